From an optimization exercise on the open Yosys and OpenROAD flow, aimed at small area and few clock cycles; shortcuts taken in it are not production practice.
RTL that was checked went through simulation tests only; none was proved equivalent to the original.
Order is by start time. A run may have started before the one above it ended, and the first run may already hold edits.
Not every run is shown, and edits may drop behaviour that the tests do not exercise.
No functional check of the RTL was part of runs 2 to 5 and 9.
Power and IR drop assume default switching activity.

<file path="flow/run.sh">
#!/bin/bash
# synth_recipe.tcl (not shown) runs the flow's synth.tcl, then flattens the netlist and writes it again
# the make line also repeats each setting of config.mk as NAME=value (left out here)
make -C /OpenROAD-flow-scripts/flow DESIGN_CONFIG=/design/flow/config.mk WORK_HOME=/design/flow/orfs CLKGATE_MAP_FILE= SYNTH_SCRIPT=/design/flow/synth_recipe.tcl finish
</file>
<file path="flow/config.mk">
export PLATFORM = sky130hd
export DESIGN_NAME = lifx_assembler
export DESIGN_NICKNAME = lifx_assembler
export VERILOG_FILES = /design/flow/design.v
export SDC_FILE = /design/flow/constraint.sdc
export NUM_CORES = 4
export LEC_CHECK = 0
export CAP_MARGIN = 20
export CORE_AREA = 5 5 395 395
export DIE_AREA = 0 0 400 400
export SLEW_MARGIN = 20
</file>
<file path="flow/constraint.sdc">
create_clock -name core_clock -period 8.0 [get_ports {clk}]
set_input_delay 1.6000 -clock core_clock [delete_from_list [all_inputs] [get_ports {clk}]]
set_output_delay 1.6000 -clock core_clock [all_outputs]
set_load 0.01 [all_outputs]
</file>
<file path="flow/design.v">
module lifx_registry (
    input  wire [15:0] mtype,
    output reg         known,
    output reg  [6:0]  plen,
    output wire [6:0]  last_idx
);
    always @(*) begin
        known = 1'b1;
        case (mtype)
            16'd2:   plen = 7'd0;    
            16'd3:   plen = 7'd5;    
            16'd12:  plen = 7'd0;    
            16'd13:  plen = 7'd14;   
            16'd14:  plen = 7'd0;    
            16'd15:  plen = 7'd20;   
            16'd16:  plen = 7'd0;    
            16'd17:  plen = 7'd14;   
            16'd18:  plen = 7'd0;    
            16'd19:  plen = 7'd20;   
            16'd20:  plen = 7'd0;    
            16'd21:  plen = 7'd6;    
            16'd22:  plen = 7'd2;    
            16'd23:  plen = 7'd0;    
            16'd24:  plen = 7'd32;   
            16'd25:  plen = 7'd32;   
            16'd32:  plen = 7'd0;    
            16'd33:  plen = 7'd12;   
            16'd34:  plen = 7'd0;    
            16'd35:  plen = 7'd24;   
            16'd45:  plen = 7'd0;    
            16'd48:  plen = 7'd0;    
            16'd49:  plen = 7'd56;   
            16'd50:  plen = 7'd56;   
            16'd51:  plen = 7'd0;    
            16'd52:  plen = 7'd56;   
            16'd53:  plen = 7'd56;   
            16'd54:  plen = 7'd0;    
            16'd55:  plen = 7'd56;   
            16'd56:  plen = 7'd56;   
            16'd58:  plen = 7'd64;   
            16'd59:  plen = 7'd64;   
            16'd101: plen = 7'd0;    
            16'd102: plen = 7'd13;   
            16'd103: plen = 7'd21;   
            16'd107: plen = 7'd52;   
            16'd116: plen = 7'd0;    
            16'd117: plen = 7'd6;    
            16'd118: plen = 7'd2;    
            16'd119: plen = 7'd25;   
            16'd120: plen = 7'd0;    
            16'd121: plen = 7'd2;    
            16'd122: plen = 7'd2;    
            default: begin
                known = 1'b0;
                plen  = 7'd0;
            end
        endcase
    end
    assign last_idx = 7'd35 + plen;
endmodule
module lifx_assembler (
    input  wire         clk,
    input  wire         rst,
    input  wire         req_valid,
    output wire         req_ready,
    input  wire [11:0]  hdr_protocol,
    input  wire         hdr_addressable,
    input  wire         hdr_tagged,
    input  wire [1:0]   hdr_origin,
    input  wire [31:0]  hdr_source,
    input  wire [63:0]  hdr_target,
    input  wire [47:0]  hdr_site_id,
    input  wire         hdr_res_required,
    input  wire         hdr_ack_required,
    input  wire [7:0]   hdr_sequence,
    input  wire [63:0]  hdr_timestamp,
    input  wire [15:0]  pld_type,
    input  wire [511:0] pld_data,
    output wire         tx_valid,
    output wire         tx_last,
    output wire [7:0]   tx_data,
    input  wire         tx_ready,
    output wire         res_valid,
    output wire [3:0]   res_status
);
    localparam [3:0] ST_OK           = 4'd0;
    localparam [3:0] ST_UNKNOWN_TYPE = 4'd5;
    wire       reg_known;
    wire [6:0] reg_plen;
    wire [6:0] reg_last;
    lifx_registry u_registry (
        .mtype    (pld_type),
        .known    (reg_known),
        .plen     (reg_plen),
        .last_idx (reg_last)
    );
    reg  [6:0] idx;                       
    wire offer = req_valid && !rst;
    assign tx_valid  = offer && reg_known;
    assign tx_last   = (idx == reg_last);
    wire   tx_fire   = tx_valid && tx_ready;
    assign req_ready = !rst && (!reg_known || (tx_ready && tx_last));
    assign res_valid  = offer && req_ready;
    assign res_status = reg_known ? ST_OK : ST_UNKNOWN_TYPE;
    always @(posedge clk) begin
        if (rst)
            idx <= 7'd0;
        else if (tx_fire)
            idx <= tx_last ? 7'd0 : idx + 7'd1;
    end
    wire [15:0] size = 16'd36 + {9'd0, reg_plen};
    wire [287:0] hdr_bytes;
    assign hdr_bytes[15:0]    = size;
    assign hdr_bytes[31:16]   = {hdr_origin, hdr_tagged, hdr_addressable, hdr_protocol};
    assign hdr_bytes[63:32]   = hdr_source;
    assign hdr_bytes[127:64]  = hdr_target;
    assign hdr_bytes[175:128] = hdr_site_id;
    assign hdr_bytes[183:176] = {6'b000000, hdr_ack_required, hdr_res_required};
    assign hdr_bytes[191:184] = hdr_sequence;
    assign hdr_bytes[255:192] = hdr_timestamp;
    assign hdr_bytes[271:256] = pld_type;
    assign hdr_bytes[287:272] = 16'h0000;
    wire [799:0] frame = {pld_data[511:0], hdr_bytes};
    wire [7:0]  lo_hot = 8'd1  << idx[2:0];
    wire [15:0] hi_hot = 16'd1 << idx[6:3];
    wire [7:0]  sel;
    genvar gb, gj;
    generate
        for (gb = 0; gb < 8; gb = gb + 1) begin : g_bit
            wire [99:0] terms;
            for (gj = 0; gj < 100; gj = gj + 1) begin : g_byte
                assign terms[gj] = lo_hot[gj % 8] & hi_hot[gj / 8] & frame[8*gj + gb];
            end
            assign sel[gb] = |terms;
        end
    endgenerate
    wire is_13_17 = (pld_type == 16'd13)  || (pld_type == 16'd17);
    wire is_15_19 = (pld_type == 16'd15)  || (pld_type == 16'd19);
    wire is_res0  = (pld_type == 16'd102) || (pld_type == 16'd103) ||
                    (pld_type == 16'd119);
    wire is_107   = (pld_type == 16'd107);
    wire reserved = (is_13_17 && (idx == 7'd48 || idx == 7'd49)) ||
                    (is_15_19 && (idx >= 7'd44 && idx <= 7'd51)) ||
                    (is_res0  && (idx == 7'd36)) ||
                    (is_107   && (idx == 7'd44 || idx == 7'd45 ||
                                  (idx >= 7'd80 && idx <= 7'd87)));
    assign tx_data = reserved ? 8'h00 : sel;
endmodule
</file>
==> out/metrics.csv, run 1 <==
metric,value,unit
hold_buffers,0,
finish.net_count,2599,
layoutNonFillerInstCount,3962,
critical_path.startpoint_type,primary input,
synth.top_cell.area_share,35.3,%
setup_violations_final,0,
portion_of_the_clock_cycle_consumed_by_the_worst_path_in_the_final_layout,94.7,%
layout-drive-gt1-share,13.1,%
routed_wirelength,188000,µm
grt_usage,22.1,%
number_of_global_route_vias_before_repair,14800,
maxSlewViolCount,0,
power,614,µW
status,no timing/DRC/antenna violations,
yosysTopAreaCell,a22oi_1,
yosys-top-cells-count,"a22oi_1, nor2_1, nand2_1",
std_cell_rows,143,
path_clk_slew,0.04,ns
clock_tree_from_tritoncts,built,
cp_data_required_time,6.40,ns
hp_class,reg -> reg,
cts_made_buffers,3,
postSynth.topFlopCell,dfxtp_1,
vias,16000,
finalWeightedCongestion,1.03,
antenna_found_initial,279,
final_core_utilization,12.1,%
critical_path.max_fanout,8,
synth_cells,935,
yosys.cell_count.top_type,a22oi_1,
syn2layout_area_growth,189,%
cts_htree_levels,1,
post-place-ws,0.0657,ns
netlist_top_cells_area,"a22oi_1, a221oi_1, nor2_1, nand4_1, a22o_1",
report.final.hold_viol_count,0,
largest_register_ff_count,7,
edff_count_synth,0,
actual_transition_at_the_worst_max_transition_pin,1.20,ns
clock.fmax,0.132,GHz
synth_seq_area_share,2.21,%
max_flop_register,idx,
ir_worst_vdd,0.0501,mV
synthDistinctLibCells,79,
cell_area_after_technology_mapping,0.00635,mm²
die_h,400,µm
overflow,0,
dr.pass1.iters,6,
fp.coreArea,0.152,mm²
port-buffer-count,779,
detailedRoute.firstIterationViolations,2350,
cts_buffer_depth,2,
drt.antenna.violating_nets,0,
pin_count_of_the_biggest_net_entering_global_routing,26,
synth-seq-cells,7,
max-slew-margin-rel,20.0,%
synthArstFlopShare,0,%
top_level_ports,782,
grt_setup_unrepaired,false,
worst-endpoint-arrival,5.97,ns
leakage_power_summed_over_all_cells,5.93,nW
regs_by_ff_count,idx x7,
count_of_unresolved_drc_violations_after_routing,0,
crit_path_end_kind,output pin,
starting_utilization_of_the_core_area,4.19,%
cts_root_buffer,clkbuf_16,
via_per_inst,4.04,
fp.dieArea,0.160,mm²
grt_first_pass_wirelength,216000,µm
worst-setup-path-type,in -> out,
max_cap_violations,0,
tritoncts_num_sinks,7,
die-width,400,µm
worst_clock_skew,0.00149,ns
avg_synthesized_cell_area,6.79,µm²
post_detailed_route_wirelength_per_cell,47.3,µm
timing.final.ws_setup,0.425,ns
layout_min_cycle_time,7.57,ns
insertion_delay,0.23,ns
placed_cells,3842,
p_per_area,33.5,mW/mm²
detailed_place_hpwl,168000,µm
fillCellCount,17600,
yosysWarningCount,2,
==> worst max-delay path, cell delays in order <==
cell	delay, ns
clkdlybuf4s50_1	0.56
inv_1	0.20
ha_1	0.36
mux2i_1	0.12
o221a_2	0.30
o21ai_0	0.38
and2_1	0.28
ha_1	0.27
nand2b_1	0.10
and4_1	0.21
o31ai_1	0.49
nand2_1	0.17
a311oi_2	0.55
a21oi_1	0.18
buf_4	0.18
==> cells in the final DEF (no fill, tap or decap), types with 6 or more instances in the layout <==
cell type,count
clkdlybuf4s50_1,776
a22oi_1,299
buf_4,143
diode_2,116
nand2_1,68
nor2_1,47
nand4_1,43
a221oi_1,35
a22o_1,30
nand3_1,30
nor3_1,24
nor2_2,24
nor3_4,17
nor4_1,16
ha_1,16
nand2b_1,15
a21oi_1,15
inv_1,14
mux2i_1,11
nor3_2,11
and3_1,9
nor2_4,9
o211ai_1,8
nand3b_1,8
a31oi_1,8
o21ai_0,7
xnor2_1,7
dfxtp_1,7
nand4b_1,6
or4_1,6
or3_1,6
o21ai_1,6
nor3b_1,6
xor2_1,6
==> logic make-up (layout without fill, tap and decap cells) <==
kind of cell / count (synthesis) / count (layout) / share of synthesized area [%]
AO/OA/AOI/OAI: 441 / 441 / 53.3
AND/OR/NAND/NOR: 382 / 382 / 32.4
flip-flops: 7 / 7 / 2.21
other: 1 / 118 / 0.0590
adder cells (fa/ha/maj): 16 / 16 / 3.15
XOR/XNOR: 14 / 14 / 2.15
multiplexers: 15 / 15 / 2.44
buffers and inverters: 59 / 939 / 4.31
==> power breakdown <==
group	total, mW	switching [mW]	leakage, nW	internal, mW
sequential	0.0351	0.00000364	0.0563	0.0351
clock	0.0865	0.0201	0.0388	0.0664
combinational	0.492	0.150	5.83	0.342
total	0.614	0.170	5.93	0.444
==> metal layers <==
metal  routed length, µm  track usage, %
met5                1050               0
met4               11500            11.1
met3               26600            12.3
met2               81200            34.2
met1               67100            24.3
==> timing repair <==
| action | 4_1_cts | 5_1_grt |
|---|---|---|
| setup endpoints to repair | 0 | 2 |
| setup buffers | 0 | 0 |
| gates resized for setup | 0 | 1 |
==> worst paths after layout <==
kind | startpoint | endpoint | slack [ns] | cells past startpoint
min | idx[1]$_SDFFE_PP0P_ | idx[1]$_SDFFE_PP0P_ | 0.61 | 2
max | pld_type[1] | req_ready | 0.43 | 15
max reg2reg | idx[2]$_SDFFE_PP0P_ | idx[5]$_SDFFE_PP0P_ | 5.86 | 4
min reg2reg | idx[1]$_SDFFE_PP0P_ | idx[1]$_SDFFE_PP0P_ | 0.61 | 2
==> per-stage QoR <==
| stage | TNS [ns] | cell area [µm²] | hold slack, ns |
|---|---|---|---|
| global route | 0 | 18100 | 0.685 |
| finish | 0 | 18300 | 0.615 |
| global placement | -0.235 | 17900 | 0.605 |
| floorplan | 0 | 6360 | 0.557 |
| CTS | 0 | 18000 | 0.618 |
| detailed placement | 0 | 18000 | 0.612 |
==> area by class of cell <==
type / count / area [µm²] / area share [%]
multi-input cells: 870 / 6350 / 34.6
well taps: 2030 / 2540 / 13.9
inverters: 14 / 52.6 / 0.287
repair buffers: 921 / 8880 / 48.5
diodes: 116 / 290 / 1.58
clock buffers: 4 / 78.8 / 0.430
flip-flops and latches: 7 / 140 / 0.765
Testbench counts, summed over its fixed seeds: cycles 77,707.
==> inputs of run 2 (changes only) <==
--- a/flow/design.v
+++ b/flow/design.v
@@ -125,12 +125,19 @@
     wire [15:0] hi_hot = 16'd1 << idx[6:3];
     wire [7:0]  sel;
-    genvar gb, gj;
+    genvar gb, gh, gl;
     generate
         for (gb = 0; gb < 8; gb = gb + 1) begin : g_bit
-            wire [99:0] terms;
-            for (gj = 0; gj < 100; gj = gj + 1) begin : g_byte
-                assign terms[gj] = lo_hot[gj % 8] & hi_hot[gj / 8] & frame[8*gj + gb];
+            wire [12:0] grp;
+            for (gh = 0; gh < 13; gh = gh + 1) begin : g_grp
+                wire [7:0] terms;
+                for (gl = 0; gl < 8; gl = gl + 1) begin : g_byte
+                    if (8*gh + gl < 100)
+                        assign terms[gl] = lo_hot[gl] & frame[8*(8*gh + gl) + gb];
+                    else
+                        assign terms[gl] = 1'b0;
+                end
+                assign grp[gh] = hi_hot[gh] & (|terms);
             end
-            assign sel[gb] = |terms;
+            assign sel[gb] = |grp;
         end
     endgenerate
==> flow/flow/run.sh (new file) <==
#!/bin/bash
# Standard layout, with the port buffers made of the smallest buffer cell
# (buf_1) instead of the cell buffer_ports picks by default.
set -euo pipefail
bash standard.sh 'BUFFER_PORTS_ARGS=-buffer_cell sky130_fd_sc_hd__buf_1' finish > orfs_make.log 2>&1
==> flow/standard.sh (new file) <==
#!/bin/bash
# synth_recipe.tcl (not shown) runs the flow's synth.tcl, then flattens the netlist and writes it again
# the make line also repeats each setting of config.mk as NAME=value (left out here)
make -C /OpenROAD-flow-scripts/flow DESIGN_CONFIG=/design/flow/config.mk WORK_HOME=/design/flow/orfs CLKGATE_MAP_FILE= SYNTH_SCRIPT=/design/flow/synth_recipe.tcl "${@:-finish}"
--- a/flow/config.mk
+++ b/flow/config.mk
@@ -7,5 +7,5 @@
 export LEC_CHECK = 0
 export CAP_MARGIN = 20
-export CORE_AREA = 5 5 395 395
-export DIE_AREA = 0 0 400 400
+export CORE_AREA = 5 5 155 155
+export DIE_AREA = 0 0 160 160
 export SLEW_MARGIN = 20
removed: flow/run.sh
==> run 2 against run 1 <==
  * Area after synthesis is 2.0% lower
  * Synthesized cell count is 5.8% lower
  * The flow now stops in I/O pin placement (3_2_place_iop)
==> out/metrics.csv, run 2 <==
metric,value,unit,change
starting_utilization_of_the_core_area,28.4,%,+24 points
die_h,160,µm,-60%
yosysWarningCount,2,,unchanged
synth_seq_area_share,2.25,%,+0.045 points
haltStage,I/O pin placement (3_2_place_iop),,
postSynth.topFlopCell,dfxtp_1,,
synth.top_cell.area_share,29.1,%,-6.2 points
yosysTopAreaCell,a222oi_1,,
synth_cells,881,,-5.8%
die-width,160,µm,-60%
synth-seq-cells,7,,unchanged
edff_count_synth,0,,unchanged
synthArstFlopShare,0,%,unchanged
yosys-top-cells-count,"a222oi_1, clkbuf_1, nand2_1",,
yosys.cell_count.top_type,a222oi_1,,
error,[ERROR PPL-0024] Number of IO pins (782) exceeds maximum number of available positions (572). Increase the die perimeter from 640.00um to 1063.52um.,,
cell_area_after_technology_mapping,0.00623,mm²,-2.0%
netlist_top_cells_area,"a222oi_1, a221oi_1, a21oi_1, a21o_1, clkbuf_1",,
status,stopped before the end,,
std_cell_rows,54,,-62%
avg_synthesized_cell_area,7.07,µm²,+4.0%
synthDistinctLibCells,66,,-16%
run 2: kinds of logic after synthesis:
group                    synth area share, %
flip-flops                              2.25
AND/OR/NAND/NOR                         15.8
buffers and inverters                   8.70
AO/OA/AOI/OAI                           65.6
multiplexers                            2.95
other                                 0.0602
XOR/XNOR                                1.41
adder cells (fa/ha/maj)                 3.22
==> inputs of run 3 (changes only) <==
--- a/flow/config.mk
+++ b/flow/config.mk
@@ -7,5 +7,5 @@
 export LEC_CHECK = 0
 export CAP_MARGIN = 20
-export CORE_AREA = 5 5 155 155
-export DIE_AREA = 0 0 160 160
+export CORE_AREA = 5 5 275 275
+export DIE_AREA = 0 0 280 280
 export SLEW_MARGIN = 20
==> run 3 against run 2 <==
  * The run now finishes clean
  * Synthesized cell count is the same
  * Area after synthesis did not move
==> out/metrics.csv, run 3 <==
metric,value,unit,change
count_of_unresolved_drc_violations_after_routing,0,,
pin_count_of_the_biggest_net_entering_global_routing,82,,
critical-path-top-cell-by-count,nor2_1,,
cts_buffer_depth,2,,
dr.pass1.iters,12,,
fp.dieArea,0.0784,mm²,
portion_of_the_clock_cycle_consumed_by_the_worst_path_in_the_final_layout,88.9,%,
post_detailed_route_wirelength_per_cell,31.9,µm,
ir_worst_vdd,0.0638,mV,
setup_violations_final,0,,
hp_class,reg -> reg,,
yosysWarningCount,2,,unchanged
detailedRoute.firstIterationViolations,1779,,
buffers_inserted_during_post_cts_setup_optimization,0,,
fillCellCount,8516,,
synth.top_cell.area_share,29.1,%,unchanged
worst-endpoint-arrival,5.51,ns,
yosys-top-cells-count,"a222oi_1, clkbuf_1, nand2_1",,
max_flop_register,idx,,
grt_setup_unrepaired,false,,
crit_path_start,pld_type[0],,
p_per_area,39.5,mW/mm²,
yosys.cell_count.top_type,a222oi_1,,
grt_usage,18.8,%,
syn2layout_area_growth,66.9,%,
worst_clock_skew,0.00190,ns,
path_clk_slew,0.04,ns,
port-buffer-count,779,,
edff_count_synth,0,,unchanged
die_h,280,µm,+75%
layout_min_cycle_time,7.11,ns,
layout-drive-gt1-share,4.57,%,
cpPeakStageDelay,0.54,ns,
number_of_global_route_vias_before_repair,12000,,
detailed_place_hpwl,68800,µm,
cts_resized,0,,
largest_register_ff_count,7,,
fp.coreArea,0.0726,mm²,
critical_path.max_fanout,12,,
fin_setup_tns,0,ns,
report.final.hold_viol_count,0,,
finalWeightedCongestion,0.919,,
starting_utilization_of_the_core_area,8.58,%,-20 points
clock_tree_from_tritoncts,built,,
antenna_found_initial,49,,
worst-setup-path-type,in -> out,,
grt_first_pass_wirelength,102000,µm,
cts_made_buffers,3,,
final_core_utilization,14.3,%,
postSynth.topFlopCell,dfxtp_1,,
cp_data_required_time,6.40,ns,
power.sequential.fraction,9.0,%,
top_level_ports,782,,
maxSlewViolCount,0,,
power,411,µW,
multiInputGateArea,0.00565,mm²,
cts_root_buffer,clkbuf_16,,
std_cell_rows,99,,+83%
synth_cells,881,,unchanged
drt.antenna.violating_nets,0,,
status,no timing/DRC/antenna violations,,
placed_cells,2530,,
hold_buffers,0,,
finish.net_count,2358,,
r2r_start,idx[2]$_SDFFE_PP0P_,,
hold-worst-slack,0.596,ns,
netlist_top_cells_area,"a222oi_1, a221oi_1, a21oi_1, a21o_1, clkbuf_1",,
actual_transition_at_the_worst_max_transition_pin,1.16,ns,
cts_htree_levels,1,,
layoutNonFillerInstCount,2552,,
worst-r2r-setup-slack,5.15,ns,
synthDistinctLibCells,66,,unchanged
synthArstFlopShare,0,%,unchanged
max_cap_violations,0,,
avg_synthesized_cell_area,7.07,µm²,unchanged
netSwitchingPower,170,µW,
tritoncts_num_sinks,7,,
layout.cells.most_common_list,"buf_1, a222oi_1, nand2_1, a21oi_1, a221oi_1",,
overflow,0,,
die-width,280,µm,+75%
layout.cells.most_common,buf_1,,
clock.fmax,0.141,GHz,
combinationalPowerShare,69.9,%,
netSwitchingFraction,41.3,%,
register_area,144,µm²,
vias,12800,,
clkPwrFrac,21.1,%,
slowest_stage,a221oi_2,,
critical_path.startpoint_type,primary input,,
via_per_inst,5.00,,
critical_path.cell_chain,buf_1 -> inv_1 -> ha_1 -> nor2_1 -> a2111oi_1 -> a311oi_2 -> a221oi_2 -> ha_1 -> nand2b_1 -> nor2_1 -> a211oi_1 -> nor3_1 -> o211ai_1 -> a21oi_2 -> a21oi_1 -> nor2_1 -> buf_1,,
max-slew-margin-rel,22.8,%,
critical_path.endpoint,req_ready,,
worstHoldPathCells,2,,
regs_by_ff_count,idx x7,,
leakage_power_summed_over_all_cells,2.93,nW,
yosysTopAreaCell,a222oi_1,,
insertion_delay,0.23,ns,
synth_seq_area_share,2.25,%,unchanged
r2r.worst_path.cells,8,,
crit_path_end_kind,output pin,,
r2r_end,idx[5]$_SDFFE_PP0P_,,
synth-seq-cells,7,,unchanged
cell_area_after_technology_mapping,0.00623,mm²,unchanged
cellInternalPower,241,µW,
routed_wirelength,81500,µm,
run 3: cell counts after synthesis:
No cell type changed its count.
run 3: cells by family (layout without fill, tap and decap cells):
logic type                 Yosys count  in the layout  synth area share, %
and+or+nand+nor                    196            196                 15.8
xor gates and xnor gates            10             10                 1.41
AOI/OAI and AO/OA                  499            499                 65.6
DFF                                  7              7                 2.25
other                                1             20               0.0602
buffers and inverters              135            828                 8.70
muxes                               17             17                 2.95
adders and majority gates           16             16                 3.22
run 3: metrics by stage:
step	cell area (µm²)	worst slack (ns)
floorplan	6230	2.05
global placement	10300	0.927
detailed placement	10300	0.959
CTS	10300	0.941
global route	10400	0.422
finish	10400	0.888
run 3: final cells by class:
type | count | share of cell area (%)
antenna | 18 | 0.434
clock buffer | 4 | 0.759
inverter | 13 | 0.494
multi-input combinational | 740 | 54.4
sequential | 7 | 1.38
tap | 959 | 11.5
timing repair buffer | 811 | 31.0
run 3: worst min-delay path by stage:
stage	from	end
finish	idx[0]$_SDFFE_PP0P_	idx[0]$_SDFFE_PP0P_
floorplan	idx[0]$_SDFFE_PP0P_	idx[0]$_SDFFE_PP0P_
detailed placement	idx[0]$_SDFFE_PP0P_	idx[0]$_SDFFE_PP0P_
CTS	idx[0]$_SDFFE_PP0P_	idx[0]$_SDFFE_PP0P_
global placement	idx[0]$_SDFFE_PP0P_	idx[0]$_SDFFE_PP0P_
global route	idx[0]$_SDFFE_PP0P_	idx[0]$_SDFFE_PP0P_
run 3: metal layers:
metal / up-vias / wire (µm) / share of wire (%) / track usage (%)
li1: 5349 / - / - / -
met1: 6079 / 31400 / 39 / 22.8
met2: 1078 / 37700 / 46 / 31.9
met3: 202 / 9280 / 11 / 6.51
met4: 46 / 2800 / 3.4 / 4.74
met5: - / 305 / 0.37 / 1.71
run 3: power groups by stage:
stage / clock network [mW] / logic, mW / registers (mW)
2_1_floorplan: 0 / 0.0874 / 0.0363
3_3_place_gp: 0 / 0.281 / 0.0372
3_5_place_dp: 0 / 0.281 / 0.0372
4_1_cts: 0.0874 / 0.284 / 0.0367
5_1_grt: 0.0885 / 0.308 / 0.0369
6_report: 0.0868 / 0.287 / 0.0368
run 3: worst max-delay path, delay by kind of cell:
family / cells / cell delay [ns]
and+or+nand+nor: 5 / 0.60
AOI/OAI and AO/OA: 7 / 2.00
buffers and inverters: 3 / 0.63
adders and majority gates: 2 / 0.67
==> inputs of run 4 (changes only) <==
==> flow/design.v (replaced) <==
module lifx_registry (
    input  wire [15:0] mtype,
    output wire        known,
    output wire [3:0]  rsv,         
    output wire [6:0]  size         
);
    wire [6:0] t   = mtype[6:0];
    wire       hi0 = ~|mtype[15:7];
    assign known = hi0 & ((~t[6] & ~t[3] & ~t[2] & t[1]) | (~t[6] & ~t[5] & ~t[4] & t[3] & t[2]) | (~t[6] & t[4] & ~t[3]) | (~t[6] & ~t[5] & t[4] & ~t[2] & ~t[1]) | (~t[6] & t[5] & ~t[3] & ~t[2]) | (t[6] & t[5] & ~t[3] & t[2] & t[0]) | (t[6] & t[5] & ~t[3] & t[2] & t[1]) | (t[6] & t[5] & ~t[4] & t[3] & ~t[2] & t[1] & t[0]) | (t[5] & t[4] & t[3] & ~t[2] & ~t[0]) | (t[6] & t[5] & t[4] & t[3] & ~t[2] & ~t[1]) | (~t[6] & t[5] & t[4] & ~t[2] & t[1]) | (t[5] & t[4] & ~t[3] & t[2]) | (~t[6] & ~t[4] & t[3] & t[2] & ~t[1] & t[0]));
    assign rsv[0] = (t[5] & ~t[4] & t[2] & t[1]) | (t[6] & t[2] & t[1] & t[0]);
    assign rsv[1] = (~t[5] & t[4] & ~t[2] & t[1] & t[0]) | (t[3] & t[2] & t[1] & t[0]);
    assign rsv[2] = (t[6] & ~t[4] & ~t[2]);
    assign rsv[3] = (~t[5] & ~t[3] & ~t[2] & ~t[1] & t[0]) | (~t[5] & ~t[4] & ~t[1] & t[0]);
    assign size[0] = (t[5] & ~t[4] & t[2] & t[1]) | (t[6] & t[2] & t[1] & t[0]) | (~t[5] & ~t[4] & ~t[3] & t[0]);
    assign size[1] = (~t[5] & ~t[3] & ~t[1] & t[0]) | (t[6] & t[4] & ~t[1] & t[0]) | (t[6] & t[4] & t[1] & ~t[0]) | (~t[5] & ~t[4] & ~t[1] & t[0]) | (~t[5] & t[4] & t[2] & t[1] & ~t[0]);
    assign size[2] = (~t[6] & ~t[0]) | (t[5] & t[4] & ~t[2]) | (t[4] & t[2] & t[1]) | (~t[6] & t[5] & t[2]) | (t[4] & ~t[0]) | (t[4] & t[3]) | (~t[6] & t[5] & t[1]) | (t[6] & ~t[4] & ~t[1]);
    assign size[3] = (~t[4] & t[1] & t[0]) | (t[5] & t[4] & ~t[3] & ~t[2] & t[1] & ~t[0]) | (~t[5] & ~t[2] & t[1] & t[0]) | (t[5] & t[4] & t[2] & t[0]) | (t[4] & t[2] & ~t[1] & t[0]) | (~t[6] & t[5] & t[3] & ~t[2] & ~t[1]) | (~t[6] & t[5] & t[4] & t[2] & ~t[1]) | (t[5] & t[4] & ~t[3] & ~t[1] & t[0]);
    assign size[4] = (t[5] & t[4] & ~t[3] & ~t[2] & t[1] & ~t[0]) | (t[6] & ~t[4] & t[1]) | (~t[3] & ~t[2] & ~t[1] & t[0]) | (t[5] & t[2] & t[1] & t[0]) | (~t[5] & ~t[4] & t[2] & t[0]) | (~t[6] & t[5] & t[4] & t[2] & ~t[1]) | (t[5] & ~t[4] & ~t[2] & t[0]) | (~t[6] & t[5] & t[3] & ~t[2] & ~t[1]) | (~t[5] & t[4] & ~t[3] & ~t[2] & t[0]);
    assign size[5] = (~t[5] & ~t[3]) | (~t[3] & ~t[2] & ~t[1] & ~t[0]) | (t[2] & t[1] & ~t[0]) | (~t[6] & ~t[4]) | (t[6] & t[4]) | (t[6] & t[2]) | (t[4] & t[3] & t[1]) | (t[4] & ~t[2] & t[1] & t[0]);
    assign size[6] = (~t[6] & t[4] & t[3]) | (~t[6] & t[5] & t[4] & t[2] & ~t[1]) | (t[6] & ~t[4] & t[3]) | (~t[6] & t[5] & t[2] & t[1] & t[0]) | (~t[6] & t[5] & t[4] & ~t[1] & t[0]) | (t[5] & t[4] & ~t[3] & ~t[2] & t[1] & ~t[0]);
endmodule
module lifx_assembler (
    input  wire         clk,
    input  wire         rst,
    input  wire         req_valid,
    output wire         req_ready,
    input  wire [11:0]  hdr_protocol,
    input  wire         hdr_addressable,
    input  wire         hdr_tagged,
    input  wire [1:0]   hdr_origin,
    input  wire [31:0]  hdr_source,
    input  wire [63:0]  hdr_target,
    input  wire [47:0]  hdr_site_id,
    input  wire         hdr_res_required,
    input  wire         hdr_ack_required,
    input  wire [7:0]   hdr_sequence,
    input  wire [63:0]  hdr_timestamp,
    input  wire [15:0]  pld_type,
    input  wire [511:0] pld_data,
    output wire         tx_valid,
    output wire         tx_last,
    output wire [7:0]   tx_data,
    input  wire         tx_ready,
    output wire         res_valid,
    output wire [3:0]   res_status
);
    localparam [3:0] ST_OK           = 4'd0;
    localparam [3:0] ST_UNKNOWN_TYPE = 4'd5;
    wire       reg_known;
    wire [6:0] reg_size;
    wire [6:0] reg_last;
    wire [3:0] reg_rsv;
    lifx_registry u_registry (
        .mtype (pld_type),
        .known (reg_known),
        .size  (reg_size),
        .rsv   (reg_rsv)
    );
    reg  [6:0] idx;                       
    wire [6:0] idx_next = idx + 7'd1;
    wire offer = req_valid && !rst;
    assign tx_valid   = offer && reg_known;
    assign tx_last    = (idx_next == reg_size);    
    wire   tx_fire    = tx_valid && tx_ready;
    assign req_ready  = !rst && (!reg_known || (tx_ready && tx_last));
    assign res_valid  = offer && req_ready;
    assign res_status = reg_known ? ST_OK : ST_UNKNOWN_TYPE;
    always @(posedge clk) begin
        if (rst)
            idx <= 7'd0;
        else if (tx_fire)
            idx <= tx_last ? 7'd0 : idx_next;
    end
    wire [287:0] hdr_bytes;
    assign hdr_bytes[15:0]    = {9'd0, reg_size};
    assign hdr_bytes[31:16]   = {hdr_origin, hdr_tagged, hdr_addressable, hdr_protocol};
    assign hdr_bytes[63:32]   = hdr_source;
    assign hdr_bytes[127:64]  = hdr_target;
    assign hdr_bytes[175:128] = hdr_site_id;
    assign hdr_bytes[183:176] = {6'b000000, hdr_ack_required, hdr_res_required};
    assign hdr_bytes[191:184] = hdr_sequence;
    assign hdr_bytes[255:192] = hdr_timestamp;
    assign hdr_bytes[271:256] = pld_type;
    assign hdr_bytes[287:272] = 16'h0000;
    wire [799:0] frame = {pld_data[511:0], hdr_bytes};
    wire [7:0]  lo_hot = 8'd1  << idx[2:0];
    wire [15:0] hi_hot = 16'd1 << idx[6:3];
    wire [99:0] nsel;
    assign nsel[0] = ~(lo_hot[0] & hi_hot[0]);
    assign nsel[1] = ~(lo_hot[1] & hi_hot[0]);
    assign nsel[2] = ~(lo_hot[2] & hi_hot[0]);
    assign nsel[3] = ~(lo_hot[3] & hi_hot[0]);
    assign nsel[4] = ~(lo_hot[4] & hi_hot[0]);
    assign nsel[5] = ~(lo_hot[5] & hi_hot[0]);
    assign nsel[6] = ~(lo_hot[6] & hi_hot[0]);
    assign nsel[7] = ~(lo_hot[7] & hi_hot[0]);
    assign nsel[8] = ~(lo_hot[0] & hi_hot[1]);
    assign nsel[9] = ~(lo_hot[1] & hi_hot[1]);
    assign nsel[10] = ~(lo_hot[2] & hi_hot[1]);
    assign nsel[11] = ~(lo_hot[3] & hi_hot[1]);
    assign nsel[12] = ~(lo_hot[4] & hi_hot[1]);
    assign nsel[13] = ~(lo_hot[5] & hi_hot[1]);
    assign nsel[14] = ~(lo_hot[6] & hi_hot[1]);
    assign nsel[15] = ~(lo_hot[7] & hi_hot[1]);
    assign nsel[16] = ~(lo_hot[0] & hi_hot[2]);
    assign nsel[17] = ~(lo_hot[1] & hi_hot[2]);
    assign nsel[18] = ~(lo_hot[2] & hi_hot[2]);
    assign nsel[19] = ~(lo_hot[3] & hi_hot[2]);
    assign nsel[20] = ~(lo_hot[4] & hi_hot[2]);
    assign nsel[21] = ~(lo_hot[5] & hi_hot[2]);
    assign nsel[22] = ~(lo_hot[6] & hi_hot[2]);
    assign nsel[23] = ~(lo_hot[7] & hi_hot[2]);
    assign nsel[24] = ~(lo_hot[0] & hi_hot[3]);
    assign nsel[25] = ~(lo_hot[1] & hi_hot[3]);
    assign nsel[26] = ~(lo_hot[2] & hi_hot[3]);
    assign nsel[27] = ~(lo_hot[3] & hi_hot[3]);
    assign nsel[28] = ~(lo_hot[4] & hi_hot[3]);
    assign nsel[29] = ~(lo_hot[5] & hi_hot[3]);
    assign nsel[30] = ~(lo_hot[6] & hi_hot[3]);
    assign nsel[31] = ~(lo_hot[7] & hi_hot[3]);
    assign nsel[32] = ~(lo_hot[0] & hi_hot[4]);
    assign nsel[33] = ~(lo_hot[1] & hi_hot[4]);
    assign nsel[34] = ~(lo_hot[2] & hi_hot[4]);
    assign nsel[35] = ~(lo_hot[3] & hi_hot[4]);
    assign nsel[36] = ~(lo_hot[4] & hi_hot[4]);
    assign nsel[37] = ~(lo_hot[5] & hi_hot[4]);
    assign nsel[38] = ~(lo_hot[6] & hi_hot[4]);
    assign nsel[39] = ~(lo_hot[7] & hi_hot[4]);
    assign nsel[40] = ~(lo_hot[0] & hi_hot[5]);
    assign nsel[41] = ~(lo_hot[1] & hi_hot[5]);
    assign nsel[42] = ~(lo_hot[2] & hi_hot[5]);
    assign nsel[43] = ~(lo_hot[3] & hi_hot[5]);
    assign nsel[44] = ~(lo_hot[4] & hi_hot[5]);
    assign nsel[45] = ~(lo_hot[5] & hi_hot[5]);
    assign nsel[46] = ~(lo_hot[6] & hi_hot[5]);
    assign nsel[47] = ~(lo_hot[7] & hi_hot[5]);
    assign nsel[48] = ~(lo_hot[0] & hi_hot[6]);
    assign nsel[49] = ~(lo_hot[1] & hi_hot[6]);
    assign nsel[50] = ~(lo_hot[2] & hi_hot[6]);
    assign nsel[51] = ~(lo_hot[3] & hi_hot[6]);
    assign nsel[52] = ~(lo_hot[4] & hi_hot[6]);
    assign nsel[53] = ~(lo_hot[5] & hi_hot[6]);
    assign nsel[54] = ~(lo_hot[6] & hi_hot[6]);
    assign nsel[55] = ~(lo_hot[7] & hi_hot[6]);
    assign nsel[56] = ~(lo_hot[0] & hi_hot[7]);
    assign nsel[57] = ~(lo_hot[1] & hi_hot[7]);
    assign nsel[58] = ~(lo_hot[2] & hi_hot[7]);
    assign nsel[59] = ~(lo_hot[3] & hi_hot[7]);
    assign nsel[60] = ~(lo_hot[4] & hi_hot[7]);
    assign nsel[61] = ~(lo_hot[5] & hi_hot[7]);
    assign nsel[62] = ~(lo_hot[6] & hi_hot[7]);
    assign nsel[63] = ~(lo_hot[7] & hi_hot[7]);
    assign nsel[64] = ~(lo_hot[0] & hi_hot[8]);
    assign nsel[65] = ~(lo_hot[1] & hi_hot[8]);
    assign nsel[66] = ~(lo_hot[2] & hi_hot[8]);
    assign nsel[67] = ~(lo_hot[3] & hi_hot[8]);
    assign nsel[68] = ~(lo_hot[4] & hi_hot[8]);
    assign nsel[69] = ~(lo_hot[5] & hi_hot[8]);
    assign nsel[70] = ~(lo_hot[6] & hi_hot[8]);
    assign nsel[71] = ~(lo_hot[7] & hi_hot[8]);
    assign nsel[72] = ~(lo_hot[0] & hi_hot[9]);
    assign nsel[73] = ~(lo_hot[1] & hi_hot[9]);
    assign nsel[74] = ~(lo_hot[2] & hi_hot[9]);
    assign nsel[75] = ~(lo_hot[3] & hi_hot[9]);
    assign nsel[76] = ~(lo_hot[4] & hi_hot[9]);
    assign nsel[77] = ~(lo_hot[5] & hi_hot[9]);
    assign nsel[78] = ~(lo_hot[6] & hi_hot[9]);
    assign nsel[79] = ~(lo_hot[7] & hi_hot[9]);
    assign nsel[80] = ~(lo_hot[0] & hi_hot[10]);
    assign nsel[81] = ~(lo_hot[1] & hi_hot[10]);
    assign nsel[82] = ~(lo_hot[2] & hi_hot[10]);
    assign nsel[83] = ~(lo_hot[3] & hi_hot[10]);
    assign nsel[84] = ~(lo_hot[4] & hi_hot[10]);
    assign nsel[85] = ~(lo_hot[5] & hi_hot[10]);
    assign nsel[86] = ~(lo_hot[6] & hi_hot[10]);
    assign nsel[87] = ~(lo_hot[7] & hi_hot[10]);
    assign nsel[88] = ~(lo_hot[0] & hi_hot[11]);
    assign nsel[89] = ~(lo_hot[1] & hi_hot[11]);
    assign nsel[90] = ~(lo_hot[2] & hi_hot[11]);
    assign nsel[91] = ~(lo_hot[3] & hi_hot[11]);
    assign nsel[92] = ~(lo_hot[4] & hi_hot[11]);
    assign nsel[93] = ~(lo_hot[5] & hi_hot[11]);
    assign nsel[94] = ~(lo_hot[6] & hi_hot[11]);
    assign nsel[95] = ~(lo_hot[7] & hi_hot[11]);
    assign nsel[96] = ~(lo_hot[0] & hi_hot[12]);
    assign nsel[97] = ~(lo_hot[1] & hi_hot[12]);
    assign nsel[98] = ~(lo_hot[2] & hi_hot[12]);
    assign nsel[99] = ~(lo_hot[3] & hi_hot[12]);
    wire [7:0] sel;
    wire [7:0] zero;
    wire [96:0] col0_d = {frame[792], frame[784], frame[776], frame[768], frame[760], frame[752], frame[744], frame[736], frame[728], frame[720], frame[712], frame[704], frame[696], frame[688], frame[680], frame[672], frame[664], frame[656], frame[648], frame[640], frame[632], frame[624], frame[616], frame[608], frame[600], frame[592], frame[584], frame[576], frame[568], frame[560], frame[552], frame[544], frame[536], frame[528], frame[520], frame[512], frame[504], frame[496], frame[488], frame[480], frame[472], frame[464], frame[456], frame[448], frame[440], frame[432], frame[424], frame[416], frame[408], frame[400], frame[392], frame[384], frame[376], frame[368], frame[360], frame[352], frame[344], frame[336], frame[328], frame[320], frame[312], frame[304], frame[296], frame[288], frame[264], frame[256], frame[248], frame[240], frame[232], frame[224], frame[216], frame[208], frame[200], frame[192], frame[184], frame[176], frame[168], frame[160], frame[152], frame[144], frame[136], frame[128], frame[120], frame[112], frame[104], frame[96], frame[88], frame[80], frame[72], frame[64], frame[56], frame[48], frame[40], frame[32], frame[24], frame[16], frame[0]};
    wire [96:0] col0_ns = {nsel[99], nsel[98], nsel[97], nsel[96], nsel[95], nsel[94], nsel[93], nsel[92], nsel[91], nsel[90], nsel[89], nsel[88], nsel[87], nsel[86], nsel[85], nsel[84], nsel[83], nsel[82], nsel[81], nsel[80], nsel[79], nsel[78], nsel[77], nsel[76], nsel[75], nsel[74], nsel[73], nsel[72], nsel[71], nsel[70], nsel[69], nsel[68], nsel[67], nsel[66], nsel[65], nsel[64], nsel[63], nsel[62], nsel[61], nsel[60], nsel[59], nsel[58], nsel[57], nsel[56], nsel[55], nsel[54], nsel[53], nsel[52], nsel[51], nsel[50], nsel[49], nsel[48], nsel[47], nsel[46], nsel[45], nsel[44], nsel[43], nsel[42], nsel[41], nsel[40], nsel[39], nsel[38], nsel[37], nsel[36], nsel[33], nsel[32], nsel[31], nsel[30], nsel[29], nsel[28], nsel[27], nsel[26], nsel[25], nsel[24], nsel[23], nsel[22], nsel[21], nsel[20], nsel[19], nsel[18], nsel[17], nsel[16], nsel[15], nsel[14], nsel[13], nsel[12], nsel[11], nsel[10], nsel[9], nsel[8], nsel[7], nsel[6], nsel[5], nsel[4], nsel[3], nsel[2], nsel[0]};
    wire col0_n;
    lifx_bit_select #(.N(97)) u_col0 (.d(col0_d), .nsel(col0_ns), .sel_n(col0_n));
    assign sel[0] = ~col0_n;
    assign zero[0] = ~nsel[1] | ~nsel[34] | ~nsel[35];
    wire [96:0] col1_d = {frame[793], frame[785], frame[777], frame[769], frame[761], frame[753], frame[745], frame[737], frame[729], frame[721], frame[713], frame[705], frame[697], frame[689], frame[681], frame[673], frame[665], frame[657], frame[649], frame[641], frame[633], frame[625], frame[617], frame[609], frame[601], frame[593], frame[585], frame[577], frame[569], frame[561], frame[553], frame[545], frame[537], frame[529], frame[521], frame[513], frame[505], frame[497], frame[489], frame[481], frame[473], frame[465], frame[457], frame[449], frame[441], frame[433], frame[425], frame[417], frame[409], frame[401], frame[393], frame[385], frame[377], frame[369], frame[361], frame[353], frame[345], frame[337], frame[329], frame[321], frame[313], frame[305], frame[297], frame[289], frame[265], frame[257], frame[249], frame[241], frame[233], frame[225], frame[217], frame[209], frame[201], frame[193], frame[185], frame[177], frame[169], frame[161], frame[153], frame[145], frame[137], frame[129], frame[121], frame[113], frame[105], frame[97], frame[89], frame[81], frame[73], frame[65], frame[57], frame[49], frame[41], frame[33], frame[25], frame[17], frame[1]};
    wire [96:0] col1_ns = {nsel[99], nsel[98], nsel[97], nsel[96], nsel[95], nsel[94], nsel[93], nsel[92], nsel[91], nsel[90], nsel[89], nsel[88], nsel[87], nsel[86], nsel[85], nsel[84], nsel[83], nsel[82], nsel[81], nsel[80], nsel[79], nsel[78], nsel[77], nsel[76], nsel[75], nsel[74], nsel[73], nsel[72], nsel[71], nsel[70], nsel[69], nsel[68], nsel[67], nsel[66], nsel[65], nsel[64], nsel[63], nsel[62], nsel[61], nsel[60], nsel[59], nsel[58], nsel[57], nsel[56], nsel[55], nsel[54], nsel[53], nsel[52], nsel[51], nsel[50], nsel[49], nsel[48], nsel[47], nsel[46], nsel[45], nsel[44], nsel[43], nsel[42], nsel[41], nsel[40], nsel[39], nsel[38], nsel[37], nsel[36], nsel[33], nsel[32], nsel[31], nsel[30], nsel[29], nsel[28], nsel[27], nsel[26], nsel[25], nsel[24], nsel[23], nsel[22], nsel[21], nsel[20], nsel[19], nsel[18], nsel[17], nsel[16], nsel[15], nsel[14], nsel[13], nsel[12], nsel[11], nsel[10], nsel[9], nsel[8], nsel[7], nsel[6], nsel[5], nsel[4], nsel[3], nsel[2], nsel[0]};
    wire col1_n;
    lifx_bit_select #(.N(97)) u_col1 (.d(col1_d), .nsel(col1_ns), .sel_n(col1_n));
    assign sel[1] = ~col1_n;
    assign zero[1] = ~nsel[1] | ~nsel[34] | ~nsel[35];
    wire [95:0] col2_d = {frame[794], frame[786], frame[778], frame[770], frame[762], frame[754], frame[746], frame[738], frame[730], frame[722], frame[714], frame[706], frame[698], frame[690], frame[682], frame[674], frame[666], frame[658], frame[650], frame[642], frame[634], frame[626], frame[618], frame[610], frame[602], frame[594], frame[586], frame[578], frame[570], frame[562], frame[554], frame[546], frame[538], frame[530], frame[522], frame[514], frame[506], frame[498], frame[490], frame[482], frame[474], frame[466], frame[458], frame[450], frame[442], frame[434], frame[426], frame[418], frame[410], frame[402], frame[394], frame[386], frame[378], frame[370], frame[362], frame[354], frame[346], frame[338], frame[330], frame[322], frame[314], frame[306], frame[298], frame[290], frame[266], frame[258], frame[250], frame[242], frame[234], frame[226], frame[218], frame[210], frame[202], frame[194], frame[186], frame[170], frame[162], frame[154], frame[146], frame[138], frame[130], frame[122], frame[114], frame[106], frame[98], frame[90], frame[82], frame[74], frame[66], frame[58], frame[50], frame[42], frame[34], frame[26], frame[18], frame[2]};
    wire [95:0] col2_ns = {nsel[99], nsel[98], nsel[97], nsel[96], nsel[95], nsel[94], nsel[93], nsel[92], nsel[91], nsel[90], nsel[89], nsel[88], nsel[87], nsel[86], nsel[85], nsel[84], nsel[83], nsel[82], nsel[81], nsel[80], nsel[79], nsel[78], nsel[77], nsel[76], nsel[75], nsel[74], nsel[73], nsel[72], nsel[71], nsel[70], nsel[69], nsel[68], nsel[67], nsel[66], nsel[65], nsel[64], nsel[63], nsel[62], nsel[61], nsel[60], nsel[59], nsel[58], nsel[57], nsel[56], nsel[55], nsel[54], nsel[53], nsel[52], nsel[51], nsel[50], nsel[49], nsel[48], nsel[47], nsel[46], nsel[45], nsel[44], nsel[43], nsel[42], nsel[41], nsel[40], nsel[39], nsel[38], nsel[37], nsel[36], nsel[33], nsel[32], nsel[31], nsel[30], nsel[29], nsel[28], nsel[27], nsel[26], nsel[25], nsel[24], nsel[23], nsel[21], nsel[20], nsel[19], nsel[18], nsel[17], nsel[16], nsel[15], nsel[14], nsel[13], nsel[12], nsel[11], nsel[10], nsel[9], nsel[8], nsel[7], nsel[6], nsel[5], nsel[4], nsel[3], nsel[2], nsel[0]};
    wire col2_n;
    lifx_bit_select #(.N(96)) u_col2 (.d(col2_d), .nsel(col2_ns), .sel_n(col2_n));
    assign sel[2] = ~col2_n;
    assign zero[2] = ~nsel[1] | ~nsel[22] | ~nsel[34] | ~nsel[35];
    wire [95:0] col3_d = {frame[795], frame[787], frame[779], frame[771], frame[763], frame[755], frame[747], frame[739], frame[731], frame[723], frame[715], frame[707], frame[699], frame[691], frame[683], frame[675], frame[667], frame[659], frame[651], frame[643], frame[635], frame[627], frame[619], frame[611], frame[603], frame[595], frame[587], frame[579], frame[571], frame[563], frame[555], frame[547], frame[539], frame[531], frame[523], frame[515], frame[507], frame[499], frame[491], frame[483], frame[475], frame[467], frame[459], frame[451], frame[443], frame[435], frame[427], frame[419], frame[411], frame[403], frame[395], frame[387], frame[379], frame[371], frame[363], frame[355], frame[347], frame[339], frame[331], frame[323], frame[315], frame[307], frame[299], frame[291], frame[267], frame[259], frame[251], frame[243], frame[235], frame[227], frame[219], frame[211], frame[203], frame[195], frame[187], frame[171], frame[163], frame[155], frame[147], frame[139], frame[131], frame[123], frame[115], frame[107], frame[99], frame[91], frame[83], frame[75], frame[67], frame[59], frame[51], frame[43], frame[35], frame[27], frame[19], frame[3]};
    wire [95:0] col3_ns = {nsel[99], nsel[98], nsel[97], nsel[96], nsel[95], nsel[94], nsel[93], nsel[92], nsel[91], nsel[90], nsel[89], nsel[88], nsel[87], nsel[86], nsel[85], nsel[84], nsel[83], nsel[82], nsel[81], nsel[80], nsel[79], nsel[78], nsel[77], nsel[76], nsel[75], nsel[74], nsel[73], nsel[72], nsel[71], nsel[70], nsel[69], nsel[68], nsel[67], nsel[66], nsel[65], nsel[64], nsel[63], nsel[62], nsel[61], nsel[60], nsel[59], nsel[58], nsel[57], nsel[56], nsel[55], nsel[54], nsel[53], nsel[52], nsel[51], nsel[50], nsel[49], nsel[48], nsel[47], nsel[46], nsel[45], nsel[44], nsel[43], nsel[42], nsel[41], nsel[40], nsel[39], nsel[38], nsel[37], nsel[36], nsel[33], nsel[32], nsel[31], nsel[30], nsel[29], nsel[28], nsel[27], nsel[26], nsel[25], nsel[24], nsel[23], nsel[21], nsel[20], nsel[19], nsel[18], nsel[17], nsel[16], nsel[15], nsel[14], nsel[13], nsel[12], nsel[11], nsel[10], nsel[9], nsel[8], nsel[7], nsel[6], nsel[5], nsel[4], nsel[3], nsel[2], nsel[0]};
    wire col3_n;
    lifx_bit_select #(.N(96)) u_col3 (.d(col3_d), .nsel(col3_ns), .sel_n(col3_n));
    assign sel[3] = ~col3_n;
    assign zero[3] = ~nsel[1] | ~nsel[22] | ~nsel[34] | ~nsel[35];
    wire [95:0] col4_d = {frame[796], frame[788], frame[780], frame[772], frame[764], frame[756], frame[748], frame[740], frame[732], frame[724], frame[716], frame[708], frame[700], frame[692], frame[684], frame[676], frame[668], frame[660], frame[652], frame[644], frame[636], frame[628], frame[620], frame[612], frame[604], frame[596], frame[588], frame[580], frame[572], frame[564], frame[556], frame[548], frame[540], frame[532], frame[524], frame[516], frame[508], frame[500], frame[492], frame[484], frame[476], frame[468], frame[460], frame[452], frame[444], frame[436], frame[428], frame[420], frame[412], frame[404], frame[396], frame[388], frame[380], frame[372], frame[364], frame[356], frame[348], frame[340], frame[332], frame[324], frame[316], frame[308], frame[300], frame[292], frame[268], frame[260], frame[252], frame[244], frame[236], frame[228], frame[220], frame[212], frame[204], frame[196], frame[188], frame[172], frame[164], frame[156], frame[148], frame[140], frame[132], frame[124], frame[116], frame[108], frame[100], frame[92], frame[84], frame[76], frame[68], frame[60], frame[52], frame[44], frame[36], frame[28], frame[20], frame[4]};
    wire [95:0] col4_ns = {nsel[99], nsel[98], nsel[97], nsel[96], nsel[95], nsel[94], nsel[93], nsel[92], nsel[91], nsel[90], nsel[89], nsel[88], nsel[87], nsel[86], nsel[85], nsel[84], nsel[83], nsel[82], nsel[81], nsel[80], nsel[79], nsel[78], nsel[77], nsel[76], nsel[75], nsel[74], nsel[73], nsel[72], nsel[71], nsel[70], nsel[69], nsel[68], nsel[67], nsel[66], nsel[65], nsel[64], nsel[63], nsel[62], nsel[61], nsel[60], nsel[59], nsel[58], nsel[57], nsel[56], nsel[55], nsel[54], nsel[53], nsel[52], nsel[51], nsel[50], nsel[49], nsel[48], nsel[47], nsel[46], nsel[45], nsel[44], nsel[43], nsel[42], nsel[41], nsel[40], nsel[39], nsel[38], nsel[37], nsel[36], nsel[33], nsel[32], nsel[31], nsel[30], nsel[29], nsel[28], nsel[27], nsel[26], nsel[25], nsel[24], nsel[23], nsel[21], nsel[20], nsel[19], nsel[18], nsel[17], nsel[16], nsel[15], nsel[14], nsel[13], nsel[12], nsel[11], nsel[10], nsel[9], nsel[8], nsel[7], nsel[6], nsel[5], nsel[4], nsel[3], nsel[2], nsel[0]};
    wire col4_n;
    lifx_bit_select #(.N(96)) u_col4 (.d(col4_d), .nsel(col4_ns), .sel_n(col4_n));
    assign sel[4] = ~col4_n;
    assign zero[4] = ~nsel[1] | ~nsel[22] | ~nsel[34] | ~nsel[35];
    wire [95:0] col5_d = {frame[797], frame[789], frame[781], frame[773], frame[765], frame[757], frame[749], frame[741], frame[733], frame[725], frame[717], frame[709], frame[701], frame[693], frame[685], frame[677], frame[669], frame[661], frame[653], frame[645], frame[637], frame[629], frame[621], frame[613], frame[605], frame[597], frame[589], frame[581], frame[573], frame[565], frame[557], frame[549], frame[541], frame[533], frame[525], frame[517], frame[509], frame[501], frame[493], frame[485], frame[477], frame[469], frame[461], frame[453], frame[445], frame[437], frame[429], frame[421], frame[413], frame[405], frame[397], frame[389], frame[381], frame[373], frame[365], frame[357], frame[349], frame[341], frame[333], frame[325], frame[317], frame[309], frame[301], frame[293], frame[269], frame[261], frame[253], frame[245], frame[237], frame[229], frame[221], frame[213], frame[205], frame[197], frame[189], frame[173], frame[165], frame[157], frame[149], frame[141], frame[133], frame[125], frame[117], frame[109], frame[101], frame[93], frame[85], frame[77], frame[69], frame[61], frame[53], frame[45], frame[37], frame[29], frame[21], frame[5]};
    wire [95:0] col5_ns = {nsel[99], nsel[98], nsel[97], nsel[96], nsel[95], nsel[94], nsel[93], nsel[92], nsel[91], nsel[90], nsel[89], nsel[88], nsel[87], nsel[86], nsel[85], nsel[84], nsel[83], nsel[82], nsel[81], nsel[80], nsel[79], nsel[78], nsel[77], nsel[76], nsel[75], nsel[74], nsel[73], nsel[72], nsel[71], nsel[70], nsel[69], nsel[68], nsel[67], nsel[66], nsel[65], nsel[64], nsel[63], nsel[62], nsel[61], nsel[60], nsel[59], nsel[58], nsel[57], nsel[56], nsel[55], nsel[54], nsel[53], nsel[52], nsel[51], nsel[50], nsel[49], nsel[48], nsel[47], nsel[46], nsel[45], nsel[44], nsel[43], nsel[42], nsel[41], nsel[40], nsel[39], nsel[38], nsel[37], nsel[36], nsel[33], nsel[32], nsel[31], nsel[30], nsel[29], nsel[28], nsel[27], nsel[26], nsel[25], nsel[24], nsel[23], nsel[21], nsel[20], nsel[19], nsel[18], nsel[17], nsel[16], nsel[15], nsel[14], nsel[13], nsel[12], nsel[11], nsel[10], nsel[9], nsel[8], nsel[7], nsel[6], nsel[5], nsel[4], nsel[3], nsel[2], nsel[0]};
    wire col5_n;
    lifx_bit_select #(.N(96)) u_col5 (.d(col5_d), .nsel(col5_ns), .sel_n(col5_n));
    assign sel[5] = ~col5_n;
    assign zero[5] = ~nsel[1] | ~nsel[22] | ~nsel[34] | ~nsel[35];
    wire [95:0] col6_d = {frame[798], frame[790], frame[782], frame[774], frame[766], frame[758], frame[750], frame[742], frame[734], frame[726], frame[718], frame[710], frame[702], frame[694], frame[686], frame[678], frame[670], frame[662], frame[654], frame[646], frame[638], frame[630], frame[622], frame[614], frame[606], frame[598], frame[590], frame[582], frame[574], frame[566], frame[558], frame[550], frame[542], frame[534], frame[526], frame[518], frame[510], frame[502], frame[494], frame[486], frame[478], frame[470], frame[462], frame[454], frame[446], frame[438], frame[430], frame[422], frame[414], frame[406], frame[398], frame[390], frame[382], frame[374], frame[366], frame[358], frame[350], frame[342], frame[334], frame[326], frame[318], frame[310], frame[302], frame[294], frame[270], frame[262], frame[254], frame[246], frame[238], frame[230], frame[222], frame[214], frame[206], frame[198], frame[190], frame[174], frame[166], frame[158], frame[150], frame[142], frame[134], frame[126], frame[118], frame[110], frame[102], frame[94], frame[86], frame[78], frame[70], frame[62], frame[54], frame[46], frame[38], frame[30], frame[22], frame[6]};
    wire [95:0] col6_ns = {nsel[99], nsel[98], nsel[97], nsel[96], nsel[95], nsel[94], nsel[93], nsel[92], nsel[91], nsel[90], nsel[89], nsel[88], nsel[87], nsel[86], nsel[85], nsel[84], nsel[83], nsel[82], nsel[81], nsel[80], nsel[79], nsel[78], nsel[77], nsel[76], nsel[75], nsel[74], nsel[73], nsel[72], nsel[71], nsel[70], nsel[69], nsel[68], nsel[67], nsel[66], nsel[65], nsel[64], nsel[63], nsel[62], nsel[61], nsel[60], nsel[59], nsel[58], nsel[57], nsel[56], nsel[55], nsel[54], nsel[53], nsel[52], nsel[51], nsel[50], nsel[49], nsel[48], nsel[47], nsel[46], nsel[45], nsel[44], nsel[43], nsel[42], nsel[41], nsel[40], nsel[39], nsel[38], nsel[37], nsel[36], nsel[33], nsel[32], nsel[31], nsel[30], nsel[29], nsel[28], nsel[27], nsel[26], nsel[25], nsel[24], nsel[23], nsel[21], nsel[20], nsel[19], nsel[18], nsel[17], nsel[16], nsel[15], nsel[14], nsel[13], nsel[12], nsel[11], nsel[10], nsel[9], nsel[8], nsel[7], nsel[6], nsel[5], nsel[4], nsel[3], nsel[2], nsel[0]};
    wire col6_n;
    lifx_bit_select #(.N(96)) u_col6 (.d(col6_d), .nsel(col6_ns), .sel_n(col6_n));
    assign sel[6] = ~col6_n;
    assign zero[6] = ~nsel[1] | ~nsel[22] | ~nsel[34] | ~nsel[35];
    wire [94:0] col7_d = {frame[799], frame[791], frame[783], frame[775], frame[767], frame[759], frame[751], frame[743], frame[735], frame[727], frame[719], frame[711], frame[703], frame[695], frame[687], frame[679], frame[671], frame[663], frame[655], frame[647], frame[639], frame[631], frame[623], frame[615], frame[607], frame[599], frame[591], frame[583], frame[575], frame[567], frame[559], frame[551], frame[543], frame[535], frame[527], frame[519], frame[511], frame[503], frame[495], frame[487], frame[479], frame[471], frame[463], frame[455], frame[447], frame[439], frame[431], frame[423], frame[415], frame[407], frame[399], frame[391], frame[383], frame[375], frame[367], frame[359], frame[351], frame[343], frame[335], frame[327], frame[319], frame[311], frame[303], frame[295], frame[271], frame[263], frame[255], frame[247], frame[239], frame[231], frame[223], frame[215], frame[207], frame[199], frame[191], frame[175], frame[167], frame[159], frame[151], frame[143], frame[135], frame[127], frame[119], frame[111], frame[103], frame[95], frame[87], frame[79], frame[71], frame[63], frame[55], frame[47], frame[39], frame[31], frame[23]};
    wire [94:0] col7_ns = {nsel[99], nsel[98], nsel[97], nsel[96], nsel[95], nsel[94], nsel[93], nsel[92], nsel[91], nsel[90], nsel[89], nsel[88], nsel[87], nsel[86], nsel[85], nsel[84], nsel[83], nsel[82], nsel[81], nsel[80], nsel[79], nsel[78], nsel[77], nsel[76], nsel[75], nsel[74], nsel[73], nsel[72], nsel[71], nsel[70], nsel[69], nsel[68], nsel[67], nsel[66], nsel[65], nsel[64], nsel[63], nsel[62], nsel[61], nsel[60], nsel[59], nsel[58], nsel[57], nsel[56], nsel[55], nsel[54], nsel[53], nsel[52], nsel[51], nsel[50], nsel[49], nsel[48], nsel[47], nsel[46], nsel[45], nsel[44], nsel[43], nsel[42], nsel[41], nsel[40], nsel[39], nsel[38], nsel[37], nsel[36], nsel[33], nsel[32], nsel[31], nsel[30], nsel[29], nsel[28], nsel[27], nsel[26], nsel[25], nsel[24], nsel[23], nsel[21], nsel[20], nsel[19], nsel[18], nsel[17], nsel[16], nsel[15], nsel[14], nsel[13], nsel[12], nsel[11], nsel[10], nsel[9], nsel[8], nsel[7], nsel[6], nsel[5], nsel[4], nsel[3], nsel[2]};
    wire col7_n;
    lifx_bit_select #(.N(95)) u_col7 (.d(col7_d), .nsel(col7_ns), .sel_n(col7_n));
    assign sel[7] = ~col7_n;
    assign zero[7] = ~nsel[0] | ~nsel[1] | ~nsel[22] | ~nsel[34] | ~nsel[35];
    wire reserved = ((reg_rsv[0]) &
                     ((lo_hot[4] & hi_hot[4])))
                  | ((reg_rsv[1]) &
                     ((lo_hot[4] & hi_hot[5]) | (lo_hot[5] & hi_hot[5]) | (lo_hot[6] & hi_hot[5]) | (lo_hot[7] & hi_hot[5]) | (lo_hot[0] & hi_hot[6]) | (lo_hot[1] & hi_hot[6]) | (lo_hot[2] & hi_hot[6]) | (lo_hot[3] & hi_hot[6])))
                  | ((reg_rsv[2]) &
                     ((lo_hot[4] & hi_hot[5]) | (lo_hot[5] & hi_hot[5]) | (lo_hot[0] & hi_hot[10]) | (lo_hot[1] & hi_hot[10]) | (lo_hot[2] & hi_hot[10]) | (lo_hot[3] & hi_hot[10]) | (lo_hot[4] & hi_hot[10]) | (lo_hot[5] & hi_hot[10]) | (lo_hot[6] & hi_hot[10]) | (lo_hot[7] & hi_hot[10])))
                  | ((reg_rsv[3]) &
                     ((lo_hot[0] & hi_hot[6]) | (lo_hot[1] & hi_hot[6])));
    assign tx_data = (reserved ? 8'h00 : sel) & ~zero;
endmodule
module lifx_bit_select #(parameter N = 8) (
    input  wire [N-1:0] d,
    input  wire [N-1:0] nsel,
    output wire         sel_n
);
    assign sel_n = ~&(d | nsel);
endmodule
--- a/flow/config.mk
+++ b/flow/config.mk
@@ -10,2 +10,4 @@
 export DIE_AREA = 0 0 280 280
 export SLEW_MARGIN = 20
+export SYNTH_HIERARCHICAL = 1
+export SYNTH_MINIMUM_KEEP_SIZE = 0
==> run 4 against run 3 <==
  * Non-clock buffer count down 14
  * Worst setup slack improved by 0.51 ns
  * Final area down 6.1%
  * Register-to-register slack gained 0.17 ns
  * Still clean on timing, DRC and antenna
  * Power shrank 14%
==> out/metrics.csv, run 4 <==
metric,value,unit,change
status,no timing/DRC/antenna violations,,
finish.net_count,2514,,+6.6%
r2r_end,idx[1]$_SDFFE_PP0P_,,
fp.coreArea,0.0726,mm²,unchanged
drt.antenna.violating_nets,0,,unchanged
layout_min_cycle_time,6.61,ns,-0.506 ns
grt_setup_unrepaired,false,,
actual_transition_at_the_worst_max_transition_pin,1.07,ns,-0.0839 ns
power,353,µW,-14%
antenna_found_initial,90,,+84%
die_h,280,µm,unchanged
cell_area_after_technology_mapping,0.00547,mm²,-12%
worst-endpoint-arrival,5.01,ns,-0.50 ns
portion_of_the_clock_cycle_consumed_by_the_worst_path_in_the_final_layout,82.6,%,-6.3 points
setup_violations_final,0,,unchanged
critical_path.endpoint,tx_data[6],,
hold_buffers,0,,unchanged
critical_path.max_fanout,17,,+5
finalWeightedCongestion,0.951,,+3.4%
timing.final.ws_setup,1.39,ns,+0.506 ns
cts_resized,0,,unchanged
syn2layout_area_growth,78.5,%,
postSynth.topFlopCell,dfxtp_1,,
cp_data_required_time,6.40,ns,about the same
post_detailed_route_wirelength_per_cell,39.9,µm,+25%
die-width,280,µm,unchanged
cts_made_buffers,3,,unchanged
multiInputGateArea,0.00514,mm²,-9.0%
edff_count_synth,0,,unchanged
routed_length_on_met1,44000,µm,+40%
synthDistinctLibCells,59,,-11%
netlist_top_cells_area,"o22ai_1, nor2_1, nand2_1, nand4_1, dfxtp_1",,
overflow,0,,unchanged
fin_setup_tns,0,ns,unchanged
cts_htree_levels,1,,unchanged
largest_register_ff_count,7,,unchanged
yosys.cell_count.top_type,o22ai_1,,
clock_tree_from_tritoncts,built,,
clock.fmax,0.151,GHz,+7.7%
avg_synthesized_cell_area,5.65,µm²,-20%
path_clk_slew,0.04,ns,about the same
crit_path_end_kind,output pin,,
tritoncts_num_sinks,7,,unchanged
maxSlewViolCount,0,,unchanged
buffers_inserted_during_post_cts_setup_optimization,0,,unchanged
fillCellCount,8788,,+3.2%
p_per_area,36.2,mW/mm²,-8.4%
max_cap_violations,0,,unchanged
dr_wl_met3,13500,µm,+45%
worst-r2r-setup-slack,5.32,ns,+0.17 ns
r2r.worst_path.cells,7,,-1
register_area,140,µm²,-2.6%
cts_root_buffer,clkbuf_16,,
layout.cells.most_common_list,"buf_1, o22ai_1, nor2_1, nand2_1, nand4_1",,
via_per_inst,4.75,,-4.9%
wl_met2,47600,µm,+26%
vias,13000,,+2.1%
top_level_ports,782,,unchanged
cts_buffer_depth,2,,unchanged
regs_by_ff_count,idx x7,,
ir_worst_vdd,0.0760,mV,+19%
synth_seq_area_share,2.56,%,+0.31 points
insertion_delay,0.23,ns,about the same
std_cell_rows,99,,unchanged
worst-setup-path-type,in -> out,,
count_of_unresolved_drc_violations_after_routing,0,,unchanged
max-slew-margin-rel,28.4,%,+5.6 points
grt_first_pass_wirelength,132000,µm,+29%
yosysTopAreaCell,o22ai_1,,
layout-drive-gt1-share,2.07,%,-2.5 points
leakage_power_summed_over_all_cells,2.64,nW,-10%
post-place-ws,1.45,ns,+0.489 ns
detailedRoute.firstIterationViolations,1442,,-19%
dr.pass1.iters,6,,-6
synth.top_cell.area_share,42.6,%,+13 points
routed_wirelength,109000,µm,+34%
crit_path_start,pld_type[4],,
layout.cells.most_common,buf_1,,
max_flop_register,idx,,
critical_path.startpoint_type,primary input,,
port-buffer-count,779,,unchanged
worst_clock_skew,0.000478,ns,-0.00142 ns
number_of_global_route_vias_before_repair,12200,,+1.9%
synth-seq-cells,7,,unchanged
r2r_start,idx[2]$_SDFFE_PP0P_,,
fp.dieArea,0.0784,mm²,unchanged
synthArstFlopShare,0,%,unchanged
yosysWarningCount,7,,+5
hold-worst-slack,0.563,ns,-0.0330 ns
detailed_place_hpwl,97300,µm,+42%
synth_cells,968,,+9.9%
maxUsedRoutingLayer,met5,,
hp_class,reg -> reg,,
report.final.hold_viol_count,0,,unchanged
grt_usage,25.9,%,+7.1 points
pin_count_of_the_biggest_net_entering_global_routing,21,,-74%
yosys-top-cells-count,"o22ai_1, nor2_1, nand2_1",,
starting_utilization_of_the_core_area,7.53,%,-1.0 points
## run 4: through the flow
step	cells	util, %	area [µm²]
floorplan	969	-	5470
global placement	2695	13.2	9570
detailed placement	2695	13.2	9570
CTS	2699	13.3	9650
global route	2717	13.4	9700
finish	2740	13.4	9750
## run 4: kinds of logic after synthesis
family	after synthesis	share of synthesized area, %
and+or+nand+nor	457	38.0
AOI/OAI and AO/OA	444	52.2
buffers and inverters	39	3.43
xor gates and xnor gates	12	1.92
DFF	7	2.56
adders and majority gates	6	1.37
muxes	2	0.412
other	1	0.0686
## run 4: worst max-delay path: stages
cell	delay [ns]
buf_1	0.63
inv_1	0.30
o311ai_0	0.89
o22ai_1	0.17
nor2_1	0.13
nand4_1	0.12
nor4_1	0.31
nand2_1	0.10
nor4_1	0.54
buf_1	0.21
## run 4: layout make-up
class                   instances  area share [%]
diodes                         40            1.03
clock buffers                   4           0.808
inverters                      10           0.385
multi-input cells             923            52.7
flip-flops and latches          7            1.44
well taps                     959            12.3
repair buffers                797            31.3
## run 4: modules after synthesis, one instance, submodules excluded, excerpt
module          flip-flops and latches  times used  cell area [µm²]  cells
lifx_assembler                       7           1             1370    239
lifx_registry                        0           1              522     91
## run 4: metal layers
metal  track usage (%)  up-vias
li1                  -     5555
met5                 0        -
met1              32.5     6171
met4              7.57       56
met3              11.1      195
met2              40.5     1047
## run 4: worst min-delay path by stage
stage	from	to	slack (ns)	depth (start not counted)
2_1_floorplan	idx[1]$_SDFFE_PP0P_	idx[1]$_SDFFE_PP0P_	0.48	2
3_3_place_gp	idx[1]$_SDFFE_PP0P_	idx[1]$_SDFFE_PP0P_	0.56	2
3_5_place_dp	idx[1]$_SDFFE_PP0P_	idx[1]$_SDFFE_PP0P_	0.56	2
4_1_cts	idx[1]$_SDFFE_PP0P_	idx[1]$_SDFFE_PP0P_	0.56	2
5_1_grt	idx[1]$_SDFFE_PP0P_	idx[1]$_SDFFE_PP0P_	0.63	2
6_report	idx[1]$_SDFFE_PP0P_	idx[1]$_SDFFE_PP0P_	0.56	2
## run 4: power breakdown
group / internal [mW] / switching, mW
combinational: 0.111 / 0.123
clock: 0.0663 / 0.0182
sequential: 0.0351 / 0.00000426
total: 0.212 / 0.141
==> inputs of run 5 (changes only) <==
==> flow/flow/run.sh (replaced) <==
#!/bin/bash
# Standard layout, with the port buffers made of the smallest buffer cell
# (buf_1) instead of the cell buffer_ports picks by default, and with power
# recovery (downsizing gates off the critical paths) after global routing.
set -euo pipefail
bash standard.sh 'BUFFER_PORTS_ARGS=-buffer_cell sky130_fd_sc_hd__buf_1' RECOVER_POWER=100 finish > orfs_make.log 2>&1
--- a/flow/config.mk
+++ b/flow/config.mk
@@ -8,4 +8,5 @@
 export CAP_MARGIN = 20
 export CORE_AREA = 5 5 275 275
+export CTS_BUF_LIST = sky130_fd_sc_hd__clkbuf_2
 export DIE_AREA = 0 0 280 280
 export SLEW_MARGIN = 20
==> run 5 against run 4 <==
  * Clock power is 68% lower
  * Clock skew is 0.00077 ns higher
  * Critical path depth stayed put
  * Sequential share of layout area hardly changed
  * Sequential power hardly changed
  * Worst setup slack worse by 0.068 ns
  * Global-route usage hardly changed
  * Routed wire length is 0.15% lower
==> out/metrics.csv, run 5 <==
metric,value,unit,change
tritoncts_num_sinks,7,,unchanged
worst-setup-path-type,in -> out,,
cp_data_required_time,6.40,ns,about the same
cts_buffer_depth,2,,unchanged
layout.cells.most_common_list,"buf_1, o22ai_1, nor2_1, nand2_1, nand4_1",,
worst-endpoint-arrival,5.07,ns,+0.06 ns
portion_of_the_clock_cycle_consumed_by_the_worst_path_in_the_final_layout,83.4,%,+0.84 points
cts_resized,0,,unchanged
detailed_place_hpwl,97300,µm,unchanged
hold-path-endpoint,idx[1]$_SDFFE_PP0P_,,
r2r_end,idx[1]$_SDFFE_PP0P_,,
drt.antenna.violating_nets,0,,unchanged
cts_made_buffers,3,,unchanged
starting_utilization_of_the_core_area,7.53,%,unchanged
power,296,µW,-16%
postSynth.topFlopCell,dfxtp_1,,
multiInputGateArea,0.00515,mm²,+0.12%
fillCellCount,8797,,+0.10%
status,no timing/DRC/antenna violations,,
grt_usage,25.9,%,about the same
max_cap_violations,0,,unchanged
p_per_area,30.6,mW/mm²,-16%
critical_path.startpoint_type,primary input,,
yosysWarningCount,7,,unchanged
synth_cells,968,,unchanged
hold-worst-slack,0.569,ns,+0.00615 ns
critical_path.max_fanout,17,,unchanged
cell_area_after_technology_mapping,0.00547,mm²,unchanged
clock_tree_from_tritoncts,built,,
path_clk_slew,0.08,ns,+0.04 ns
setup_violations_final,0,,unchanged
post_placement_cell_area,0.00957,mm²,unchanged
fin_setup_tns,0,ns,unchanged
dr.pass1.iters,5,,-1
r2r_start,idx[0]$_SDFFE_PP0P_,,
synth.top_cell.area_share,42.6,%,unchanged
syn2layout_area_growth,77.3,%,
overflow,0,,unchanged
die-width,280,µm,unchanged
synthArstFlopShare,0,%,unchanged
ir_worst_vdd,0.0208,mV,-73%
synth_seq_area_share,2.56,%,unchanged
maxSlewViolCount,0,,unchanged
timing.final.ws_setup,1.33,ns,-0.0676 ns
routed_wirelength,109000,µm,-0.15%
pin_count_of_the_biggest_net_entering_global_routing,21,,unchanged
crit_path_end_kind,output pin,,
synth-seq-cells,7,,unchanged
max-slew-margin-rel,28.0,%,-0.33 points
die_h,280,µm,unchanged
synthDistinctLibCells,59,,unchanged
grt_first_pass_wirelength,132000,µm,about the same
detailedRoute.firstIterationViolations,1405,,-2.6%
actual_transition_at_the_worst_max_transition_pin,1.08,ns,+0.00237 ns
finalWeightedCongestion,0.951,,unchanged
std_cell_rows,99,,unchanged
via_per_inst,4.72,,-0.76%
vias,12900,,-0.94%
post_detailed_route_wirelength_per_cell,39.9,µm,about the same
yosys-top-cells-count,"o22ai_1, nor2_1, nand2_1",,
layout_min_cycle_time,6.67,ns,+0.0676 ns
fp.dieArea,0.0784,mm²,unchanged
hold_path.startpoint,idx[1]$_SDFFE_PP0P_,,
port-buffer-count,779,,unchanged
antenna_found_initial,91,,+1.1%
cts_htree_levels,1,,unchanged
hold_buffers,0,,unchanged
register_area,140,µm²,unchanged
layout.cells.most_common,buf_1,,
insertion_delay,0.23,ns,about the same
yosys.cell_count.top_type,o22ai_1,,
grt_setup_unrepaired,false,,
fp.coreArea,0.0726,mm²,unchanged
worstHoldPathCells,2,,unchanged
layout.cell_area.non_filler,0.00969,mm²,-0.67%
layout-drive-gt1-share,2.18,%,+0.11 points
top_level_ports,782,,unchanged
report.final.hold_viol_count,0,,unchanged
finish.net_count,2514,,unchanged
regs_by_ff_count,idx x7,,
edff_count_synth,0,,unchanged
hp_class,reg -> reg,,
netlist_top_cells_area,"o22ai_1, nor2_1, nand2_1, nand4_1, dfxtp_1",,
clock.fmax,0.150,GHz,-1.0%
buffers_inserted_during_post_cts_setup_optimization,0,,unchanged
yosysTopAreaCell,o22ai_1,,
leakage_power_summed_over_all_cells,2.61,nW,-0.87%
worst_clock_skew,0.00125,ns,+0.000773 ns
worst-r2r-setup-slack,5.18,ns,-0.14 ns
count_of_unresolved_drc_violations_after_routing,0,,unchanged
largest_register_ff_count,7,,unchanged
post-place-ws,1.45,ns,unchanged
r2r.worst_path.cells,7,,unchanged
number_of_global_route_vias_before_repair,12200,,-0.082%
cts_root_buffer,clkbuf_2,,
max_flop_register,idx,,
avg_synthesized_cell_area,5.65,µm²,unchanged
[run 5: metrics by stage]
stage                     cells  utilization [%]
after floorplan             969                -
after global placement     2695             13.2
after detailed placement   2695             13.2
after CTS                  2699             13.2
after global routing       2718             13.3
final                      2735             13.3
[run 5: critical path, stage by stage]
cell and delay, ns:
clkbuf_1 0.63, inv_1 0.32, o311ai_0 0.97, o22ai_1 0.17, nor2_1 0.14, nand4_1 0.12, nor4_1 0.30, nand2_1 0.11
nor4_1 0.50, buf_1 0.21
[run 5: area by class of cell]
type,count,area share [%]
multi-input combinational,923,53.1
timing repair buffer,797,31.5
sequential,7,1.45
tap,959,12.4
clock buffer,4,0.207
antenna,35,0.904
inverter,10,0.387
[run 5: worst max path at each step]
stage,from,end,slack [ns],depth (start not counted)
finish,pld_type[4],tx_data[6],1.33,10
global route,pld_type[4],tx_data[6],1.10,10
CTS,pld_type[4],tx_data[6],1.43,10
detailed placement,pld_type[4],tx_data[6],1.45,10
global placement,pld_type[4],tx_data[6],1.46,10
floorplan,pld_type[2],res_valid,2.57,9
[run 5: cell families (layout without fill, tap and decap cells)]
kind of cell / count (synthesis) / count (layout) / share of synthesized area, %
fa+ha+maj: 6 / 6 / 1.37
buf+inv: 39 / 811 / 3.43
xor+xnor: 12 / 12 / 1.92
compound gates: 444 / 444 / 52.2
mux: 2 / 2 / 0.412
flops: 7 / 7 / 2.56
other cells: 1 / 37 / 0.0686
simple gates: 457 / 457 / 38.0
[run 5: Yosys stat by module, one instance, submodules excluded, a selection]
module | cells inside | area [µm²]
lifx_assembler | 239 | 1370
lifx_registry | 91 | 522
[run 5: layer usage]
metal	global-route usage [%]	share of wire, %	up-vias
li1	-	-	5537
met4	7.57	3.4	54
met1	32.6	40	6118
met5	0	0.32	-
met2	40.6	44	1013
met3	10.8	12	180
[run 5: power breakdown]
part           leakage, nW  internal [mW]  switching [mW]
logic                 2.54          0.111           0.123
clock network       0.0168         0.0133          0.0140
registers           0.0563         0.0348      0.00000448
--- run 6: outline of the changes from run 5 ---
flow/design.v: 255 -> 1260 lines; modules unchanged: 1
  lifx_assembler: edited, 227 -> 1221 lines, shown in part
  lifx_oai22: new, 6 lines
  lifx_nor: new, 6 lines
  lifx_nand: new, 6 lines
  removed: lifx_bit_select
==> module lifx_assembler as of run 6, first 52 of 1221 lines <==
module lifx_assembler (
    input  wire         clk,
    input  wire         rst,
    input  wire         req_valid,
    output wire         req_ready,
    input  wire [11:0]  hdr_protocol,
    input  wire         hdr_addressable,
    input  wire         hdr_tagged,
    input  wire [1:0]   hdr_origin,
    input  wire [31:0]  hdr_source,
    input  wire [63:0]  hdr_target,
    input  wire [47:0]  hdr_site_id,
    input  wire         hdr_res_required,
    input  wire         hdr_ack_required,
    input  wire [7:0]   hdr_sequence,
    input  wire [63:0]  hdr_timestamp,
    input  wire [15:0]  pld_type,
    input  wire [511:0] pld_data,
    output wire         tx_valid,
    output wire         tx_last,
    output wire [7:0]   tx_data,
    input  wire         tx_ready,
    output wire         res_valid,
    output wire [3:0]   res_status
);
    localparam [3:0] ST_OK           = 4'd0;
    localparam [3:0] ST_UNKNOWN_TYPE = 4'd5;
    wire       reg_known;
    wire [6:0] reg_size;
    wire [6:0] reg_last;
    wire [3:0] reg_rsv;
    lifx_registry u_registry (
        .mtype (pld_type),
        .known (reg_known),
        .size  (reg_size),
        .rsv   (reg_rsv)
    );
    reg  [6:0] idx;                       
    wire [6:0] idx_next = idx + 7'd1;
    wire offer = req_valid && !rst;
    assign tx_valid   = offer && reg_known;
    assign tx_last    = (idx_next == reg_size);    
    wire   tx_fire    = tx_valid && tx_ready;
    assign req_ready  = !rst && (!reg_known || (tx_ready && tx_last));
    assign res_valid  = offer && req_ready;
    assign res_status = reg_known ? ST_OK : ST_UNKNOWN_TYPE;
    always @(posedge clk) begin
        if (rst)
            idx <= 7'd0;
        else if (tx_fire)
            idx <= tx_last ? 7'd0 : idx_next;
    end
==> module lifx_oai22 as of run 6 <==
module lifx_oai22 (
    input  wire a1, a2, b1, b2,
    output wire y
);
    assign y = ~((a1 | a2) & (b1 | b2));
endmodule
==> module lifx_nor as of run 6 <==
module lifx_nor #(parameter N = 2) (
    input  wire [N-1:0] a,
    output wire         y
);
    assign y = ~|a;
endmodule
==> module lifx_nand as of run 6 <==
module lifx_nand #(parameter N = 2) (
    input  wire [N-1:0] a,
    output wire         y
);
    assign y = ~&a;
endmodule
==> flow/flow/run.sh (replaced) <==
#!/bin/bash
# The standard layout (standard.sh), with three changes to how the layout
# is made:
#  - the port buffers are the smallest buffer cell (buf_1) instead of the cell
#    buffer_ports picks by default;
#  - before floorplanning, every combinational cell is given the smallest drive
#    strength of its function (flow/downsize.tcl); the flow's repair steps
#    size cells up again where timing, slew or load need it;
#  - power recovery (downsizing gates off the critical paths) after global
#    routing.
# Each ORFS step writes its full log under orfs/logs/; make's output goes to
# orfs_make.log.
set -euo pipefail
here=$(pwd)
bash standard.sh \
  'BUFFER_PORTS_ARGS=-buffer_cell sky130_fd_sc_hd__buf_1' \
  "PRE_FLOORPLAN_TCL=$here/flow/downsize.tcl" \
  RECOVER_POWER=100 \
  finish > orfs_make.log 2>&1
==> flow/flow/downsize.tcl (new file) <==
# Before floorplanning: give every combinational cell the smallest drive
# strength of its function (same cell name but for the _N size suffix). The
# flow's own timing and design repair size cells up again where needed.
set ds_count 0
set ds_saved 0.0
foreach inst [get_cells *] {
  set lc [get_lib_cells -of_objects $inst]
  set name [get_name $lc]
  if {![regexp {^(sky130_fd_sc_hd__[a-z0-9]+)_([0-9]+)$} $name -> base size]} { continue }
  if {[regexp {^sky130_fd_sc_hd__(df|edf|sdf|dl|sdl|einv|ebuf)} $base]} { continue }
  if {[regexp {^sky130_fd_sc_hd__(buf|clkbuf|clkdlybuf|dlygate|dlymetal|inv|clkinv|conb|lpflow|probe|diode|tap|fill|decap)} $base]} { continue }
  set best $lc
  set best_area [get_property $lc area]
  foreach cand [get_lib_cells ${base}_*] {
    set cn [get_name $cand]
    if {![regexp "^${base}_\[0-9\]+\$" $cn]} { continue }
    if {[get_property $cand dont_use]} { continue }
    set ca [get_property $cand area]
    if {$ca < $best_area} { set best $cand; set best_area $ca }
  }
  if {$best ne $lc} {
    set ds_saved [expr {$ds_saved + [get_property $lc area] - $best_area}]
    replace_cell $inst $best
    incr ds_count
  }
}
puts "downsize: replaced $ds_count cells, [format %.1f $ds_saved] um2 less"
==> run 6 against run 5 <==
  * Still clean on timing, DRC and antenna
  * Global-route usage is 5.3 points lower
  * Combinational power rose by 3%
  * Register-to-register slack better by 0.12 ns
  * Core utilization down 0.24 points
  * Synthesized cell count decreased by 13%
  * Clock skew grew 0.0020 ns
  * Sequential cell count unchanged
  * Clock-buffer cell count did not move
  * Sequential power is essentially flat
  * First-iteration DRC count decreased by 24%
  * Critical path depth unchanged
  * Clock power up 4%
==> out/metrics.csv, run 6 <==
metric,value,unit,change
layout_min_cycle_time,7.57,ns,+0.891 ns
leakage_power_summed_over_all_cells,2.65,nW,+1.5%
starting_utilization_of_the_core_area,6.91,%,-0.62 points
path_clk_slew,0.08,ns,about the same
number_of_global_route_vias_before_repair,11800,,-3.3%
max-slew-margin-rel,16.1,%,-12 points
clock_tree_from_tritoncts,built,,
critical-path-top-cell-by-count,nor4_1,,
worst-setup-path-type,in -> out,,
actual_transition_at_the_worst_max_transition_pin,1.25,ns,+0.170 ns
worst_clock_skew,0.00325,ns,+0.00199 ns
std_cell_rows,99,,unchanged
yosysWarningCount,7,,unchanged
number_of_cells_on_the_critical_path,10,,unchanged
insertion_delay,0.25,ns,+0.02 ns
dr.pass1.iters,6,,+1
placed_cells,2593,,-3.8%
worst-path-buf-inv,2,,-1
post_placement_cell_area,0.00945,mm²,-1.2%
cpPeakStageDelay,1.03,ns,+0.06 ns
finalWeightedCongestion,1.06,,+11%
hold_buffers,0,,unchanged
critical_path.max_fanout,17,,unchanged
port-buffer-count,779,,unchanged
hold-worst-slack,0.607,ns,+0.0381 ns
synth_cells,839,,-13%
crit_path_end_kind,output pin,,
fillCellCount,8599,,-2.3%
cts_root_buffer,clkbuf_2,,
timing.final.ws_setup,0.434,ns,-0.891 ns
ir_worst_vdd,0.0287,mV,+38%
critical_path.startpoint_type,primary input,,
portion_of_the_clock_cycle_consumed_by_the_worst_path_in_the_final_layout,94.6,%,+11 points
cts_made_buffers,3,,unchanged
layout.cell_area.non_filler,0.00951,mm²,-1.8%
fin_setup_tns,0,ns,unchanged
buffers_inserted_during_post_cts_setup_optimization,0,,unchanged
grt_first_pass_wirelength,109000,µm,-18%
top_level_ports,782,,unchanged
power,305,µW,+3.1%
layout.cells.most_common_list,"buf_1, o22ai_1, nand2_1, nor4_1, buf_4",,
hp_class,reg -> reg,,
routed_wirelength,88100,µm,-19%
tritoncts_num_sinks,7,,unchanged
detailedRoute.firstIterationViolations,1070,,-24%
max_flop_register,idx,,
drt.antenna.violating_nets,0,,unchanged
final_core_utilization,13.1,%,-0.24 points
fp.coreArea,0.0726,mm²,unchanged
via_per_inst,4.66,,-1.3%
grt_usage,20.6,%,-5.3 points
detailed_place_hpwl,78800,µm,-19%
cp_data_required_time,6.40,ns,about the same
cts_buffer_depth,2,,unchanged
overflow,0,,unchanged
setup_violations_final,0,,unchanged
largest_register_ff_count,7,,unchanged
clock.fmax,0.132,GHz,-12%
worst-endpoint-arrival,5.97,ns,+0.90 ns
critical_path.cell_chain,clkbuf_1 -> nand2_1 -> nor4_1 -> a31o_2 -> nand3b_1 -> o22ai_1 -> nor4_1 -> nand4_1 -> nor4_1 -> buf_1,,
p_per_area,32.1,mW/mm²,+5.0%
regs_by_ff_count,idx x7,,
layout.cells.most_common,buf_1,,
max_cap_violations,0,,unchanged
status,no timing/DRC/antenna violations,,
slowest_stage,nor4_1,,
cts_htree_levels,1,,unchanged
grt_setup_unrepaired,false,,
cts_resized,0,,unchanged
layout-drive-gt1-share,4.76,%,+2.6 points
finish.net_count,2411,,-4.1%
layoutNonFillerInstCount,2615,,-4.4%
fp.dieArea,0.0784,mm²,unchanged
report.final.hold_viol_count,0,,unchanged
post-place-ws,0.439,ns,-1.01 ns
vias,12200,,-5.6%
post_detailed_route_wirelength_per_cell,33.7,µm,-16%
worstHoldPathCells,2,,unchanged
die_h,280,µm,unchanged
maxSlewViolCount,0,,unchanged
count_of_unresolved_drc_violations_after_routing,0,,unchanged
die-width,280,µm,unchanged
pin_count_of_the_biggest_net_entering_global_routing,22,,+4.8%
antenna_found_initial,38,,-58%
path_delay_family,simple AND/OR/NAND/NOR gates,,
r2r.worst_path.cells,8,,+1
run 6: cell count changes in the layout (fill, tap and decap cells not counted), sizes merged, moves of 6 or more:
cell / change
nor2: -183
nor4: +83
buf: +26
nand4: -22
diode: -17
o22ai: +12
o22a: -7
nand3: +6
o31ai: -6
run 6: power breakdown:
group / leakage [nW] / internal, mW / switching [mW]
registers: 0.0563 / 0.0348 / 0.00000404
logic: 2.58 / 0.109 / 0.133
clock network: 0.0167 / 0.0133 / 0.0151
run 6: final timing paths:
| path | start | to | slack [ns] |
|---|---|---|---|
| min | idx[0]$_SDFFE_PP0P_ | idx[0]$_SDFFE_PP0P_ | 0.61 |
| max | pld_type[4] | tx_data[4] | 0.43 |
| min reg2reg | idx[0]$_SDFFE_PP0P_ | idx[0]$_SDFFE_PP0P_ | 0.61 |
| max reg2reg | idx[2]$_SDFFE_PP0P_ | idx[5]$_SDFFE_PP0P_ | 5.30 |
run 6: per-layer routing:
| layer | GRT usage, % | vias to the layer above | wire, µm |
|---|---|---|---|
| li1 | - | 5300 | - |
| met2 | 33.2 | 985 | 39200 |
| met3 | 5.92 | 157 | 8820 |
| met5 | 0 | - | 134 |
| met1 | 27.3 | 5712 | 37400 |
| met4 | 4.55 | 20 | 2540 |
run 6: final cells by class:
cell class / instances / area, µm² / area share, %
Multi-Input combinational cell: 791 / 4800 / 50.5
Sequential cell: 7 / 140 / 1.47
Antenna cell: 18 / 45.0 / 0.474
Timing Repair Buffer: 824 / 3260 / 34.3
Tap cell: 959 / 1200 / 12.6
Inverter: 12 / 45.0 / 0.474
Clock buffer: 4 / 20.0 / 0.210
run 6: worst reg2reg max path, cell delays in order (launching register included):
cell,delay (ns)
dfxtp_1,0.65
inv_1,0.13
ha_1,0.36
xnor2_1,0.15
a211oi_1,0.26
o2111ai_1,0.21
o31ai_1,0.54
or3_1,0.19
o21ai_0,0.10
Testbench counts for the RTL of run 6, summed over its fixed seeds: cycles 77,707.
==> inputs of run 7 (changes only) <==
--- a/flow/flow/run.sh
+++ b/flow/flow/run.sh
@@ -1,4 +1,4 @@
 #!/bin/bash
-# The standard layout (standard.sh), with three changes to how the layout
+# The standard layout (standard.sh), with these changes to how the layout
 # is made:
 #  - the port buffers are the smallest buffer cell (buf_1) instead of the cell
==> run 7 against run 6 <==
  * Largest power group unchanged
  * Global-route usage unchanged
  * First-iteration DRC count unchanged
  * Worst hold slack unchanged
  * Register-to-register slack about the same
  * Power unchanged
  * Clock power about the same
  * Highest routed layer unchanged
  * Core utilization unchanged
  * Sequential share of layout area unchanged
  * Worst setup slack unchanged
  * Critical path type unchanged
==> out/metrics.csv, run 7 <==
metric,value,unit,change
status,no timing/DRC/antenna violations,,
actual_transition_at_the_worst_max_transition_pin,1.25,ns,unchanged
fp.dieArea,0.0784,mm²,unchanged
post_detailed_route_wirelength_per_cell,33.7,µm,unchanged
power,305,µW,unchanged
detailedRoute.firstIterationViolations,1070,,unchanged
largest_register_ff_count,7,,unchanged
overflow,0,,unchanged
drt.antenna.violating_nets,0,,unchanged
clock.fmax,0.132,GHz,unchanged
report.final.hold_viol_count,0,,unchanged
p_per_area,32.1,mW/mm²,unchanged
worst-r2r-setup-slack,5.30,ns,about the same
grt_usage,20.6,%,unchanged
worst-endpoint-arrival,5.97,ns,about the same
layout.cells.most_common_list,"buf_1, o22ai_1, nand2_1, nor4_1, buf_4",,
hp_class,reg -> reg,,
cp_data_required_time,6.40,ns,about the same
buffers_inserted_during_post_cts_setup_optimization,0,,unchanged
cts_htree_levels,1,,unchanged
cts_buffer_depth,2,,unchanged
starting_utilization_of_the_core_area,6.91,%,unchanged
finish.net_count,2411,,unchanged
antenna_found_initial,38,,unchanged
pin_count_of_the_biggest_net_entering_global_routing,22,,unchanged
max-slew-margin-rel,16.1,%,unchanged
worst_clock_skew,0.00325,ns,unchanged
hold_path.startpoint,idx[0]$_SDFFE_PP0P_,,
hold-path-endpoint,idx[0]$_SDFFE_PP0P_,,
worst-setup-path-type,in -> out,,
detailed_place_hpwl,78800,µm,unchanged
cts_made_buffers,3,,unchanged
layout_min_cycle_time,7.57,ns,unchanged
synth_cells,839,,unchanged
count_of_unresolved_drc_violations_after_routing,0,,unchanged
layoutNonFillerInstCount,2615,,unchanged
tritoncts_num_sinks,7,,unchanged
max_cap_violations,0,,unchanged
hold_buffers,0,,unchanged
top_level_ports,782,,unchanged
r2r_start,idx[2]$_SDFFE_PP0P_,,
std_cell_rows,99,,unchanged
cts_root_buffer,clkbuf_2,,
cts_resized,0,,unchanged
critical_path.max_fanout,17,,unchanged
layout-drive-gt1-share,4.76,%,unchanged
finalWeightedCongestion,1.06,,unchanged
leakage_power_summed_over_all_cells,2.65,nW,unchanged
number_of_global_route_vias_before_repair,11800,,unchanged
port-buffer-count,779,,unchanged
crit_path_end_kind,output pin,,
critical_path.startpoint_type,primary input,,
routed_wirelength,88100,µm,unchanged
fp.coreArea,0.0726,mm²,unchanged
die_h,280,µm,unchanged
die-width,280,µm,unchanged
path_clk_slew,0.08,ns,about the same
ir_worst_vdd,0.0287,mV,unchanged
fillCellCount,8599,,unchanged
maxSlewViolCount,0,,unchanged
r2r_end,idx[5]$_SDFFE_PP0P_,,
layout.cells.most_common,buf_1,,
grt_setup_unrepaired,false,,
insertion_delay,0.25,ns,about the same
max_flop_register,idx,,
worstHoldPathCells,2,,unchanged
vias,12200,,unchanged
dr.pass1.iters,6,,unchanged
grt_first_pass_wirelength,109000,µm,unchanged
via_per_inst,4.66,,unchanged
setup_violations_final,0,,unchanged
yosysWarningCount,7,,unchanged
fin_setup_tns,0,ns,unchanged
r2r.worst_path.cells,8,,unchanged
clock_tree_from_tritoncts,built,,
placed_cells,2593,,unchanged
portion_of_the_clock_cycle_consumed_by_the_worst_path_in_the_final_layout,94.6,%,unchanged
regs_by_ff_count,idx x7,,
-- run 7: report_power, final --
group          leakage [nW]  switching (mW)  internal (mW)  total, mW
clock network        0.0167          0.0151         0.0133     0.0284
logic                  2.58           0.133          0.109      0.242
registers            0.0563      0.00000404         0.0348     0.0348
-- run 7: critical path: stages --
cell      delay [ns]
clkbuf_1        0.62
nand2_1         0.23
nor4_1          0.36
a31o_2          0.17
nand3b_1        0.18
o22ai_1         0.12
nor4_1          1.03
nand4_1         0.46
nor4_1          0.84
buf_1           0.32
-- run 7: per-stage QoR --
stage | util, % | hold WS, ns | setup slack, ns | cell area [µm²]
after floorplan | - | 0.511 | 2.44 | 5020
after global placement | 13.0 | 0.554 | 0.309 | 9420
after detailed placement | 13.0 | 0.568 | 0.439 | 9450
after CTS | 13.1 | 0.587 | 0.441 | 9470
after global routing | 13.1 | 0.646 | 0.205 | 9490
final | 13.1 | 0.607 | 0.434 | 9510
-- run 7: metal layers --
layer  global-route usage, %  up-vias  part of all wire [%]
met4                    4.55       20                   2.9
met1                    27.3     5712                    42
met2                    33.2      985                    44
met5                       0        -                  0.15
li1                        -     5300                     -
met3                    5.92      157                    10
-- run 7: layout make-up --
type                       instances  area (µm²)  share of cell area [%]
multi-input combinational        791        4800                    50.5
timing repair buffer             824        3260                    34.3
tap                              959        1200                    12.6
sequential                         7         140                    1.47
inverter                          12        45.0                   0.474
antenna                           18        45.0                   0.474
clock buffer                       4        20.0                   0.210
-- run 7: how the worst max path moves through the flow --
stage / from / endpoint
detailed placement: pld_type[1] / tx_data[5]
global route: pld_type[4] / tx_data[4]
CTS: pld_type[1] / tx_data[5]
finish: pld_type[4] / tx_data[4]
floorplan: pld_type[2] / res_valid
global placement: pld_type[4] / tx_data[4]
==> inputs of run 8 (changes only) <==
--- a/flow/design.v
+++ b/flow/design.v
@@ -1,22 +1,459 @@
-module lifx_registry (
-    input  wire [15:0] mtype,
-    output wire        known,
-    output wire [3:0]  rsv,         
-    output wire [6:0]  size         
-);
-    wire [6:0] t   = mtype[6:0];
-    wire       hi0 = ~|mtype[15:7];
-    assign known = hi0 & ((~t[6] & ~t[3] & ~t[2] & t[1]) | (~t[6] & ~t[5] & ~t[4] & t[3] & t[2]) | (~t[6] & t[4] & ~t[3]) | (~t[6] & ~t[5] & t[4] & ~t[2] & ~t[1]) | (~t[6] & t[5] & ~t[3] & ~t[2]) | (t[6] & t[5] & ~t[3] & t[2] & t[0]) | (t[6] & t[5] & ~t[3] & t[2] & t[1]) | (t[6] & t[5] & ~t[4] & t[3] & ~t[2] & t[1] & t[0]) | (t[5] & t[4] & t[3] & ~t[2] & ~t[0]) | (t[6] & t[5] & t[4] & t[3] & ~t[2] & ~t[1]) | (~t[6] & t[5] & t[4] & ~t[2] & t[1]) | (t[5] & t[4] & ~t[3] & t[2]) | (~t[6] & ~t[4] & t[3] & t[2] & ~t[1] & t[0]));
-    assign rsv[0] = (t[5] & ~t[4] & t[2] & t[1]) | (t[6] & t[2] & t[1] & t[0]);
-    assign rsv[1] = (~t[5] & t[4] & ~t[2] & t[1] & t[0]) | (t[3] & t[2] & t[1] & t[0]);
-    assign rsv[2] = (t[6] & ~t[4] & ~t[2]);
-    assign rsv[3] = (~t[5] & ~t[3] & ~t[2] & ~t[1] & t[0]) | (~t[5] & ~t[4] & ~t[1] & t[0]);
-    assign size[0] = (t[5] & ~t[4] & t[2] & t[1]) | (t[6] & t[2] & t[1] & t[0]) | (~t[5] & ~t[4] & ~t[3] & t[0]);
-    assign size[1] = (~t[5] & ~t[3] & ~t[1] & t[0]) | (t[6] & t[4] & ~t[1] & t[0]) | (t[6] & t[4] & t[1] & ~t[0]) | (~t[5] & ~t[4] & ~t[1] & t[0]) | (~t[5] & t[4] & t[2] & t[1] & ~t[0]);
-    assign size[2] = (~t[6] & ~t[0]) | (t[5] & t[4] & ~t[2]) | (t[4] & t[2] & t[1]) | (~t[6] & t[5] & t[2]) | (t[4] & ~t[0]) | (t[4] & t[3]) | (~t[6] & t[5] & t[1]) | (t[6] & ~t[4] & ~t[1]);
-    assign size[3] = (~t[4] & t[1] & t[0]) | (t[5] & t[4] & ~t[3] & ~t[2] & t[1] & ~t[0]) | (~t[5] & ~t[2] & t[1] & t[0]) | (t[5] & t[4] & t[2] & t[0]) | (t[4] & t[2] & ~t[1] & t[0]) | (~t[6] & t[5] & t[3] & ~t[2] & ~t[1]) | (~t[6] & t[5] & t[4] & t[2] & ~t[1]) | (t[5] & t[4] & ~t[3] & ~t[1] & t[0]);
-    assign size[4] = (t[5] & t[4] & ~t[3] & ~t[2] & t[1] & ~t[0]) | (t[6] & ~t[4] & t[1]) | (~t[3] & ~t[2] & ~t[1] & t[0]) | (t[5] & t[2] & t[1] & t[0]) | (~t[5] & ~t[4] & t[2] & t[0]) | (~t[6] & t[5] & t[4] & t[2] & ~t[1]) | (t[5] & ~t[4] & ~t[2] & t[0]) | (~t[6] & t[5] & t[3] & ~t[2] & ~t[1]) | (~t[5] & t[4] & ~t[3] & ~t[2] & t[0]);
-    assign size[5] = (~t[5] & ~t[3]) | (~t[3] & ~t[2] & ~t[1] & ~t[0]) | (t[2] & t[1] & ~t[0]) | (~t[6] & ~t[4]) | (t[6] & t[4]) | (t[6] & t[2]) | (t[4] & t[3] & t[1]) | (t[4] & ~t[2] & t[1] & t[0]);
-    assign size[6] = (~t[6] & t[4] & t[3]) | (~t[6] & t[5] & t[4] & t[2] & ~t[1]) | (t[6] & ~t[4] & t[3]) | (~t[6] & t[5] & t[2] & t[1] & t[0]) | (~t[6] & t[5] & t[4] & ~t[1] & t[0]) | (t[5] & t[4] & ~t[3] & ~t[2] & t[1] & ~t[0]);
+module lifx_registry(mtype, known, rsv, size);
+  input [15:0] mtype;
+  wire [15:0] mtype;
+  output known;
+  wire known;
+  output [3:0] rsv;
+  wire [3:0] rsv;
+  output [6:0] size;
+  wire [6:0] size;
+  wire _000_;
+  wire _001_;
+  wire _002_;
+  wire _003_;
+  wire _004_;
+  wire _005_;
+  wire _006_;
+  wire _007_;
+  wire _008_;
+  wire _009_;
+  wire _010_;
+  wire _011_;
+  wire _012_;
+  wire _013_;
+  wire _014_;
+  wire _015_;
+  wire _016_;
+  wire _017_;
+  wire _018_;
+  wire _019_;
+  wire _020_;
+  wire _021_;
+  wire _022_;
+  wire _023_;
+  wire _024_;
+  wire _025_;
+  wire _026_;
+  wire _027_;
+  wire _028_;
+  wire _029_;
+  wire _030_;
+  wire _031_;
+  wire _032_;
+  wire _033_;
+  wire _034_;
+  wire _035_;
+  wire _036_;
+  wire _037_;
+  wire _038_;
+  wire _039_;
+  wire _040_;
+  wire _041_;
+  wire _042_;
+  wire _043_;
+  wire _044_;
+  wire _045_;
+  wire _046_;
+  wire _047_;
+  wire _048_;
+  wire _049_;
+  wire _050_;
+  wire _051_;
+  wire _052_;
+  wire _053_;
+  wire _054_;
+  wire _055_;
+  wire _056_;
+  lifx_g_nor2_1 _057_ (
+    .A(mtype[1]),
+    .B(mtype[0]),
+    .Y(_000_)
+  );
+  lifx_g_clkinv_1 _058_ (
+    .A(mtype[0]),
+    .Y(_001_)
+  );
+  lifx_g_clkinv_1 _059_ (
+    .A(mtype[4]),
+    .Y(_002_)
+  );
+  lifx_g_clkinv_1 _060_ (
+    .A(mtype[2]),
+    .Y(_003_)
+  );
+  lifx_g_nor2_1 _061_ (
+    .A(_002_),
+    .B(_003_),
+    .Y(_004_)
+  );
+  lifx_g_clkinv_1 _062_ (
+    .A(mtype[1]),
+    .Y(_005_)
+  );
+  lifx_g_clkinv_1 _063_ (
+    .A(mtype[3]),
+    .Y(_006_)
+  );
+  lifx_g_nor2_1 _064_ (
+    .A(mtype[1]),
+    .B(mtype[4]),
+    .Y(_007_)
+  );
+  lifx_g_a21oi_1 _065_ (
+    .A1(_005_),
+    .A2(_006_),
+    .B1(_007_),
+    .Y(_008_)
+  );
+  lifx_g_a21boi_0 _066_ (
+    .A1(_001_),
+    .A2(_004_),
+    .B1_N(_008_),
+    .Y(_009_)
+  );
+  lifx_g_nor2_1 _067_ (
+    .A(_005_),
+    .B(_001_),
+    .Y(_010_)
+  );
+  lifx_g_clkinv_1 _068_ (
+    .A(_010_),
+    .Y(_011_)
+  );
+  lifx_g_nand2_1 _069_ (
+    .A(_011_),
+    .B(mtype[4]),
+    .Y(_012_)
+  );
+  lifx_g_nor2_1 _070_ (
+    .A(_000_),
+    .B(_012_),
+    .Y(_013_)
+  );
+  lifx_g_nand2_1 _071_ (
+    .A(_013_),
+    .B(mtype[6]),
+    .Y(_014_)
+  );
+  lifx_g_o31ai_1 _072_ (
+    .A1(mtype[5]),
+    .A2(_000_),
+    .A3(_009_),
+    .B1(_014_),
+    .Y(size[1])
+  );
+  lifx_g_nor2_1 _073_ (
+    .A(mtype[5]),
+    .B(_001_),
+    .Y(_015_)
+  );
+  lifx_g_nor2_1 _074_ (
+    .A(mtype[4]),
+    .B(_003_),
+    .Y(_016_)
+  );
+  lifx_g_o32ai_1 _075_ (
+    .A1(mtype[1]),
+    .A2(mtype[6]),
+    .A3(_016_),
+    .B1(_003_),
+    .B2(_011_),
+    .Y(_017_)
+  );
+  lifx_g_clkinv_1 _076_ (
+    .A(mtype[5]),
+    .Y(_018_)
+  );
+  lifx_g_nor2_1 _077_ (
+    .A(mtype[3]),
+    .B(mtype[2]),
+    .Y(_019_)
+  );
+  lifx_g_nor2_1 _078_ (
+    .A(_018_),
+    .B(_019_),
+    .Y(_020_)
+  );
+  lifx_g_nor3_1 _079_ (
+    .A(mtype[3]),
+    .B(mtype[2]),
+    .C(_018_),
+    .Y(_021_)
+  );
+  lifx_g_a22oi_1 _080_ (
+    .A1(_017_),
+    .A2(_020_),
+    .B1(_013_),
+    .B2(_021_),
+    .Y(_022_)
+  );
+  lifx_g_nand3_1 _081_ (
+    .A(_015_),
+    .B(mtype[1]),
+    .C(_003_),
+    .Y(_023_)
+  );
+  lifx_g_nand3_1 _082_ (
+    .A(_010_),
+    .B(mtype[3]),
+    .C(mtype[2]),
+    .Y(_024_)
+  );
+  lifx_g_nand2_1 _083_ (
+    .A(_005_),
+    .B(mtype[0]),
+    .Y(_025_)
+  );
+  lifx_g_o211ai_1 _084_ (
+    .A1(_002_),
+    .A2(_023_),
+    .B1(_024_),
+    .C1(_025_),
+    .Y(_026_)
+  );
+  lifx_g_nand2_1 _085_ (
+    .A(_026_),
+    .B(_019_),
+    .Y(_027_)
+  );
+  lifx_g_nor2_1 _086_ (
+    .A(mtype[4]),
+    .B(_018_),
+    .Y(_028_)
+  );
+  lifx_g_clkinv_1 _087_ (
+    .A(mtype[6]),
+    .Y(_029_)
+  );
+  lifx_g_nor2_1 _088_ (
+    .A(mtype[4]),
+    .B(_029_),
+    .Y(_030_)
+  );
+  lifx_g_a32oi_1 _089_ (
+    .A1(_028_),
+    .A2(mtype[0]),
+    .A3(_003_),
+    .B1(mtype[1]),
+    .B2(_030_),
+    .Y(_031_)
+  );
+  lifx_g_nand3_1 _090_ (
+    .A(_022_),
+    .B(_027_),
+    .C(_031_),
+    .Y(_032_)
+  );
+  lifx_g_a21o_2 _091_ (
+    .A1(_015_),
+    .A2(_016_),
+    .B1(_032_),
+    .X(size[4])
+  );
+  lifx_g_a21oi_1 _092_ (
+    .A1(mtype[0]),
+    .A2(mtype[6]),
+    .B1(_028_),
+    .Y(_033_)
+  );
+  lifx_g_nor3_1 _093_ (
+    .A(_005_),
+    .B(_003_),
+    .C(_033_),
+    .Y(rsv[0])
+  );
+  lifx_g_clkinv_1 _094_ (
+    .A(_015_),
+    .Y(_034_)
+  );
+  lifx_g_nor2_1 _095_ (
+    .A(mtype[4]),
+    .B(_034_),
+    .Y(_035_)
+  );
+  lifx_g_a21o_2 _096_ (
+    .A1(_006_),
+    .A2(_035_),
+    .B1(rsv[0]),
+    .X(size[0])
+  );
+  lifx_g_nor3_1 _097_ (
+    .A(_004_),
+    .B(_008_),
+    .C(_034_),
+    .Y(rsv[3])
+  );
+  lifx_g_clkinv_1 _098_ (
+    .A(_030_),
+    .Y(_036_)
+  );
+  lifx_g_nor2_1 _099_ (
+    .A(mtype[2]),
+    .B(_036_),
+    .Y(rsv[2])
+  );
+  lifx_g_a211oi_1 _100_ (
+    .A1(mtype[1]),
+    .A2(mtype[3]),
+    .B1(mtype[6]),
+    .C1(_002_),
+    .Y(_037_)
+  );
+  lifx_g_a21oi_1 _101_ (
+    .A1(_032_),
+    .A2(mtype[5]),
+    .B1(mtype[3]),
+    .Y(_038_)
+  );
+  lifx_g_o21bai_1 _102_ (
+    .A1(rsv[2]),
+    .A2(_037_),
+    .B1_N(_038_),
+    .Y(size[5])
+  );
+  lifx_g_o21ai_0 _103_ (
+    .A1(_002_),
+    .A2(_023_),
+    .B1(_024_),
+    .Y(rsv[1])
+  );
+  lifx_g_a21oi_1 _104_ (
+    .A1(_025_),
+    .A2(mtype[5]),
+    .B1(_006_),
+    .Y(_039_)
+  );
+  lifx_g_nand2_1 _105_ (
+    .A(_005_),
+    .B(_018_),
+    .Y(_040_)
+  );
+  lifx_g_a21oi_1 _106_ (
+    .A1(_039_),
+    .A2(_040_),
+    .B1(_002_),
+    .Y(_041_)
+  );
+  lifx_g_o22ai_1 _107_ (
+    .A1(_006_),
+    .A2(_003_),
+    .B1(mtype[6]),
+    .B2(_041_),
+    .Y(_042_)
+  );
+  lifx_g_a22oi_1 _108_ (
+    .A1(_019_),
+    .A2(_040_),
+    .B1(_039_),
+    .B2(_016_),
+    .Y(_043_)
+  );
+  lifx_g_nor4_1 _109_ (
+    .A(mtype[10]),
+    .B(mtype[9]),
+    .C(mtype[12]),
+    .D(mtype[11]),
+    .Y(_044_)
+  );
+  lifx_g_nor3_1 _110_ (
+    .A(mtype[14]),
+    .B(mtype[13]),
+    .C(mtype[15]),
+    .Y(_045_)
+  );
+  lifx_g_nor2_1 _111_ (
+    .A(mtype[8]),
+    .B(mtype[7]),
+    .Y(_046_)
+  );
+  lifx_g_nand3_1 _112_ (
+    .A(_044_),
+    .B(_045_),
+    .C(_046_),
+    .Y(_047_)
+  );
+  lifx_g_nand2_1 _113_ (
+    .A(_010_),
+    .B(_002_),
+    .Y(_048_)
+  );
+  lifx_g_o211ai_1 _114_ (
+    .A1(mtype[3]),
+    .A2(_000_),
+    .B1(_048_),
+    .C1(_012_),
+    .Y(_049_)
+  );
+  lifx_g_a21oi_1 _115_ (
+    .A1(_049_),
+    .A2(_020_),
+    .B1(_029_),
+    .Y(_050_)
+  );
+  lifx_g_a211oi_1 _116_ (
+    .A1(_042_),
+    .A2(_043_),
+    .B1(_047_),
+    .C1(_050_),
+    .Y(known)
+  );
+  lifx_g_o22ai_1 _117_ (
+    .A1(mtype[1]),
+    .A2(mtype[4]),
+    .B1(_001_),
+    .B2(_029_),
+    .Y(_051_)
+  );
+  lifx_g_nor2_1 _118_ (
+    .A(mtype[6]),
+    .B(_002_),
+    .Y(_052_)
+  );
+  lifx_g_o21ai_0 _119_ (
+    .A1(_030_),
+    .A2(_052_),
+    .B1(mtype[3]),
+    .Y(_053_)
+  );
+  lifx_g_o21ai_0 _120_ (
+    .A1(_051_),
+    .A2(_022_),
+    .B1(_053_),
+    .Y(size[6])
+  );
+  lifx_g_nand3_1 _121_ (
+    .A(_004_),
+    .B(_005_),
+    .C(mtype[0]),
+    .Y(_054_)
+  );
+  lifx_g_nand4_1 _122_ (
+    .A(_022_),
+    .B(_023_),
+    .C(_048_),
+    .D(_054_),
+    .Y(size[3])
+  );
+  lifx_g_a31oi_1 _123_ (
+    .A1(mtype[0]),
+    .A2(_003_),
+    .A3(_007_),
+    .B1(_035_),
+    .Y(_055_)
+  );
+  lifx_g_o22ai_1 _124_ (
+    .A1(_005_),
+    .A2(_036_),
+    .B1(mtype[6]),
+    .B2(_055_),
+    .Y(_056_)
+  );
+  lifx_g_a31oi_1 _125_ (
+    .A1(_038_),
+    .A2(mtype[4]),
+    .A3(_026_),
+    .B1(_056_),
+    .Y(size[2])
+  );
 endmodule
 module lifx_assembler (
@@ -45,31 +482,38 @@
     output wire [3:0]   res_status
 );
-    localparam [3:0] ST_OK           = 4'd0;
-    localparam [3:0] ST_UNKNOWN_TYPE = 4'd5;
     wire       reg_known;
     wire [6:0] reg_size;
-    wire [6:0] reg_last;
     wire [3:0] reg_rsv;
     lifx_registry u_registry (
         .mtype (pld_type),
         .known (reg_known),
-        .size  (reg_size),
-        .rsv   (reg_rsv)
+        .rsv   (reg_rsv),
+        .size  (reg_size)
+    );
+    reg  [6:0]  idx;
+    wire [6:0]  idx_d;
+    wire        nknown;
+    wire [99:0] nsel;
+    wire [7:0]  mask;
+    lifx_control u_control (
+        .idx       (idx),
+        .known     (reg_known),
+        .size      (reg_size),
+        .rsv       (reg_rsv),
+        .req_valid (req_valid),
+        .rst       (rst),
+        .tx_ready  (tx_ready),
+        .idx_d     (idx_d),
+        .tx_valid  (tx_valid),
+        .tx_last   (tx_last),
+        .req_ready (req_ready),
+        .res_valid (res_valid),
+        .nknown    (nknown),
+        .nsel      (nsel),
+        .mask      (mask)
     );
-    reg  [6:0] idx;                       
-    wire [6:0] idx_next = idx + 7'd1;
-    wire offer = req_valid && !rst;
-    assign tx_valid   = offer && reg_known;
-    assign tx_last    = (idx_next == reg_size);    
-    wire   tx_fire    = tx_valid && tx_ready;
-    assign req_ready  = !rst && (!reg_known || (tx_ready && tx_last));
-    assign res_valid  = offer && req_ready;
-    assign res_status = reg_known ? ST_OK : ST_UNKNOWN_TYPE;
-    always @(posedge clk) begin
-        if (rst)
-            idx <= 7'd0;
-        else if (tx_fire)
-            idx <= tx_last ? 7'd0 : idx_next;
-    end
+    always @(posedge clk)
+        idx <= idx_d;
+    assign res_status = {1'b0, nknown, 1'b0, nknown};
     wire [287:0] hdr_bytes;
     assign hdr_bytes[15:0]    = {9'd0, reg_size};
@@ -84,109 +528,4 @@
     assign hdr_bytes[287:272] = 16'h0000;
     wire [799:0] frame = {pld_data[511:0], hdr_bytes};
-    wire [7:0]  lo_hot = 8'd1  << idx[2:0];
-    wire [15:0] hi_hot = 16'd1 << idx[6:3];
-    wire [99:0] nsel;
-    assign nsel[0] = ~(lo_hot[0] & hi_hot[0]);
-    assign nsel[1] = ~(lo_hot[1] & hi_hot[0]);
-    assign nsel[2] = ~(lo_hot[2] & hi_hot[0]);
-    assign nsel[3] = ~(lo_hot[3] & hi_hot[0]);
-    assign nsel[4] = ~(lo_hot[4] & hi_hot[0]);
-    assign nsel[5] = ~(lo_hot[5] & hi_hot[0]);
-    assign nsel[6] = ~(lo_hot[6] & hi_hot[0]);
-    assign nsel[7] = ~(lo_hot[7] & hi_hot[0]);
-    assign nsel[8] = ~(lo_hot[0] & hi_hot[1]);
-    assign nsel[9] = ~(lo_hot[1] & hi_hot[1]);
-    assign nsel[10] = ~(lo_hot[2] & hi_hot[1]);
-    assign nsel[11] = ~(lo_hot[3] & hi_hot[1]);
-    assign nsel[12] = ~(lo_hot[4] & hi_hot[1]);
-    assign nsel[13] = ~(lo_hot[5] & hi_hot[1]);
-    assign nsel[14] = ~(lo_hot[6] & hi_hot[1]);
-    assign nsel[15] = ~(lo_hot[7] & hi_hot[1]);
-    assign nsel[16] = ~(lo_hot[0] & hi_hot[2]);
-    assign nsel[17] = ~(lo_hot[1] & hi_hot[2]);
-    assign nsel[18] = ~(lo_hot[2] & hi_hot[2]);
-    assign nsel[19] = ~(lo_hot[3] & hi_hot[2]);
-    assign nsel[20] = ~(lo_hot[4] & hi_hot[2]);
-    assign nsel[21] = ~(lo_hot[5] & hi_hot[2]);
-    assign nsel[22] = ~(lo_hot[6] & hi_hot[2]);
-    assign nsel[23] = ~(lo_hot[7] & hi_hot[2]);
-    assign nsel[24] = ~(lo_hot[0] & hi_hot[3]);
-    assign nsel[25] = ~(lo_hot[1] & hi_hot[3]);
-    assign nsel[26] = ~(lo_hot[2] & hi_hot[3]);
-    assign nsel[27] = ~(lo_hot[3] & hi_hot[3]);
-    assign nsel[28] = ~(lo_hot[4] & hi_hot[3]);
-    assign nsel[29] = ~(lo_hot[5] & hi_hot[3]);
-    assign nsel[30] = ~(lo_hot[6] & hi_hot[3]);
-    assign nsel[31] = ~(lo_hot[7] & hi_hot[3]);
-    assign nsel[32] = ~(lo_hot[0] & hi_hot[4]);
-    assign nsel[33] = ~(lo_hot[1] & hi_hot[4]);
-    assign nsel[34] = ~(lo_hot[2] & hi_hot[4]);
-    assign nsel[35] = ~(lo_hot[3] & hi_hot[4]);
-    assign nsel[36] = ~(lo_hot[4] & hi_hot[4]);
-    assign nsel[37] = ~(lo_hot[5] & hi_hot[4]);
-    assign nsel[38] = ~(lo_hot[6] & hi_hot[4]);
-    assign nsel[39] = ~(lo_hot[7] & hi_hot[4]);
-    assign nsel[40] = ~(lo_hot[0] & hi_hot[5]);
-    assign nsel[41] = ~(lo_hot[1] & hi_hot[5]);
-    assign nsel[42] = ~(lo_hot[2] & hi_hot[5]);
-    assign nsel[43] = ~(lo_hot[3] & hi_hot[5]);
-    assign nsel[44] = ~(lo_hot[4] & hi_hot[5]);
-    assign nsel[45] = ~(lo_hot[5] & hi_hot[5]);
-    assign nsel[46] = ~(lo_hot[6] & hi_hot[5]);
-    assign nsel[47] = ~(lo_hot[7] & hi_hot[5]);
-    assign nsel[48] = ~(lo_hot[0] & hi_hot[6]);
-    assign nsel[49] = ~(lo_hot[1] & hi_hot[6]);
-    assign nsel[50] = ~(lo_hot[2] & hi_hot[6]);
-    assign nsel[51] = ~(lo_hot[3] & hi_hot[6]);
-    assign nsel[52] = ~(lo_hot[4] & hi_hot[6]);
-    assign nsel[53] = ~(lo_hot[5] & hi_hot[6]);
-    assign nsel[54] = ~(lo_hot[6] & hi_hot[6]);
-    assign nsel[55] = ~(lo_hot[7] & hi_hot[6]);
-    assign nsel[56] = ~(lo_hot[0] & hi_hot[7]);
-    assign nsel[57] = ~(lo_hot[1] & hi_hot[7]);
-    assign nsel[58] = ~(lo_hot[2] & hi_hot[7]);
-    assign nsel[59] = ~(lo_hot[3] & hi_hot[7]);
-    assign nsel[60] = ~(lo_hot[4] & hi_hot[7]);
-    assign nsel[61] = ~(lo_hot[5] & hi_hot[7]);
-    assign nsel[62] = ~(lo_hot[6] & hi_hot[7]);
-    assign nsel[63] = ~(lo_hot[7] & hi_hot[7]);
-    assign nsel[64] = ~(lo_hot[0] & hi_hot[8]);
-    assign nsel[65] = ~(lo_hot[1] & hi_hot[8]);
-    assign nsel[66] = ~(lo_hot[2] & hi_hot[8]);
-    assign nsel[67] = ~(lo_hot[3] & hi_hot[8]);
-    assign nsel[68] = ~(lo_hot[4] & hi_hot[8]);
-    assign nsel[69] = ~(lo_hot[5] & hi_hot[8]);
-    assign nsel[70] = ~(lo_hot[6] & hi_hot[8]);
-    assign nsel[71] = ~(lo_hot[7] & hi_hot[8]);
-    assign nsel[72] = ~(lo_hot[0] & hi_hot[9]);
-    assign nsel[73] = ~(lo_hot[1] & hi_hot[9]);
-    assign nsel[74] = ~(lo_hot[2] & hi_hot[9]);
-    assign nsel[75] = ~(lo_hot[3] & hi_hot[9]);
-    assign nsel[76] = ~(lo_hot[4] & hi_hot[9]);
-    assign nsel[77] = ~(lo_hot[5] & hi_hot[9]);
-    assign nsel[78] = ~(lo_hot[6] & hi_hot[9]);
-    assign nsel[79] = ~(lo_hot[7] & hi_hot[9]);
-    assign nsel[80] = ~(lo_hot[0] & hi_hot[10]);
-    assign nsel[81] = ~(lo_hot[1] & hi_hot[10]);
-    assign nsel[82] = ~(lo_hot[2] & hi_hot[10]);
-    assign nsel[83] = ~(lo_hot[3] & hi_hot[10]);
-    assign nsel[84] = ~(lo_hot[4] & hi_hot[10]);
-    assign nsel[85] = ~(lo_hot[5] & hi_hot[10]);
-    assign nsel[86] = ~(lo_hot[6] & hi_hot[10]);
-    assign nsel[87] = ~(lo_hot[7] & hi_hot[10]);
-    assign nsel[88] = ~(lo_hot[0] & hi_hot[11]);
-    assign nsel[89] = ~(lo_hot[1] & hi_hot[11]);
-    assign nsel[90] = ~(lo_hot[2] & hi_hot[11]);
-    assign nsel[91] = ~(lo_hot[3] & hi_hot[11]);
-    assign nsel[92] = ~(lo_hot[4] & hi_hot[11]);
-    assign nsel[93] = ~(lo_hot[5] & hi_hot[11]);
-    assign nsel[94] = ~(lo_hot[6] & hi_hot[11]);
-    assign nsel[95] = ~(lo_hot[7] & hi_hot[11]);
-    assign nsel[96] = ~(lo_hot[0] & hi_hot[12]);
-    assign nsel[97] = ~(lo_hot[1] & hi_hot[12]);
-    assign nsel[98] = ~(lo_hot[2] & hi_hot[12]);
-    assign nsel[99] = ~(lo_hot[3] & hi_hot[12]);
-    wire [7:0] mask;
-    assign mask[0] = reserved | ~nsel[1] | ~nsel[34] | ~nsel[35];
     wire b0_l0_0;
     lifx_oai22 u_b0_l0_0 (.a1(frame[0]), .a2(nsel[0]), .b1(frame[16]), .b2(nsel[2]), .y(b0_l0_0));
@@ -326,5 +665,4 @@
     lifx_nand #(.N(1)) u_b0_l4_0 (.a({b0_l3_0}), .y(b0_l4_0));
     lifx_nor #(.N(2)) u_b0_out (.a({b0_l4_0, mask[0]}), .y(tx_data[0]));
-    assign mask[1] = reserved | ~nsel[1] | ~nsel[34] | ~nsel[35];
     wire b1_l0_0;
     lifx_oai22 u_b1_l0_0 (.a1(frame[1]), .a2(nsel[0]), .b1(frame[17]), .b2(nsel[2]), .y(b1_l0_0));
@@ -464,5 +802,4 @@
     lifx_nand #(.N(1)) u_b1_l4_0 (.a({b1_l3_0}), .y(b1_l4_0));
     lifx_nor #(.N(2)) u_b1_out (.a({b1_l4_0, mask[1]}), .y(tx_data[1]));
-    assign mask[2] = reserved | ~nsel[1] | ~nsel[22] | ~nsel[34] | ~nsel[35];
     wire b2_l0_0;
     lifx_oai22 u_b2_l0_0 (.a1(frame[2]), .a2(nsel[0]), .b1(frame[18]), .b2(nsel[2]), .y(b2_l0_0));
@@ -592,5 +929,4 @@
     lifx_nand #(.N(4)) u_b2_l2_2 (.a({b2_l1_8, b2_l1_9, b2_l1_10, b2_l1_11}), .y(b2_l2_2));
     lifx_nor #(.N(4)) u_b2_out (.a({b2_l2_0, b2_l2_1, b2_l2_2, mask[2]}), .y(tx_data[2]));
-    assign mask[3] = reserved | ~nsel[1] | ~nsel[22] | ~nsel[34] | ~nsel[35];
     wire b3_l0_0;
     lifx_oai22 u_b3_l0_0 (.a1(frame[3]), .a2(nsel[0]), .b1(frame[19]), .b2(nsel[2]), .y(b3_l0_0));
@@ -720,5 +1056,4 @@
     lifx_nand #(.N(4)) u_b3_l2_2 (.a({b3_l1_8, b3_l1_9, b3_l1_10, b3_l1_11}), .y(b3_l2_2));
     lifx_nor #(.N(4)) u_b3_out (.a({b3_l2_0, b3_l2_1, b3_l2_2, mask[3]}), .y(tx_data[3]));
-    assign mask[4] = reserved | ~nsel[1] | ~nsel[22] | ~nsel[34] | ~nsel[35];
     wire b4_l0_0;
     lifx_oai22 u_b4_l0_0 (.a1(frame[4]), .a2(nsel[0]), .b1(frame[20]), .b2(nsel[2]), .y(b4_l0_0));
@@ -848,5 +1183,4 @@
     lifx_nand #(.N(4)) u_b4_l2_2 (.a({b4_l1_8, b4_l1_9, b4_l1_10, b4_l1_11}), .y(b4_l2_2));
     lifx_nor #(.N(4)) u_b4_out (.a({b4_l2_0, b4_l2_1, b4_l2_2, mask[4]}), .y(tx_data[4]));
-    assign mask[5] = reserved | ~nsel[1] | ~nsel[22] | ~nsel[34] | ~nsel[35];
     wire b5_l0_0;
     lifx_oai22 u_b5_l0_0 (.a1(frame[5]), .a2(nsel[0]), .b1(frame[21]), .b2(nsel[2]), .y(b5_l0_0));
@@ -976,5 +1310,4 @@
     lifx_nand #(.N(4)) u_b5_l2_2 (.a({b5_l1_8, b5_l1_9, b5_l1_10, b5_l1_11}), .y(b5_l2_2));
     lifx_nor #(.N(4)) u_b5_out (.a({b5_l2_0, b5_l2_1, b5_l2_2, mask[5]}), .y(tx_data[5]));
-    assign mask[6] = reserved | ~nsel[1] | ~nsel[22] | ~nsel[34] | ~nsel[35];
     wire b6_l0_0;
     lifx_oai22 u_b6_l0_0 (.a1(frame[6]), .a2(nsel[0]), .b1(frame[22]), .b2(nsel[2]), .y(b6_l0_0));
@@ -1104,5 +1437,4 @@
     lifx_nand #(.N(4)) u_b6_l2_2 (.a({b6_l1_8, b6_l1_9, b6_l1_10, b6_l1_11}), .y(b6_l2_2));
     lifx_nor #(.N(4)) u_b6_out (.a({b6_l2_0, b6_l2_1, b6_l2_2, mask[6]}), .y(tx_data[6]));
-    assign mask[7] = reserved | ~nsel[0] | ~nsel[1] | ~nsel[22] | ~nsel[34] | ~nsel[35];
     wire b7_l0_0;
     lifx_oai22 u_b7_l0_0 (.a1(frame[23]), .a2(nsel[2]), .b1(frame[31]), .b2(nsel[3]), .y(b7_l0_0));
@@ -1232,12 +1564,4 @@
     lifx_nand #(.N(4)) u_b7_l2_2 (.a({b7_l1_8, b7_l1_9, b7_l1_10, b7_l1_11}), .y(b7_l2_2));
     lifx_nor #(.N(4)) u_b7_out (.a({b7_l2_0, b7_l2_1, b7_l2_2, mask[7]}), .y(tx_data[7]));
-    wire reserved = ((reg_rsv[0]) &
-                     ((lo_hot[4] & hi_hot[4])))
-                  | ((reg_rsv[1]) &
-                     ((lo_hot[4] & hi_hot[5]) | (lo_hot[5] & hi_hot[5]) | (lo_hot[6] & hi_hot[5]) | (lo_hot[7] & hi_hot[5]) | (lo_hot[0] & hi_hot[6]) | (lo_hot[1] & hi_hot[6]) | (lo_hot[2] & hi_hot[6]) | (lo_hot[3] & hi_hot[6])))
-                  | ((reg_rsv[2]) &
-                     ((lo_hot[4] & hi_hot[5]) | (lo_hot[5] & hi_hot[5]) | (lo_hot[0] & hi_hot[10]) | (lo_hot[1] & hi_hot[10]) | (lo_hot[2] & hi_hot[10]) | (lo_hot[3] & hi_hot[10]) | (lo_hot[4] & hi_hot[10]) | (lo_hot[5] & hi_hot[10]) | (lo_hot[6] & hi_hot[10]) | (lo_hot[7] & hi_hot[10])))
-                  | ((reg_rsv[3]) &
-                     ((lo_hot[0] & hi_hot[6]) | (lo_hot[1] & hi_hot[6])));
 endmodule
 module lifx_oai22 (
@@ -1259,2 +1583,1314 @@
     assign y = ~&a;
 endmodule
+module lifx_control(idx, known, size, rsv, req_valid, rst, tx_ready, idx_d, tx_valid, tx_last, req_ready, res_valid, nknown, nsel, mask);
+  input [6:0] idx;
+  wire [6:0] idx;
+  input known;
+  wire known;
+  input [6:0] size;
+  wire [6:0] size;
+  input [3:0] rsv;
+  wire [3:0] rsv;
+  input req_valid;
+  wire req_valid;
+  input rst;
+  wire rst;
+  input tx_ready;
+  wire tx_ready;
+  output [6:0] idx_d;
+  wire [6:0] idx_d;
+  output tx_valid;
+  wire tx_valid;
+  output tx_last;
+  wire tx_last;
+  output req_ready;
+  wire req_ready;
+  output res_valid;
+  wire res_valid;
+  output nknown;
+  wire nknown;
+  output [99:0] nsel;
+  wire [99:0] nsel;
+  output [7:0] mask;
+  wire [7:0] mask;
+  wire _000_;
+  wire _001_;
+  wire _002_;
+  wire _003_;
+  wire _004_;
+  wire _005_;
+  wire _006_;
+  wire _007_;
+  wire _008_;
+  wire _009_;
+  wire _010_;
+  wire _011_;
+  wire _012_;
+  wire _013_;
+  wire _014_;
+  wire _015_;
+  wire _016_;
+  wire _017_;
+  wire _018_;
+  wire _019_;
+  wire _020_;
+  wire _021_;
+  wire _022_;
+  wire _023_;
+  wire _024_;
+  wire _025_;
+  wire _026_;
+  wire _027_;
+  wire _028_;
+  wire _029_;
+  wire _030_;
+  wire _031_;
+  wire _032_;
+  wire _033_;
+  wire _034_;
+  wire _035_;
+  wire _036_;
+  wire _037_;
+  wire _038_;
+  wire _039_;
+  wire _040_;
+  wire _041_;
+  wire _042_;
+  wire _043_;
+  wire _044_;
+  wire _045_;
+  wire _046_;
+  wire _047_;
+  wire _048_;
+  wire _049_;
+  wire _050_;
+  wire _051_;
+  wire _052_;
+  wire _053_;
+  wire _054_;
+  wire _055_;
+  wire _056_;
+  wire _057_;
+  wire _058_;
+  wire _059_;
+  wire _060_;
+  wire _061_;
+  wire _062_;
+  wire _063_;
+  wire _064_;
+  wire _065_;
+  wire _066_;
+  wire _067_;
+  wire _068_;
+  wire _069_;
+  wire _070_;
+  wire _071_;
+  wire _072_;
+  wire _073_;
+  wire _074_;
+  wire _075_;
+  wire _076_;
+  wire _077_;
+  wire _078_;
+  wire _079_;
+  wire _080_;
+  wire _081_;
+  wire _082_;
+  wire _083_;
+  wire _084_;
+  wire _085_;
+  wire _086_;
+  wire _087_;
+  wire _088_;
+  wire _089_;
+  wire _090_;
+  wire _091_;
+  wire _092_;
+  lifx_g_clkinv_1 _093_ (
+    .A(idx[0]),
+    .Y(_000_)
+  );
+  lifx_g_nand2_1 _094_ (
+    .A(_000_),
+    .B(idx[1]),
+    .Y(_001_)
+  );
+  lifx_g_clkinv_1 _095_ (
+    .A(idx[2]),
+    .Y(_002_)
+  );
+  lifx_g_nor2_1 _096_ (
+    .A(idx[3]),
+    .B(_002_),
+    .Y(_003_)
+  );
+  lifx_g_clkinv_1 _097_ (
+    .A(_003_),
+    .Y(_004_)
+  );
+  lifx_g_nor2_1 _098_ (
+    .A(_001_),
+    .B(_004_),
+    .Y(_005_)
+  );
+  lifx_g_clkinv_1 _099_ (
+    .A(idx[6]),
+    .Y(_006_)
+  );
+  lifx_g_clkinv_1 _100_ (
+    .A(idx[4]),
+    .Y(_007_)
+  );
+  lifx_g_nor3_1 _101_ (
+    .A(idx[5]),
+    .B(_006_),
+    .C(_007_),
+    .Y(_008_)
+  );
+  lifx_g_nand2_1 _102_ (
+    .A(_005_),
+    .B(_008_),
+    .Y(nsel[86])
+  );
+  lifx_g_clkinv_1 _103_ (
+    .A(idx[5]),
+    .Y(_009_)
+  );
+  lifx_g_nor3_1 _104_ (
+    .A(idx[6]),
+    .B(_009_),
+    .C(_007_),
+    .Y(_010_)
+  );
+  lifx_g_nand2_1 _105_ (
+    .A(_005_),
+    .B(_010_),
+    .Y(nsel[54])
+  );
+  lifx_g_nor2_1 _106_ (
+    .A(idx[0]),
+    .B(idx[1]),
+    .Y(_011_)
+  );
+  lifx_g_clkinv_1 _107_ (
+    .A(_011_),
+    .Y(_012_)
+  );
+  lifx_g_nor2_1 _108_ (
+    .A(_012_),
+    .B(_004_),
+    .Y(_013_)
+  );
+  lifx_g_nand2_1 _109_ (
+    .A(_013_),
+    .B(_008_),
+    .Y(nsel[84])
+  );
+  lifx_g_nor2_1 _110_ (
+    .A(idx[3]),
+    .B(idx[2]),
+    .Y(_014_)
+  );
+  lifx_g_nand2_1 _111_ (
+    .A(_014_),
+    .B(idx[1]),
+    .Y(_015_)
+  );
+  lifx_g_nor2_1 _112_ (
+    .A(_000_),
+    .B(_015_),
+    .Y(_016_)
+  );
+  lifx_g_nand2_1 _113_ (
+    .A(_016_),
+    .B(_008_),
+    .Y(nsel[83])
+  );
+  lifx_g_nor2_1 _114_ (
+    .A(idx[0]),
+    .B(_015_),
+    .Y(_017_)
+  );
+  lifx_g_nand2_1 _115_ (
+    .A(_017_),
+    .B(_008_),
+    .Y(nsel[82])
+  );
+  lifx_g_clkinv_1 _116_ (
+    .A(_014_),
+    .Y(_018_)
+  );
+  lifx_g_nor2_1 _117_ (
+    .A(idx[1]),
+    .B(_000_),
+    .Y(_019_)
+  );
+  lifx_g_clkinv_1 _118_ (
+    .A(_019_),
+    .Y(_020_)
+  );
+  lifx_g_nor2_1 _119_ (
+    .A(_018_),
+    .B(_020_),
+    .Y(_021_)
+  );
+  lifx_g_nand2_1 _120_ (
+    .A(_021_),
+    .B(_008_),
+    .Y(nsel[81])
+  );
+  lifx_g_nor2_1 _121_ (
+    .A(_012_),
+    .B(_018_),
+    .Y(_022_)
+  );
+  lifx_g_nand2_1 _122_ (
+    .A(_022_),
+    .B(_008_),
+    .Y(nsel[80])
+  );
+  lifx_g_clkinv_1 _123_ (
+    .A(idx[3]),
+    .Y(_023_)
+  );
+  lifx_g_nor2_1 _124_ (
+    .A(_023_),
+    .B(_002_),
+    .Y(_024_)
+  );
+  lifx_g_clkinv_1 _125_ (
+    .A(_024_),
+    .Y(_025_)
+  );
+  lifx_g_nor2_1 _126_ (
+    .A(_020_),
+    .B(_025_),
+    .Y(_026_)
+  );
+  lifx_g_nor3_1 _127_ (
+    .A(idx[6]),
+    .B(idx[4]),
+    .C(_009_),
+    .Y(_027_)
+  );
+  lifx_g_nand2_1 _128_ (
+    .A(_026_),
+    .B(_027_),
+    .Y(nsel[45])
+  );
+  lifx_g_nor2_1 _129_ (
+    .A(_012_),
+    .B(_025_),
+    .Y(_028_)
+  );
+  lifx_g_nand2_1 _130_ (
+    .A(_028_),
+    .B(_027_),
+    .Y(nsel[44])
+  );
+  lifx_g_nand2_1 _131_ (
+    .A(_016_),
+    .B(_010_),
+    .Y(nsel[51])
+  );
+  lifx_g_nand2_1 _132_ (
+    .A(_017_),
+    .B(_010_),
+    .Y(nsel[50])
+  );
+  lifx_g_nand2_1 _133_ (
+    .A(_013_),
+    .B(_027_),
+    .Y(nsel[36])
+  );
+  lifx_g_nand2_1 _134_ (
+    .A(_022_),
+    .B(_010_),
+    .Y(nsel[48])
+  );
+  lifx_g_nand2_1 _135_ (
+    .A(_013_),
+    .B(rsv[0]),
+    .Y(_029_)
+  );
+  lifx_g_nand2_1 _136_ (
+    .A(_024_),
+    .B(rsv[1]),
+    .Y(_030_)
+  );
+  lifx_g_nand3_1 _137_ (
+    .A(_029_),
+    .B(_015_),
+    .C(_030_),
+    .Y(_031_)
+  );
+  lifx_g_nand2_1 _138_ (
+    .A(_031_),
+    .B(_027_),
+    .Y(_032_)
+  );
+  lifx_g_nor3_1 _139_ (
+    .A(idx[6]),
+    .B(idx[5]),
+    .C(_007_),
+    .Y(_033_)
+  );
+  lifx_g_nand2_1 _140_ (
+    .A(_005_),
+    .B(_033_),
+    .Y(nsel[22])
+  );
+  lifx_g_clkinv_1 _141_ (
+    .A(idx[1]),
+    .Y(_034_)
+  );
+  lifx_g_a32o_1 _142_ (
+    .A1(_027_),
+    .A2(_024_),
+    .A3(_034_),
+    .B1(_008_),
+    .B2(_023_),
+    .X(_035_)
+  );
+  lifx_g_nand2_1 _143_ (
+    .A(_035_),
+    .B(rsv[2]),
+    .Y(_036_)
+  );
+  lifx_g_nand2_1 _144_ (
+    .A(_010_),
+    .B(_014_),
+    .Y(_037_)
+  );
+  lifx_g_a21oi_1 _145_ (
+    .A1(_034_),
+    .A2(rsv[3]),
+    .B1(rsv[1]),
+    .Y(_038_)
+  );
+  lifx_g_nor3_1 _146_ (
+    .A(idx[6]),
+    .B(idx[5]),
+    .C(idx[4]),
+    .Y(_039_)
+  );
+  lifx_g_nand2_1 _147_ (
+    .A(_021_),
+    .B(_039_),
+    .Y(nsel[1])
+  );
+  lifx_g_o21a_1 _148_ (
+    .A1(_037_),
+    .A2(_038_),
+    .B1(nsel[1]),
+    .X(_040_)
+  );
+  lifx_g_nand4_1 _149_ (
+    .A(_032_),
+    .B(nsel[22]),
+    .C(_036_),
+    .D(_040_),
+    .Y(mask[2])
+  );
+  lifx_g_nor2_1 _150_ (
+    .A(_000_),
+    .B(_034_),
+    .Y(_041_)
+  );
+  lifx_g_clkinv_1 _151_ (
+    .A(_041_),
+    .Y(_042_)
+  );
+  lifx_g_nor2_1 _152_ (
+    .A(_042_),
+    .B(_025_),
+    .Y(_043_)
+  );
+  lifx_g_nand2_1 _153_ (
+    .A(_043_),
+    .B(_027_),
+    .Y(nsel[47])
+  );
+  lifx_g_nor2_1 _154_ (
+    .A(_001_),
+    .B(_025_),
+    .Y(_044_)
+  );
+  lifx_g_nand2_1 _155_ (
+    .A(_044_),
+    .B(_027_),
+    .Y(nsel[46])
+  );
+  lifx_g_nand3_1 _156_ (
+    .A(_032_),
+    .B(_036_),
+    .C(_040_),
+    .Y(mask[0])
+  );
+  lifx_g_nand2_1 _157_ (
+    .A(_022_),
+    .B(_039_),
+    .Y(nsel[0])
+  );
+  lifx_g_nor2_1 _158_ (
+    .A(_004_),
+    .B(_020_),
+    .Y(_045_)
+  );
+  lifx_g_nand2_1 _159_ (
+    .A(_045_),
+    .B(_039_),
+    .Y(nsel[5])
+  );
+  lifx_g_nand2_1 _160_ (
+    .A(_045_),
+    .B(_033_),
+    .Y(nsel[21])
+  );
+  lifx_g_nor3_1 _161_ (
+    .A(idx[5]),
+    .B(idx[4]),
+    .C(_006_),
+    .Y(_046_)
+  );
+  lifx_g_nand2_1 _162_ (
+    .A(_028_),
+    .B(_046_),
+    .Y(nsel[76])
+  );
+  lifx_g_nand2_1 _163_ (
+    .A(_013_),
+    .B(_010_),
+    .Y(nsel[52])
+  );
+  lifx_g_nor2_1 _164_ (
+    .A(_004_),
+    .B(_042_),
+    .Y(_047_)
+  );
+  lifx_g_nand2_1 _165_ (
+    .A(_047_),
+    .B(_008_),
+    .Y(nsel[87])
+  );
+  lifx_g_nand2_1 _166_ (
+    .A(_013_),
+    .B(_046_),
+    .Y(nsel[68])
+  );
+  lifx_g_nand2_1 _167_ (
+    .A(_002_),
+    .B(idx[3]),
+    .Y(_048_)
+  );
+  lifx_g_nor2_1 _168_ (
+    .A(_048_),
+    .B(_042_),
+    .Y(_049_)
+  );
+  lifx_g_nand2_1 _169_ (
+    .A(_049_),
+    .B(_010_),
+    .Y(nsel[59])
+  );
+  lifx_g_nor2_1 _170_ (
+    .A(_001_),
+    .B(_048_),
+    .Y(_050_)
+  );
+  lifx_g_nand2_1 _171_ (
+    .A(_050_),
+    .B(_027_),
+    .Y(nsel[42])
+  );
+  lifx_g_nor2_1 _172_ (
+    .A(_048_),
+    .B(_012_),
+    .Y(_051_)
+  );
+  lifx_g_nand2_1 _173_ (
+    .A(_051_),
+    .B(_046_),
+    .Y(nsel[72])
+  );
+  lifx_g_nor2_1 _174_ (
+    .A(_048_),
+    .B(_020_),
+    .Y(_052_)
+  );
+  lifx_g_nand2_1 _175_ (
+    .A(_052_),
+    .B(_039_),
+    .Y(nsel[9])
+  );
+  lifx_g_nand2_1 _176_ (
+    .A(_043_),
+    .B(_039_),
+    .Y(nsel[15])
+  );
+  lifx_g_nand2_1 _177_ (
+    .A(_016_),
+    .B(_033_),
+    .Y(nsel[19])
+  );
+  lifx_g_nand2_1 _178_ (
+    .A(_045_),
+    .B(_008_),
+    .Y(nsel[85])
+  );
+  lifx_g_nand2_1 _179_ (
+    .A(_017_),
+    .B(_027_),
+    .Y(nsel[34])
+  );
+  lifx_g_nand3b_1 _180_ (
+    .A_N(mask[0]),
+    .B(nsel[22]),
+    .C(nsel[0]),
+    .Y(mask[7])
+  );
+  lifx_g_nand2_1 _181_ (
+    .A(_026_),
+    .B(_033_),
+    .Y(nsel[29])
+  );
+  lifx_g_nand2_1 _182_ (
+    .A(_026_),
+    .B(_046_),
+    .Y(nsel[77])
+  );
+  lifx_g_nand2_1 _183_ (
+    .A(_016_),
+    .B(_027_),
+    .Y(nsel[35])
+  );
+  lifx_g_nand2_1 _184_ (
+    .A(_043_),
+    .B(_033_),
+    .Y(nsel[31])
+  );
+  lifx_g_nand2_1 _185_ (
+    .A(_013_),
+    .B(_039_),
+    .Y(nsel[4])
+  );
+  lifx_g_nand2_1 _186_ (
+    .A(_052_),
+    .B(_008_),
+    .Y(nsel[89])
+  );
+  lifx_g_nand2_1 _187_ (
+    .A(_043_),
+    .B(_046_),
+    .Y(nsel[79])
+  );
+  lifx_g_nor3_1 _188_ (
+    .A(idx[4]),
+    .B(_006_),
+    .C(_009_),
+    .Y(_053_)
+  );
+  lifx_g_nand2_1 _189_ (
+    .A(_021_),
+    .B(_053_),
+    .Y(nsel[97])
+  );
+  lifx_g_nand2_1 _190_ (
+    .A(_051_),
+    .B(_033_),
+    .Y(nsel[24])
+  );
+  lifx_g_nand2_1 _191_ (
+    .A(_049_),
+    .B(_039_),
+    .Y(nsel[11])
+  );
+  lifx_g_nand2_1 _192_ (
+    .A(_050_),
+    .B(_010_),
+    .Y(nsel[58])
+  );
+  lifx_g_nand2_1 _193_ (
+    .A(_049_),
+    .B(_033_),
+    .Y(nsel[27])
+  );
+  lifx_g_nand2_1 _194_ (
+    .A(_017_),
+    .B(_053_),
+    .Y(nsel[98])
+  );
+  lifx_g_nand2_1 _195_ (
+    .A(_016_),
+    .B(_046_),
+    .Y(nsel[67])
+  );
+  lifx_g_nand2_1 _196_ (
+    .A(_044_),
+    .B(_010_),
+    .Y(nsel[62])
+  );
+  lifx_g_nand2_1 _197_ (
+    .A(_005_),
+    .B(_027_),
+    .Y(nsel[38])
+  );
+  lifx_g_nand2_1 _198_ (
+    .A(_016_),
+    .B(_039_),
+    .Y(nsel[3])
+  );
+  lifx_g_nand2_1 _199_ (
+    .A(_043_),
+    .B(_010_),
+    .Y(nsel[63])
+  );
+  lifx_g_nand2_1 _200_ (
+    .A(_049_),
+    .B(_027_),
+    .Y(nsel[43])
+  );
+  lifx_g_nand2_1 _201_ (
+    .A(_021_),
+    .B(_027_),
+    .Y(nsel[33])
+  );
+  lifx_g_nand2_1 _202_ (
+    .A(_013_),
+    .B(_033_),
+    .Y(nsel[20])
+  );
+  lifx_g_nand2_1 _203_ (
+    .A(_044_),
+    .B(_008_),
+    .Y(nsel[94])
+  );
+  lifx_g_nand2_1 _204_ (
+    .A(_052_),
+    .B(_027_),
+    .Y(nsel[41])
+  );
+  lifx_g_nand2_1 _205_ (
+    .A(_050_),
+    .B(_008_),
+    .Y(nsel[90])
+  );
+  lifx_g_nand2_1 _206_ (
+    .A(_051_),
+    .B(_039_),
+    .Y(nsel[8])
+  );
+  lifx_g_nand2_1 _207_ (
+    .A(_052_),
+    .B(_033_),
+    .Y(nsel[25])
+  );
+  lifx_g_nand2_1 _208_ (
+    .A(_017_),
+    .B(_046_),
+    .Y(nsel[66])
+  );
+  lifx_g_nand2_1 _209_ (
+    .A(_049_),
+    .B(_046_),
+    .Y(nsel[75])
+  );
+  lifx_g_nand2_1 _210_ (
+    .A(_051_),
+    .B(_010_),
+    .Y(nsel[56])
+  );
+  lifx_g_nand2_1 _211_ (
+    .A(_043_),
+    .B(_008_),
+    .Y(nsel[95])
+  );
+  lifx_g_nand2_1 _212_ (
+    .A(_017_),
+    .B(_033_),
+    .Y(nsel[18])
+  );
+  lifx_g_nand2_1 _213_ (
+    .A(_022_),
+    .B(_027_),
+    .Y(nsel[32])
+  );
+  lifx_g_nand2_1 _214_ (
+    .A(_045_),
+    .B(_027_),
+    .Y(nsel[37])
+  );
+  lifx_g_nand2_1 _215_ (
+    .A(_045_),
+    .B(_046_),
+    .Y(nsel[69])
+  );
+  lifx_g_nand2_1 _216_ (
+    .A(_028_),
+    .B(_008_),
+    .Y(nsel[92])
+  );
+  lifx_g_nand2_1 _217_ (
+    .A(_026_),
+    .B(_008_),
+    .Y(nsel[93])
+  );
+  lifx_g_nand2_1 _218_ (
+    .A(_017_),
+    .B(_039_),
+    .Y(nsel[2])
+  );
+  lifx_g_nand2_1 _219_ (
+    .A(_026_),
+    .B(_039_),
+    .Y(nsel[13])
+  );
+  lifx_g_nand2_1 _220_ (
+    .A(_044_),
+    .B(_046_),
+    .Y(nsel[78])
+  );
+  lifx_g_nand2_1 _221_ (
+    .A(_049_),
+    .B(_008_),
+    .Y(nsel[91])
+  );
+  lifx_g_nand2_1 _222_ (
+    .A(_045_),
+    .B(_010_),
+    .Y(nsel[53])
+  );
+  lifx_g_nand2_1 _223_ (
+    .A(_021_),
+    .B(_010_),
+    .Y(nsel[49])
+  );
+  lifx_g_nand2_1 _224_ (
+    .A(_050_),
+    .B(_039_),
+    .Y(nsel[10])
+  );
+  lifx_g_nand2_1 _225_ (
+    .A(_044_),
+    .B(_039_),
+    .Y(nsel[14])
+  );
+  lifx_g_nand2_1 _226_ (
+    .A(_028_),
+    .B(_010_),
+    .Y(nsel[60])
+  );
+  lifx_g_nand2_1 _227_ (
+    .A(_021_),
+    .B(_046_),
+    .Y(nsel[65])
+  );
+  lifx_g_nand2_1 _228_ (
+    .A(_051_),
+    .B(_027_),
+    .Y(nsel[40])
+  );
+  lifx_g_nand2_1 _229_ (
+    .A(_005_),
+    .B(_046_),
+    .Y(nsel[70])
+  );
+  lifx_g_nand2_1 _230_ (
+    .A(_047_),
+    .B(_046_),
+    .Y(nsel[71])
+  );
+  lifx_g_clkinv_1 _231_ (
+    .A(req_valid),
+    .Y(_054_)
+  );
+  lifx_g_clkinv_1 _232_ (
+    .A(known),
+    .Y(nknown)
+  );
+  lifx_g_nor3_1 _233_ (
+    .A(rst),
+    .B(_054_),
+    .C(nknown),
+    .Y(tx_valid)
+  );
+  lifx_g_clkinv_1 _234_ (
+    .A(_043_),
+    .Y(_055_)
+  );
+  lifx_g_nor2_1 _235_ (
+    .A(_007_),
+    .B(_055_),
+    .Y(_056_)
+  );
+  lifx_g_clkinv_1 _236_ (
+    .A(_056_),
+    .Y(_057_)
+  );
+  lifx_g_nor2_1 _237_ (
+    .A(_009_),
+    .B(_057_),
+    .Y(_058_)
+  );
+  lifx_g_o21ai_0 _238_ (
+    .A1(_006_),
+    .A2(_058_),
+    .B1(nsel[63]),
+    .Y(_059_)
+  );
+  lifx_g_xnor2_1 _239_ (
+    .A(size[6]),
+    .B(_059_),
+    .Y(_060_)
+  );
+  lifx_g_a21boi_0 _240_ (
+    .A1(_034_),
+    .A2(size[1]),
+    .B1_N(size[0]),
+    .Y(_061_)
+  );
+  lifx_g_clkinv_1 _241_ (
+    .A(size[2]),
+    .Y(_062_)
+  );
+  lifx_g_a22oi_1 _242_ (
+    .A1(idx[0]),
+    .A2(size[0]),
+    .B1(_062_),
+    .B2(idx[2]),
+    .Y(_063_)
+  );
+  lifx_g_o21ai_0 _243_ (
+    .A1(size[1]),
+    .A2(_011_),
+    .B1(_063_),
+    .Y(_064_)
+  );
+  lifx_g_xnor2_1 _244_ (
+    .A(idx[3]),
+    .B(size[3]),
+    .Y(_065_)
+  );
+  lifx_g_o21ai_0 _245_ (
+    .A1(idx[2]),
+    .A2(_062_),
+    .B1(_065_),
+    .Y(_066_)
+  );
+  lifx_g_nor2_1 _246_ (
+    .A(_064_),
+    .B(_066_),
+    .Y(_067_)
+  );
+  lifx_g_o21ai_0 _247_ (
+    .A1(_019_),
+    .A2(_061_),
+    .B1(_067_),
+    .Y(_068_)
+  );
+  lifx_g_a21oi_1 _248_ (
+    .A1(idx[2]),
+    .A2(_062_),
+    .B1(_065_),
+    .Y(_069_)
+  );
+  lifx_g_nor4_1 _249_ (
+    .A(size[0]),
+    .B(size[1]),
+    .C(_042_),
+    .D(_069_),
+    .Y(_070_)
+  );
+  lifx_g_nand2_1 _250_ (
+    .A(_070_),
+    .B(_066_),
+    .Y(_071_)
+  );
+  lifx_g_nand2_1 _251_ (
+    .A(_055_),
+    .B(_007_),
+    .Y(_072_)
+  );
+  lifx_g_nand2_1 _252_ (
+    .A(_057_),
+    .B(_072_),
+    .Y(_073_)
+  );
+  lifx_g_xnor2_1 _253_ (
+    .A(size[4]),
+    .B(_073_),
+    .Y(_074_)
+  );
+  lifx_g_a21oi_1 _254_ (
+    .A1(_068_),
+    .A2(_071_),
+    .B1(_074_),
+    .Y(_075_)
+  );
+  lifx_g_nor2_1 _255_ (
+    .A(idx[5]),
+    .B(_056_),
+    .Y(_076_)
+  );
+  lifx_g_nor2_1 _256_ (
+    .A(_076_),
+    .B(_058_),
+    .Y(_077_)
+  );
+  lifx_g_xnor2_1 _257_ (
+    .A(size[5]),
+    .B(_077_),
+    .Y(_078_)
+  );
+  lifx_g_nand3_1 _258_ (
+    .A(_060_),
+    .B(_075_),
+    .C(_078_),
+    .Y(_079_)
+  );
+  lifx_g_clkinv_1 _259_ (
+    .A(_079_),
+    .Y(tx_last)
+  );
+  lifx_g_nand2_1 _260_ (
+    .A(tx_valid),
+    .B(tx_ready),
+    .Y(_080_)
+  );
+  lifx_g_clkinv_1 _261_ (
+    .A(_080_),
+    .Y(_081_)
+  );
+  lifx_g_nor2_1 _262_ (
+    .A(rst),
+    .B(_081_),
+    .Y(_082_)
+  );
+  lifx_g_clkinv_1 _263_ (
+    .A(_082_),
+    .Y(_083_)
+  );
+  lifx_g_nor2_1 _264_ (
+    .A(_080_),
+    .B(tx_last),
+    .Y(_084_)
+  );
+  lifx_g_nand2_1 _265_ (
+    .A(_084_),
+    .B(_077_),
+    .Y(_085_)
+  );
+  lifx_g_o21ai_0 _266_ (
+    .A1(_009_),
+    .A2(_083_),
+    .B1(_085_),
+    .Y(idx_d[5])
+  );
+  lifx_g_nand2_1 _267_ (
+    .A(_047_),
+    .B(_039_),
+    .Y(nsel[7])
+  );
+  lifx_g_clkinv_1 _268_ (
+    .A(_084_),
+    .Y(_086_)
+  );
+  lifx_g_o22ai_1 _269_ (
+    .A1(_007_),
+    .A2(_083_),
+    .B1(_073_),
+    .B2(_086_),
+    .Y(idx_d[4])
+  );
+  lifx_g_nand2_1 _270_ (
+    .A(_050_),
+    .B(_046_),
+    .Y(nsel[74])
+  );
+  lifx_g_a21oi_1 _271_ (
+    .A1(_084_),
+    .A2(_042_),
+    .B1(_082_),
+    .Y(_087_)
+  );
+  lifx_g_o21ai_0 _272_ (
+    .A1(idx[2]),
+    .A2(_086_),
+    .B1(_087_),
+    .Y(_088_)
+  );
+  lifx_g_a22o_2 _273_ (
+    .A1(_047_),
+    .A2(_084_),
+    .B1(_088_),
+    .B2(idx[3]),
+    .X(idx_d[3])
+  );
+  lifx_g_o21a_1 _274_ (
+    .A1(idx[2]),
+    .A2(_087_),
+    .B1(_088_),
+    .X(idx_d[2])
+  );
+  lifx_g_nand2_1 _275_ (
+    .A(_052_),
+    .B(_046_),
+    .Y(nsel[73])
+  );
+  lifx_g_nor2_1 _276_ (
+    .A(_000_),
+    .B(_082_),
+    .Y(_089_)
+  );
+  lifx_g_nor2_1 _277_ (
+    .A(idx[1]),
+    .B(_089_),
+    .Y(_090_)
+  );
+  lifx_g_nor2_1 _278_ (
+    .A(_090_),
+    .B(_087_),
+    .Y(idx_d[1])
+  );
+  lifx_g_a21oi_1 _279_ (
+    .A1(_086_),
+    .A2(_000_),
+    .B1(_089_),
+    .Y(idx_d[0])
+  );
+  lifx_g_nand2_1 _280_ (
+    .A(_047_),
+    .B(_033_),
+    .Y(nsel[23])
+  );
+  lifx_g_nand2_1 _281_ (
+    .A(_044_),
+    .B(_033_),
+    .Y(nsel[30])
+  );
+  lifx_g_nand2_1 _282_ (
+    .A(_026_),
+    .B(_010_),
+    .Y(nsel[61])
+  );
+  lifx_g_nand2_1 _283_ (
+    .A(_021_),
+    .B(_033_),
+    .Y(nsel[17])
+  );
+  lifx_g_nand2_1 _284_ (
+    .A(_022_),
+    .B(_033_),
+    .Y(nsel[16])
+  );
+  lifx_g_nand2_1 _285_ (
+    .A(_005_),
+    .B(_039_),
+    .Y(nsel[6])
+  );
+  lifx_g_nand2_1 _286_ (
+    .A(_016_),
+    .B(_053_),
+    .Y(nsel[99])
+  );
+  lifx_g_nand2_1 _287_ (
+    .A(_047_),
+    .B(_027_),
+    .Y(nsel[39])
+  );
+  lifx_g_nand2_1 _288_ (
+    .A(_050_),
+    .B(_033_),
+    .Y(nsel[26])
+  );
+  lifx_g_nand2_1 _289_ (
+    .A(_022_),
+    .B(_053_),
+    .Y(nsel[96])
+  );
+  lifx_g_nand2_1 _290_ (
+    .A(_022_),
+    .B(_046_),
+    .Y(nsel[64])
+  );
+  lifx_g_nand2_1 _291_ (
+    .A(_051_),
+    .B(_008_),
+    .Y(nsel[88])
+  );
+  lifx_g_nand2_1 _292_ (
+    .A(_028_),
+    .B(_039_),
+    .Y(nsel[12])
+  );
+  lifx_g_nand2_1 _293_ (
+    .A(_028_),
+    .B(_033_),
+    .Y(nsel[28])
+  );
+  lifx_g_nand2_1 _294_ (
+    .A(_047_),
+    .B(_010_),
+    .Y(nsel[55])
+  );
+  lifx_g_nand2_1 _295_ (
+    .A(_084_),
+    .B(_059_),
+    .Y(_091_)
+  );
+  lifx_g_o21ai_0 _296_ (
+    .A1(_006_),
+    .A2(_083_),
+    .B1(_091_),
+    .Y(idx_d[6])
+  );
+  lifx_g_nand2_1 _297_ (
+    .A(tx_last),
+    .B(tx_ready),
+    .Y(_092_)
+  );
+  lifx_g_a21oi_1 _298_ (
+    .A1(_092_),
+    .A2(known),
+    .B1(rst),
+    .Y(req_ready)
+  );
+  lifx_g_a211oi_1 _299_ (
+    .A1(_092_),
+    .A2(known),
+    .B1(rst),
+    .C1(_054_),
+    .Y(res_valid)
+  );
+  lifx_g_nand2_1 _300_ (
+    .A(_052_),
+    .B(_010_),
+    .Y(nsel[57])
+  );
+  assign { mask[6:3], mask[1] } = { mask[2], mask[2], mask[2], mask[2], mask[0] };
+endmodule
+module lifx_g_a211oi_1 (A1, A2, B1, C1, Y);
+    input  wire A1, A2, B1, C1;
+    output wire Y;
+    assign Y = (~A1&~B1&~C1) | (~A2&~B1&~C1);
+endmodule
+module lifx_g_a21boi_0 (A1, A2, B1_N, Y);
+    input  wire A1, A2, B1_N;
+    output wire Y;
+    assign Y = (~A1&B1_N) | (~A2&B1_N);
+endmodule
+module lifx_g_a21o_2 (A1, A2, B1, X);
+    input  wire A1, A2, B1;
+    output wire X;
+    assign X = (A1&A2) | (B1);
+endmodule
+module lifx_g_a21oi_1 (A1, A2, B1, Y);
+    input  wire A1, A2, B1;
+    output wire Y;
+    assign Y = (~A1&~B1) | (~A2&~B1);
+endmodule
+module lifx_g_a22o_2 (A1, A2, B1, B2, X);
+    input  wire A1, A2, B1, B2;
+    output wire X;
+    assign X = (B1&B2) | (A1&A2);
+endmodule
+module lifx_g_a22oi_1 (A1, A2, B1, B2, Y);
+    input  wire A1, A2, B1, B2;
+    output wire Y;
+    assign Y = (~A1&~B1) | (~A1&~B2) | (~A2&~B1) | (~A2&~B2);
+endmodule
+module lifx_g_a31oi_1 (A1, A2, A3, B1, Y);
+    input  wire A1, A2, A3, B1;
+    output wire Y;
+    assign Y = (~A1&~B1) | (~A2&~B1) | (~A3&~B1);
+endmodule
+module lifx_g_a32o_1 (A1, A2, A3, B1, B2, X);
+    input  wire A1, A2, A3, B1, B2;
+    output wire X;
+    assign X = (A1&A2&A3) | (B1&B2);
+endmodule
+module lifx_g_a32oi_1 (A1, A2, A3, B1, B2, Y);
+    input  wire A1, A2, A3, B1, B2;
+    output wire Y;
+    assign Y = (~A1&~B1) | (~A1&~B2) | (~A2&~B1) | (~A3&~B1) | (~A2&~B2) | (~A3&~B2);
+endmodule
+module lifx_g_clkinv_1 (A, Y);
+    input  wire A;
+    output wire Y;
+    assign Y = (~A);
+endmodule
+module lifx_g_nand2_1 (A, B, Y);
+    input  wire A, B;
+    output wire Y;
+    assign Y = (~A) | (~B);
+endmodule
+module lifx_g_nand3_1 (A, B, C, Y);
+    input  wire A, B, C;
+    output wire Y;
+    assign Y = (~A) | (~B) | (~C);
+endmodule
+module lifx_g_nand3b_1 (A_N, B, C, Y);
+    input  wire A_N, B, C;
+    output wire Y;
+    assign Y = (A_N) | (~B) | (~C);
+endmodule
+module lifx_g_nand4_1 (A, B, C, D, Y);
+    input  wire A, B, C, D;
+    output wire Y;
+    assign Y = (~A) | (~B) | (~C) | (~D);
+endmodule
+module lifx_g_nor2_1 (A, B, Y);
+    input  wire A, B;
+    output wire Y;
+    assign Y = (~A&~B);
+endmodule
+module lifx_g_nor3_1 (A, B, C, Y);
+    input  wire A, B, C;
+    output wire Y;
+    assign Y = (~A&~B&~C);
+endmodule
+module lifx_g_nor4_1 (A, B, C, D, Y);
+    input  wire A, B, C, D;
+    output wire Y;
+    assign Y = (~A&~B&~C&~D);
+endmodule
+module lifx_g_o211ai_1 (A1, A2, B1, C1, Y);
+    input  wire A1, A2, B1, C1;
+    output wire Y;
+    assign Y = (~A1&~A2) | (~B1) | (~C1);
+endmodule
+module lifx_g_o21a_1 (A1, A2, B1, X);
+    input  wire A1, A2, B1;
+    output wire X;
+    assign X = (A1&B1) | (A2&B1);
+endmodule
+module lifx_g_o21ai_0 (A1, A2, B1, Y);
+    input  wire A1, A2, B1;
+    output wire Y;
+    assign Y = (~A1&~A2) | (~B1);
+endmodule
+module lifx_g_o21bai_1 (A1, A2, B1_N, Y);
+    input  wire A1, A2, B1_N;
+    output wire Y;
+    assign Y = (~A1&~A2) | (B1_N);
+endmodule
+module lifx_g_o22ai_1 (A1, A2, B1, B2, Y);
+    input  wire A1, A2, B1, B2;
+    output wire Y;
+    assign Y = (~B1&~B2) | (~A1&~A2);
+endmodule
+module lifx_g_o31ai_1 (A1, A2, A3, B1, Y);
+    input  wire A1, A2, A3, B1;
+    output wire Y;
+    assign Y = (~A1&~A2&~A3) | (~B1);
+endmodule
+module lifx_g_o32ai_1 (A1, A2, A3, B1, B2, Y);
+    input  wire A1, A2, A3, B1, B2;
+    output wire Y;
+    assign Y = (~A1&~A2&~A3) | (~B1&~B2);
+endmodule
+module lifx_g_xnor2_1 (A, B, Y);
+    input  wire A, B;
+    output wire Y;
+    assign Y = (~A&~B) | (A&B);
+endmodule
--- a/flow/flow/downsize.tcl
+++ b/flow/flow/downsize.tcl
@@ -1,4 +1,5 @@
 # Before floorplanning: give every combinational cell the smallest drive
-# strength of its function (same cell name but for the _N size suffix). The
+# strength of its function (same cell name but for the _N size suffix), unless
+# it drives more than 3 pins. The
 # flow's own timing and design repair size cells up again where needed.
 set ds_count 0
@@ -10,4 +11,12 @@
   if {[regexp {^sky130_fd_sc_hd__(df|edf|sdf|dl|sdl|einv|ebuf)} $base]} { continue }
   if {[regexp {^sky130_fd_sc_hd__(buf|clkbuf|clkdlybuf|dlygate|dlymetal|inv|clkinv|conb|lpflow|probe|diode|tap|fill|decap)} $base]} { continue }
+  # keep cells that drive many pins at the size synthesis chose
+  set loads 0
+  foreach pin [get_pins -of_objects $inst -filter "direction == output"] {
+    foreach net [get_nets -of_objects $pin] {
+      incr loads [llength [get_pins -of_objects $net -filter "direction == input"]]
+    }
+  }
+  if {$loads > 3} { continue }
   set best $lc
   set best_area [get_property $lc area]
==> run 8 against run 7 <==
  * Still clean
  * First-iteration DRC count increased by 7.9%
  * Routed wire length decreased by 4.5%
  * Global-route usage fell by 1.0 points
  * Final area fell by 5.4%
  * Clock skew fell by 0.0017 ns
  * Worst hold slack got worse by 0.050 ns
  * Sequential share of layout area is 0.084 points higher
  * Fmax increased by 13%
==> out/metrics.csv, run 8 <==
metric,value,unit,change
count_of_unresolved_drc_violations_after_routing,0,,unchanged
actual_transition_at_the_worst_max_transition_pin,1.21,ns,-0.0369 ns
layout.cells.most_common,buf_1,,
setup_violations_final,0,,unchanged
drt.antenna.violating_nets,0,,unchanged
r2r_start,idx[2]$_DFF_P_,,
ir_worst_vdd,0.0243,mV,-15%
status,no timing/DRC/antenna violations,,
max-slew-margin-rel,19.0,%,+2.9 points
worst_clock_skew,0.00157,ns,-0.00167 ns
largest_register_ff_count,7,,unchanged
leakage_power_summed_over_all_cells,2.47,nW,-6.9%
number_of_global_route_vias_before_repair,11500,,-2.8%
vias,12000,,-1.3%
finalWeightedCongestion,0.963,,-9.0%
clock.fmax,0.150,GHz,+13%
post_detailed_route_wirelength_per_cell,32.5,µm,-3.4%
std_cell_rows,99,,unchanged
finish.net_count,2373,,-1.6%
portion_of_the_clock_cycle_consumed_by_the_worst_path_in_the_final_layout,83.3,%,-11 points
hold_buffers,0,,unchanged
routed_wirelength,84200,µm,-4.5%
cts_made_buffers,3,,unchanged
path_clk_slew,0.07,ns,about the same
report.final.hold_viol_count,0,,unchanged
clock_tree_from_tritoncts,built,,
port-buffer-count,779,,unchanged
detailedRoute.firstIterationViolations,1154,,+7.9%
worst-endpoint-arrival,5.07,ns,-0.90 ns
synth_cells,814,,-3.0%
pin_count_of_the_biggest_net_entering_global_routing,18,,-18%
hold_path.startpoint,idx[1]$_DFF_P_,,
regs_by_ff_count,idx x7,,
p_per_area,39.1,mW/mm²,+22%
starting_utilization_of_the_core_area,6.47,%,-0.43 points
crit_path_start,pld_type[0],,
insertion_delay,0.22,ns,-0.03 ns
die_h,280,µm,unchanged
overflow,0,,unchanged
critical_path.startpoint_type,primary input,,
top_level_ports,782,,unchanged
critical_path.max_fanout,8,,-9
grt_setup_unrepaired,false,,
grt_usage,19.6,%,-1.0 points
via_per_inst,4.65,,-0.18%
cell_area_after_technology_mapping,0.00470,mm²,
layout_min_cycle_time,6.67,ns,-0.899 ns
layout-drive-gt1-share,2.05,%,-2.7 points
layout.cells.most_common_list,"buf_1, o22ai_1, nand2_1, nor4_1, nor2_1",,
grt_first_pass_wirelength,103000,µm,-4.8%
avg_synthesized_cell_area,5.77,µm²,
fp.dieArea,0.0784,mm²,unchanged
fp.coreArea,0.0726,mm²,unchanged
detailed_place_hpwl,73600,µm,-6.5%
cts_resized,0,,unchanged
hp_class,reg -> reg,,
maxSlewViolCount,0,,unchanged
max_cap_violations,0,,unchanged
cts_htree_levels,1,,unchanged
max_flop_register,idx,,
tritoncts_num_sinks,7,,unchanged
crit_path_end_kind,output pin,,
dr.pass1.iters,5,,-1
syn2layout_area_growth,91.4,%,
power,352,µW,+15%
cp_data_required_time,6.40,ns,about the same
fin_setup_tns,0,ns,unchanged
yosysWarningCount,7,,unchanged
die-width,280,µm,unchanged
worst-setup-path-type,in -> out,,
cts_root_buffer,clkbuf_2,,
antenna_found_initial,39,,+2.6%
buffers_inserted_during_post_cts_setup_optimization,0,,unchanged
cts_buffer_depth,2,,unchanged
-- run 8: power by group --
group	switching (mW)	total, mW	internal [mW]
clock	0.0126	0.0259	0.0133
combinational	0.167	0.288	0.121
sequential	0.00172	0.0377	0.0360
-- run 8: final timing paths --
path	to	slack, ns	cells after the start
max reg2reg	idx[3]$_DFF_P_	3.85	13
min reg2reg	idx[1]$_DFF_P_	0.56	2
min	idx[1]$_DFF_P_	0.56	2
max	tx_data[5]	1.33	15
-- run 8: area by class of cell --
cell class	count	area (µm²)
Fill cell	8717	63600
Multi-Input combinational cell	765	4400
Timing Repair Buffer	796	3050
Tap cell	959	1200
Sequential cell	7	140
Inverter	34	128
Antenna cell	21	52.6
Clock buffer	4	20.0
-- run 8: metal layers --
| metal | part of all wire (%) | vias up | GRT usage (%) | wire (µm) |
|---|---|---|---|---|
| met5 | 0.14 | - | 0 | 114 |
| li1 | - | 5159 | - | - |
| met3 | 9.8 | 139 | 5.54 | 8240 |
| met1 | 44 | 5679 | 26.7 | 36800 |
| met2 | 44 | 1024 | 31.4 | 37100 |
| met4 | 2.2 | 16 | 2.93 | 1890 |
-- run 8: per-stage QoR --
stage	instance area, µm²	std cells	util [%]	hold WS (ns)	worst slack (ns)
after global placement	8900	2560	12.3	0.527	1.26
after global routing	8960	2573	12.3	0.581	0.968
after CTS	8940	2565	12.3	0.544	1.21
after detailed placement	8920	2561	12.3	0.534	1.21
final	9000	2586	12.4	0.557	1.33
after floorplan	4700	815	-	0.496	2.61
-- run 8: critical path, cell delays in order --
cell and delay [ns]:
clkbuf_1 0.34, inv_1 0.16, nor2_1 0.22, inv_1 0.09, nand2_1 0.09, nor2_1 0.07, a22oi_1 0.33, nand3_1 0.15
a21oi_1 0.22, o21bai_1 0.19, o22ai_1 0.11, nor4_1 0.60, nand4_1 0.28, nor4_1 0.30, buf_1 0.32
Testbench counts for the RTL of run 8, summed over its fixed seeds: cycles 77,707.
==> run 9: too many edits to list; what changed since run 8 <==
flow/design.v: 2896 -> 2544 lines; modules unchanged: 20
  lifx_registry: edited, 458 -> 475 lines
  lifx_assembler: edited, 1108 -> 764 lines, shown in part
  lifx_aoi2: new, 7 lines
  lifx_aoi_out: new, 7 lines
  lifx_control: edited, 1187 -> 1153 lines
  lifx_g_a2111oi_0: new, 5 lines
  lifx_g_a221oi_1: new, 5 lines
  lifx_g_a31o_2: new, 5 lines
  lifx_g_and3_2: new, 5 lines
  lifx_g_or2_2: new, 5 lines
  lifx_g_or3_2: new, 5 lines
  lifx_g_xor2_1: new, 5 lines
  removed: lifx_g_a21boi_0, lifx_g_a21o_2, lifx_g_a22o_2, lifx_g_a32o_1, lifx_g_a32oi_1, lifx_g_nand3b_1, lifx_g_o21a_1, lifx_g_o21bai_1
==> module lifx_registry as of run 9 <==
module lifx_registry(mtype, known, rsv, size);
  input [15:0] mtype;
  wire [15:0] mtype;
  output known;
  wire known;
  output [3:0] rsv;
  wire [3:0] rsv;
  output [6:0] size;
  wire [6:0] size;
  wire _000_;
  wire _001_;
  wire _002_;
  wire _003_;
  wire _004_;
  wire _005_;
  wire _006_;
  wire _007_;
  wire _008_;
  wire _009_;
  wire _010_;
  wire _011_;
  wire _012_;
  wire _013_;
  wire _014_;
  wire _015_;
  wire _016_;
  wire _017_;
  wire _018_;
  wire _019_;
  wire _020_;
  wire _021_;
  wire _022_;
  wire _023_;
  wire _024_;
  wire _025_;
  wire _026_;
  wire _027_;
  wire _028_;
  wire _029_;
  wire _030_;
  wire _031_;
  wire _032_;
  wire _033_;
  wire _034_;
  wire _035_;
  wire _036_;
  wire _037_;
  wire _038_;
  wire _039_;
  wire _040_;
  wire _041_;
  wire _042_;
  wire _043_;
  wire _044_;
  wire _045_;
  wire _046_;
  wire _047_;
  wire _048_;
  wire _049_;
  wire _050_;
  wire _051_;
  wire _052_;
  wire _053_;
  wire _054_;
  wire _055_;
  wire _056_;
  wire _057_;
  wire _058_;
  wire _059_;
  wire _060_;
  lifx_g_clkinv_1 _061_ (
    .A(mtype[1]),
    .Y(_001_)
  );
  lifx_g_clkinv_1 _062_ (
    .A(mtype[2]),
    .Y(_002_)
  );
  lifx_g_nor2_1 _063_ (
    .A(_001_),
    .B(_002_),
    .Y(_003_)
  );
  lifx_g_clkinv_1 _064_ (
    .A(mtype[5]),
    .Y(_004_)
  );
  lifx_g_a21oi_1 _065_ (
    .A1(_003_),
    .A2(_004_),
    .B1(mtype[6]),
    .Y(_005_)
  );
  lifx_g_clkinv_1 _066_ (
    .A(mtype[4]),
    .Y(_006_)
  );
  lifx_g_nor2_1 _067_ (
    .A(mtype[1]),
    .B(mtype[0]),
    .Y(_007_)
  );
  lifx_g_clkinv_1 _068_ (
    .A(mtype[0]),
    .Y(_008_)
  );
  lifx_g_nor2_1 _069_ (
    .A(_001_),
    .B(_008_),
    .Y(_009_)
  );
  lifx_g_nor3_1 _070_ (
    .A(_006_),
    .B(_007_),
    .C(_009_),
    .Y(_010_)
  );
  lifx_g_clkinv_1 _071_ (
    .A(_010_),
    .Y(_011_)
  );
  lifx_g_clkinv_1 _072_ (
    .A(mtype[3]),
    .Y(_012_)
  );
  lifx_g_nor2_1 _073_ (
    .A(mtype[1]),
    .B(mtype[5]),
    .Y(_013_)
  );
  lifx_g_o211ai_1 _074_ (
    .A1(_012_),
    .A2(_006_),
    .B1(mtype[0]),
    .C1(_013_),
    .Y(_014_)
  );
  lifx_g_o21ai_0 _075_ (
    .A1(_005_),
    .A2(_011_),
    .B1(_014_),
    .Y(size[1])
  );
  lifx_g_nand2_1 _076_ (
    .A(_004_),
    .B(mtype[0]),
    .Y(_015_)
  );
  lifx_g_clkinv_1 _077_ (
    .A(mtype[6]),
    .Y(_016_)
  );
  lifx_g_nor2_1 _078_ (
    .A(mtype[4]),
    .B(_016_),
    .Y(_017_)
  );
  lifx_g_nor2_1 _079_ (
    .A(mtype[3]),
    .B(mtype[2]),
    .Y(_018_)
  );
  lifx_g_nor2_1 _080_ (
    .A(mtype[1]),
    .B(_008_),
    .Y(_019_)
  );
  lifx_g_nor2_1 _081_ (
    .A(mtype[4]),
    .B(mtype[2]),
    .Y(_020_)
  );
  lifx_g_clkinv_1 _082_ (
    .A(_009_),
    .Y(_021_)
  );
  lifx_g_nor2_1 _083_ (
    .A(_012_),
    .B(_002_),
    .Y(_022_)
  );
  lifx_g_a21oi_1 _084_ (
    .A1(_004_),
    .A2(_002_),
    .B1(_022_),
    .Y(_023_)
  );
  lifx_g_nor3_1 _085_ (
    .A(_020_),
    .B(_021_),
    .C(_023_),
    .Y(rsv[1])
  );
  lifx_g_or2_2 _086_ (
    .A(_019_),
    .B(rsv[1]),
    .X(_024_)
  );
  lifx_g_nand2_1 _087_ (
    .A(_019_),
    .B(_020_),
    .Y(_025_)
  );
  lifx_g_o21ai_0 _088_ (
    .A1(mtype[4]),
    .A2(_015_),
    .B1(_025_),
    .Y(_026_)
  );
  lifx_g_a21oi_1 _089_ (
    .A1(_004_),
    .A2(_002_),
    .B1(_006_),
    .Y(_027_)
  );
  lifx_g_clkinv_1 _090_ (
    .A(_018_),
    .Y(_028_)
  );
  lifx_g_nor2_1 _091_ (
    .A(mtype[4]),
    .B(_002_),
    .Y(_029_)
  );
  lifx_g_nor4_1 _092_ (
    .A(mtype[1]),
    .B(mtype[6]),
    .C(_018_),
    .D(_029_),
    .Y(_030_)
  );
  lifx_g_a21oi_1 _093_ (
    .A1(mtype[0]),
    .A2(_003_),
    .B1(_030_),
    .Y(_031_)
  );
  lifx_g_o21ai_0 _094_ (
    .A1(_028_),
    .A2(_011_),
    .B1(_031_),
    .Y(_032_)
  );
  lifx_g_nand2_1 _095_ (
    .A(_032_),
    .B(mtype[5]),
    .Y(_033_)
  );
  lifx_g_o21ai_0 _096_ (
    .A1(_021_),
    .A2(_027_),
    .B1(_033_),
    .Y(_034_)
  );
  lifx_g_o21ai_0 _097_ (
    .A1(_026_),
    .A2(_034_),
    .B1(mtype[5]),
    .Y(_035_)
  );
  lifx_g_clkinv_1 _098_ (
    .A(_035_),
    .Y(_036_)
  );
  lifx_g_a221oi_1 _099_ (
    .A1(mtype[1]),
    .A2(_017_),
    .B1(_018_),
    .B2(_024_),
    .C1(_036_),
    .Y(_037_)
  );
  lifx_g_o31ai_1 _100_ (
    .A1(mtype[4]),
    .A2(_002_),
    .A3(_015_),
    .B1(_037_),
    .Y(size[4])
  );
  lifx_g_o22ai_1 _101_ (
    .A1(mtype[4]),
    .A2(_004_),
    .B1(_008_),
    .B2(_016_),
    .Y(_038_)
  );
  lifx_g_nand2_1 _102_ (
    .A(_038_),
    .B(_003_),
    .Y(_039_)
  );
  lifx_g_clkinv_1 _103_ (
    .A(_039_),
    .Y(rsv[0])
  );
  lifx_g_clkinv_1 _104_ (
    .A(_026_),
    .Y(_040_)
  );
  lifx_g_o21ai_0 _105_ (
    .A1(_004_),
    .A2(_037_),
    .B1(_012_),
    .Y(_041_)
  );
  lifx_g_o21ai_0 _106_ (
    .A1(_040_),
    .A2(_041_),
    .B1(_039_),
    .Y(size[0])
  );
  lifx_g_a21oi_1 _107_ (
    .A1(mtype[4]),
    .A2(mtype[2]),
    .B1(_014_),
    .Y(rsv[3])
  );
  lifx_g_nor3_1 _108_ (
    .A(mtype[4]),
    .B(mtype[2]),
    .C(_016_),
    .Y(rsv[2])
  );
  lifx_g_a211oi_1 _109_ (
    .A1(mtype[1]),
    .A2(mtype[3]),
    .B1(mtype[6]),
    .C1(_006_),
    .Y(_042_)
  );
  lifx_g_o21ai_0 _110_ (
    .A1(rsv[2]),
    .A2(_042_),
    .B1(_041_),
    .Y(size[5])
  );
  lifx_g_nor2_1 _111_ (
    .A(_012_),
    .B(_009_),
    .Y(_043_)
  );
  lifx_g_nor3_1 _112_ (
    .A(_016_),
    .B(_007_),
    .C(_043_),
    .Y(_044_)
  );
  lifx_g_o21ai_0 _113_ (
    .A1(_004_),
    .A2(_019_),
    .B1(mtype[3]),
    .Y(_045_)
  );
  lifx_g_nor2_1 _114_ (
    .A(mtype[6]),
    .B(_045_),
    .Y(_046_)
  );
  lifx_g_clkinv_1 _115_ (
    .A(_013_),
    .Y(_047_)
  );
  lifx_g_a21oi_1 _116_ (
    .A1(_046_),
    .A2(_047_),
    .B1(_022_),
    .Y(_048_)
  );
  lifx_g_o21ai_0 _117_ (
    .A1(mtype[4]),
    .A2(_044_),
    .B1(_048_),
    .Y(_049_)
  );
  lifx_g_a22oi_1 _118_ (
    .A1(_047_),
    .A2(_018_),
    .B1(_046_),
    .B2(_029_),
    .Y(_050_)
  );
  lifx_g_nand3_1 _119_ (
    .A(_009_),
    .B(mtype[3]),
    .C(mtype[4]),
    .Y(_051_)
  );
  lifx_g_a31oi_1 _120_ (
    .A1(_051_),
    .A2(mtype[5]),
    .A3(_028_),
    .B1(_016_),
    .Y(_052_)
  );
  lifx_g_or3_2 _121_ (
    .A(mtype[14]),
    .B(mtype[13]),
    .C(mtype[15]),
    .X(_053_)
  );
  lifx_g_nor4_1 _122_ (
    .A(mtype[10]),
    .B(mtype[9]),
    .C(mtype[12]),
    .D(mtype[11]),
    .Y(_054_)
  );
  lifx_g_nor2_1 _123_ (
    .A(mtype[8]),
    .B(mtype[7]),
    .Y(_055_)
  );
  lifx_g_nand2_1 _124_ (
    .A(_054_),
    .B(_055_),
    .Y(_056_)
  );
  lifx_g_a2111oi_0 _125_ (
    .A1(_049_),
    .A2(_050_),
    .B1(_052_),
    .C1(_053_),
    .D1(_056_),
    .Y(known)
  );
  lifx_g_o22ai_1 _126_ (
    .A1(mtype[4]),
    .A2(mtype[2]),
    .B1(_008_),
    .B2(_016_),
    .Y(_057_)
  );
  lifx_g_nor2_1 _127_ (
    .A(mtype[6]),
    .B(_006_),
    .Y(_058_)
  );
  lifx_g_o21ai_0 _128_ (
    .A1(_017_),
    .A2(_058_),
    .B1(mtype[3]),
    .Y(_059_)
  );
  lifx_g_o21ai_0 _129_ (
    .A1(_057_),
    .A2(_033_),
    .B1(_059_),
    .Y(size[6])
  );
  lifx_g_a31o_2 _130_ (
    .A1(mtype[4]),
    .A2(mtype[2]),
    .A3(_019_),
    .B1(_034_),
    .X(size[3])
  );
  lifx_g_nand2_1 _131_ (
    .A(_024_),
    .B(mtype[4]),
    .Y(_060_)
  );
  lifx_g_nor2_1 _132_ (
    .A(_060_),
    .B(_041_),
    .Y(_000_)
  );
  lifx_g_a221oi_1 _133_ (
    .A1(mtype[1]),
    .A2(_017_),
    .B1(_016_),
    .B2(_026_),
    .C1(_000_),
    .Y(size[2])
  );
endmodule
==> module lifx_assembler, changes in run 9, first 23 of 1389 lines <==
@@ -71,1038 +71,694 @@
     wire [799:0] frame = {pld_data[511:0], hdr_bytes};
     wire b0_l0_0;
-    lifx_oai22 u_b0_l0_0 (.a1(frame[0]), .a2(nsel[0]), .b1(frame[16]), .b2(nsel[2]), .y(b0_l0_0));
+    lifx_aoi2 #(.N(3)) u_b0_l0_0 (.s({nsel[0], nsel[2], nsel[3]}), .d({frame[0], frame[16], frame[24]}), .y(b0_l0_0));
     wire b0_l0_1;
-    lifx_oai22 u_b0_l0_1 (.a1(frame[24]), .a2(nsel[3]), .b1(frame[32]), .b2(nsel[4]), .y(b0_l0_1));
+    lifx_aoi2 #(.N(3)) u_b0_l0_1 (.s({nsel[4], nsel[5], nsel[6]}), .d({frame[32], frame[40], frame[48]}), .y(b0_l0_1));
     wire b0_l0_2;
-    lifx_oai22 u_b0_l0_2 (.a1(frame[40]), .a2(nsel[5]), .b1(frame[48]), .b2(nsel[6]), .y(b0_l0_2));
+    lifx_aoi2 #(.N(3)) u_b0_l0_2 (.s({nsel[7], nsel[8], nsel[9]}), .d({frame[56], frame[64], frame[72]}), .y(b0_l0_2));
     wire b0_l0_3;
-    lifx_oai22 u_b0_l0_3 (.a1(frame[56]), .a2(nsel[7]), .b1(frame[64]), .b2(nsel[8]), .y(b0_l0_3));
+    lifx_aoi2 #(.N(3)) u_b0_l0_3 (.s({nsel[10], nsel[11], nsel[12]}), .d({frame[80], frame[88], frame[96]}), .y(b0_l0_3));
     wire b0_l0_4;
-    lifx_oai22 u_b0_l0_4 (.a1(frame[72]), .a2(nsel[9]), .b1(frame[80]), .b2(nsel[10]), .y(b0_l0_4));
+    lifx_aoi2 #(.N(3)) u_b0_l0_4 (.s({nsel[13], nsel[14], nsel[15]}), .d({frame[104], frame[112], frame[120]}), .y(b0_l0_4));
     wire b0_l0_5;
-    lifx_oai22 u_b0_l0_5 (.a1(frame[88]), .a2(nsel[11]), .b1(frame[96]), .b2(nsel[12]), .y(b0_l0_5));
+    lifx_aoi2 #(.N(3)) u_b0_l0_5 (.s({nsel[16], nsel[17], nsel[18]}), .d({frame[128], frame[136], frame[144]}), .y(b0_l0_5));
     wire b0_l0_6;
-    lifx_oai22 u_b0_l0_6 (.a1(frame[104]), .a2(nsel[13]), .b1(frame[112]), .b2(nsel[14]), .y(b0_l0_6));
+    lifx_aoi2 #(.N(3)) u_b0_l0_6 (.s({nsel[19], nsel[20], nsel[21]}), .d({frame[152], frame[160], frame[168]}), .y(b0_l0_6));
==> module lifx_aoi2 as of run 9 <==
module lifx_aoi2 #(parameter N = 3) (
    input  wire [N-1:0] s,
    input  wire [N-1:0] d,
    output wire         y
);
    assign y = ~|(s & d);
endmodule
==> module lifx_aoi_out as of run 9 <==
module lifx_aoi_out #(parameter N = 2) (
    input  wire [N-1:0] a,
    input  wire         m,
    output wire         y
);
    assign y = ~((&a) | m);
endmodule
==> module lifx_control as of run 9 <==
module lifx_control(idx, known, size, rsv, req_valid, rst, tx_ready, idx_d, tx_valid, tx_last, req_ready, res_valid, nknown, nsel, mask);
  input [6:0] idx;
  wire [6:0] idx;
  input known;
  wire known;
  input [6:0] size;
  wire [6:0] size;
  input [3:0] rsv;
  wire [3:0] rsv;
  input req_valid;
  wire req_valid;
  input rst;
  wire rst;
  input tx_ready;
  wire tx_ready;
  output [6:0] idx_d;
  wire [6:0] idx_d;
  output tx_valid;
  wire tx_valid;
  output tx_last;
  wire tx_last;
  output req_ready;
  wire req_ready;
  output res_valid;
  wire res_valid;
  output nknown;
  wire nknown;
  output [99:0] nsel;
  wire [99:0] nsel;
  output [7:0] mask;
  wire [7:0] mask;
  wire _000_;
  wire _001_;
  wire _002_;
  wire _003_;
  wire _004_;
  wire _005_;
  wire _006_;
  wire _007_;
  wire _008_;
  wire _009_;
  wire _010_;
  wire _011_;
  wire _012_;
  wire _013_;
  wire _014_;
  wire _015_;
  wire _016_;
  wire _017_;
  wire _018_;
  wire _019_;
  wire _020_;
  wire _021_;
  wire _022_;
  wire _023_;
  wire _024_;
  wire _025_;
  wire _026_;
  wire _027_;
  wire _028_;
  wire _029_;
  wire _030_;
  wire _031_;
  wire _032_;
  wire _033_;
  wire _034_;
  wire _035_;
  wire _036_;
  wire _037_;
  wire _038_;
  wire _039_;
  wire _040_;
  wire _041_;
  wire _042_;
  wire _043_;
  wire _044_;
  wire _045_;
  wire _046_;
  wire _047_;
  wire _048_;
  wire _049_;
  wire _050_;
  wire _051_;
  wire _052_;
  wire _053_;
  wire _054_;
  wire _055_;
  wire _056_;
  wire _057_;
  wire _058_;
  wire _059_;
  wire _060_;
  wire _061_;
  wire _062_;
  wire _063_;
  wire _064_;
  wire _065_;
  wire _066_;
  wire _067_;
  wire _068_;
  wire _069_;
  wire _070_;
  wire _071_;
  wire _072_;
  wire _073_;
  wire _074_;
  wire _075_;
  wire _076_;
  wire _077_;
  wire _078_;
  wire _079_;
  wire _080_;
  wire _081_;
  wire _082_;
  wire _083_;
  wire _084_;
  wire _085_;
  lifx_g_clkinv_1 _086_ (
    .A(req_valid),
    .Y(_000_)
  );
  lifx_g_clkinv_1 _087_ (
    .A(known),
    .Y(nknown)
  );
  lifx_g_nor3_1 _088_ (
    .A(rst),
    .B(_000_),
    .C(nknown),
    .Y(tx_valid)
  );
  lifx_g_clkinv_1 _089_ (
    .A(idx[5]),
    .Y(_001_)
  );
  lifx_g_clkinv_1 _090_ (
    .A(idx[4]),
    .Y(_002_)
  );
  lifx_g_nor3_1 _091_ (
    .A(idx[6]),
    .B(_001_),
    .C(_002_),
    .Y(_003_)
  );
  lifx_g_clkinv_1 _092_ (
    .A(_003_),
    .Y(_004_)
  );
  lifx_g_clkinv_1 _093_ (
    .A(idx[3]),
    .Y(_005_)
  );
  lifx_g_clkinv_1 _094_ (
    .A(idx[2]),
    .Y(_006_)
  );
  lifx_g_clkinv_1 _095_ (
    .A(idx[0]),
    .Y(_007_)
  );
  lifx_g_clkinv_1 _096_ (
    .A(idx[1]),
    .Y(_008_)
  );
  lifx_g_nor2_1 _097_ (
    .A(_007_),
    .B(_008_),
    .Y(_009_)
  );
  lifx_g_clkinv_1 _098_ (
    .A(_009_),
    .Y(_010_)
  );
  lifx_g_nor2_1 _099_ (
    .A(_006_),
    .B(_010_),
    .Y(_011_)
  );
  lifx_g_clkinv_1 _100_ (
    .A(_011_),
    .Y(_012_)
  );
  lifx_g_nor2_1 _101_ (
    .A(_005_),
    .B(_012_),
    .Y(_013_)
  );
  lifx_g_clkinv_1 _102_ (
    .A(_013_),
    .Y(_014_)
  );
  lifx_g_nor2_1 _103_ (
    .A(_004_),
    .B(_014_),
    .Y(nsel[63])
  );
  lifx_g_clkinv_1 _104_ (
    .A(idx[6]),
    .Y(_015_)
  );
  lifx_g_nor3_1 _105_ (
    .A(_001_),
    .B(_002_),
    .C(_014_),
    .Y(_016_)
  );
  lifx_g_nor2_1 _106_ (
    .A(_015_),
    .B(_016_),
    .Y(_017_)
  );
  lifx_g_nor2_1 _107_ (
    .A(nsel[63]),
    .B(_017_),
    .Y(_018_)
  );
  lifx_g_xor2_1 _108_ (
    .A(size[6]),
    .B(_018_),
    .X(_019_)
  );
  lifx_g_nand2_1 _109_ (
    .A(_012_),
    .B(_005_),
    .Y(_020_)
  );
  lifx_g_nand2_1 _110_ (
    .A(_014_),
    .B(_020_),
    .Y(_021_)
  );
  lifx_g_xnor2_1 _111_ (
    .A(size[3]),
    .B(_021_),
    .Y(_022_)
  );
  lifx_g_nor2_1 _112_ (
    .A(idx[2]),
    .B(_009_),
    .Y(_023_)
  );
  lifx_g_nor2_1 _113_ (
    .A(_023_),
    .B(_011_),
    .Y(_024_)
  );
  lifx_g_xnor2_1 _114_ (
    .A(size[2]),
    .B(_024_),
    .Y(_025_)
  );
  lifx_g_nor2_1 _115_ (
    .A(idx[1]),
    .B(_007_),
    .Y(_026_)
  );
  lifx_g_nor2_1 _116_ (
    .A(idx[0]),
    .B(_008_),
    .Y(_027_)
  );
  lifx_g_nor2_1 _117_ (
    .A(_026_),
    .B(_027_),
    .Y(_028_)
  );
  lifx_g_xor2_1 _118_ (
    .A(size[1]),
    .B(_028_),
    .X(_029_)
  );
  lifx_g_xor2_1 _119_ (
    .A(idx[0]),
    .B(size[0]),
    .X(_030_)
  );
  lifx_g_nand3_1 _120_ (
    .A(_025_),
    .B(_029_),
    .C(_030_),
    .Y(_031_)
  );
  lifx_g_xor2_1 _121_ (
    .A(_002_),
    .B(_013_),
    .X(_032_)
  );
  lifx_g_xnor2_1 _122_ (
    .A(size[4]),
    .B(_032_),
    .Y(_033_)
  );
  lifx_g_nor3_1 _123_ (
    .A(_022_),
    .B(_031_),
    .C(_033_),
    .Y(_034_)
  );
  lifx_g_a21oi_1 _124_ (
    .A1(_013_),
    .A2(idx[4]),
    .B1(idx[5]),
    .Y(_035_)
  );
  lifx_g_nor2_1 _125_ (
    .A(_035_),
    .B(_016_),
    .Y(_036_)
  );
  lifx_g_xnor2_1 _126_ (
    .A(size[5]),
    .B(_036_),
    .Y(_037_)
  );
  lifx_g_and3_2 _127_ (
    .A(_019_),
    .B(_034_),
    .C(_037_),
    .X(tx_last)
  );
  lifx_g_nand2_1 _128_ (
    .A(tx_valid),
    .B(tx_ready),
    .Y(_038_)
  );
  lifx_g_or2_2 _129_ (
    .A(_038_),
    .B(tx_last),
    .X(_039_)
  );
  lifx_g_clkinv_1 _130_ (
    .A(_038_),
    .Y(_040_)
  );
  lifx_g_nor2_1 _131_ (
    .A(rst),
    .B(_040_),
    .Y(_041_)
  );
  lifx_g_clkinv_1 _132_ (
    .A(_041_),
    .Y(_042_)
  );
  lifx_g_o32ai_1 _133_ (
    .A1(_035_),
    .A2(_016_),
    .A3(_039_),
    .B1(_001_),
    .B2(_042_),
    .Y(idx_d[5])
  );
  lifx_g_o22ai_1 _134_ (
    .A1(_002_),
    .A2(_042_),
    .B1(_032_),
    .B2(_039_),
    .Y(idx_d[4])
  );
  lifx_g_o22ai_1 _135_ (
    .A1(_005_),
    .A2(_042_),
    .B1(_021_),
    .B2(_039_),
    .Y(idx_d[3])
  );
  lifx_g_o32ai_1 _136_ (
    .A1(_011_),
    .A2(_023_),
    .A3(_039_),
    .B1(_006_),
    .B2(_042_),
    .Y(idx_d[2])
  );
  lifx_g_o32ai_1 _137_ (
    .A1(rst),
    .A2(_028_),
    .A3(_039_),
    .B1(_008_),
    .B2(_042_),
    .Y(idx_d[1])
  );
  lifx_g_nand2_1 _138_ (
    .A(_041_),
    .B(idx[0]),
    .Y(_043_)
  );
  lifx_g_o21ai_0 _139_ (
    .A1(idx[0]),
    .A2(_039_),
    .B1(_043_),
    .Y(idx_d[0])
  );
  lifx_g_nor3_1 _140_ (
    .A(idx[3]),
    .B(idx[0]),
    .C(_006_),
    .Y(_044_)
  );
  lifx_g_nand2_1 _141_ (
    .A(_044_),
    .B(_008_),
    .Y(_045_)
  );
  lifx_g_nor3_1 _142_ (
    .A(idx[5]),
    .B(_002_),
    .C(_015_),
    .Y(_046_)
  );
  lifx_g_clkinv_1 _143_ (
    .A(_046_),
    .Y(_047_)
  );
  lifx_g_nor2_1 _144_ (
    .A(_045_),
    .B(_047_),
    .Y(nsel[84])
  );
  lifx_g_nor3_1 _145_ (
    .A(idx[3]),
    .B(idx[2]),
    .C(_010_),
    .Y(_048_)
  );
  lifx_g_clkinv_1 _146_ (
    .A(_048_),
    .Y(_049_)
  );
  lifx_g_nor2_1 _147_ (
    .A(_047_),
    .B(_049_),
    .Y(nsel[83])
  );
  lifx_g_nor2_1 _148_ (
    .A(idx[3]),
    .B(idx[2]),
    .Y(_050_)
  );
  lifx_g_nand2_1 _149_ (
    .A(_027_),
    .B(_050_),
    .Y(_051_)
  );
  lifx_g_nor2_1 _150_ (
    .A(_051_),
    .B(_047_),
    .Y(nsel[82])
  );
  lifx_g_nand2_1 _151_ (
    .A(_026_),
    .B(_050_),
    .Y(_052_)
  );
  lifx_g_nor2_1 _152_ (
    .A(_052_),
    .B(_047_),
    .Y(nsel[81])
  );
  lifx_g_nand3_1 _153_ (
    .A(_050_),
    .B(_007_),
    .C(_008_),
    .Y(_053_)
  );
  lifx_g_nor2_1 _154_ (
    .A(_053_),
    .B(_047_),
    .Y(nsel[80])
  );
  lifx_g_nor3_1 _155_ (
    .A(idx[4]),
    .B(idx[6]),
    .C(_001_),
    .Y(_054_)
  );
  lifx_g_clkinv_1 _156_ (
    .A(_054_),
    .Y(_055_)
  );
  lifx_g_nand3_1 _157_ (
    .A(_007_),
    .B(idx[3]),
    .C(idx[2]),
    .Y(_056_)
  );
  lifx_g_nor2_1 _158_ (
    .A(idx[1]),
    .B(_056_),
    .Y(_057_)
  );
  lifx_g_clkinv_1 _159_ (
    .A(_057_),
    .Y(_058_)
  );
  lifx_g_nor2_1 _160_ (
    .A(_055_),
    .B(_058_),
    .Y(nsel[44])
  );
  lifx_g_nand3_1 _161_ (
    .A(_026_),
    .B(idx[3]),
    .C(idx[2]),
    .Y(_059_)
  );
  lifx_g_nor2_1 _162_ (
    .A(_059_),
    .B(_055_),
    .Y(nsel[45])
  );
  lifx_g_nor2_1 _163_ (
    .A(_004_),
    .B(_049_),
    .Y(nsel[51])
  );
  lifx_g_nor2_1 _164_ (
    .A(_051_),
    .B(_004_),
    .Y(nsel[50])
  );
  lifx_g_nor2_1 _165_ (
    .A(_052_),
    .B(_004_),
    .Y(nsel[49])
  );
  lifx_g_nor2_1 _166_ (
    .A(_055_),
    .B(_049_),
    .Y(nsel[35])
  );
  lifx_g_nor2_1 _167_ (
    .A(_045_),
    .B(_055_),
    .Y(nsel[36])
  );
  lifx_g_nor2_1 _168_ (
    .A(_008_),
    .B(_056_),
    .Y(_060_)
  );
  lifx_g_clkinv_1 _169_ (
    .A(_060_),
    .Y(_061_)
  );
  lifx_g_nor2_1 _170_ (
    .A(_055_),
    .B(_061_),
    .Y(nsel[46])
  );
  lifx_g_nor2_1 _171_ (
    .A(_055_),
    .B(_014_),
    .Y(nsel[47])
  );
  lifx_g_nor2_1 _172_ (
    .A(_053_),
    .B(_004_),
    .Y(nsel[48])
  );
  lifx_g_nand3_1 _173_ (
    .A(_026_),
    .B(_005_),
    .C(idx[2]),
    .Y(_062_)
  );
  lifx_g_nor2_1 _174_ (
    .A(_062_),
    .B(_047_),
    .Y(nsel[85])
  );
  lifx_g_nand2_1 _175_ (
    .A(_044_),
    .B(idx[1]),
    .Y(_063_)
  );
  lifx_g_nor2_1 _176_ (
    .A(_063_),
    .B(_047_),
    .Y(nsel[86])
  );
  lifx_g_nand2_1 _177_ (
    .A(_011_),
    .B(_005_),
    .Y(_064_)
  );
  lifx_g_nor2_1 _178_ (
    .A(_047_),
    .B(_064_),
    .Y(nsel[87])
  );
  lifx_g_nor3_1 _179_ (
    .A(idx[5]),
    .B(idx[4]),
    .C(idx[6]),
    .Y(_065_)
  );
  lifx_g_clkinv_1 _180_ (
    .A(_065_),
    .Y(_066_)
  );
  lifx_g_nor2_1 _181_ (
    .A(_066_),
    .B(_052_),
    .Y(nsel[1])
  );
  lifx_g_nand3_1 _182_ (
    .A(_001_),
    .B(_015_),
    .C(idx[4]),
    .Y(_067_)
  );
  lifx_g_nor2_1 _183_ (
    .A(_067_),
    .B(_063_),
    .Y(nsel[22])
  );
  lifx_g_nor2_1 _184_ (
    .A(_051_),
    .B(_055_),
    .Y(nsel[34])
  );
  lifx_g_nor2_1 _185_ (
    .A(nsel[46]),
    .B(nsel[51]),
    .Y(_068_)
  );
  lifx_g_nor2_1 _186_ (
    .A(nsel[45]),
    .B(nsel[44]),
    .Y(_069_)
  );
  lifx_g_nand2_1 _187_ (
    .A(_068_),
    .B(_069_),
    .Y(_070_)
  );
  lifx_g_o31ai_1 _188_ (
    .A1(nsel[50]),
    .A2(nsel[47]),
    .A3(_070_),
    .B1(rsv[1]),
    .Y(_071_)
  );
  lifx_g_nand2_1 _189_ (
    .A(_069_),
    .B(_047_),
    .Y(_072_)
  );
  lifx_g_o211ai_1 _190_ (
    .A1(_005_),
    .A2(_047_),
    .B1(rsv[2]),
    .C1(_072_),
    .Y(_073_)
  );
  lifx_g_nor3_1 _191_ (
    .A(nsel[1]),
    .B(nsel[34]),
    .C(nsel[35]),
    .Y(_074_)
  );
  lifx_g_o22ai_1 _192_ (
    .A1(rsv[1]),
    .A2(rsv[3]),
    .B1(nsel[49]),
    .B2(nsel[48]),
    .Y(_075_)
  );
  lifx_g_nand2_1 _193_ (
    .A(_074_),
    .B(_075_),
    .Y(_076_)
  );
  lifx_g_a21oi_1 _194_ (
    .A1(rsv[0]),
    .A2(nsel[36]),
    .B1(_076_),
    .Y(_077_)
  );
  lifx_g_nand3_1 _195_ (
    .A(_071_),
    .B(_073_),
    .C(_077_),
    .Y(mask[0])
  );
  lifx_g_or2_2 _196_ (
    .A(nsel[22]),
    .B(mask[0]),
    .X(mask[2])
  );
  lifx_g_nor2_1 _197_ (
    .A(_053_),
    .B(_066_),
    .Y(nsel[0])
  );
  lifx_g_nand3_1 _198_ (
    .A(_002_),
    .B(idx[5]),
    .C(idx[6]),
    .Y(_078_)
  );
  lifx_g_nor2_1 _199_ (
    .A(_078_),
    .B(_049_),
    .Y(nsel[99])
  );
  lifx_g_nor2_1 _200_ (
    .A(_078_),
    .B(_051_),
    .Y(nsel[98])
  );
  lifx_g_nor2_1 _201_ (
    .A(_078_),
    .B(_052_),
    .Y(nsel[97])
  );
  lifx_g_nor2_1 _202_ (
    .A(_078_),
    .B(_053_),
    .Y(nsel[96])
  );
  lifx_g_nor2_1 _203_ (
    .A(_047_),
    .B(_014_),
    .Y(nsel[95])
  );
  lifx_g_nor2_1 _204_ (
    .A(_047_),
    .B(_061_),
    .Y(nsel[94])
  );
  lifx_g_nor2_1 _205_ (
    .A(_059_),
    .B(_047_),
    .Y(nsel[93])
  );
  lifx_g_nor2_1 _206_ (
    .A(_047_),
    .B(_058_),
    .Y(nsel[92])
  );
  lifx_g_nor2_1 _207_ (
    .A(idx[2]),
    .B(_005_),
    .Y(_079_)
  );
  lifx_g_nand2_1 _208_ (
    .A(_009_),
    .B(_079_),
    .Y(_080_)
  );
  lifx_g_nor2_1 _209_ (
    .A(_080_),
    .B(_047_),
    .Y(nsel[91])
  );
  lifx_g_nand2_1 _210_ (
    .A(_027_),
    .B(_079_),
    .Y(_081_)
  );
  lifx_g_nor2_1 _211_ (
    .A(_081_),
    .B(_047_),
    .Y(nsel[90])
  );
  lifx_g_nand2_1 _212_ (
    .A(_026_),
    .B(_079_),
    .Y(_082_)
  );
  lifx_g_nor2_1 _213_ (
    .A(_082_),
    .B(_047_),
    .Y(nsel[89])
  );
  lifx_g_nand3_1 _214_ (
    .A(_079_),
    .B(_007_),
    .C(_008_),
    .Y(_083_)
  );
  lifx_g_nor2_1 _215_ (
    .A(_083_),
    .B(_047_),
    .Y(nsel[88])
  );
  lifx_g_or2_2 _216_ (
    .A(nsel[0]),
    .B(mask[2]),
    .X(mask[7])
  );
  lifx_g_nand3_1 _217_ (
    .A(_001_),
    .B(_002_),
    .C(idx[6]),
    .Y(_084_)
  );
  lifx_g_nor2_1 _218_ (
    .A(_084_),
    .B(_014_),
    .Y(nsel[79])
  );
  lifx_g_nor2_1 _219_ (
    .A(_084_),
    .B(_061_),
    .Y(nsel[78])
  );
  lifx_g_nor2_1 _220_ (
    .A(_084_),
    .B(_059_),
    .Y(nsel[77])
  );
  lifx_g_nor2_1 _221_ (
    .A(_084_),
    .B(_058_),
    .Y(nsel[76])
  );
  lifx_g_nor2_1 _222_ (
    .A(_084_),
    .B(_080_),
    .Y(nsel[75])
  );
  lifx_g_nor2_1 _223_ (
    .A(_084_),
    .B(_081_),
    .Y(nsel[74])
  );
  lifx_g_nor2_1 _224_ (
    .A(_084_),
    .B(_082_),
    .Y(nsel[73])
  );
  lifx_g_nor2_1 _225_ (
    .A(_084_),
    .B(_083_),
    .Y(nsel[72])
  );
  lifx_g_nor2_1 _226_ (
    .A(_084_),
    .B(_064_),
    .Y(nsel[71])
  );
  lifx_g_nor2_1 _227_ (
    .A(_084_),
    .B(_063_),
    .Y(nsel[70])
  );
  lifx_g_nor2_1 _228_ (
    .A(_084_),
    .B(_062_),
    .Y(nsel[69])
  );
  lifx_g_nor2_1 _229_ (
    .A(_084_),
    .B(_045_),
    .Y(nsel[68])
  );
  lifx_g_nor2_1 _230_ (
    .A(_084_),
    .B(_049_),
    .Y(nsel[67])
  );
  lifx_g_nor2_1 _231_ (
    .A(_084_),
    .B(_051_),
    .Y(nsel[66])
  );
  lifx_g_nor2_1 _232_ (
    .A(_084_),
    .B(_052_),
    .Y(nsel[65])
  );
  lifx_g_nor2_1 _233_ (
    .A(_084_),
    .B(_053_),
    .Y(nsel[64])
  );
  lifx_g_nor2_1 _234_ (
    .A(_004_),
    .B(_061_),
    .Y(nsel[62])
  );
  lifx_g_nor2_1 _235_ (
    .A(_059_),
    .B(_004_),
    .Y(nsel[61])
  );
  lifx_g_nor2_1 _236_ (
    .A(_004_),
    .B(_058_),
    .Y(nsel[60])
  );
  lifx_g_nor2_1 _237_ (
    .A(_080_),
    .B(_004_),
    .Y(nsel[59])
  );
  lifx_g_nor2_1 _238_ (
    .A(_081_),
    .B(_004_),
    .Y(nsel[58])
  );
  lifx_g_nor2_1 _239_ (
    .A(_082_),
    .B(_004_),
    .Y(nsel[57])
  );
  lifx_g_nor2_1 _240_ (
    .A(_083_),
    .B(_004_),
    .Y(nsel[56])
  );
  lifx_g_nor2_1 _241_ (
    .A(_004_),
    .B(_064_),
    .Y(nsel[55])
  );
  lifx_g_nor2_1 _242_ (
    .A(_063_),
    .B(_004_),
    .Y(nsel[54])
  );
  lifx_g_nor2_1 _243_ (
    .A(_062_),
    .B(_004_),
    .Y(nsel[53])
  );
  lifx_g_nor2_1 _244_ (
    .A(_045_),
    .B(_004_),
    .Y(nsel[52])
  );
  lifx_g_nor2_1 _245_ (
    .A(_080_),
    .B(_055_),
    .Y(nsel[43])
  );
  lifx_g_nor2_1 _246_ (
    .A(_081_),
    .B(_055_),
    .Y(nsel[42])
  );
  lifx_g_nor2_1 _247_ (
    .A(_082_),
    .B(_055_),
    .Y(nsel[41])
  );
  lifx_g_nor2_1 _248_ (
    .A(_083_),
    .B(_055_),
    .Y(nsel[40])
  );
  lifx_g_nor2_1 _249_ (
    .A(_055_),
    .B(_064_),
    .Y(nsel[39])
  );
  lifx_g_nor2_1 _250_ (
    .A(_063_),
    .B(_055_),
    .Y(nsel[38])
  );
  lifx_g_nor2_1 _251_ (
    .A(_062_),
    .B(_055_),
    .Y(nsel[37])
  );
  lifx_g_nor2_1 _252_ (
    .A(_052_),
    .B(_055_),
    .Y(nsel[33])
  );
  lifx_g_nor2_1 _253_ (
    .A(_053_),
    .B(_055_),
    .Y(nsel[32])
  );
  lifx_g_nor2_1 _254_ (
    .A(_067_),
    .B(_014_),
    .Y(nsel[31])
  );
  lifx_g_nor2_1 _255_ (
    .A(_067_),
    .B(_061_),
    .Y(nsel[30])
  );
  lifx_g_nor2_1 _256_ (
    .A(_067_),
    .B(_059_),
    .Y(nsel[29])
  );
  lifx_g_nor2_1 _257_ (
    .A(_067_),
    .B(_058_),
    .Y(nsel[28])
  );
  lifx_g_nor2_1 _258_ (
    .A(_067_),
    .B(_080_),
    .Y(nsel[27])
  );
  lifx_g_nor2_1 _259_ (
    .A(_067_),
    .B(_081_),
    .Y(nsel[26])
  );
  lifx_g_nor2_1 _260_ (
    .A(_067_),
    .B(_082_),
    .Y(nsel[25])
  );
  lifx_g_nor2_1 _261_ (
    .A(_067_),
    .B(_083_),
    .Y(nsel[24])
  );
  lifx_g_nor2_1 _262_ (
    .A(_067_),
    .B(_064_),
    .Y(nsel[23])
  );
  lifx_g_nor2_1 _263_ (
    .A(_067_),
    .B(_062_),
    .Y(nsel[21])
  );
  lifx_g_nor2_1 _264_ (
    .A(_067_),
    .B(_045_),
    .Y(nsel[20])
  );
  lifx_g_nor2_1 _265_ (
    .A(_067_),
    .B(_049_),
    .Y(nsel[19])
  );
  lifx_g_nor2_1 _266_ (
    .A(_067_),
    .B(_051_),
    .Y(nsel[18])
  );
  lifx_g_nor2_1 _267_ (
    .A(_067_),
    .B(_052_),
    .Y(nsel[17])
  );
  lifx_g_nor2_1 _268_ (
    .A(_067_),
    .B(_053_),
    .Y(nsel[16])
  );
  lifx_g_nor2_1 _269_ (
    .A(_066_),
    .B(_014_),
    .Y(nsel[15])
  );
  lifx_g_nor2_1 _270_ (
    .A(_066_),
    .B(_061_),
    .Y(nsel[14])
  );
  lifx_g_nor2_1 _271_ (
    .A(_066_),
    .B(_059_),
    .Y(nsel[13])
  );
  lifx_g_nor2_1 _272_ (
    .A(_066_),
    .B(_058_),
    .Y(nsel[12])
  );
  lifx_g_nor2_1 _273_ (
    .A(_066_),
    .B(_080_),
    .Y(nsel[11])
  );
  lifx_g_nor2_1 _274_ (
    .A(_066_),
    .B(_081_),
    .Y(nsel[10])
  );
  lifx_g_nor2_1 _275_ (
    .A(_066_),
    .B(_082_),
    .Y(nsel[9])
  );
  lifx_g_nor2_1 _276_ (
    .A(_066_),
    .B(_083_),
    .Y(nsel[8])
  );
  lifx_g_nor2_1 _277_ (
    .A(_066_),
    .B(_064_),
    .Y(nsel[7])
  );
  lifx_g_nor2_1 _278_ (
    .A(_066_),
    .B(_063_),
    .Y(nsel[6])
  );
  lifx_g_nor2_1 _279_ (
    .A(_066_),
    .B(_062_),
    .Y(nsel[5])
  );
  lifx_g_nor2_1 _280_ (
    .A(_066_),
    .B(_045_),
    .Y(nsel[4])
  );
  lifx_g_nor2_1 _281_ (
    .A(_066_),
    .B(_049_),
    .Y(nsel[3])
  );
  lifx_g_nor2_1 _282_ (
    .A(_066_),
    .B(_051_),
    .Y(nsel[2])
  );
  lifx_g_o22ai_1 _283_ (
    .A1(_015_),
    .A2(_042_),
    .B1(_018_),
    .B2(_039_),
    .Y(idx_d[6])
  );
  lifx_g_nand4_1 _284_ (
    .A(_019_),
    .B(tx_ready),
    .C(_037_),
    .D(_034_),
    .Y(_085_)
  );
  lifx_g_a21oi_1 _285_ (
    .A1(_085_),
    .A2(known),
    .B1(rst),
    .Y(req_ready)
  );
  lifx_g_a211oi_1 _286_ (
    .A1(_085_),
    .A2(known),
    .B1(rst),
    .C1(_000_),
    .Y(res_valid)
  );
  assign { mask[6:3], mask[1] } = { mask[2], mask[2], mask[2], mask[2], mask[0] };
endmodule
==> module lifx_g_a2111oi_0 as of run 9 <==
module lifx_g_a2111oi_0 (A1, A2, B1, C1, D1, Y);
    input  wire A1, A2, B1, C1, D1;
    output wire Y;
    assign Y = (~A1&~B1&~C1&~D1) | (~A2&~B1&~C1&~D1);
endmodule
==> module lifx_g_a221oi_1 as of run 9 <==
module lifx_g_a221oi_1 (A1, A2, B1, B2, C1, Y);
    input  wire A1, A2, B1, B2, C1;
    output wire Y;
    assign Y = (~A1&~B1&~C1) | (~A1&~B2&~C1) | (~A2&~B1&~C1) | (~A2&~B2&~C1);
endmodule
==> module lifx_g_a31o_2 as of run 9 <==
module lifx_g_a31o_2 (A1, A2, A3, B1, X);
    input  wire A1, A2, A3, B1;
    output wire X;
    assign X = (A1&A2&A3) | (B1);
endmodule
==> module lifx_g_and3_2 as of run 9 <==
module lifx_g_and3_2 (A, B, C, X);
    input  wire A, B, C;
    output wire X;
    assign X = (A&B&C);
endmodule
==> module lifx_g_or2_2 as of run 9 <==
module lifx_g_or2_2 (A, B, X);
    input  wire A, B;
    output wire X;
    assign X = (A) | (B);
endmodule
==> module lifx_g_or3_2 as of run 9 <==
module lifx_g_or3_2 (A, B, C, X);
    input  wire A, B, C;
    output wire X;
    assign X = (A) | (B) | (C);
endmodule
==> module lifx_g_xor2_1 as of run 9 <==
module lifx_g_xor2_1 (A, B, X);
    input  wire A, B;
    output wire X;
    assign X = (A&~B) | (~A&B);
endmodule
==> run 9 against run 8 <==
  * Still clean
  * Synthesized cell count decreased by 21%
  * Routed wire length grew 7.7%
  * Final area rose by 1.8%
  * Final cell count down 4.8%
  * Via count rose by 2.3%
  * Critical path depth rose by 4
  * Sequential power down 7.7%
  * Critical path type unchanged
  * Critical endpoint is now res_valid
==> out/metrics.csv, run 9 <==
metric,value,unit,change
worst-path-buf-inv,5,,+1
worst-r2r-setup-slack,4.04,ns,+0.19 ns
top_level_ports,782,,unchanged
cts_buffer_depth,2,,unchanged
grt_setup_unrepaired,false,,
worst-setup-path-type,in -> out,,
hold-worst-slack,0.528,ns,-0.0292 ns
critical_path.max_fanout,15,,+7
vias,12300,,+2.3%
r2r.worst_path.cells,13,,unchanged
port-buffer-count,779,,unchanged
cts_root_buffer,clkbuf_2,,
setup_violations_final,0,,unchanged
grt_first_pass_wirelength,109000,µm,+5.6%
clock_tree_from_tritoncts,built,,
ir_worst_vdd,0.0203,mV,-17%
number_of_global_route_vias_before_repair,11500,,+0.59%
r2r_start,idx[0]$_DFF_P_,,
worstHoldPathCells,1,,-1
hp_class,reg -> reg,,
finalWeightedCongestion,0.954,,-0.95%
routed_wirelength,90700,µm,+7.7%
status,no timing/DRC/antenna violations,,
overflow,0,,unchanged
cts_made_buffers,3,,unchanged
layout.cell_area.non_filler,0.00915,mm²,+1.8%
max_cap_violations,0,,unchanged
clock.fmax,0.144,GHz,-3.7%
critical-path-top-cell-by-count,o21ai_0,,
r2r_end,idx[6]$_DFF_P_,,
antenna_found_initial,71,,+82%
worst-endpoint-arrival,5.32,ns,+0.25 ns
fp.dieArea,0.0784,mm²,unchanged
critical_path.startpoint_type,primary input,,
via_per_inst,4.99,,+7.4%
cpPeakStageDelay,0.51,ns,-0.09 ns
yosysWarningCount,7,,unchanged
crit_path_start,pld_type[4],,
maxSlewViolCount,0,,unchanged
layout_min_cycle_time,6.92,ns,+0.257 ns
placed_cells,2425,,-5.3%
cts_resized,0,,unchanged
number_of_cells_on_the_critical_path,19,,+4
die_h,280,µm,unchanged
layoutNonFillerInstCount,2461,,-4.8%
tritoncts_num_sinks,7,,unchanged
fin_setup_tns,0,ns,unchanged
drt.antenna.violating_nets,0,,unchanged
post_placement_cell_area,0.00906,mm²,+1.6%
grt_usage,21.0,%,+1.4 points
crit_path_end_kind,output pin,,
post_detailed_route_wirelength_per_cell,36.8,µm,+13%
fillCellCount,8662,,-0.63%
path_clk_slew,0.08,ns,about the same
max-slew-margin-rel,19.7,%,+0.70 points
fp.coreArea,0.0726,mm²,unchanged
synth_cells,641,,-21%
hold_buffers,0,,unchanged
path_delay_family,compound AO/OA/AOI/OAI gates,,
register_area,140,µm²,unchanged
worst_clock_skew,0.00255,ns,+0.000974 ns
die-width,280,µm,unchanged
layout.cells.most_common,buf_1,,
std_cell_rows,99,,unchanged
starting_utilization_of_the_core_area,6.29,%,-0.19 points
buffers_inserted_during_post_cts_setup_optimization,0,,unchanged
critical_path.cell_chain,clkbuf_1 -> inv_1 -> nor3_1 -> inv_1 -> o21ai_0 -> nand2_1 -> o21ai_0 -> o21ai_0 -> inv_1 -> a221oi_1 -> o21ai_0 -> nor2_1 -> a221oi_1 -> xnor2_1 -> nand3_1 -> nor3_1 -> nand4_1 -> a211oi_1 -> buf_1,,
p_per_area,30.1,mW/mm²,-23%
regs_by_ff_count,idx x7,,
critical_path.endpoint,res_valid,,
pin_count_of_the_biggest_net_entering_global_routing,19,,+1
count_of_unresolved_drc_violations_after_routing,0,,unchanged
power,276,µW,-22%
insertion_delay,0.23,ns,about the same
layout.cells.most_common_list,"buf_1, a222oi_1, nor2_1, nand4_1, buf_4",,
actual_transition_at_the_worst_max_transition_pin,1.20,ns,-0.0105 ns
multiInputGateArea,0.00426,mm²,-3.3%
cp_data_required_time,6.40,ns,about the same
detailedRoute.firstIterationViolations,2429,,+110%
cts_htree_levels,1,,unchanged
portion_of_the_clock_cycle_consumed_by_the_worst_path_in_the_final_layout,86.5,%,+3.2 points
dr.pass1.iters,14,,+9
finish.net_count,2237,,-5.7%
leakage_power_summed_over_all_cells,2.42,nW,-2.0%
detailed_place_hpwl,79600,µm,+8.1%
layout-drive-gt1-share,4.49,%,+2.4 points
max_flop_register,idx,,
report.final.hold_viol_count,0,,unchanged
slowest_stage,clkbuf_1,,
largest_register_ff_count,7,,unchanged
==> run 9: metal layers <==
| layer | share of wire, % | GRT usage, % | up-vias |
|---|---|---|---|
| met5 | 0.31 | 0 | - |
| met4 | 5.5 | 8.88 | 44 |
| met3 | 12 | 8.25 | 295 |
| met2 | 47 | 35.7 | 1301 |
| met1 | 35 | 23.3 | 5773 |
| li1 | - | - | 4875 |
==> run 9: power breakdown <==
part | switching, mW | internal, mW | total (mW)
registers | 0.00000268 | 0.0348 | 0.0348
logic | 0.112 | 0.102 | 0.214
clock network | 0.0135 | 0.0133 | 0.0268
==> run 9: worst min path at each step <==
stage	start	endpoint
final	idx[0]$_DFF_P_	idx[0]$_DFF_P_
after global routing	idx[0]$_DFF_P_	idx[0]$_DFF_P_
after CTS	idx[0]$_DFF_P_	idx[0]$_DFF_P_
after detailed placement	idx[0]$_DFF_P_	idx[0]$_DFF_P_
after global placement	idx[0]$_DFF_P_	idx[0]$_DFF_P_
after floorplan	idx[0]$_DFF_P_	idx[0]$_DFF_P_
==> run 9: final cells by class <==
class                      count  share of cell area, %
inverter                      35                   1.44
multi-input combinational    591                   46.5
antenna                       32                  0.875
tap                          959                   13.1
sequential                     7                   1.53
timing repair buffer         833                   36.3
clock buffer                   4                  0.219
==> run 9: stage by stage <==
step	setup WS, ns	utilization, %
2_1_floorplan	2.48	-
3_3_place_gp	1.28	12.4
3_5_place_dp	1.38	12.5
4_1_cts	1.36	12.5
5_1_grt	0.662	12.6
6_report	1.08	12.6
==> inputs of run 10 (changes only) <==
==> flow/design.v: back to that of run 8 <==
--- a/flow/config.mk
+++ b/flow/config.mk
@@ -6,9 +6,10 @@
 export NUM_CORES = 4
 export LEC_CHECK = 0
-export CAP_MARGIN = 20
+export CAP_MARGIN = 35
 export CORE_AREA = 5 5 275 275
 export CTS_BUF_LIST = sky130_fd_sc_hd__clkbuf_2
 export DIE_AREA = 0 0 280 280
-export SLEW_MARGIN = 20
+export GPL_TIMING_DRIVEN = 0
+export SLEW_MARGIN = 35
 export SYNTH_HIERARCHICAL = 1
 export SYNTH_MINIMUM_KEEP_SIZE = 0
==> run 10 against run 9 <==
  * Sequential cell count unchanged
  * Clock-buffer cell count did not move
  * Power grew 31%
  * Sequential share of layout area about the same
  * Final cell count up 5.0%
  * Core utilization rose by 0.050 points
  * Clock skew is 0.0017 ns higher
  * Worst setup slack worse by 0.12 ns
  * Routed wire length down 7.7%
  * Fmax decreased by 1.8%
  * Synthesized cell count is 27% higher
==> out/metrics.csv, run 10 <==
metric,value,unit,change
die-width,280,µm,unchanged
leakage_power_summed_over_all_cells,2.49,nW,+2.7%
crit_path_end_kind,output pin,,
largest_register_ff_count,7,,unchanged
layout-drive-gt1-share,4.11,%,-0.38 points
timing.final.ws_setup,0.952,ns,-0.124 ns
port-buffer-count,779,,unchanged
cp_data_required_time,6.40,ns,about the same
worst-setup-path-type,in -> out,,
vias,12100,,-1.9%
clock.fmax,0.142,GHz,-1.8%
grt_usage,19.3,%,-1.7 points
cts_buffer_depth,2,,unchanged
fp.dieArea,0.0784,mm²,unchanged
starting_utilization_of_the_core_area,6.47,%,+0.19 points
max_cap_violations,0,,unchanged
synth_cells,814,,+27%
dr.pass1.iters,6,,-8
worst_clock_skew,0.00429,ns,+0.00174 ns
grt_setup_unrepaired,false,,
regs_by_ff_count,idx x7,,
post_detailed_route_wirelength_per_cell,32.4,µm,-12%
cts_resized,0,,unchanged
power,361,µW,+31%
buffers_inserted_during_post_cts_setup_optimization,0,,unchanged
report.final.hold_viol_count,0,,unchanged
avg_synthesized_cell_area,5.77,µm²,
routed_wirelength,83600,µm,-7.7%
path_clk_slew,0.07,ns,about the same
clock_tree_from_tritoncts,built,,
cts_root_buffer,clkbuf_2,,
tritoncts_num_sinks,7,,unchanged
critical_path.startpoint_type,primary input,,
global_routing_met3_resource_utilization,5.67,%,-2.6 points
cts_made_buffers,3,,unchanged
actual_transition_at_the_worst_max_transition_pin,1.37,ns,+0.172 ns
std_cell_rows,99,,unchanged
p_per_area,39.3,mW/mm²,+31%
yosysWarningCount,7,,unchanged
layout.cells.most_common,buf_1,,
detailedRoute.firstIterationViolations,1213,,-50%
fp.coreArea,0.0726,mm²,unchanged
antenna_found_initial,37,,-48%
cell_area_after_technology_mapping,0.00470,mm²,
worst-endpoint-arrival,5.45,ns,+0.13 ns
setup_violations_final,0,,unchanged
pin_count_of_the_biggest_net_entering_global_routing,18,,-1
gr-max-usage-layer,met2,,
count_of_unresolved_drc_violations_after_routing,0,,unchanged
gr-usage-met2,30.6,%,-5.1 points
top_level_ports,782,,unchanged
critical_path.max_fanout,10,,-5
groute.layer.met1.usage,26.0,%,+2.7 points
detailed_place_hpwl,72600,µm,-8.8%
grt_first_pass_wirelength,102000,µm,-7.0%
finalWeightedCongestion,0.964,,+1.1%
die_h,280,µm,unchanged
maxSlewViolCount,0,,unchanged
ir_worst_vdd,0.0202,mV,-0.35%
insertion_delay,0.24,ns,about the same
drt.antenna.violating_nets,0,,unchanged
max_flop_register,idx,,
fin_setup_tns,0,ns,unchanged
finish.net_count,2371,,+6.0%
layout.cells.most_common_list,"buf_1, o22ai_1, nand2_1, nor4_1, nor2_1",,
number_of_global_route_vias_before_repair,11200,,-2.4%
worst-r2r-setup-slack,4.26,ns,+0.22 ns
hp_class,reg -> reg,,
syn2layout_area_growth,95.6,%,
overflow,0,,unchanged
via_per_inst,4.66,,-6.6%
layout_min_cycle_time,7.05,ns,+0.124 ns
portion_of_the_clock_cycle_consumed_by_the_worst_path_in_the_final_layout,88.1,%,+1.6 points
max-slew-margin-rel,7.71,%,-12 points
cts_htree_levels,1,,unchanged
status,no timing/DRC/antenna violations,,
post-place-ws,0.925,ns,-0.456 ns
hold_buffers,0,,unchanged
-- run 10: path summary, 6_finish.rpt --
kind                                startpoint              to  cells after the start
worst min register to register  idx[1]$_DFF_P_  idx[1]$_DFF_P_                      2
worst min-delay path            idx[1]$_DFF_P_  idx[1]$_DFF_P_                      2
worst max-delay path               pld_type[4]      tx_data[1]                     12
worst max register to register  idx[5]$_DFF_P_  idx[3]$_DFF_P_                     11
-- run 10: per-stage QoR --
| stage | instance area [µm²] | hold slack, ns | cells | util (%) |
|---|---|---|---|---|
| global placement | 8830 | 0.529 | 2553 | 12.2 |
| detailed placement | 9070 | 0.540 | 2559 | 12.5 |
| CTS | 9090 | 0.551 | 2563 | 12.5 |
| floorplan | 4700 | 0.496 | 815 | - |
| global route | 9170 | 0.584 | 2575 | 12.6 |
| finish | 9190 | 0.555 | 2584 | 12.7 |
-- run 10: final cells by class --
type / count / area (µm²)
Buffer: 9 / 67.6
Tap cell: 959 / 1200
Clock buffer: 4 / 20.0
Antenna cell: 21 / 52.6
Timing Repair Buffer: 785 / 2980
Sequential cell: 7 / 140
Inverter: 34 / 128
Fill cell: 8635 / 63400
Multi-Input combinational cell: 765 / 4600
-- run 10: routing by layer --
metal	up-vias	share of wire (%)
li1	5150	-
met1	5672	42
met2	1071	44
met3	139	10
met4	18	2.7
met5	-	0.30
-- run 10: report_power, final --
| part | total [mW] | switching (mW) | leakage, nW | internal (mW) |
|---|---|---|---|---|
| clock network | 0.0265 | 0.0132 | 0.0168 | 0.0133 |
| registers | 0.0377 | 0.00171 | 0.0569 | 0.0360 |
| logic | 0.297 | 0.174 | 2.41 | 0.123 |
| total | 0.361 | 0.188 | 2.49 | 0.173 |
-- run 10: worst max-delay path: stages --
cell and delay, ns:
buf_1 0.35, inv_1 0.25, nor2_1 0.24, a21boi_0 0.16, o31ai_2 0.48, o22ai_1 0.15
nor4_1 1.01, nand4_1 0.48, nor4_1 0.35, inv_1 0.06, nor2_1 0.10, buf_1 0.20
Testbench counts for the RTL of run 10, summed over its fixed seeds: cycles 77,707.
==> inputs of run 11 (changes only) <==
--- a/flow/config.mk
+++ b/flow/config.mk
@@ -6,10 +6,9 @@
 export NUM_CORES = 4
 export LEC_CHECK = 0
-export CAP_MARGIN = 35
+export CAP_MARGIN = 10
 export CORE_AREA = 5 5 275 275
 export CTS_BUF_LIST = sky130_fd_sc_hd__clkbuf_2
 export DIE_AREA = 0 0 280 280
-export GPL_TIMING_DRIVEN = 0
-export SLEW_MARGIN = 35
+export SLEW_MARGIN = 10
 export SYNTH_HIERARCHICAL = 1
 export SYNTH_MINIMUM_KEEP_SIZE = 0
==> run 11 against run 10 <==
  * Now fails the layout checks on max-capacitance violations, max-slew violations
  * Fmax is 4.2% higher
  * Combinational power is 3% lower
  * Register-to-register slack worse by 1.7 ns
  * First-iteration DRC count is 11% lower
  * Core utilization is 0.32 points lower
  * Global-route usage is 0.22 points higher
  * Critical path type is now reg -> out
==> out/metrics.csv, run 11 <==
metric,value,unit,change
cts_buffer_depth,2,,unchanged
drt.antenna.violating_nets,0,,unchanged
via_per_inst,4.60,,-1.4%
p_per_area,39.1,mW/mm²,-0.51%
actual_transition_at_the_worst_max_transition_pin,2.09,ns,+0.721 ns
yosysWarningCount,7,,unchanged
clock.fmax,0.148,GHz,+4.2%
power.sequential.fraction,10.8,%,+0.4 points
setup_violations_final,0,,unchanged
cts_root_buffer,clkbuf_2,,
clkPwrFrac,7.3,%,about the same
max_cap_violations,1,,+1
netSwitchingPower,180,µW,-4.7%
detailed_place_hpwl,73600,µm,+1.4%
number_of_global_route_vias_before_repair,11400,,+1.6%
cell_area_after_technology_mapping,0.00470,mm²,unchanged
post_placement_cell_area,0.00890,mm²,-1.9%
die-width,280,µm,unchanged
violations,"max-capacitance violations, max-slew violations",,
dr_wl_met3,8840,µm,+1.2%
finish.net_count,2372,,+0.042%
netSwitchingFraction,51.3,%,-0.90 points
grt_usage,19.5,%,+0.22 points
antenna_found_initial,38,,+2.7%
largest_register_ff_count,7,,unchanged
fp.coreArea,0.0726,mm²,unchanged
timing.final.ws_setup,1.23,ns,+0.281 ns
avg_synthesized_cell_area,5.77,µm²,unchanged
cts_resized,0,,unchanged
critical_path.startpoint_type,flop,,
vias,11900,,-1.4%
status,"complete, but fails checks",,
routed_length_on_met1,35700,µm,+1.4%
buffers_inserted_during_post_cts_setup_optimization,0,,unchanged
post_detailed_route_wirelength_per_cell,32.4,µm,+0.13%
fp.dieArea,0.0784,mm²,unchanged
starting_utilization_of_the_core_area,6.47,%,unchanged
tritoncts_num_sinks,7,,unchanged
grt_setup_unrepaired,false,,
hold_buffers,0,,unchanged
layout.cells.most_common_list,"buf_1, o22ai_1, nand2_1, nor4_1, nor2_1",,
finalWeightedCongestion,0.963,,-0.15%
grt_first_pass_wirelength,103000,µm,+1.5%
report.final.hold_viol_count,0,,unchanged
maxSlewViolCount,18,,+18
hp_class,reg -> reg,,
layout-drive-gt1-share,1.74,%,-2.4 points
final_core_utilization,12.3,%,-0.32 points
layout.cells.most_common,buf_1,,
detailedRoute.firstIterationViolations,1076,,-11%
synth_cells,814,,unchanged
layout.cell_area.non_filler,0.00896,mm²,-2.5%
worst_clock_skew,0.000567,ns,-0.00372 ns
combinationalPowerShare,81.9,%,-0.3 points
cellInternalPower,171,µW,-1.2%
crit_path_end_kind,output pin,,
regs_by_ff_count,idx x7,,
std_cell_rows,99,,unchanged
count_of_unresolved_drc_violations_after_routing,0,,unchanged
wl_met2,36800,µm,-0.80%
insertion_delay,0.22,ns,-0.02 ns
fin_setup_tns,0,ns,unchanged
pin_count_of_the_biggest_net_entering_global_routing,18,,unchanged
dr.pass1.iters,5,,-1
die_h,280,µm,unchanged
fillCellCount,8684,,+0.57%
port-buffer-count,779,,unchanged
ir_worst_vdd,0.0238,mV,+17%
cts_made_buffers,3,,unchanged
maxUsedRoutingLayer,met5,,
worst-setup-path-type,reg -> out,,
cp_data_required_time,6.40,ns,about the same
routed_wirelength,83800,µm,+0.13%
clock_tree_from_tritoncts,built,,
overflow,0,,unchanged
worst-endpoint-arrival,5.17,ns,-0.28 ns
max-slew-margin-rel,-40.6,%,-48 points
path_clk_slew,0.07,ns,about the same
layout_min_cycle_time,6.77,ns,-0.281 ns
max_flop_register,idx,,
portion_of_the_clock_cycle_consumed_by_the_worst_path_in_the_final_layout,84.6,%,-3.5 points
critical_path.max_fanout,17,,+7
syn2layout_area_growth,90.7,%,
cts_htree_levels,1,,unchanged
leakage_power_summed_over_all_cells,2.46,nW,-1.0%
top_level_ports,782,,unchanged
post-place-ws,1.23,ns,+0.302 ns
## run 11: critical path: stages, from the launching register on
cell and delay (ns):
dfxtp_1 0.48, inv_1 0.18, nor3_1 1.63, nand2_1 1.17
o22ai_1 0.68, nor4_1 0.18, nand4_1 0.29, nor4_1 0.08
buf_1 0.23
## run 11: power by group through the flow
stage               clock (mW)  combinational [mW]  sequential, mW
finish                  0.0257               0.287          0.0377
global route            0.0299               0.308          0.0378
CTS                     0.0264               0.289          0.0376
detailed placement           0               0.287          0.0384
global placement             0               0.287          0.0384
floorplan                    0              0.0719          0.0380
## run 11: path summary, 6_finish.rpt
check	slack (ns)	to	cells past startpoint	startpoint
worst max-delay path	1.23	tx_data[6]	8	idx[5]$_DFF_P_
worst min-delay path	0.56	idx[1]$_DFF_P_	2	idx[1]$_DFF_P_
worst max register to register	2.58	idx[3]$_DFF_P_	11	idx[5]$_DFF_P_
worst min register to register	0.56	idx[1]$_DFF_P_	2	idx[1]$_DFF_P_
## run 11: area by class of cell
cell class | instances | area (µm²) | area share [%]
Tap cell | 959 | 1200 | 13.4
Multi-Input combinational cell | 765 | 4380 | 48.9
Inverter | 34 | 128 | 1.42
Sequential cell | 7 | 140 | 1.56
Timing Repair Buffer | 795 | 3040 | 34.0
Antenna cell | 20 | 50.0 | 0.559
Clock buffer | 4 | 20.0 | 0.223
## run 11: layer usage
layer,global-route usage (%),vias up
met5,0,-
met4,3.76,20
met3,6.15,147
met2,31.1,1044
met1,26.2,5512
li1,-,5153
## run 11: stage by stage
stage / hold slack, ns / instances / total power, mW
3_3_place_gp: 0.527 / 2560 / 0.325
5_1_grt: 0.587 / 2573 / 0.376
3_5_place_dp: 0.538 / 2560 / 0.325
4_1_cts: 0.546 / 2564 / 0.353
6_report: 0.555 / 2584 / 0.350
2_1_floorplan: 0.496 / 815 / 0.110
==> inputs of run 12 (changes only) <==
--- a/flow/flow/run.sh
+++ b/flow/flow/run.sh
@@ -8,5 +8,7 @@
 #    size cells up again where timing, slew or load need it;
 #  - power recovery (downsizing gates off the critical paths) after global
-#    routing.
+#    routing;
+#  - pins may sit on neighbouring routing tracks (place_pins -min_distance 1
+#    -min_distance_in_tracks), so that all ports fit on a smaller die.
 # Each ORFS step writes its full log under orfs/logs/; make's output goes to
 # orfs_make.log.
@@ -17,3 +19,4 @@
   "PRE_FLOORPLAN_TCL=$here/flow/downsize.tcl" \
   RECOVER_POWER=100 \
+  "PLACE_PINS_ARGS=-min_distance 1 -min_distance_in_tracks" \
   finish > orfs_make.log 2>&1
--- a/flow/config.mk
+++ b/flow/config.mk
@@ -6,9 +6,9 @@
 export NUM_CORES = 4
 export LEC_CHECK = 0
-export CAP_MARGIN = 10
-export CORE_AREA = 5 5 275 275
+export CAP_MARGIN = 20
+export CORE_AREA = 5 5 215 215
 export CTS_BUF_LIST = sky130_fd_sc_hd__clkbuf_2
-export DIE_AREA = 0 0 280 280
-export SLEW_MARGIN = 10
+export DIE_AREA = 0 0 220 220
+export SLEW_MARGIN = 20
 export SYNTH_HIERARCHICAL = 1
 export SYNTH_MINIMUM_KEEP_SIZE = 0
==> run 12 against run 11 <==
  * The run now finishes clean
  * First-iteration DRC count increased by 57%
  * Register-to-register slack better by 2.2 ns
  * Power fell by 1.1%
  * Die area shrank 38%
  * Fmax is 1.0% higher
  * Clock power rose by 2%
  * Global-route usage increased by 4.9 points
  * Synthesized cell count unchanged
  * Final cell count down 14%
  * Critical path depth increased by 7
  * Largest cell class unchanged
==> out/metrics.csv, run 12 <==
metric,value,unit,change
status,no timing/DRC/antenna violations,,
worst_clock_skew,0.00836,ns,+0.00779 ns
report.final.hold_viol_count,0,,unchanged
p_per_area,40.9,mW/mm²,+4.5%
register_area,140,µm²,unchanged
avg_synthesized_cell_area,5.77,µm²,unchanged
insertion_delay,0.23,ns,about the same
cts_buffer_depth,2,,unchanged
post_detailed_route_wirelength_per_cell,30.2,µm,-6.9%
top_level_ports,782,,unchanged
hold_buffers,0,,unchanged
syn2layout_area_growth,80.4,%,
crit_path_end_kind,output pin,,
fin_setup_tns,0,ns,unchanged
critical_path.startpoint_type,primary input,,
largest_register_ff_count,7,,unchanged
via_per_inst,5.60,,+22%
antenna_found_initial,23,,-39%
regs_by_ff_count,idx x7,,
portion_of_the_clock_cycle_consumed_by_the_worst_path_in_the_final_layout,83.7,%,-0.87 points
dr.pass1.iters,13,,+8
die_h,220,µm,-21%
overflow,0,,unchanged
leakage_power_summed_over_all_cells,2.45,nW,-0.51%
std_cell_rows,77,,-22%
pin_count_of_the_biggest_net_entering_global_routing,18,,unchanged
layoutNonFillerInstCount,2217,,-14%
finish.net_count,2368,,-0.17%
vias,12400,,+4.5%
cts_htree_levels,1,,unchanged
finalWeightedCongestion,1.10,,+14%
tritoncts_num_sinks,7,,unchanged
setup_violations_final,0,,unchanged
ir_worst_vdd,0.0217,mV,-8.6%
fp.coreArea,0.0439,mm²,-39%
cts_made_buffers,3,,unchanged
drt.antenna.violating_nets,0,,unchanged
grt_first_pass_wirelength,84500,µm,-18%
clock.fmax,0.149,GHz,+1.0%
grt_setup_unrepaired,false,,
max-slew-margin-rel,23.9,%,+64 points
count_of_unresolved_drc_violations_after_routing,0,,unchanged
path_clk_slew,0.08,ns,about the same
max_cap_violations,0,,-1
worst-endpoint-arrival,5.10,ns,-0.07 ns
cts_resized,0,,unchanged
multiInputGateArea,0.00437,mm²,about the same
worst-setup-path-type,in -> out,,
post_placement_cell_area,0.00840,mm²,-5.7%
cp_data_required_time,6.40,ns,about the same
number_of_global_route_vias_before_repair,11400,,-0.12%
fp.dieArea,0.0484,mm²,-38%
routed_wirelength,66900,µm,-20%
cpPeakStageDelay,0.44,ns,-1.19 ns
detailed_place_hpwl,57500,µm,-22%
critical_path.cell_chain,clkbuf_1 -> inv_1 -> nor2_1 -> inv_1 -> nand2_1 -> nor2_1 -> a22oi_1 -> nand3_1 -> a21oi_1 -> o21bai_1 -> o22ai_1 -> nor4_1 -> nand4_1 -> nor4_1 -> buf_1,,
cell_area_after_technology_mapping,0.00470,mm²,unchanged
layout.cells.most_common,buf_1,,
detailedRoute.firstIterationViolations,1689,,+57%
synth_cells,814,,unchanged
layout-drive-gt1-share,1.56,%,-0.18 points
clock_tree_from_tritoncts,built,,
slowest_stage,nor4_1,,
port-buffer-count,779,,unchanged
layout_min_cycle_time,6.70,ns,-0.0697 ns
layout.cell_area.non_filler,0.00848,mm²,-5.4%
fillCellCount,5283,,-39%
buffers_inserted_during_post_cts_setup_optimization,0,,unchanged
max_flop_register,idx,,
actual_transition_at_the_worst_max_transition_pin,1.14,ns,-0.955 ns
critical_path.max_fanout,9,,-8
grt_usage,24.4,%,+4.9 points
maxSlewViolCount,0,,-18
layout.cells.most_common_list,"buf_1, o22ai_1, nand2_1, nor4_1, nor2_1",,
cts_root_buffer,clkbuf_2,,
placed_cells,2189,,-14%
die-width,220,µm,-21%
yosysWarningCount,7,,unchanged
starting_utilization_of_the_core_area,10.7,%,+4.2 points
hp_class,reg -> reg,,
-- run 12: cell types whose count changed in the layout (fill, tap and decap cells not counted), moves of 2 or more --
| cell | before | now |
|---|---|---|
| clkbuf_1 | 1 | 5 |
| diode_2 | 20 | 24 |
| o21ai_1 | 6 | 8 |
| buf_4 | 16 | 12 |
| o21ai_0 | 4 | 2 |
| buf_1 | 778 | 774 |
-- run 12: worst paths after layout --
kind	startpoint	endpoint	slack, ns	cells past startpoint
max	pld_type[1]	tx_data[5]	1.30	15
min	idx[1]$_DFF_P_	idx[1]$_DFF_P_	0.57	2
max reg2reg	idx[2]$_DFF_P_	idx[3]$_DFF_P_	4.82	14
min reg2reg	idx[1]$_DFF_P_	idx[1]$_DFF_P_	0.57	2
-- run 12: final cells by class --
| class | instances | area share, % |
|---|---|---|
| tap | 592 | 8.74 |
| sequential | 7 | 1.65 |
| antenna | 24 | 0.708 |
| timing repair buffer | 791 | 35.6 |
| inverter | 34 | 1.51 |
| clock buffer | 4 | 0.236 |
| multi-input combinational | 765 | 51.6 |
-- run 12: per-stage QoR --
| stage | setup slack, ns | hold WS, ns | util (%) | power [mW] |
|---|---|---|---|---|
| after floorplan | 2.61 | 0.496 | - | 0.110 |
| after global placement | 1.45 | 0.544 | 19.1 | 0.312 |
| after detailed placement | 1.35 | 0.550 | 19.1 | 0.312 |
| after CTS | 1.35 | 0.563 | 19.2 | 0.341 |
| after global routing | 1.12 | 0.631 | 19.3 | 0.371 |
| final | 1.30 | 0.569 | 19.3 | 0.346 |
-- run 12: routing by layer --
metal / up-vias / part of all wire (%) / global-route usage [%]
li1: 5152 / - / -
met1: 5495 / 35 / 28.1
met2: 1290 / 44 / 38.0
met3: 473 / 11 / 6.76
met4: 6 / 10 / 19.0
met5: - / 0.12 / 0.833
-- run 12: report_power, final --
part | internal (mW) | switching (mW) | total [mW]
registers | 0.0360 | 0.00186 | 0.0379
logic | 0.122 | 0.160 | 0.282
clock network | 0.0133 | 0.0129 | 0.0262
-- run 12: worst max-delay path: cells and delay by family --
family	cells	cell delay (ns)
AND/OR/NAND/NOR	7	1.59
buffers and inverters	4	1.08
AO/OA/AOI/OAI	4	0.82
==> inputs of run 13 (changes only) <==
--- a/flow/config.mk
+++ b/flow/config.mk
@@ -10,4 +10,5 @@
 export CTS_BUF_LIST = sky130_fd_sc_hd__clkbuf_2
 export DIE_AREA = 0 0 220 220
+export PLACE_DENSITY = 0.8
 export SLEW_MARGIN = 20
 export SYNTH_HIERARCHICAL = 1
==> run 13 against run 12 <==
  * Clock skew decreased by 0.0045 ns
  * Highest routed layer unchanged
  * Core utilization rose by 0.14 points
  * Via count up 2.4%
==> out/metrics.csv, run 13 <==
metric,value,unit,change
status,no timing/DRC/antenna violations,,
cts_root_buffer,clkbuf_2,,
grt_first_pass_wirelength,90000,µm,+6.5%
antenna_found_initial,70,,+200%
cts_resized,0,,unchanged
number_of_global_route_vias_before_repair,11500,,+0.88%
slowest_stage,nor4_1,,
cts_htree_levels,1,,unchanged
yosysWarningCount,7,,unchanged
hold_buffers,0,,unchanged
fp.coreArea,0.0439,mm²,unchanged
actual_transition_at_the_worst_max_transition_pin,1.14,ns,+0.00719 ns
pin_count_of_the_biggest_net_entering_global_routing,18,,unchanged
cpPeakStageDelay,0.57,ns,+0.13 ns
die-width,220,µm,unchanged
die_h,220,µm,unchanged
grt_setup_unrepaired,false,,
post_detailed_route_wirelength_per_cell,32.1,µm,+6.4%
ir_worst_vdd,0.0224,mV,+2.9%
count_of_unresolved_drc_violations_after_routing,0,,unchanged
timing.final.ws_setup,1.57,ns,+0.263 ns
insertion_delay,0.25,ns,+0.02 ns
max_flop_register,idx,,
detailed_place_hpwl,62600,µm,+8.8%
portion_of_the_clock_cycle_consumed_by_the_worst_path_in_the_final_layout,80.4,%,-3.3 points
buffers_inserted_during_post_cts_setup_optimization,0,,unchanged
multiInputGateArea,0.00438,mm²,+0.17%
clock_tree_from_tritoncts,built,,
critical_path.cell_chain,clkbuf_1 -> inv_1 -> nor2_1 -> inv_1 -> nand2_1 -> nor2_1 -> a22oi_1 -> nand3_1 -> a21oi_1 -> o21bai_1 -> o22ai_1 -> nor4_1 -> nand4_1 -> nor4_1 -> buf_1,,
largest_register_ff_count,7,,unchanged
std_cell_rows,77,,unchanged
finalWeightedCongestion,1.08,,-1.8%
fin_setup_tns,0,ns,unchanged
r2r.worst_path.cells,13,,-1
clock.fmax,0.155,GHz,+4.1%
routed_wirelength,72300,µm,+8.0%
post-place-ws,1.60,ns,+0.250 ns
layout.cells.most_common,buf_1,,
cell_area_after_technology_mapping,0.00470,mm²,unchanged
dr.pass1.iters,48,,+35
register_area,140,µm²,unchanged
layout.cells.most_common_list,"buf_1, o22ai_1, nand2_1, nor4_1, nor2_1",,
port-buffer-count,779,,unchanged
layout_min_cycle_time,6.43,ns,-0.263 ns
starting_utilization_of_the_core_area,10.7,%,unchanged
worst-r2r-setup-slack,3.96,ns,-0.86 ns
layout.cell_area.non_filler,0.00854,mm²,+0.74%
syn2layout_area_growth,81.7,%,
maxSlewViolCount,0,,unchanged
tritoncts_num_sinks,7,,unchanged
via_per_inst,5.65,,+0.81%
report.final.hold_viol_count,0,,unchanged
setup_violations_final,0,,unchanged
vias,12700,,+2.4%
grt_usage,26.6,%,+2.2 points
fp.dieArea,0.0484,mm²,unchanged
hp_class,reg -> reg,,
post_placement_cell_area,0.00834,mm²,-0.70%
cts_made_buffers,3,,unchanged
path_clk_slew,0.08,ns,about the same
hold-worst-slack,0.567,ns,-0.00227 ns
overflow,0,,unchanged
avg_synthesized_cell_area,5.77,µm²,unchanged
worst-endpoint-arrival,4.83,ns,-0.27 ns
leakage_power_summed_over_all_cells,2.41,nW,-1.6%
worstHoldPathCells,2,,unchanged
layout-drive-gt1-share,1.19,%,-0.37 points
p_per_area,39.8,mW/mm²,-2.5%
crit_path_end_kind,output pin,,
finish.net_count,2362,,-0.25%
max_cap_violations,0,,unchanged
drt.antenna.violating_nets,0,,unchanged
cp_data_required_time,6.40,ns,about the same
max-slew-margin-rel,23.4,%,-0.48 points
worst_clock_skew,0.00390,ns,-0.00446 ns
worst-setup-path-type,in -> out,,
top_level_ports,782,,unchanged
regs_by_ff_count,idx x7,,
critical_path.startpoint_type,primary input,,
detailedRoute.firstIterationViolations,1685,,-0.24%
critical_path.max_fanout,9,,unchanged
cts_buffer_depth,2,,unchanged
fillCellCount,5299,,+0.30%
synth_cells,814,,unchanged
-- run 13: report_power, final --
| group | internal [mW] | switching (mW) |
|---|---|---|
| Combinational | 0.120 | 0.155 |
| Clock | 0.0133 | 0.0144 |
| Sequential | 0.0360 | 0.00173 |
| Total | 0.169 | 0.171 |
-- run 13: final timing paths --
check                                    start              to
worst max register to register  idx[2]$_DFF_P_  idx[3]$_DFF_P_
worst min register to register  idx[1]$_DFF_P_  idx[1]$_DFF_P_
worst min-delay path            idx[1]$_DFF_P_  idx[1]$_DFF_P_
worst max-delay path               pld_type[1]      tx_data[5]
-- run 13: layout make-up --
cell class / instances / area share, %
Antenna cell: 64 / 1.88
Clock buffer: 4 / 0.234
Inverter: 34 / 1.49
Multi-Input combinational cell: 765 / 51.3
Sequential cell: 7 / 1.64
Tap cell: 592 / 8.67
Timing Repair Buffer: 785 / 34.8
-- run 13: per-layer routing --
| layer | part of all wire (%) | routed length (µm) | track usage (%) |
|---|---|---|---|
| met2 | 43 | 31400 | 41.2 |
| met5 | 0.13 | 97 | 1.04 |
| met1 | 34 | 24600 | 28.6 |
| met3 | 10 | 7590 | 7.31 |
| met4 | 12 | 8540 | 26.1 |
-- run 13: worst max-delay path, delay by kind of cell --
family / cells / cell delay [ns]
buf+inv: 4 / 0.90
simple gates: 7 / 1.54
compound gates: 4 / 0.78
-- run 13: per-stage QoR --
step / cells / utilization (%) / total power [mW]
2_1_floorplan: 815 / - / 0.110
3_3_place_gp: 2182 / 19.0 / 0.303
3_5_place_dp: 2182 / 19.0 / 0.304
4_1_cts: 2186 / 19.0 / 0.334
5_1_grt: 2247 / 19.4 / 0.360
6_report: 2251 / 19.4 / 0.340

## static timing again, ports no longer ideal
How much do the figures lean on ideal ports? The routed layouts below were timed once more, with nothing changed but the port constraints. Step 1 (the two cells are an assumption about what drives the block):
set clk [get_ports {clk}]
set_driving_cell -lib_cell sky130_fd_sc_hd__clkbuf_16 $clk
set_driving_cell -lib_cell sky130_fd_sc_hd__buf_2 [delete_from_list [all_inputs] $clk]
Step 2, shift: input delay + t, output delay - t, t = (earliest + latest rising clock arrival at the registers) / 2. This alone moves slack from input paths to output paths. Slacks: ideal ports / drivers / drivers and shift; pairs: ideal ports / drivers.
| run | t (ns) | slack for setup (ns) | worst setup path at the end | clock arrival spread, ns |
|---|---|---|---|---|
| run 1 | 0.280 | 0.425 / 0.330 / 0.330 | input to output | 0.001 / 0.002 |
| run 3 | 0.266 | 0.888 / 0.864 / 0.864 | input to output | 0.002 / 0.002 |
| run 4 | 0.277 | 1.393 / 1.363 / 1.363 | input to output | 0.001 / 0.000 |
| run 5 | 0.276 | 1.326 / 1.293 / 1.293 | input to output | 0.002 / 0.001 |
| run 6 | 0.287 | 0.434 / 0.394 / 0.394 | input to output | 0.003 / 0.004 |
| run 7 | 0.287 | 0.434 / 0.394 / 0.394 | input to output | 0.003 / 0.004 |
| run 8 | 0.258 | 1.333 / 1.263 / 1.263 | input to output | 0.002 / 0.001 |
| run 9 | 0.268 | 1.077 / 1.041 / 1.041 | input to output | 0.002 / 0.003 |
| run 10 | 0.268 | 0.952 / 0.897 / 0.897 | input to output | 0.004 / 0.005 |
| run 11 | 0.255 | 1.234 / 1.197 / 1.292 | input to output | 0.001 / 0.000 |
| run 12 | 0.255 | 1.303 / 1.265 / 1.265 | input to output | 0.009 / 0.008 |
| run 13 | 0.270 | 1.566 / 1.539 / 1.539 | input to output | 0.004 / 0.004 |
The setup slack of run 1, which loses most, moves by -0.095 ns with the drivers and by -0.095 ns with both steps.
